What follows belongs to an exercise in optimizing a design on an open flow for small area and a short achievable clock period; a production flow would make more cautious choices. At most, simulation tests tie the RTL to the original design; equivalence was not proved. Runs are listed by start time; runs that overlapped did not see each other's results, and the first one shown may already differ from the original design. Some runs may be left out. An edit can pass the tests and still lose a function that they never use. Function not checked in runs 1 to 4 and 8: the RTL went through the layout flow alone. Power is estimated from default activity; no workload was simulated.

**run.sh**
```bash
#!/bin/bash
# synth_recipe.tcl (not shown) runs the flow's synth.tcl, then flattens the netlist and writes it again
# the make line also repeats each setting of config.mk as NAME=value (left out here)
make -C /OpenROAD-flow-scripts/flow DESIGN_CONFIG=/design/flow/config.mk WORK_HOME=/design/flow/orfs CLKGATE_MAP_FILE= SYNTH_SCRIPT=/design/flow/synth_recipe.tcl finish
```
**config.mk**
```make
export PLATFORM = sky130hd
export DESIGN_NAME = chk4_accum
export DESIGN_NICKNAME = chk4_accum
export VERILOG_FILES = /design/flow/design.v
export SDC_FILE = /design/flow/constraint.sdc
export NUM_CORES = 4
export LEC_CHECK = 0
export CAP_MARGIN = 20
export CORE_MARGIN = 2
export CORE_UTILIZATION = 40
export SLEW_MARGIN = 20
```
**constraint.sdc**
```tcl
create_clock -name core_clock -period 28.0 [get_ports {clk}]
set_input_delay 5.6000 -clock core_clock [delete_from_list [all_inputs] [get_ports {clk}]]
set_output_delay 5.6000 -clock core_clock [all_outputs]
set_load 0.01 [all_outputs]
```
**design.v**
```verilog
module chk4_accum (
    input  wire        clk,
    input  wire        rst,         
    input  wire        init,        
    input  wire [2:0]  in_cnt,      
    input  wire [31:0] in_data,     
    output wire [31:0] chk_value,
    output wire [31:0] byte_count
);
    localparam [16:0] X = 17'd65513;
    reg [15:0] ca, cb, ci;
    reg [31:0] bc;
    assign chk_value  = {ca, cb};
    assign byte_count = bc;
    wire [15:0] a0 = init ? 16'd0 : ca;
    wire [15:0] b0 = init ? 16'd1 : cb;
    wire [15:0] i0 = init ? 16'd1 : ci;
    wire [31:0] n0 = init ? 32'd0 : bc;
    wire [15:0] sa [0:4];
    wire [15:0] sb [0:4];
    wire [15:0] si [0:4];
    assign sa[0] = a0;
    assign sb[0] = b0;
    assign si[0] = i0;
    genvar k;
    generate
        for (k = 0; k < 4; k = k + 1) begin : step
            wire [7:0]  v     = in_data[8*k +: 8];
            wire        en    = (in_cnt > k);
            wire [17:0] a_sum = {2'b00, sa[k]} + {2'b00, si[k]} + {10'd0, v};
            wire [17:0] a_mod = (a_sum >= {X, 1'b0}) ? a_sum - {X, 1'b0} :
                                (a_sum >= {1'b0, X}) ? a_sum - {1'b0, X} : a_sum;
            wire [16:0] b_sum = {1'b0, sb[k]} + a_mod[16:0];
            wire [16:0] b_mod = (b_sum >= X) ? b_sum - X : b_sum;
            wire [15:0] i_inc = (si[k] == 16'd65512) ? 16'd0 : si[k] + 16'd1;
            assign sa[k+1] = en ? a_mod[15:0] : sa[k];
            assign sb[k+1] = en ? b_mod[15:0] : sb[k];
            assign si[k+1] = en ? i_inc       : si[k];
        end
    endgenerate
    wire [2:0] nbytes = (in_cnt > 3'd4) ? 3'd4 : in_cnt;
    always @(posedge clk) begin
        if (rst) begin
            ca <= 16'd0;
            cb <= 16'd1;
            ci <= 16'd1;
            bc <= 32'd0;
        end else begin
            ca <= sa[4];
            cb <= sb[4];
            ci <= si[4];
            bc <= n0 + {29'd0, nbytes};
        end
    end
endmodule
```
==> impl_metrics.yaml, run 1 <==
outcome:
  status: "timing/DRC/antenna clean"
clock_tree:
  cts.path.max_buffers: 2
  clockRootBuffer: "clkbuf_16"
  cts.htree.levels: 3
  insertion_delay_ns: 0.35
  clk_pin_slew_ns: 0.07
  cts_tree: "built"
  clock-sinks: 80
  numCtsBuffers: 9
critical_path:
  cp.required_ns: 28.22
  reg2reg_to: "cb[3]$_SDFF_PP0_"
  crit_end: "cb[3]$_SDFF_PP0_"
  criticalPathCategory: "in2reg"
  critPathLaunchType: "input port"
  end_kind: "register"
  crit_start: "init"
  cpPeakStageDelay_ns: 0.61
  crit_top_cell: "ha_1"
  rr_worst_depth: 75
  worst_ep_arrival_time_ns: 27.10
  cpMaxStageDelayCell: "or4_1"
  cp_max_fo: 11
  r2r_start: "ci[1]$_SDFF_PP0_"
  reg2reg_slack_ns: 6.16
finish:
  antenna_cells: 0
  drive_gt1_share_pct: 6.83
  seq_area_mm2: 0.00160
  num-nets-final: 3110
  final_common_cell: "nor2_1"
  multi_input_area_mm2: 0.0170
  final_cell_mix: "nor2_1, nand2_1, ha_1"
  fin_cells: 3463
  syn2layout_area_growth_pct: 11.3
  post-route-util_pct: 44.8
  fill_cells: 4979
sta:
  fin_crit_sh_pct: 96.0
  tightest_slew_ns: 1.02
  fmax_mhz: 37.2
  finClkSkew_ns: 0.0116
  maxSlewViolCount: 0
  relSlewSlack_pct: 32.2
  setup-tns-final_ns: 0
  hold_viol_final: 0
  hold_ws_ns: 0.504
  setup_violations: 0
  post-route-min-period_ns: 26.88
grt:
  busiest_layer: "met2"
  grt_pass1_wl_um: 126000
  use_met2_pct: 52.9
  overflow: 0
  grtUsageMet3_pct: 4.32
  antenna_found_initial: 2
  grt_pass1_vias: 20400
  grt_use_total_pct: 32.5
  globalRouteMet1Util_pct: 43.1
  grt_max_degree: 43
floorplan:
  dieHeight_um: 225
  initial_core_util_pct: 40.3
  ioPinCount: 102
  design.core.area_mm2: 0.0486
  die_area_mm2: 0.0507
  die_width_um: 225
  rows: 81
logic_synthesis:
  syn_nets: 3034
  synth-edff-count: 0
  synth_top_area_share_pct: 12.5
  synth_cell_types: 102
  synth_area_leaders: "ha_1, dfxtp_1, xnor2_1"
  synthFlopType: "dfxtp_1"
  synth-seq-cells: 80
  yosysTopAreaCell: "ha_1"
  yosysWarnings: 1
  syn_area_mm2: 0.0196
  syn_inst: 2760
  postSynthAreaPerCell_um2: 7.10
  synth_async_sr_flop_share_pct: 0
  ys_seq_area_share_pct: 8.18
routing:
  drc_errors: 0
  routedWlPerCell_um: 24.4
  drt-total-wl_um: 84400
  dr.pass1.iters: 6
  ant_nets: 0
  vias: 21800
  drt_iter0_drc: 2102
  via_per_inst: 6.29
placement:
  dp_cells: 3444
  hpwl_um: 71200
  routabilityCongestion: 0.997
  portBuffers: 101
run:
  drv_cap: 0
hold_path:
  hp-class: "reg2reg"
cell families (layout without fill, tap and decap cells):
| family | Yosys count | count (layout) | synth area share, % |
|---|---|---|---|
| AO/OA/AOI/OAI | 787 | 787 | 27.2 |
| XOR/XNOR | 234 | 234 | 10.5 |
| adder cells (fa/ha/maj) | 236 | 236 | 16.6 |
| buffers and inverters | 260 | 341 | 5.18 |
| flip-flops | 80 | 80 | 8.18 |
| multiplexers | 54 | 54 | 2.96 |
| AND/OR/NAND/NOR | 1109 | 1109 | 29.4 |
routing by layer:
metal	vias to the layer above	wire length, µm
met2	932	38000
li1	10300	-
met5	-	13
met1	10400	36200
met4	2	4100
met3	192	6110
sequential cells by signal, summed over array words and instances (netlist names):
register,flops
ca,16
ci,16
cb,16
bc,32
cell type report:
type                    instances  share of cell area [%]
clock buffers                  10                    1.10
clock inverters                 6                   0.241
inverters                     163                    2.81
multi-input cells            2420                    78.2
flip-flops and latches         80                    7.35
well taps                     622                    3.57
repair buffers                162                    6.72
Yosys cell counts (all sizes together), types with 41 or more instances:
| library cell | instances |
|---|---|
| o21ai | 161 |
| inv | 162 |
| nor2b | 67 |
| xor2 | 91 |
| a211oi | 44 |
| and2 | 43 |
| fa | 41 |
| a21o | 67 |
| nand2 | 234 |
| a21oi | 180 |
| o21a | 44 |
| clkbuf | 74 |
| nor2 | 285 |
| xnor2 | 143 |
| dfxtp | 80 |
| nand4 | 45 |
| nand2b | 43 |
| nand3 | 83 |
| ha | 195 |
| nor3 | 87 |
metrics by stage:
step	area, µm²	setup slack (ns)
3_3_place_gp	21400	0.328
3_5_place_dp	21400	-0.0270
5_1_grt	21800	-0.124
2_1_floorplan	19600	2.55
6_report	21800	1.12
4_1_cts	21700	0.222
critical path: cells and delay by family:
kind                     cells  cell delay [ns]
AO/OA/AOI/OAI               32             8.81
AND/OR/NAND/NOR             20             5.70
adder cells (fa/ha/maj)     10             3.80
buffers and inverters        9             1.47
XOR/XNOR                     5             1.30
multiplexers                 1             0.39
what timing repair did:
action / in CTS / in global routing
gates resized for setup: 0 / 16
endpoints found under the setup margin: 0 / 16
setup buffers: 0 / 3
hold buffers: 0 / 0
worst min path at each step:
stage	start	end	slack (ns)	cells after the start
3_5_place_dp	bc[8]$_SDFF_PP0_	bc[8]$_SDFF_PP0_	0.49	2
6_report	bc[8]$_SDFF_PP0_	bc[8]$_SDFF_PP0_	0.50	2
4_1_cts	bc[8]$_SDFF_PP0_	bc[8]$_SDFF_PP0_	0.50	2
2_1_floorplan	bc[8]$_SDFF_PP0_	bc[8]$_SDFF_PP0_	0.51	2
5_1_grt	bc[8]$_SDFF_PP0_	bc[8]$_SDFF_PP0_	0.53	2
3_3_place_gp	bc[8]$_SDFF_PP0_	bc[8]$_SDFF_PP0_	0.48	2
Power of run 1 is not shown: default switching activity piles up to over one toggle a cycle in this logic, so the estimate is an artifact.
==> inputs of run 2 (changes only) <==
==> design.v (replaced) <==
module chk4_accum (
    input  wire        clk,
    input  wire        rst,         
    input  wire        init,        
    input  wire [2:0]  in_cnt,      
    input  wire [31:0] in_data,     
    output wire [31:0] chk_value,
    output wire [31:0] byte_count
);
    reg [18:0] ra;
    reg [19:0] rb;
    reg [15:0] ri;
    reg [31:0] bc;
    wire z  = rst | init;              
    wire nz = ~z;
    wire c4 = in_cnt[2] & ~rst;        
    wire c1 = in_cnt[0] & ~in_cnt[2] & ~rst;
    wire c2 = in_cnt[1] & ~in_cnt[2] & ~rst;
    wire h1 = c1 & ~c2;
    wire h2 = c2 & ~c1;
    wire h3 = c1 & c2;
    wire h4 = c4;
    wire h13 = c1;
    wire h23 = c2;
    wire h24 = h2 | h4;
    wire h34 = h3 | h4;
    wire e1 = h1 | h2 | h3 | h4;       
    wire e2 = h2 | h3 | h4;
    wire e3 = h3 | h4;
    wire e4 = h4;
    wire [2:0] k = {c4, c2, c1};
    wire g1 = h1 & nz;
    wire g2 = h2 & nz;
    wire g3 = h3 & nz;
    wire g4 = h4 & nz;
    wire g13 = h13 & nz;
    wire g23 = h23 & nz;
    wire g34 = h34 & nz;
    wire [3:0] ca = h4 ? (z ? 4'd10 : 4'd6) :
                    h3 ? (z ? 4'd6  : 4'd3) :
                    h2 ? (z ? 4'd3  : 4'd1) :
                    h1 ? (z ? 4'd1  : 4'd0) : 4'd0;
    wire [4:0] cb = h4 ? (z ? 5'd21 : 5'd10) :
                    h3 ? (z ? 5'd11 : 5'd4)  :
                    h2 ? (z ? 5'd5  : 5'd1)  :
                    h1 ? (z ? 5'd2  : 5'd0)  : (z ? 5'd1 : 5'd0);
    wire fa1, fa2;
    chk4_ha ufa1 (.a(ra[0]), .b(ra[16]), .s(fa1), .co(fa2));
    wire fa3, fa4;
    chk4_fa ufa3 (.a(ra[1]), .b(ra[16]), .c(ra[17]), .s(fa3), .co(fa4));
    wire fa5, fa6;
    chk4_ha ufa5 (.a(fa2), .b(fa3), .s(fa5), .co(fa6));
    wire fa7, fa8;
    chk4_fa ufa7 (.a(ra[2]), .b(ra[16]), .c(ra[17]), .s(fa7), .co(fa8));
    wire fa9, fa10;
    chk4_fa ufa9 (.a(ra[18]), .b(fa4), .c(fa7), .s(fa9), .co(fa10));
    wire fa11, fa12;
    chk4_ha ufa11 (.a(fa6), .b(fa9), .s(fa11), .co(fa12));
    wire fa13, fa14;
    chk4_fa ufa13 (.a(ra[3]), .b(ra[17]), .c(ra[18]), .s(fa13), .co(fa14));
    wire fa15, fa16;
    chk4_fa ufa15 (.a(fa8), .b(fa13), .c(fa10), .s(fa15), .co(fa16));
    wire fa17, fa18;
    chk4_ha ufa17 (.a(fa12), .b(fa15), .s(fa17), .co(fa18));
    wire fa19, fa20;
    chk4_fa ufa19 (.a(ra[4]), .b(ra[16]), .c(ra[18]), .s(fa19), .co(fa20));
    wire fa21, fa22;
    chk4_fa ufa21 (.a(fa14), .b(fa19), .c(fa16), .s(fa21), .co(fa22));
    wire fa23, fa24;
    chk4_ha ufa23 (.a(fa18), .b(fa21), .s(fa23), .co(fa24));
    wire fa25, fa26;
    chk4_fa ufa25 (.a(ra[5]), .b(ra[17]), .c(fa20), .s(fa25), .co(fa26));
    wire fa27, fa28;
    chk4_fa ufa27 (.a(fa25), .b(fa22), .c(fa24), .s(fa27), .co(fa28));
    wire fa29, fa30;
    chk4_fa ufa29 (.a(ra[6]), .b(ra[18]), .c(fa26), .s(fa29), .co(fa30));
    wire fa31, fa32;
    chk4_ha ufa31 (.a(fa28), .b(fa29), .s(fa31), .co(fa32));
    wire fa33, fa34;
    chk4_fa ufa33 (.a(ra[7]), .b(fa30), .c(fa32), .s(fa33), .co(fa34));
    wire fa35, fa36;
    chk4_ha ufa35 (.a(ra[8]), .b(fa34), .s(fa35), .co(fa36));
    wire fa37, fa38;
    chk4_ha ufa37 (.a(ra[9]), .b(fa36), .s(fa37), .co(fa38));
    wire fa39, fa40;
    chk4_ha ufa39 (.a(ra[10]), .b(fa38), .s(fa39), .co(fa40));
    wire fa41, fa42;
    chk4_ha ufa41 (.a(ra[11]), .b(fa40), .s(fa41), .co(fa42));
    wire fa43, fa44;
    chk4_ha ufa43 (.a(ra[12]), .b(fa42), .s(fa43), .co(fa44));
    wire fa45, fa46;
    chk4_ha ufa45 (.a(ra[13]), .b(fa44), .s(fa45), .co(fa46));
    wire fa47, fa48;
    chk4_ha ufa47 (.a(ra[14]), .b(fa46), .s(fa47), .co(fa48));
    wire fa49, fa50;
    chk4_ha ufa49 (.a(ra[15]), .b(fa48), .s(fa49), .co(fa50));
    wire [16:0] far = {fa50, fa49, fa47, fa45, fa43, fa41, fa39, fa37, fa35, fa33, fa31, fa27, fa23, fa17, fa11, fa5, fa1};
    wire fb1, fb2;
    chk4_ha ufb1 (.a(rb[0]), .b(rb[16]), .s(fb1), .co(fb2));
    wire fb3, fb4;
    chk4_fa ufb3 (.a(rb[1]), .b(rb[16]), .c(rb[17]), .s(fb3), .co(fb4));
    wire fb5, fb6;
    chk4_ha ufb5 (.a(fb2), .b(fb3), .s(fb5), .co(fb6));
    wire fb7, fb8;
    chk4_fa ufb7 (.a(rb[2]), .b(rb[16]), .c(rb[17]), .s(fb7), .co(fb8));
    wire fb9, fb10;
    chk4_fa ufb9 (.a(rb[18]), .b(fb4), .c(fb7), .s(fb9), .co(fb10));
    wire fb11, fb12;
    chk4_ha ufb11 (.a(fb6), .b(fb9), .s(fb11), .co(fb12));
    wire fb13, fb14;
    chk4_fa ufb13 (.a(rb[3]), .b(rb[17]), .c(rb[18]), .s(fb13), .co(fb14));
    wire fb15, fb16;
    chk4_fa ufb15 (.a(rb[19]), .b(fb8), .c(fb13), .s(fb15), .co(fb16));
    wire fb17, fb18;
    chk4_fa ufb17 (.a(fb10), .b(fb15), .c(fb12), .s(fb17), .co(fb18));
    wire fb19, fb20;
    chk4_fa ufb19 (.a(rb[4]), .b(rb[16]), .c(rb[18]), .s(fb19), .co(fb20));
    wire fb21, fb22;
    chk4_fa ufb21 (.a(rb[19]), .b(fb14), .c(fb19), .s(fb21), .co(fb22));
    wire fb23, fb24;
    chk4_fa ufb23 (.a(fb16), .b(fb21), .c(fb18), .s(fb23), .co(fb24));
    wire fb25, fb26;
    chk4_fa ufb25 (.a(rb[5]), .b(rb[17]), .c(rb[19]), .s(fb25), .co(fb26));
    wire fb27, fb28;
    chk4_fa ufb27 (.a(fb20), .b(fb25), .c(fb22), .s(fb27), .co(fb28));
    wire fb29, fb30;
    chk4_ha ufb29 (.a(fb24), .b(fb27), .s(fb29), .co(fb30));
    wire fb31, fb32;
    chk4_fa ufb31 (.a(rb[6]), .b(rb[18]), .c(fb26), .s(fb31), .co(fb32));
    wire fb33, fb34;
    chk4_fa ufb33 (.a(fb31), .b(fb28), .c(fb30), .s(fb33), .co(fb34));
    wire fb35, fb36;
    chk4_fa ufb35 (.a(rb[7]), .b(rb[19]), .c(fb32), .s(fb35), .co(fb36));
    wire fb37, fb38;
    chk4_ha ufb37 (.a(fb34), .b(fb35), .s(fb37), .co(fb38));
    wire fb39, fb40;
    chk4_fa ufb39 (.a(rb[8]), .b(fb36), .c(fb38), .s(fb39), .co(fb40));
    wire fb41, fb42;
    chk4_ha ufb41 (.a(rb[9]), .b(fb40), .s(fb41), .co(fb42));
    wire fb43, fb44;
    chk4_ha ufb43 (.a(rb[10]), .b(fb42), .s(fb43), .co(fb44));
    wire fb45, fb46;
    chk4_ha ufb45 (.a(rb[11]), .b(fb44), .s(fb45), .co(fb46));
    wire fb47, fb48;
    chk4_ha ufb47 (.a(rb[12]), .b(fb46), .s(fb47), .co(fb48));
    wire fb49, fb50;
    chk4_ha ufb49 (.a(rb[13]), .b(fb48), .s(fb49), .co(fb50));
    wire fb51, fb52;
    chk4_ha ufb51 (.a(rb[14]), .b(fb50), .s(fb51), .co(fb52));
    wire fb53, fb54;
    chk4_ha ufb53 (.a(rb[15]), .b(fb52), .s(fb53), .co(fb54));
    wire [16:0] fbr = {fb54, fb53, fb51, fb49, fb47, fb45, fb43, fb41, fb39, fb37, fb33, fb29, fb23, fb17, fb11, fb5, fb1};
    wire xa1, xa2;
    chk4_fa uxa1 (.a((nz & far[0])), .b((g13 & ri[0])), .c(ca[0]), .s(xa1), .co(xa2));
    wire xa3, xa4;
    chk4_fa uxa3 (.a((e1 & in_data[0])), .b((e2 & in_data[8])), .c((e3 & in_data[16])), .s(xa3), .co(xa4));
    wire xa5, xa6;
    chk4_fa uxa5 (.a((e4 & in_data[24])), .b(xa1), .c(xa3), .s(xa5), .co(xa6));
    wire xa7, xa8;
    chk4_fa uxa7 (.a((nz & far[1])), .b(((g23 & ri[0]))), .c((g13 & ri[1])), .s(xa7), .co(xa8));
    wire xa9, xa10;
    chk4_fa uxa9 (.a(ca[1]), .b((e1 & in_data[1])), .c((e2 & in_data[9])), .s(xa9), .co(xa10));
    wire xa11, xa12;
    chk4_fa uxa11 (.a((e3 & in_data[17])), .b((e4 & in_data[25])), .c(xa2), .s(xa11), .co(xa12));
    wire xa13, xa14;
    chk4_fa uxa13 (.a(xa4), .b(xa7), .c(xa9), .s(xa13), .co(xa14));
    wire xa15, xa16;
    chk4_fa uxa15 (.a(xa6), .b(xa11), .c(xa13), .s(xa15), .co(xa16));
    wire xa17, xa18;
    chk4_fa uxa17 (.a((nz & far[2])), .b(((g23 & ri[1]) | (g4 & ri[0]))), .c((g13 & ri[2])), .s(xa17), .co(xa18));
    wire xa19, xa20;
    chk4_fa uxa19 (.a(ca[2]), .b((e1 & in_data[2])), .c((e2 & in_data[10])), .s(xa19), .co(xa20));
    wire xa21, xa22;
    chk4_fa uxa21 (.a((e3 & in_data[18])), .b((e4 & in_data[26])), .c(xa8), .s(xa21), .co(xa22));
    wire xa23, xa24;
    chk4_fa uxa23 (.a(xa10), .b(xa17), .c(xa19), .s(xa23), .co(xa24));
    wire xa25, xa26;
    chk4_fa uxa25 (.a(xa12), .b(xa14), .c(xa21), .s(xa25), .co(xa26));
    wire xa27, xa28;
    chk4_fa uxa27 (.a(xa23), .b(xa16), .c(xa25), .s(xa27), .co(xa28));
    wire xa29, xa30;
    chk4_fa uxa29 (.a((nz & far[3])), .b(((g23 & ri[2]) | (g4 & ri[1]))), .c((g13 & ri[3])), .s(xa29), .co(xa30));
    wire xa31, xa32;
    chk4_fa uxa31 (.a(ca[3]), .b((e1 & in_data[3])), .c((e2 & in_data[11])), .s(xa31), .co(xa32));
    wire xa33, xa34;
    chk4_fa uxa33 (.a((e3 & in_data[19])), .b((e4 & in_data[27])), .c(xa18), .s(xa33), .co(xa34));
    wire xa35, xa36;
    chk4_fa uxa35 (.a(xa20), .b(xa29), .c(xa31), .s(xa35), .co(xa36));
    wire xa37, xa38;
    chk4_fa uxa37 (.a(xa22), .b(xa24), .c(xa33), .s(xa37), .co(xa38));
    wire xa39, xa40;
    chk4_fa uxa39 (.a(xa35), .b(xa26), .c(xa37), .s(xa39), .co(xa40));
    wire xa41, xa42;
    chk4_ha uxa41 (.a(xa28), .b(xa39), .s(xa41), .co(xa42));
    wire xa43, xa44;
    chk4_fa uxa43 (.a((nz & far[4])), .b(((g23 & ri[3]) | (g4 & ri[2]))), .c((g13 & ri[4])), .s(xa43), .co(xa44));
    wire xa45, xa46;
    chk4_fa uxa45 (.a((e1 & in_data[4])), .b((e2 & in_data[12])), .c((e3 & in_data[20])), .s(xa45), .co(xa46));
    wire xa47, xa48;
    chk4_fa uxa47 (.a((e4 & in_data[28])), .b(xa30), .c(xa32), .s(xa47), .co(xa48));
    wire xa49, xa50;
    chk4_fa uxa49 (.a(xa43), .b(xa45), .c(xa34), .s(xa49), .co(xa50));
    wire xa51, xa52;
    chk4_fa uxa51 (.a(xa36), .b(xa47), .c(xa38), .s(xa51), .co(xa52));
    wire xa53, xa54;
    chk4_fa uxa53 (.a(xa49), .b(xa40), .c(xa51), .s(xa53), .co(xa54));
    wire xa55, xa56;
    chk4_ha uxa55 (.a(xa42), .b(xa53), .s(xa55), .co(xa56));
    wire xa57, xa58;
    chk4_fa uxa57 (.a((nz & far[5])), .b(((g23 & ri[4]) | (g4 & ri[3]))), .c((g13 & ri[5])), .s(xa57), .co(xa58));
    wire xa59, xa60;
    chk4_fa uxa59 (.a((e1 & in_data[5])), .b((e2 & in_data[13])), .c((e3 & in_data[21])), .s(xa59), .co(xa60));
    wire xa61, xa62;
    chk4_fa uxa61 (.a((e4 & in_data[29])), .b(xa44), .c(xa46), .s(xa61), .co(xa62));
    wire xa63, xa64;
    chk4_fa uxa63 (.a(xa57), .b(xa59), .c(xa48), .s(xa63), .co(xa64));
    wire xa65, xa66;
    chk4_fa uxa65 (.a(xa61), .b(xa50), .c(xa63), .s(xa65), .co(xa66));
    wire xa67, xa68;
    chk4_fa uxa67 (.a(xa52), .b(xa65), .c(xa54), .s(xa67), .co(xa68));
    wire xa69, xa70;
    chk4_ha uxa69 (.a(xa56), .b(xa67), .s(xa69), .co(xa70));
    wire xa71, xa72;
    chk4_fa uxa71 (.a((nz & far[6])), .b(((g23 & ri[5]) | (g4 & ri[4]))), .c((g13 & ri[6])), .s(xa71), .co(xa72));
    wire xa73, xa74;
    chk4_fa uxa73 (.a((e1 & in_data[6])), .b((e2 & in_data[14])), .c((e3 & in_data[22])), .s(xa73), .co(xa74));
    wire xa75, xa76;
    chk4_fa uxa75 (.a((e4 & in_data[30])), .b(xa58), .c(xa60), .s(xa75), .co(xa76));
    wire xa77, xa78;
    chk4_fa uxa77 (.a(xa71), .b(xa73), .c(xa62), .s(xa77), .co(xa78));
    wire xa79, xa80;
    chk4_fa uxa79 (.a(xa75), .b(xa64), .c(xa77), .s(xa79), .co(xa80));
    wire xa81, xa82;
    chk4_fa uxa81 (.a(xa66), .b(xa79), .c(xa68), .s(xa81), .co(xa82));
    wire xa83, xa84;
    chk4_ha uxa83 (.a(xa70), .b(xa81), .s(xa83), .co(xa84));
    wire xa85, xa86;
    chk4_fa uxa85 (.a((nz & far[7])), .b(((g23 & ri[6]) | (g4 & ri[5]))), .c((g13 & ri[7])), .s(xa85), .co(xa86));
    wire xa87, xa88;
    chk4_fa uxa87 (.a((e1 & in_data[7])), .b((e2 & in_data[15])), .c((e3 & in_data[23])), .s(xa87), .co(xa88));
    wire xa89, xa90;
    chk4_fa uxa89 (.a((e4 & in_data[31])), .b(xa72), .c(xa74), .s(xa89), .co(xa90));
    wire xa91, xa92;
    chk4_fa uxa91 (.a(xa85), .b(xa87), .c(xa76), .s(xa91), .co(xa92));
    wire xa93, xa94;
    chk4_fa uxa93 (.a(xa89), .b(xa78), .c(xa91), .s(xa93), .co(xa94));
    wire xa95, xa96;
    chk4_fa uxa95 (.a(xa80), .b(xa93), .c(xa82), .s(xa95), .co(xa96));
    wire xa97, xa98;
    chk4_ha uxa97 (.a(xa84), .b(xa95), .s(xa97), .co(xa98));
    wire xa99, xa100;
    chk4_fa uxa99 (.a((nz & far[8])), .b(((g23 & ri[7]) | (g4 & ri[6]))), .c((g13 & ri[8])), .s(xa99), .co(xa100));
    wire xa101, xa102;
    chk4_fa uxa101 (.a(xa86), .b(xa88), .c(xa99), .s(xa101), .co(xa102));
    wire xa103, xa104;
    chk4_fa uxa103 (.a(xa90), .b(xa101), .c(xa92), .s(xa103), .co(xa104));
    wire xa105, xa106;
    chk4_fa uxa105 (.a(xa94), .b(xa103), .c(xa96), .s(xa105), .co(xa106));
    wire xa107, xa108;
    chk4_ha uxa107 (.a(xa98), .b(xa105), .s(xa107), .co(xa108));
    wire xa109, xa110;
    chk4_fa uxa109 (.a((nz & far[9])), .b(((g23 & ri[8]) | (g4 & ri[7]))), .c((g13 & ri[9])), .s(xa109), .co(xa110));
    wire xa111, xa112;
    chk4_fa uxa111 (.a(xa100), .b(xa109), .c(xa102), .s(xa111), .co(xa112));
    wire xa113, xa114;
    chk4_fa uxa113 (.a(xa111), .b(xa104), .c(xa106), .s(xa113), .co(xa114));
    wire xa115, xa116;
    chk4_ha uxa115 (.a(xa108), .b(xa113), .s(xa115), .co(xa116));
    wire xa117, xa118;
    chk4_fa uxa117 (.a((nz & far[10])), .b(((g23 & ri[9]) | (g4 & ri[8]))), .c((g13 & ri[10])), .s(xa117), .co(xa118));
    wire xa119, xa120;
    chk4_fa uxa119 (.a(xa110), .b(xa117), .c(xa112), .s(xa119), .co(xa120));
    wire xa121, xa122;
    chk4_fa uxa121 (.a(xa119), .b(xa114), .c(xa116), .s(xa121), .co(xa122));
    wire xa123, xa124;
    chk4_fa uxa123 (.a((nz & far[11])), .b(((g23 & ri[10]) | (g4 & ri[9]))), .c((g13 & ri[11])), .s(xa123), .co(xa124));
    wire xa125, xa126;
    chk4_fa uxa125 (.a(xa118), .b(xa123), .c(xa120), .s(xa125), .co(xa126));
    wire xa127, xa128;
    chk4_ha uxa127 (.a(xa122), .b(xa125), .s(xa127), .co(xa128));
    wire xa129, xa130;
    chk4_fa uxa129 (.a((nz & far[12])), .b(((g23 & ri[11]) | (g4 & ri[10]))), .c((g13 & ri[12])), .s(xa129), .co(xa130));
    wire xa131, xa132;
    chk4_fa uxa131 (.a(xa124), .b(xa129), .c(xa126), .s(xa131), .co(xa132));
    wire xa133, xa134;
    chk4_ha uxa133 (.a(xa128), .b(xa131), .s(xa133), .co(xa134));
    wire xa135, xa136;
    chk4_fa uxa135 (.a((nz & far[13])), .b(((g23 & ri[12]) | (g4 & ri[11]))), .c((g13 & ri[13])), .s(xa135), .co(xa136));
    wire xa137, xa138;
    chk4_fa uxa137 (.a(xa130), .b(xa135), .c(xa132), .s(xa137), .co(xa138));
    wire xa139, xa140;
    chk4_ha uxa139 (.a(xa134), .b(xa137), .s(xa139), .co(xa140));
    wire xa141, xa142;
    chk4_fa uxa141 (.a((nz & far[14])), .b(((g23 & ri[13]) | (g4 & ri[12]))), .c((g13 & ri[14])), .s(xa141), .co(xa142));
    wire xa143, xa144;
    chk4_fa uxa143 (.a(xa136), .b(xa141), .c(xa138), .s(xa143), .co(xa144));
    wire xa145, xa146;
    chk4_ha uxa145 (.a(xa140), .b(xa143), .s(xa145), .co(xa146));
    wire xa147, xa148;
    chk4_fa uxa147 (.a((nz & far[15])), .b(((g23 & ri[14]) | (g4 & ri[13]))), .c((g13 & ri[15])), .s(xa147), .co(xa148));
    wire xa149, xa150;
    chk4_fa uxa149 (.a(xa142), .b(xa147), .c(xa144), .s(xa149), .co(xa150));
    wire xa151, xa152;
    chk4_ha uxa151 (.a(xa146), .b(xa149), .s(xa151), .co(xa152));
    wire xa153, xa154;
    chk4_fa uxa153 (.a((nz & far[16])), .b(((g23 & ri[15]) | (g4 & ri[14]))), .c(xa148), .s(xa153), .co(xa154));
    wire xa155, xa156;
    chk4_fa uxa155 (.a(xa153), .b(xa150), .c(xa152), .s(xa155), .co(xa156));
    wire xa157, xa158;
    chk4_fa uxa157 (.a(((g4 & ri[15]))), .b(xa154), .c(xa156), .s(xa157), .co(xa158));
    wire [18:0] sa = {xa158, xa157, xa155, xa151, xa145, xa139, xa133, xa127, xa121, xa115, xa107, xa97, xa83, xa69, xa55, xa41, xa27, xa15, xa5};
    wire xb1, xb2;
    chk4_fa uxb1 (.a((nz & fbr[0])), .b((g13 & far[0])), .c(((g1 & ri[0]))), .s(xb1), .co(xb2));
    wire xb3, xb4;
    chk4_fa uxb3 (.a(((g2 & ri[0]))), .b(cb[0]), .c(((h1 & in_data[0]))), .s(xb3), .co(xb4));
    wire xb5, xb6;
    chk4_fa uxb5 (.a(((h2 & in_data[8]))), .b(((h3 & in_data[0]) | (h4 & in_data[8]))), .c(((h3 & in_data[16]))), .s(xb5), .co(xb6));
    wire xb7, xb8;
    chk4_fa uxb7 (.a((h4 & in_data[24])), .b(xb1), .c(xb3), .s(xb7), .co(xb8));
    wire xb9, xb10;
    chk4_ha uxb9 (.a(xb5), .b(xb7), .s(xb9), .co(xb10));
    wire xb11, xb12;
    chk4_fa uxb11 (.a((nz & fbr[1])), .b(((g23 & far[0]))), .c((g13 & far[1])), .s(xb11), .co(xb12));
    wire xb13, xb14;
    chk4_fa uxb13 (.a(((g1 & ri[1]) | (g2 & ri[0]))), .b(((g2 & ri[1]) | (g34 & ri[0]))), .c(cb[1]), .s(xb13), .co(xb14));
    wire xb15, xb16;
    chk4_fa uxb15 (.a(((h1 & in_data[1]) | (h23 & in_data[0]))), .b(((h2 & in_data[9]) | (h34 & in_data[8]))), .c(((h3 & in_data[1]) | (h4 & in_data[9]))), .s(xb15), .co(xb16));
    wire xb17, xb18;
    chk4_fa uxb17 (.a(((h3 & in_data[17]) | (h4 & in_data[16]))), .b((h4 & in_data[25])), .c(xb2), .s(xb17), .co(xb18));
    wire xb19, xb20;
    chk4_fa uxb19 (.a(xb4), .b(xb6), .c(xb11), .s(xb19), .co(xb20));
    wire xb21, xb22;
    chk4_fa uxb21 (.a(xb13), .b(xb15), .c(xb8), .s(xb21), .co(xb22));
    wire xb23, xb24;
    chk4_fa uxb23 (.a(xb17), .b(xb19), .c(xb10), .s(xb23), .co(xb24));
    wire xb25, xb26;
    chk4_ha uxb25 (.a(xb21), .b(xb23), .s(xb25), .co(xb26));
    wire xb27, xb28;
    chk4_fa uxb27 (.a((nz & fbr[2])), .b(((g23 & far[1]) | (g4 & far[0]))), .c((g13 & far[2])), .s(xb27), .co(xb28));
    wire xb29, xb30;
    chk4_fa uxb29 (.a(((g1 & ri[2]) | (g2 & ri[1]) | (g3 & ri[0]))), .b(((g2 & ri[2]) | (g34 & ri[1]))), .c(cb[2]), .s(xb29), .co(xb30));
    wire xb31, xb32;
    chk4_fa uxb31 (.a(((h1 & in_data[2]) | (h23 & in_data[1]) | (h4 & in_data[0]))), .b(((h2 & in_data[10]) | (h34 & in_data[9]))), .c(((h3 & in_data[2]) | (h4 & in_data[10]))), .s(xb31), .co(xb32));
    wire xb33, xb34;
    chk4_fa uxb33 (.a(((h3 & in_data[18]) | (h4 & in_data[17]))), .b((h4 & in_data[26])), .c(xb12), .s(xb33), .co(xb34));
    wire xb35, xb36;
    chk4_fa uxb35 (.a(xb14), .b(xb16), .c(xb27), .s(xb35), .co(xb36));
    wire xb37, xb38;
    chk4_fa uxb37 (.a(xb29), .b(xb31), .c(xb18), .s(xb37), .co(xb38));
    wire xb39, xb40;
    chk4_fa uxb39 (.a(xb20), .b(xb33), .c(xb35), .s(xb39), .co(xb40));
    wire xb41, xb42;
    chk4_fa uxb41 (.a(xb22), .b(xb37), .c(xb39), .s(xb41), .co(xb42));
    wire xb43, xb44;
    chk4_fa uxb43 (.a(xb24), .b(xb41), .c(xb26), .s(xb43), .co(xb44));
    wire xb45, xb46;
    chk4_fa uxb45 (.a((nz & fbr[3])), .b(((g23 & far[2]) | (g4 & far[1]))), .c((g13 & far[3])), .s(xb45), .co(xb46));
    wire xb47, xb48;
    chk4_fa uxb47 (.a(((g1 & ri[3]) | (g2 & ri[2]) | (g3 & ri[1]) | (g4 & ri[0]))), .b(((g2 & ri[3]) | (g34 & ri[2]))), .c(cb[3]), .s(xb47), .co(xb48));
    wire xb49, xb50;
    chk4_fa uxb49 (.a(((h1 & in_data[3]) | (h23 & in_data[2]) | (h4 & in_data[1]))), .b(((h2 & in_data[11]) | (h34 & in_data[10]))), .c(((h3 & in_data[3]) | (h4 & in_data[11]))), .s(xb49), .co(xb50));
    wire xb51, xb52;
    chk4_fa uxb51 (.a(((h3 & in_data[19]) | (h4 & in_data[18]))), .b((h4 & in_data[27])), .c(xb28), .s(xb51), .co(xb52));
    wire xb53, xb54;
    chk4_fa uxb53 (.a(xb30), .b(xb32), .c(xb45), .s(xb53), .co(xb54));
    wire xb55, xb56;
    chk4_fa uxb55 (.a(xb47), .b(xb49), .c(xb34), .s(xb55), .co(xb56));
    wire xb57, xb58;
    chk4_fa uxb57 (.a(xb36), .b(xb51), .c(xb53), .s(xb57), .co(xb58));
    wire xb59, xb60;
    chk4_fa uxb59 (.a(xb38), .b(xb55), .c(xb40), .s(xb59), .co(xb60));
    wire xb61, xb62;
    chk4_fa uxb61 (.a(xb57), .b(xb42), .c(xb59), .s(xb61), .co(xb62));
    wire xb63, xb64;
    chk4_ha uxb63 (.a(xb44), .b(xb61), .s(xb63), .co(xb64));
    wire xb65, xb66;
    chk4_fa uxb65 (.a((nz & fbr[4])), .b(((g23 & far[3]) | (g4 & far[2]))), .c((g13 & far[4])), .s(xb65), .co(xb66));
    wire xb67, xb68;
    chk4_fa uxb67 (.a(((g1 & ri[4]) | (g2 & ri[3]) | (g3 & ri[2]) | (g4 & ri[1]))), .b(((g2 & ri[4]) | (g34 & ri[3]))), .c(cb[4]), .s(xb67), .co(xb68));
    wire xb69, xb70;
    chk4_fa uxb69 (.a(((h1 & in_data[4]) | (h23 & in_data[3]) | (h4 & in_data[2]))), .b(((h2 & in_data[12]) | (h34 & in_data[11]))), .c(((h3 & in_data[4]) | (h4 & in_data[12]))), .s(xb69), .co(xb70));
    wire xb71, xb72;
    chk4_fa uxb71 (.a(((h3 & in_data[20]) | (h4 & in_data[19]))), .b((h4 & in_data[28])), .c(xb46), .s(xb71), .co(xb72));
    wire xb73, xb74;
    chk4_fa uxb73 (.a(xb48), .b(xb50), .c(xb65), .s(xb73), .co(xb74));
    wire xb75, xb76;
    chk4_fa uxb75 (.a(xb67), .b(xb69), .c(xb52), .s(xb75), .co(xb76));
    wire xb77, xb78;
    chk4_fa uxb77 (.a(xb54), .b(xb71), .c(xb73), .s(xb77), .co(xb78));
    wire xb79, xb80;
    chk4_fa uxb79 (.a(xb56), .b(xb75), .c(xb58), .s(xb79), .co(xb80));
    wire xb81, xb82;
    chk4_fa uxb81 (.a(xb77), .b(xb60), .c(xb79), .s(xb81), .co(xb82));
    wire xb83, xb84;
    chk4_fa uxb83 (.a(xb62), .b(xb81), .c(xb64), .s(xb83), .co(xb84));
    wire xb85, xb86;
    chk4_fa uxb85 (.a((nz & fbr[5])), .b(((g23 & far[4]) | (g4 & far[3]))), .c((g13 & far[5])), .s(xb85), .co(xb86));
    wire xb87, xb88;
    chk4_fa uxb87 (.a(((g1 & ri[5]) | (g2 & ri[4]) | (g3 & ri[3]) | (g4 & ri[2]))), .b(((g2 & ri[5]) | (g34 & ri[4]))), .c(((h1 & in_data[5]) | (h23 & in_data[4]) | (h4 & in_data[3]))), .s(xb87), .co(xb88));
    wire xb89, xb90;
    chk4_fa uxb89 (.a(((h2 & in_data[13]) | (h34 & in_data[12]))), .b(((h3 & in_data[5]) | (h4 & in_data[13]))), .c(((h3 & in_data[21]) | (h4 & in_data[20]))), .s(xb89), .co(xb90));
    wire xb91, xb92;
    chk4_fa uxb91 (.a((h4 & in_data[29])), .b(xb66), .c(xb68), .s(xb91), .co(xb92));
    wire xb93, xb94;
    chk4_fa uxb93 (.a(xb70), .b(xb85), .c(xb87), .s(xb93), .co(xb94));
    wire xb95, xb96;
    chk4_fa uxb95 (.a(xb89), .b(xb72), .c(xb74), .s(xb95), .co(xb96));
    wire xb97, xb98;
    chk4_fa uxb97 (.a(xb91), .b(xb93), .c(xb76), .s(xb97), .co(xb98));
    wire xb99, xb100;
    chk4_fa uxb99 (.a(xb78), .b(xb95), .c(xb97), .s(xb99), .co(xb100));
    wire xb101, xb102;
    chk4_fa uxb101 (.a(xb80), .b(xb99), .c(xb82), .s(xb101), .co(xb102));
    wire xb103, xb104;
    chk4_ha uxb103 (.a(xb84), .b(xb101), .s(xb103), .co(xb104));
    wire xb105, xb106;
    chk4_fa uxb105 (.a((nz & fbr[6])), .b(((g23 & far[5]) | (g4 & far[4]))), .c((g13 & far[6])), .s(xb105), .co(xb106));
    wire xb107, xb108;
    chk4_fa uxb107 (.a(((g1 & ri[6]) | (g2 & ri[5]) | (g3 & ri[4]) | (g4 & ri[3]))), .b(((g2 & ri[6]) | (g34 & ri[5]))), .c(((h1 & in_data[6]) | (h23 & in_data[5]) | (h4 & in_data[4]))), .s(xb107), .co(xb108));
    wire xb109, xb110;
    chk4_fa uxb109 (.a(((h2 & in_data[14]) | (h34 & in_data[13]))), .b(((h3 & in_data[6]) | (h4 & in_data[14]))), .c(((h3 & in_data[22]) | (h4 & in_data[21]))), .s(xb109), .co(xb110));
    wire xb111, xb112;
    chk4_fa uxb111 (.a((h4 & in_data[30])), .b(xb86), .c(xb88), .s(xb111), .co(xb112));
    wire xb113, xb114;
    chk4_fa uxb113 (.a(xb90), .b(xb105), .c(xb107), .s(xb113), .co(xb114));
    wire xb115, xb116;
    chk4_fa uxb115 (.a(xb109), .b(xb92), .c(xb94), .s(xb115), .co(xb116));
    wire xb117, xb118;
    chk4_fa uxb117 (.a(xb111), .b(xb113), .c(xb96), .s(xb117), .co(xb118));
    wire xb119, xb120;
    chk4_fa uxb119 (.a(xb115), .b(xb98), .c(xb117), .s(xb119), .co(xb120));
    wire xb121, xb122;
    chk4_fa uxb121 (.a(xb100), .b(xb119), .c(xb102), .s(xb121), .co(xb122));
    wire xb123, xb124;
    chk4_ha uxb123 (.a(xb104), .b(xb121), .s(xb123), .co(xb124));
    wire xb125, xb126;
    chk4_fa uxb125 (.a((nz & fbr[7])), .b(((g23 & far[6]) | (g4 & far[5]))), .c((g13 & far[7])), .s(xb125), .co(xb126));
    wire xb127, xb128;
    chk4_fa uxb127 (.a(((g1 & ri[7]) | (g2 & ri[6]) | (g3 & ri[5]) | (g4 & ri[4]))), .b(((g2 & ri[7]) | (g34 & ri[6]))), .c(((h1 & in_data[7]) | (h23 & in_data[6]) | (h4 & in_data[5]))), .s(xb127), .co(xb128));
    wire xb129, xb130;
    chk4_fa uxb129 (.a(((h2 & in_data[15]) | (h34 & in_data[14]))), .b(((h3 & in_data[7]) | (h4 & in_data[15]))), .c(((h3 & in_data[23]) | (h4 & in_data[22]))), .s(xb129), .co(xb130));
    wire xb131, xb132;
    chk4_fa uxb131 (.a((h4 & in_data[31])), .b(xb106), .c(xb108), .s(xb131), .co(xb132));
    wire xb133, xb134;
    chk4_fa uxb133 (.a(xb110), .b(xb125), .c(xb127), .s(xb133), .co(xb134));
    wire xb135, xb136;
    chk4_fa uxb135 (.a(xb129), .b(xb112), .c(xb114), .s(xb135), .co(xb136));
    wire xb137, xb138;
    chk4_fa uxb137 (.a(xb131), .b(xb133), .c(xb116), .s(xb137), .co(xb138));
    wire xb139, xb140;
    chk4_fa uxb139 (.a(xb135), .b(xb118), .c(xb137), .s(xb139), .co(xb140));
    wire xb141, xb142;
    chk4_fa uxb141 (.a(xb120), .b(xb139), .c(xb122), .s(xb141), .co(xb142));
    wire xb143, xb144;
    chk4_ha uxb143 (.a(xb124), .b(xb141), .s(xb143), .co(xb144));
    wire xb145, xb146;
    chk4_fa uxb145 (.a((nz & fbr[8])), .b(((g23 & far[7]) | (g4 & far[6]))), .c((g13 & far[8])), .s(xb145), .co(xb146));
    wire xb147, xb148;
    chk4_fa uxb147 (.a(((g1 & ri[8]) | (g2 & ri[7]) | (g3 & ri[6]) | (g4 & ri[5]))), .b(((g2 & ri[8]) | (g34 & ri[7]))), .c(((h23 & in_data[7]) | (h4 & in_data[6]))), .s(xb147), .co(xb148));
    wire xb149, xb150;
    chk4_fa uxb149 (.a(((h34 & in_data[15]))), .b(((h4 & in_data[23]))), .c(xb126), .s(xb149), .co(xb150));
    wire xb151, xb152;
    chk4_fa uxb151 (.a(xb128), .b(xb130), .c(xb145), .s(xb151), .co(xb152));
    wire xb153, xb154;
    chk4_fa uxb153 (.a(xb147), .b(xb132), .c(xb134), .s(xb153), .co(xb154));
    wire xb155, xb156;
    chk4_fa uxb155 (.a(xb149), .b(xb151), .c(xb136), .s(xb155), .co(xb156));
    wire xb157, xb158;
    chk4_fa uxb157 (.a(xb153), .b(xb138), .c(xb155), .s(xb157), .co(xb158));
    wire xb159, xb160;
    chk4_fa uxb159 (.a(xb140), .b(xb157), .c(xb142), .s(xb159), .co(xb160));
    wire xb161, xb162;
    chk4_ha uxb161 (.a(xb144), .b(xb159), .s(xb161), .co(xb162));
    wire xb163, xb164;
    chk4_fa uxb163 (.a((nz & fbr[9])), .b(((g23 & far[8]) | (g4 & far[7]))), .c((g13 & far[9])), .s(xb163), .co(xb164));
    wire xb165, xb166;
    chk4_fa uxb165 (.a(((g1 & ri[9]) | (g2 & ri[8]) | (g3 & ri[7]) | (g4 & ri[6]))), .b(((g2 & ri[9]) | (g34 & ri[8]))), .c(((h4 & in_data[7]))), .s(xb165), .co(xb166));
    wire xb167, xb168;
    chk4_fa uxb167 (.a(xb146), .b(xb148), .c(xb163), .s(xb167), .co(xb168));
    wire xb169, xb170;
    chk4_fa uxb169 (.a(xb165), .b(xb150), .c(xb152), .s(xb169), .co(xb170));
    wire xb171, xb172;
    chk4_fa uxb171 (.a(xb167), .b(xb154), .c(xb169), .s(xb171), .co(xb172));
    wire xb173, xb174;
    chk4_fa uxb173 (.a(xb156), .b(xb171), .c(xb158), .s(xb173), .co(xb174));
    wire xb175, xb176;
    chk4_fa uxb175 (.a(xb173), .b(xb160), .c(xb162), .s(xb175), .co(xb176));
    wire xb177, xb178;
    chk4_fa uxb177 (.a((nz & fbr[10])), .b(((g23 & far[9]) | (g4 & far[8]))), .c((g13 & far[10])), .s(xb177), .co(xb178));
    wire xb179, xb180;
    chk4_fa uxb179 (.a(((g1 & ri[10]) | (g2 & ri[9]) | (g3 & ri[8]) | (g4 & ri[7]))), .b(((g2 & ri[10]) | (g34 & ri[9]))), .c(xb164), .s(xb179), .co(xb180));
    wire xb181, xb182;
    chk4_fa uxb181 (.a(xb166), .b(xb177), .c(xb168), .s(xb181), .co(xb182));
    wire xb183, xb184;
    chk4_fa uxb183 (.a(xb179), .b(xb170), .c(xb181), .s(xb183), .co(xb184));
    wire xb185, xb186;
    chk4_fa uxb185 (.a(xb172), .b(xb183), .c(xb174), .s(xb185), .co(xb186));
    wire xb187, xb188;
    chk4_ha uxb187 (.a(xb176), .b(xb185), .s(xb187), .co(xb188));
    wire xb189, xb190;
    chk4_fa uxb189 (.a((nz & fbr[11])), .b(((g23 & far[10]) | (g4 & far[9]))), .c((g13 & far[11])), .s(xb189), .co(xb190));
    wire xb191, xb192;
    chk4_fa uxb191 (.a(((g1 & ri[11]) | (g2 & ri[10]) | (g3 & ri[9]) | (g4 & ri[8]))), .b(((g2 & ri[11]) | (g34 & ri[10]))), .c(xb178), .s(xb191), .co(xb192));
    wire xb193, xb194;
    chk4_fa uxb193 (.a(xb189), .b(xb180), .c(xb191), .s(xb193), .co(xb194));
    wire xb195, xb196;
    chk4_fa uxb195 (.a(xb182), .b(xb193), .c(xb184), .s(xb195), .co(xb196));
    wire xb197, xb198;
    chk4_fa uxb197 (.a(xb195), .b(xb186), .c(xb188), .s(xb197), .co(xb198));
    wire xb199, xb200;
    chk4_fa uxb199 (.a((nz & fbr[12])), .b(((g23 & far[11]) | (g4 & far[10]))), .c((g13 & far[12])), .s(xb199), .co(xb200));
    wire xb201, xb202;
    chk4_fa uxb201 (.a(((g1 & ri[12]) | (g2 & ri[11]) | (g3 & ri[10]) | (g4 & ri[9]))), .b(((g2 & ri[12]) | (g34 & ri[11]))), .c(xb190), .s(xb201), .co(xb202));
    wire xb203, xb204;
    chk4_fa uxb203 (.a(xb199), .b(xb192), .c(xb201), .s(xb203), .co(xb204));
    wire xb205, xb206;
    chk4_fa uxb205 (.a(xb194), .b(xb203), .c(xb196), .s(xb205), .co(xb206));
    wire xb207, xb208;
    chk4_ha uxb207 (.a(xb198), .b(xb205), .s(xb207), .co(xb208));
    wire xb209, xb210;
    chk4_fa uxb209 (.a((nz & fbr[13])), .b(((g23 & far[12]) | (g4 & far[11]))), .c((g13 & far[13])), .s(xb209), .co(xb210));
    wire xb211, xb212;
    chk4_fa uxb211 (.a(((g1 & ri[13]) | (g2 & ri[12]) | (g3 & ri[11]) | (g4 & ri[10]))), .b(((g2 & ri[13]) | (g34 & ri[12]))), .c(xb200), .s(xb211), .co(xb212));
    wire xb213, xb214;
    chk4_fa uxb213 (.a(xb209), .b(xb202), .c(xb211), .s(xb213), .co(xb214));
    wire xb215, xb216;
    chk4_fa uxb215 (.a(xb204), .b(xb213), .c(xb206), .s(xb215), .co(xb216));
    wire xb217, xb218;
    chk4_ha uxb217 (.a(xb208), .b(xb215), .s(xb217), .co(xb218));
    wire xb219, xb220;
    chk4_fa uxb219 (.a((nz & fbr[14])), .b(((g23 & far[13]) | (g4 & far[12]))), .c((g13 & far[14])), .s(xb219), .co(xb220));
    wire xb221, xb222;
    chk4_fa uxb221 (.a(((g1 & ri[14]) | (g2 & ri[13]) | (g3 & ri[12]) | (g4 & ri[11]))), .b(((g2 & ri[14]) | (g34 & ri[13]))), .c(xb210), .s(xb221), .co(xb222));
    wire xb223, xb224;
    chk4_fa uxb223 (.a(xb219), .b(xb212), .c(xb221), .s(xb223), .co(xb224));
    wire xb225, xb226;
    chk4_fa uxb225 (.a(xb214), .b(xb223), .c(xb216), .s(xb225), .co(xb226));
    wire xb227, xb228;
    chk4_ha uxb227 (.a(xb218), .b(xb225), .s(xb227), .co(xb228));
    wire xb229, xb230;
    chk4_fa uxb229 (.a((nz & fbr[15])), .b(((g23 & far[14]) | (g4 & far[13]))), .c((g13 & far[15])), .s(xb229), .co(xb230));
    wire xb231, xb232;
    chk4_fa uxb231 (.a(((g1 & ri[15]) | (g2 & ri[14]) | (g3 & ri[13]) | (g4 & ri[12]))), .b(((g2 & ri[15]) | (g34 & ri[14]))), .c(xb220), .s(xb231), .co(xb232));
    wire xb233, xb234;
    chk4_fa uxb233 (.a(xb229), .b(xb222), .c(xb231), .s(xb233), .co(xb234));
    wire xb235, xb236;
    chk4_fa uxb235 (.a(xb224), .b(xb233), .c(xb226), .s(xb235), .co(xb236));
    wire xb237, xb238;
    chk4_ha uxb237 (.a(xb228), .b(xb235), .s(xb237), .co(xb238));
    wire xb239, xb240;
    chk4_fa uxb239 (.a((nz & fbr[16])), .b(((g23 & far[15]) | (g4 & far[14]))), .c((g13 & far[16])), .s(xb239), .co(xb240));
    wire xb241, xb242;
    chk4_fa uxb241 (.a(((g2 & ri[15]) | (g3 & ri[14]) | (g4 & ri[13]))), .b(((g34 & ri[15]))), .c(xb230), .s(xb241), .co(xb242));
    wire xb243, xb244;
    chk4_fa uxb243 (.a(xb239), .b(xb232), .c(xb241), .s(xb243), .co(xb244));
    wire xb245, xb246;
    chk4_fa uxb245 (.a(xb234), .b(xb243), .c(xb236), .s(xb245), .co(xb246));
    wire xb247, xb248;
    chk4_ha uxb247 (.a(xb238), .b(xb245), .s(xb247), .co(xb248));
    wire xb249, xb250;
    chk4_fa uxb249 (.a(((g23 & far[16]) | (g4 & far[15]))), .b(((g3 & ri[15]) | (g4 & ri[14]))), .c(xb240), .s(xb249), .co(xb250));
    wire xb251, xb252;
    chk4_fa uxb251 (.a(xb242), .b(xb249), .c(xb244), .s(xb251), .co(xb252));
    wire xb253, xb254;
    chk4_fa uxb253 (.a(xb251), .b(xb246), .c(xb248), .s(xb253), .co(xb254));
    wire xb255, xb256;
    chk4_fa uxb255 (.a(((g4 & far[16]))), .b(((g4 & ri[15]))), .c(xb250), .s(xb255), .co(xb256));
    wire xb257, xb258;
    chk4_fa uxb257 (.a(xb255), .b(xb252), .c(xb254), .s(xb257), .co(xb258));
    wire xb259, xb260;
    chk4_ha uxb259 (.a(xb256), .b(xb258), .s(xb259), .co(xb260));
    wire [19:0] sb = {xb259, xb257, xb253, xb247, xb237, xb227, xb217, xb207, xb197, xb187, xb175, xb161, xb143, xb123, xb103, xb83, xb63, xb43, xb25, xb9};
    wire [15:0] i0 = z ? 16'd1 : ri;
    wire [16:0] si = {1'b0, i0} + {14'd0, k};
    wire [15:0] ni = si[16] ? {11'd0, si[4:0] + 5'd23} : si[15:0];
    wire ga = far[16] | ((&far[15:5]) & (far[4:0] >= 5'd9));
    wire gb = fbr[16] | ((&fbr[15:5]) & (fbr[4:0] >= 5'd9));
    wire [10:0] ta = {1'b0, far[9:0]} + 11'd23;
    wire [10:0] tb = {1'b0, fbr[9:0]} + 11'd23;
    wire [15:0] oa = ga ? {6'd0, ta[9:0]} : far[15:0];
    wire [15:0] ob = gb ? {6'd0, tb[9:0]} : fbr[15:0];
    assign chk_value  = {oa, ob};
    assign byte_count = bc;
    always @(posedge clk) begin
        ra <= sa;
        rb <= sb;
        ri <= ni;
        bc <= (z ? 32'd0 : bc) + {29'd0, k};
    end
endmodule
module chk4_fa (input wire a, input wire b, input wire c, output wire s, output wire co);
    assign s  = a ^ b ^ c;
    assign co = (a & b) | (a & c) | (b & c);
endmodule
module chk4_ha (input wire a, input wire b, output wire s, output wire co);
    assign s  = a ^ b;
    assign co = a & b;
endmodule
--- a/config.mk
+++ b/config.mk
@@ -9,3 +9,5 @@
 export CORE_MARGIN = 2
 export CORE_UTILIZATION = 40
 export SLEW_MARGIN = 20
+export SYNTH_HIERARCHICAL = 1
+export SYNTH_MINIMUM_KEEP_SIZE = 0
==> run 2 against run 1 <==
Effect of this change:
- still clean
- first-iteration DRC count shrank 71%
- die area shrank 44%
- non-clock buffer count shrank 51
- fmax grew 76%
- synthesized area shrank 45%
- cell count shrank 59%
- sequential share of layout area grew 6.7 points
- final area shrank 43%
- synthesized cell count shrank 63%
- sequential cell count grew 7
- global-route usage shrank 11 points
- critical endpoint is now rb[19]$_DFF_P_
==> impl_metrics.yaml, run 2 <==
grt:
  grt_use_total_pct: 21.6
  overflow: 0
  grt_pass1_wl_um: 47500
  grtUsageMet3_pct: 2.99
  grt_max_degree: 64
  antenna_found_initial: 0
  busiest_layer: "met2"
  use_met2_pct: 35.8
  grt_pass1_vias: 8201
  globalRouteMet1Util_pct: 29.6
logic_synthesis:
  postSynthAreaPerCell_um2: 10.6
  synthFlopType: "dfxtp_1"
  synth_top_area_share_pct: 38.6
  synth-edff-count: 0
  yosysWarnings: 7
  syn_area_mm2: 0.0109
  synth-seq-cells: 87
  yosysTopAreaCell: "fa_1"
  ys_seq_area_share_pct: 16.0
  synth_async_sr_flop_share_pct: 0
  syn_inst: 1025
  syn_nets: 1334
  yosysMostFrequentCell: "fa_1"
  synth_cell_types: 59
  synth_area_leaders: "fa_1, dfxtp_1, ha_1"
  synthTopCellsByCount: "fa_1, and2_1, dfxtp_1"
routing:
  drt_iter0_drc: 614
  drt-total-wl_um: 29300
  routedWlPerCell_um: 20.6
  vias: 7889
  ant_nets: 0
  dr.pass1.iters: 8
  via_per_inst: 5.54
  drc_errors: 0
finish:
  largest_register_ffs: 32
  final_common_cell: "fa_1"
  design_area_mm2: 0.0124
  top_register: "bc"
  syn2layout_area_growth_pct: 14.5
  drive_gt1_share_pct: 5.17
  num-nets-final: 1388
  antenna_cells: 0
  final_cell_mix: "fa_1, and2_1, clkdlybuf4s50_1"
  post-route-util_pct: 46.4
  top_regs: "bc: 32 flops, rb: 20 flops, ra: 19 flops"
critical_path:
  cp_max_fo: 33
  critPathLaunchType: "input port"
  r2r_start: "ra[16]$_DFF_P_"
  rr_worst_depth: 27
  cpMaxStageDelayCell: "clkdlybuf4s50_1"
  end_kind: "register"
  reg2reg_slack_ns: 17.58
  criticalPathCategory: "in2reg"
  reg2reg_to: "rb[19]$_DFF_P_"
  cp.required_ns: 28.24
  worst_ep_arrival_time_ns: 15.53
  crit_top_cell: "fa_1"
  cpPeakStageDelay_ns: 0.97
hold_path:
  holdCritStartpoint: "bc[31]$_DFF_P_"
  hp-class: "reg2reg"
  min_path_cells: 2
  holdPathEnd: "bc[31]$_DFF_P_"
floorplan:
  dieHeight_um: 169
  die_area_mm2: 0.0285
  die_width_um: 169
  ioPinCount: 102
  rows: 60
  design.core.area_mm2: 0.0268
  initial_core_util_pct: 40.5
power_and_ir_drop:
  ir_drop_mv: 0.0339
  leakage_nw: 5.58
  p_per_area_mw_per_mm2: 48.9
sta:
  setup-tns-final_ns: 0
  rsz0062_at_grt: "false"
  hold_viol_final: 0
  setup_violations: 0
  maxSlewViolCount: 0
  post-route-min-period_ns: 15.29
  fmax_mhz: 65.4
  hold_ws_ns: 0.482
  fin_ws_ns: 12.71
  finClkSkew_ns: 0.0127
  fin_crit_sh_pct: 54.6
  tightest_slew_ns: 1.07
  relSlewSlack_pct: 28.8
clock_tree:
  cts-resized-gates: 0
  numCtsBuffers: 9
  cts_setup_buffers: 0
  cts_tree: "built"
  insertion_delay_ns: 0.36
  cts.path.max_buffers: 2
  clk_pin_slew_ns: 0.08
  clockRootBuffer: "clkbuf_16"
  clock-sinks: 87
  cts_hold_buf: 0
  cts.htree.levels: 3
placement:
  hpwl_um: 23100
  routabilityCongestion: 0.859
  place_ws_ns: 12.39
  dpl_cell_area_mm2: 0.0121
  portBuffers: 101
outcome:
  status: "timing/DRC/antenna clean"
run:
  drv_cap: 0
==> run 2: changes by cell type after synthesis, moves of 133 or more <==
cell / previous run / this run
a21oi_1: 178 / 19
fa_1: 41 / 209
ha_1: 195 / 62
inv_1: 159 / 21
nand2_1: 234 / 47
nor2_1: 275 / 82
o21ai_0: 157 / 24
==> run 2: worst max path at each step <==
stage	start	end	slack, ns
after floorplan	init	rb[19]$_DFF_P_	14.37
final	in_cnt[2]	rb[19]$_DFF_P_	12.71
after global routing	in_cnt[2]	rb[19]$_DFF_P_	12.17
after detailed placement	in_cnt[2]	rb[19]$_DFF_P_	12.39
after global placement	in_cnt[2]	rb[19]$_DFF_P_	12.61
after CTS	in_cnt[2]	rb[19]$_DFF_P_	12.78
==> run 2: where the power goes <==
part / switching, mW / internal, mW / total [mW]
Combinational: 0.173 / 0.141 / 0.314
Clock: 0.0594 / 0.0795 / 0.139
Sequential: 0.0112 / 0.144 / 0.155
==> run 2: stage by stage <==
stage | total power, mW | cells
2_1_floorplan | 0.347 | 1025
3_3_place_gp | 0.474 | 1409
3_5_place_dp | 0.475 | 1409
4_1_cts | 0.618 | 1425
5_1_grt | 0.654 | 1425
6_report | 0.608 | 1425
==> run 2: worst max-delay path, delay by kind of cell <==
kind                     cells  cell delay, ns
AND/OR/NAND/NOR              4            1.58
buffers and inverters        2            1.35
adder cells (fa/ha/maj)     21            6.70
AO/OA/AOI/OAI                2            0.26
==> run 2: per-layer routing <==
metal  share of wire (%)  vias up
li1                    -     3625
met1                  44     4004
met2                  49      224
met4                 2.6        0
met5                   0        -
met3                 4.1       36
==> run 2: area by class of cell <==
cell class | count | area (µm²)
Clock inverter | 7 | 106
Multi-Input combinational cell | 849 | 8760
Fill cell | 2508 | 14400
Sequential cell | 87 | 1740
Timing Repair Buffer | 111 | 1090
Inverter | 21 | 78.8
Clock buffer | 9 | 225
Tap cell | 341 | 427
==> run 2: kinds of logic after synthesis <==
kind of cell	synth area share, %
and+or+nand+nor	17.0
adders and majority gates	45.8
AOI/OAI and AO/OA	11.4
buffers and inverters	3.38
DFF	16.0
xor gates and xnor gates	4.44
muxes	1.98
==> run 2: Yosys stat by module, one instance, submodules excluded <==
module,area [µm²],cells,flops+latches
chk4_fa,20.0,1,0
chk4_accum,6020,764,87
chk4_ha,12.5,1,0
==> inputs of run 3 (changes only) <==
--- a/config.mk
+++ b/config.mk
@@ -7,7 +7,8 @@
 export LEC_CHECK = 0
 export CAP_MARGIN = 20
 export CORE_MARGIN = 2
-export CORE_UTILIZATION = 40
+export CORE_UTILIZATION = 65
+export CTS_BUF_LIST = sky130_fd_sc_hd__clkbuf_4 sky130_fd_sc_hd__clkbuf_8
 export SLEW_MARGIN = 20
 export SYNTH_HIERARCHICAL = 1
 export SYNTH_MINIMUM_KEEP_SIZE = 0
==> run 3 against run 2 <==
Effect of this change:
- routed wire length fell by 4.5%
- synthesized cell count did not move
- non-clock buffer count fell by 1
- final area fell by 2.2%
==> impl_metrics.yaml, run 3 <==
outcome:
  status: "timing/DRC/antenna clean"
finish:
  drive_gt1_share_pct: 4.99
  num-nets-final: 1387
  final_common_cell: "fa_1"
  largest_register_ffs: 32
  syn2layout_area_growth_pct: 12.0
  top_regs: "bc: 32 flops, rb: 20 flops, ra: 19 flops"
  design_area_mm2: 0.0122
  final_cell_mix: "fa_1, and2_1, clkdlybuf4s50_1"
  antenna_cells: 0
  top_register: "bc"
  fin_cells: 1303
  post-route-util_pct: 73.8
routing:
  routedWlPerCell_um: 21.5
  drt_iter0_drc: 755
  drc_errors: 0
  ant_nets: 0
  dr.pass1.iters: 9
  via_per_inst: 6.27
  vias: 8170
  drt-total-wl_um: 28000
critical_path:
  criticalPathCategory: "in2reg"
  crit_family: "adder cells"
  cpPeakStageDelay_ns: 0.78
  end_kind: "register"
  critPathLaunchType: "input port"
  critical_path_buf_inv_count: 1
  cpMaxStageDelayCell: "clkdlybuf4s50_1"
  cp.required_ns: 28.29
  worst_ep_arrival_time_ns: 15.50
  crit_top_cell: "fa_1"
  cp_max_fo: 28
power_and_ir_drop:
  leakage_nw: 5.53
  p_per_area_mw_per_mm2: 47.6
  ir_drop_mv: 0.0377
grt:
  antenna_found_initial: 0
  grt_use_total_pct: 33.0
  grt_pass1_vias: 8359
  grt_max_degree: 64
  overflow: 0
  grt_pass1_wl_um: 45300
logic_synthesis:
  yosysMostFrequentCell: "fa_1"
  synth_area_leaders: "fa_1, dfxtp_1, ha_1"
  synth_cell_types: 59
  synth_top_area_share_pct: 38.6
  synth_async_sr_flop_share_pct: 0
  syn_area_mm2: 0.0109
  synth-seq-cells: 87
  yosysWarnings: 7
  yosysTopAreaCell: "fa_1"
  postSynthAreaPerCell_um2: 10.6
  synth-edff-count: 0
  synthTopCellsByCount: "fa_1, and2_1, dfxtp_1"
  syn_nets: 1334
  synthFlopType: "dfxtp_1"
  syn_inst: 1025
  ys_seq_area_share_pct: 16.0
clock_tree:
  cts.path.max_buffers: 2
  cts.htree.levels: 3
  clockRootBuffer: "clkbuf_8"
  cts_tree: "built"
  clk_pin_slew_ns: 0.11
  cts_setup_buffers: 0
  numCtsBuffers: 9
  insertion_delay_ns: 0.40
  cts-resized-gates: 0
  cts_hold_buf: 0
  clock-sinks: 87
sta:
  setup_violations: 0
  finClkSkew_ns: 0.0222
  fmax_mhz: 65.7
  fin_crit_sh_pct: 54.4
  maxSlewViolCount: 0
  tightest_slew_ns: 1.07
  setup-tns-final_ns: 0
  hold_viol_final: 0
  post-route-min-period_ns: 15.22
  relSlewSlack_pct: 28.4
  rsz0062_at_grt: "false"
placement:
  dpl_cell_area_mm2: 0.0119
  dp_cells: 1287
  portBuffers: 101
  hpwl_um: 21700
  routabilityCongestion: 0.868
floorplan:
  ioPinCount: 102
  die_width_um: 133
  die_area_mm2: 0.0177
  dieHeight_um: 133
  rows: 47
  initial_core_util_pct: 65.9
  design.core.area_mm2: 0.0165
hold_path:
  hp-class: "reg2reg"
run:
  drv_cap: 0
run 3: cell counts after synthesis:
Identical to the previous run, type by type.
run 3: where the power goes:
group | internal, mW | switching [mW] | total (mW)
Clock | 0.0433 | 0.0580 | 0.101
Combinational | 0.144 | 0.177 | 0.321
Sequential | 0.144 | 0.0125 | 0.156
Total | 0.330 | 0.248 | 0.578
run 3: Yosys stat by module, one instance, submodules excluded:
| module | times used | cells | flops+latches | area [µm²] |
|---|---|---|---|---|
| chk4_accum | 1 | 764 | 87 | 6020 |
| chk4_fa | 209 | 1 | 0 | 20.0 |
| chk4_ha | 52 | 1 | 0 | 12.5 |
run 3: worst paths after layout:
| check | from | to | slack (ns) | cells after the start |
|---|---|---|---|---|
| worst max-delay path | rst | rb[19]$_DFF_P_ | 12.78 | 27 |
| worst min-delay path | bc[31]$_DFF_P_ | bc[31]$_DFF_P_ | 0.49 | 2 |
| worst max register to register | ra[17]$_DFF_P_ | rb[19]$_DFF_P_ | 17.56 | 27 |
| worst min register to register | bc[31]$_DFF_P_ | bc[31]$_DFF_P_ | 0.49 | 2 |
run 3: logic make-up (layout without fill, tap and decap cells):
family | after synthesis | after routing | synth area share [%]
flops | 87 | 87 | 16.0
compound gates | 162 | 162 | 11.4
fa+ha+maj | 272 | 272 | 45.8
xor+xnor | 55 | 55 | 4.44
mux | 20 | 20 | 1.98
simple gates | 340 | 340 | 17.0
buf+inv | 89 | 147 | 3.38
run 3: metrics by stage:
stage | worst slack (ns) | hold slack [ns] | total power [mW]
finish | 12.78 | 0.490 | 0.578
CTS | 12.90 | 0.493 | 0.579
global route | 12.27 | 0.536 | 0.617
global placement | 12.31 | 0.466 | 0.470
floorplan | 14.37 | 0.497 | 0.347
detailed placement | 12.47 | 0.477 | 0.474
run 3: area by class of cell:
type / count / area [µm²]
tap: 220 / 275
inverter: 21 / 78.8
sequential: 87 / 1740
multi-input combinational: 849 / 8770
timing repair buffer: 110 / 1080
clock inverter: 7 / 88.8
fill: 1240 / 4310
clock buffer: 9 / 124
run 3: worst reg2reg max path, stage by stage (launching register included):
cell and delay [ns]:
dfxtp_1 0.55, fa_1 0.50, fa_1 0.39, fa_1 0.40
fa_1 0.45, ha_1 0.21, fa_1 0.78, and2_1 0.22
fa_1 0.44, fa_1 0.49, fa_1 0.54, fa_1 0.45
fa_1 0.44, fa_1 0.39, fa_1 0.38, fa_1 0.44
ha_1 0.21, fa_1 0.39, ha_1 0.23, fa_1 0.37
ha_1 0.21, ha_1 0.19, ha_1 0.19, ha_1 0.19
ha_1 0.21, fa_1 0.40, fa_1 0.38, ha_1 0.28
run 3: metal layers:
layer  global-route usage [%]  wire [µm]  vias up  part of all wire (%)
met3                     5.75       1680       72                   6.0
met5                        0          0        -                     0
met1                     45.0      11500     4160                    41
li1                         -          -     3613                     -
met4                     13.5       1120        0                   4.0
met2                     53.2      13700      325                    49
==> inputs of run 4 (changes only) <==
==> design.v (replaced) <==
module chk4_accum (
    input  wire        clk,
    input  wire        rst,         
    input  wire        init,        
    input  wire [2:0]  in_cnt,      
    input  wire [31:0] in_data,     
    output wire [31:0] chk_value,
    output wire [31:0] byte_count
);
    reg [18:0] ra;
    reg [19:0] rb;
    reg [15:0] ri;
    reg [31:0] bc;
    wire z  = rst | init;              
    wire nz = ~z;
    wire c4 = in_cnt[2] & ~rst;        
    wire c1 = in_cnt[0] & ~in_cnt[2] & ~rst;
    wire c2 = in_cnt[1] & ~in_cnt[2] & ~rst;
    wire h1 = c1 & ~c2;
    wire h2 = c2 & ~c1;
    wire h3 = c1 & c2;
    wire h4 = c4;
    wire h13 = c1;
    wire h23 = c2;
    wire h24 = h2 | h4;
    wire h34 = h3 | h4;
    wire e1 = h1 | h2 | h3 | h4;       
    wire e2 = h2 | h3 | h4;
    wire e3 = h3 | h4;
    wire e4 = h4;
    wire [2:0] k = {c4, c2, c1};
    wire g1 = h1 & nz;
    wire g2 = h2 & nz;
    wire g3 = h3 & nz;
    wire g4 = h4 & nz;
    wire g13 = h13 & nz;
    wire g23 = h23 & nz;
    wire g34 = h34 & nz;
    wire [3:0] ca = h4 ? (z ? 4'd10 : 4'd6) :
                    h3 ? (z ? 4'd6  : 4'd3) :
                    h2 ? (z ? 4'd3  : 4'd1) :
                    h1 ? (z ? 4'd1  : 4'd0) : 4'd0;
    wire [4:0] cb = h4 ? (z ? 5'd21 : 5'd10) :
                    h3 ? (z ? 5'd11 : 5'd4)  :
                    h2 ? (z ? 5'd5  : 5'd1)  :
                    h1 ? (z ? 5'd2  : 5'd0)  : (z ? 5'd1 : 5'd0);
    wire fa1, fa2;
    chk4_fa ufa1 (.a(ra[1]), .b(ra[16]), .c(ra[17]), .s(fa1), .co(fa2));
    wire fa3, fa4;
    chk4_fa ufa3 (.a(ra[2]), .b(ra[16]), .c(ra[17]), .s(fa3), .co(fa4));
    wire fa5, fa6;
    chk4_fa ufa5 (.a(ra[18]), .b(fa2), .c(fa3), .s(fa5), .co(fa6));
    wire fa7, fa8;
    chk4_fa ufa7 (.a(ra[3]), .b(ra[17]), .c(ra[18]), .s(fa7), .co(fa8));
    wire fa9, fa10;
    chk4_fa ufa9 (.a(fa4), .b(fa7), .c(fa6), .s(fa9), .co(fa10));
    wire fa11, fa12;
    chk4_fa ufa11 (.a(ra[4]), .b(ra[16]), .c(ra[18]), .s(fa11), .co(fa12));
    wire fa13, fa14;
    chk4_fa ufa13 (.a(fa8), .b(fa11), .c(fa10), .s(fa13), .co(fa14));
    wire fa15, fa16;
    chk4_fa ufa15 (.a(ra[5]), .b(ra[17]), .c(fa12), .s(fa15), .co(fa16));
    wire fa17, fa18;
    chk4_fa ufa17 (.a(ra[6]), .b(ra[18]), .c(fa16), .s(fa17), .co(fa18));
    wire fa19, fa20;
    chk4_ha ufa19 (.a(ra[0]), .b(ra[16]), .s(fa19), .co(fa20));
    wire fa21, fa22;
    chk4_ha ufa21 (.a(fa1), .b(fa20), .s(fa21), .co(fa22));
    wire fa23, fa24;
    chk4_ha ufa23 (.a(fa5), .b(fa22), .s(fa23), .co(fa24));
    wire fa25, fa26;
    chk4_ha ufa25 (.a(fa9), .b(fa24), .s(fa25), .co(fa26));
    wire fa27, fa28;
    chk4_ha ufa27 (.a(fa13), .b(fa26), .s(fa27), .co(fa28));
    wire fa29, fa30;
    chk4_fa ufa29 (.a(fa14), .b(fa15), .c(fa28), .s(fa29), .co(fa30));
    wire fa31, fa32;
    chk4_ha ufa31 (.a(fa17), .b(fa30), .s(fa31), .co(fa32));
    wire fa33, fa34;
    chk4_fa ufa33 (.a(ra[7]), .b(fa18), .c(fa32), .s(fa33), .co(fa34));
    wire fa35, fa36;
    chk4_ha ufa35 (.a(ra[8]), .b(fa34), .s(fa35), .co(fa36));
    wire fa37, fa38;
    chk4_ha ufa37 (.a(ra[9]), .b(fa36), .s(fa37), .co(fa38));
    wire fa39, fa40;
    chk4_ha ufa39 (.a(ra[10]), .b(fa38), .s(fa39), .co(fa40));
    wire fa41, fa42;
    chk4_ha ufa41 (.a(ra[11]), .b(fa40), .s(fa41), .co(fa42));
    wire fa43, fa44;
    chk4_ha ufa43 (.a(ra[12]), .b(fa42), .s(fa43), .co(fa44));
    wire fa45, fa46;
    chk4_ha ufa45 (.a(ra[13]), .b(fa44), .s(fa45), .co(fa46));
    wire fa47, fa48;
    chk4_ha ufa47 (.a(ra[14]), .b(fa46), .s(fa47), .co(fa48));
    wire fa49, fa50;
    chk4_ha ufa49 (.a(ra[15]), .b(fa48), .s(fa49), .co(fa50));
    wire [16:0] far = {fa50, fa49, fa47, fa45, fa43, fa41, fa39, fa37, fa35, fa33, fa31, fa29, fa27, fa25, fa23, fa21, fa19};
    wire fb1, fb2;
    chk4_fa ufb1 (.a(rb[1]), .b(rb[16]), .c(rb[17]), .s(fb1), .co(fb2));
    wire fb3, fb4;
    chk4_fa ufb3 (.a(rb[2]), .b(rb[16]), .c(rb[17]), .s(fb3), .co(fb4));
    wire fb5, fb6;
    chk4_fa ufb5 (.a(rb[18]), .b(fb2), .c(fb3), .s(fb5), .co(fb6));
    wire fb7, fb8;
    chk4_fa ufb7 (.a(rb[3]), .b(rb[17]), .c(rb[18]), .s(fb7), .co(fb8));
    wire fb9, fb10;
    chk4_fa ufb9 (.a(rb[19]), .b(fb4), .c(fb7), .s(fb9), .co(fb10));
    wire fb11, fb12;
    chk4_fa ufb11 (.a(rb[4]), .b(rb[16]), .c(rb[18]), .s(fb11), .co(fb12));
    wire fb13, fb14;
    chk4_fa ufb13 (.a(rb[19]), .b(fb8), .c(fb11), .s(fb13), .co(fb14));
    wire fb15, fb16;
    chk4_fa ufb15 (.a(rb[5]), .b(rb[17]), .c(rb[19]), .s(fb15), .co(fb16));
    wire fb17, fb18;
    chk4_fa ufb17 (.a(fb12), .b(fb15), .c(fb14), .s(fb17), .co(fb18));
    wire fb19, fb20;
    chk4_fa ufb19 (.a(rb[6]), .b(rb[18]), .c(fb16), .s(fb19), .co(fb20));
    wire fb21, fb22;
    chk4_fa ufb21 (.a(rb[7]), .b(rb[19]), .c(fb20), .s(fb21), .co(fb22));
    wire fb23, fb24;
    chk4_ha ufb23 (.a(rb[0]), .b(rb[16]), .s(fb23), .co(fb24));
    wire fb25, fb26;
    chk4_ha ufb25 (.a(fb1), .b(fb24), .s(fb25), .co(fb26));
    wire fb27, fb28;
    chk4_ha ufb27 (.a(fb5), .b(fb26), .s(fb27), .co(fb28));
    wire fb29, fb30;
    chk4_fa ufb29 (.a(fb6), .b(fb9), .c(fb28), .s(fb29), .co(fb30));
    wire fb31, fb32;
    chk4_fa ufb31 (.a(fb10), .b(fb13), .c(fb30), .s(fb31), .co(fb32));
    wire fb33, fb34;
    chk4_ha ufb33 (.a(fb17), .b(fb32), .s(fb33), .co(fb34));
    wire fb35, fb36;
    chk4_fa ufb35 (.a(fb18), .b(fb19), .c(fb34), .s(fb35), .co(fb36));
    wire fb37, fb38;
    chk4_ha ufb37 (.a(fb21), .b(fb36), .s(fb37), .co(fb38));
    wire fb39, fb40;
    chk4_fa ufb39 (.a(rb[8]), .b(fb22), .c(fb38), .s(fb39), .co(fb40));
    wire fb41, fb42;
    chk4_ha ufb41 (.a(rb[9]), .b(fb40), .s(fb41), .co(fb42));
    wire fb43, fb44;
    chk4_ha ufb43 (.a(rb[10]), .b(fb42), .s(fb43), .co(fb44));
    wire fb45, fb46;
    chk4_ha ufb45 (.a(rb[11]), .b(fb44), .s(fb45), .co(fb46));
    wire fb47, fb48;
    chk4_ha ufb47 (.a(rb[12]), .b(fb46), .s(fb47), .co(fb48));
    wire fb49, fb50;
    chk4_ha ufb49 (.a(rb[13]), .b(fb48), .s(fb49), .co(fb50));
    wire fb51, fb52;
    chk4_ha ufb51 (.a(rb[14]), .b(fb50), .s(fb51), .co(fb52));
    wire fb53, fb54;
    chk4_ha ufb53 (.a(rb[15]), .b(fb52), .s(fb53), .co(fb54));
    wire [16:0] fbr = {fb54, fb53, fb51, fb49, fb47, fb45, fb43, fb41, fb39, fb37, fb35, fb33, fb31, fb29, fb27, fb25, fb23};
    wire xa1, xa2;
    chk4_ha uxa1 (.a((nz & far[0])), .b((g13 & ri[0])), .s(xa1), .co(xa2));
    wire xa3, xa4;
    chk4_fa uxa3 (.a((nz & far[1])), .b(((g23 & ri[0]))), .c((g13 & ri[1])), .s(xa3), .co(xa4));
    wire xa5, xa6;
    chk4_ha uxa5 (.a(ca[1]), .b((e1 & in_data[1])), .s(xa5), .co(xa6));
    wire xa7, xa8;
    chk4_fa uxa7 (.a((nz & far[2])), .b(((g23 & ri[1]) | (g4 & ri[0]))), .c((g13 & ri[2])), .s(xa7), .co(xa8));
    wire xa9, xa10;
    chk4_fa uxa9 (.a(ca[2]), .b((e1 & in_data[2])), .c((e2 & in_data[10])), .s(xa9), .co(xa10));
    wire xa11, xa12;
    chk4_fa uxa11 (.a((nz & far[3])), .b(((g23 & ri[2]) | (g4 & ri[1]))), .c((g13 & ri[3])), .s(xa11), .co(xa12));
    wire xa13, xa14;
    chk4_fa uxa13 (.a(ca[3]), .b((e1 & in_data[3])), .c((e2 & in_data[11])), .s(xa13), .co(xa14));
    wire xa15, xa16;
    chk4_fa uxa15 (.a((nz & far[4])), .b(((g23 & ri[3]) | (g4 & ri[2]))), .c((g13 & ri[4])), .s(xa15), .co(xa16));
    wire xa17, xa18;
    chk4_ha uxa17 (.a((e1 & in_data[4])), .b((e2 & in_data[12])), .s(xa17), .co(xa18));
    wire xa19, xa20;
    chk4_fa uxa19 (.a((nz & far[5])), .b(((g23 & ri[4]) | (g4 & ri[3]))), .c((g13 & ri[5])), .s(xa19), .co(xa20));
    wire xa21, xa22;
    chk4_ha uxa21 (.a((e1 & in_data[5])), .b((e2 & in_data[13])), .s(xa21), .co(xa22));
    wire xa23, xa24;
    chk4_fa uxa23 (.a((nz & far[6])), .b(((g23 & ri[5]) | (g4 & ri[4]))), .c((g13 & ri[6])), .s(xa23), .co(xa24));
    wire xa25, xa26;
    chk4_ha uxa25 (.a((e1 & in_data[6])), .b((e2 & in_data[14])), .s(xa25), .co(xa26));
    wire xa27, xa28;
    chk4_fa uxa27 (.a((nz & far[7])), .b(((g23 & ri[6]) | (g4 & ri[5]))), .c((g13 & ri[7])), .s(xa27), .co(xa28));
    wire xa29, xa30;
    chk4_ha uxa29 (.a((e1 & in_data[7])), .b((e2 & in_data[15])), .s(xa29), .co(xa30));
    wire xa31, xa32;
    chk4_fa uxa31 (.a(ca[0]), .b((e1 & in_data[0])), .c((e2 & in_data[8])), .s(xa31), .co(xa32));
    wire xa33, xa34;
    chk4_fa uxa33 (.a((e2 & in_data[9])), .b((e3 & in_data[17])), .c((e4 & in_data[25])), .s(xa33), .co(xa34));
    wire xa35, xa36;
    chk4_ha uxa35 (.a(xa2), .b(xa5), .s(xa35), .co(xa36));
    wire xa37, xa38;
    chk4_fa uxa37 (.a((e3 & in_data[18])), .b((e4 & in_data[26])), .c(xa6), .s(xa37), .co(xa38));
    wire xa39, xa40;
    chk4_fa uxa39 (.a(xa4), .b(xa7), .c(xa9), .s(xa39), .co(xa40));
    wire xa41, xa42;
    chk4_fa uxa41 (.a((e3 & in_data[19])), .b((e4 & in_data[27])), .c(xa8), .s(xa41), .co(xa42));
    wire xa43, xa44;
    chk4_fa uxa43 (.a(xa10), .b(xa11), .c(xa13), .s(xa43), .co(xa44));
    wire xa45, xa46;
    chk4_fa uxa45 (.a((e3 & in_data[20])), .b((e4 & in_data[28])), .c(xa17), .s(xa45), .co(xa46));
    wire xa47, xa48;
    chk4_fa uxa47 (.a(xa12), .b(xa14), .c(xa15), .s(xa47), .co(xa48));
    wire xa49, xa50;
    chk4_fa uxa49 (.a((e3 & in_data[21])), .b((e4 & in_data[29])), .c(xa18), .s(xa49), .co(xa50));
    wire xa51, xa52;
    chk4_fa uxa51 (.a(xa21), .b(xa16), .c(xa19), .s(xa51), .co(xa52));
    wire xa53, xa54;
    chk4_fa uxa53 (.a((e3 & in_data[22])), .b((e4 & in_data[30])), .c(xa22), .s(xa53), .co(xa54));
    wire xa55, xa56;
    chk4_fa uxa55 (.a(xa25), .b(xa20), .c(xa23), .s(xa55), .co(xa56));
    wire xa57, xa58;
    chk4_fa uxa57 (.a((e3 & in_data[23])), .b((e4 & in_data[31])), .c(xa26), .s(xa57), .co(xa58));
    wire xa59, xa60;
    chk4_fa uxa59 (.a(xa29), .b(xa24), .c(xa27), .s(xa59), .co(xa60));
    wire xa61, xa62;
    chk4_fa uxa61 (.a((nz & far[8])), .b(((g23 & ri[7]) | (g4 & ri[6]))), .c((g13 & ri[8])), .s(xa61), .co(xa62));
    wire xa63, xa64;
    chk4_ha uxa63 (.a(xa30), .b(xa28), .s(xa63), .co(xa64));
    wire xa65, xa66;
    chk4_ha uxa65 (.a((nz & far[9])), .b(((g23 & ri[8]) | (g4 & ri[7]))), .s(xa65), .co(xa66));
    wire xa67, xa68;
    chk4_ha uxa67 (.a((e3 & in_data[16])), .b((e4 & in_data[24])), .s(xa67), .co(xa68));
    wire xa69, xa70;
    chk4_fa uxa69 (.a(xa32), .b(xa33), .c(xa3), .s(xa69), .co(xa70));
    wire xa71, xa72;
    chk4_fa uxa71 (.a(xa34), .b(xa36), .c(xa37), .s(xa71), .co(xa72));
    wire xa73, xa74;
    chk4_fa uxa73 (.a(xa38), .b(xa40), .c(xa41), .s(xa73), .co(xa74));
    wire xa75, xa76;
    chk4_fa uxa75 (.a(xa45), .b(xa42), .c(xa44), .s(xa75), .co(xa76));
    wire xa77, xa78;
    chk4_fa uxa77 (.a(xa46), .b(xa49), .c(xa48), .s(xa77), .co(xa78));
    wire xa79, xa80;
    chk4_fa uxa79 (.a(xa50), .b(xa53), .c(xa52), .s(xa79), .co(xa80));
    wire xa81, xa82;
    chk4_fa uxa81 (.a(xa54), .b(xa57), .c(xa56), .s(xa81), .co(xa82));
    wire xa83, xa84;
    chk4_fa uxa83 (.a(xa61), .b(xa58), .c(xa63), .s(xa83), .co(xa84));
    wire xa85, xa86;
    chk4_fa uxa85 (.a((g13 & ri[9])), .b(xa65), .c(xa62), .s(xa85), .co(xa86));
    wire xa87, xa88;
    chk4_fa uxa87 (.a((nz & far[10])), .b(((g23 & ri[9]) | (g4 & ri[8]))), .c((g13 & ri[10])), .s(xa87), .co(xa88));
    wire xa89, xa90;
    chk4_ha uxa89 (.a((nz & far[11])), .b(((g23 & ri[10]) | (g4 & ri[9]))), .s(xa89), .co(xa90));
    wire xa91, xa92;
    chk4_ha uxa91 (.a((nz & far[12])), .b(((g23 & ri[11]) | (g4 & ri[10]))), .s(xa91), .co(xa92));
    wire xa93, xa94;
    chk4_ha uxa93 (.a((nz & far[13])), .b(((g23 & ri[12]) | (g4 & ri[11]))), .s(xa93), .co(xa94));
    wire xa95, xa96;
    chk4_ha uxa95 (.a((nz & far[14])), .b(((g23 & ri[13]) | (g4 & ri[12]))), .s(xa95), .co(xa96));
    wire xa97, xa98;
    chk4_ha uxa97 (.a((nz & far[15])), .b(((g23 & ri[14]) | (g4 & ri[13]))), .s(xa97), .co(xa98));
    wire xa99, xa100;
    chk4_ha uxa99 (.a(xa67), .b(xa1), .s(xa99), .co(xa100));
    wire xa101, xa102;
    chk4_fa uxa101 (.a(xa68), .b(xa35), .c(xa69), .s(xa101), .co(xa102));
    wire xa103, xa104;
    chk4_fa uxa103 (.a(xa70), .b(xa39), .c(xa71), .s(xa103), .co(xa104));
    wire xa105, xa106;
    chk4_fa uxa105 (.a(xa43), .b(xa72), .c(xa73), .s(xa105), .co(xa106));
    wire xa107, xa108;
    chk4_fa uxa107 (.a(xa47), .b(xa74), .c(xa75), .s(xa107), .co(xa108));
    wire xa109, xa110;
    chk4_fa uxa109 (.a(xa51), .b(xa76), .c(xa77), .s(xa109), .co(xa110));
    wire xa111, xa112;
    chk4_fa uxa111 (.a(xa55), .b(xa78), .c(xa79), .s(xa111), .co(xa112));
    wire xa113, xa114;
    chk4_fa uxa113 (.a(xa59), .b(xa80), .c(xa81), .s(xa113), .co(xa114));
    wire xa115, xa116;
    chk4_fa uxa115 (.a(xa60), .b(xa83), .c(xa82), .s(xa115), .co(xa116));
    wire xa117, xa118;
    chk4_fa uxa117 (.a(xa64), .b(xa85), .c(xa84), .s(xa117), .co(xa118));
    wire xa119, xa120;
    chk4_fa uxa119 (.a(xa66), .b(xa87), .c(xa86), .s(xa119), .co(xa120));
    wire xa121, xa122;
    chk4_fa uxa121 (.a((g13 & ri[11])), .b(xa89), .c(xa88), .s(xa121), .co(xa122));
    wire xa123, xa124;
    chk4_fa uxa123 (.a((g13 & ri[12])), .b(xa90), .c(xa91), .s(xa123), .co(xa124));
    wire xa125, xa126;
    chk4_fa uxa125 (.a((g13 & ri[13])), .b(xa92), .c(xa93), .s(xa125), .co(xa126));
    wire xa127, xa128;
    chk4_fa uxa127 (.a((g13 & ri[14])), .b(xa94), .c(xa95), .s(xa127), .co(xa128));
    wire xa129, xa130;
    chk4_fa uxa129 (.a((g13 & ri[15])), .b(xa96), .c(xa97), .s(xa129), .co(xa130));
    wire xa131, xa132;
    chk4_fa uxa131 (.a((nz & far[16])), .b(((g23 & ri[15]) | (g4 & ri[14]))), .c(xa98), .s(xa131), .co(xa132));
    wire xa133, xa134;
    chk4_ha uxa133 (.a(xa99), .b(xa31), .s(xa133), .co(xa134));
    wire xa135, xa136;
    chk4_fa uxa135 (.a(xa100), .b(xa101), .c(xa134), .s(xa135), .co(xa136));
    wire xa137, xa138;
    chk4_fa uxa137 (.a(xa102), .b(xa103), .c(xa136), .s(xa137), .co(xa138));
    wire xa139, xa140;
    chk4_fa uxa139 (.a(xa104), .b(xa105), .c(xa138), .s(xa139), .co(xa140));
    wire xa141, xa142;
    chk4_fa uxa141 (.a(xa106), .b(xa107), .c(xa140), .s(xa141), .co(xa142));
    wire xa143, xa144;
    chk4_fa uxa143 (.a(xa108), .b(xa109), .c(xa142), .s(xa143), .co(xa144));
    wire xa145, xa146;
    chk4_fa uxa145 (.a(xa110), .b(xa111), .c(xa144), .s(xa145), .co(xa146));
    wire xa147, xa148;
    chk4_fa uxa147 (.a(xa112), .b(xa113), .c(xa146), .s(xa147), .co(xa148));
    wire xa149, xa150;
    chk4_ha uxa149 (.a(xa114), .b(xa115), .s(xa149), .co(xa150));
    wire xa151, xa152;
    chk4_fa uxa151 (.a(xa116), .b(xa117), .c(xa150), .s(xa151), .co(xa152));
    wire xa153, xa154;
    chk4_fa uxa153 (.a(xa118), .b(xa119), .c(xa152), .s(xa153), .co(xa154));
    wire xa155, xa156;
    chk4_fa uxa155 (.a(xa120), .b(xa121), .c(xa154), .s(xa155), .co(xa156));
    wire xa157, xa158;
    chk4_fa uxa157 (.a(xa122), .b(xa123), .c(xa156), .s(xa157), .co(xa158));
    wire xa159, xa160;
    chk4_fa uxa159 (.a(xa124), .b(xa125), .c(xa158), .s(xa159), .co(xa160));
    wire xa161 = ~(xa114 ^ xa115);
    wire xa162 = xa114 | xa115;
    wire xa163, xa164;
    chk4_fa uxa163 (.a(xa116), .b(xa117), .c(xa162), .s(xa163), .co(xa164));
    wire xa165, xa166;
    chk4_fa uxa165 (.a(xa118), .b(xa119), .c(xa164), .s(xa165), .co(xa166));
    wire xa167, xa168;
    chk4_fa uxa167 (.a(xa120), .b(xa121), .c(xa166), .s(xa167), .co(xa168));
    wire xa169, xa170;
    chk4_fa uxa169 (.a(xa122), .b(xa123), .c(xa168), .s(xa169), .co(xa170));
    wire xa171, xa172;
    chk4_fa uxa171 (.a(xa124), .b(xa125), .c(xa170), .s(xa171), .co(xa172));
    wire xa173 = xa148 ? xa161 : xa149;
    wire xa174 = xa148 ? xa163 : xa151;
    wire xa175 = xa148 ? xa165 : xa153;
    wire xa176 = xa148 ? xa167 : xa155;
    wire xa177 = xa148 ? xa169 : xa157;
    wire xa178 = xa148 ? xa171 : xa159;
    wire xa179 = xa160 | (xa148 & xa172);
    wire xa180, xa181;
    chk4_ha uxa180 (.a(xa126), .b(xa127), .s(xa180), .co(xa181));
    wire xa182, xa183;
    chk4_fa uxa182 (.a(xa128), .b(xa129), .c(xa181), .s(xa182), .co(xa183));
    wire xa184, xa185;
    chk4_fa uxa184 (.a(xa130), .b(xa131), .c(xa183), .s(xa184), .co(xa185));
    wire xa186, xa187;
    chk4_fa uxa186 (.a(xa132), .b(((g4 & ri[15]))), .c(xa185), .s(xa186), .co(xa187));
    wire xa188 = ~(xa126 ^ xa127);
    wire xa189 = xa126 | xa127;
    wire xa190, xa191;
    chk4_fa uxa190 (.a(xa128), .b(xa129), .c(xa189), .s(xa190), .co(xa191));
    wire xa192, xa193;
    chk4_fa uxa192 (.a(xa130), .b(xa131), .c(xa191), .s(xa192), .co(xa193));
    wire xa194, xa195;
    chk4_fa uxa194 (.a(xa132), .b(((g4 & ri[15]))), .c(xa193), .s(xa194), .co(xa195));
    wire xa196 = xa179 ? xa188 : xa180;
    wire xa197 = xa179 ? xa190 : xa182;
    wire xa198 = xa179 ? xa192 : xa184;
    wire xa199 = xa179 ? xa194 : xa186;
    wire xa200 = xa179 ? xa195 : xa187;
    wire [18:0] sa = {xa200, xa199, xa198, xa197, xa196, xa178, xa177, xa176, xa175, xa174, xa173, xa147, xa145, xa143, xa141, xa139, xa137, xa135, xa133};
    wire xb1, xb2;
    chk4_ha uxb1 (.a((nz & fbr[0])), .b((g13 & far[0])), .s(xb1), .co(xb2));
    wire xb3, xb4;
    chk4_fa uxb3 (.a((nz & fbr[1])), .b(((g23 & far[0]))), .c((g13 & far[1])), .s(xb3), .co(xb4));
    wire xb5, xb6;
    chk4_ha uxb5 (.a(((g1 & ri[1]) | (g2 & ri[0]))), .b(((g2 & ri[1]) | (g34 & ri[0]))), .s(xb5), .co(xb6));
    wire xb7, xb8;
    chk4_fa uxb7 (.a((nz & fbr[2])), .b(((g23 & far[1]) | (g4 & far[0]))), .c((g13 & far[2])), .s(xb7), .co(xb8));
    wire xb9, xb10;
    chk4_fa uxb9 (.a(((g1 & ri[2]) | (g2 & ri[1]) | (g3 & ri[0]))), .b(((g2 & ri[2]) | (g34 & ri[1]))), .c(cb[2]), .s(xb9), .co(xb10));
    wire xb11, xb12;
    chk4_fa uxb11 (.a((nz & fbr[3])), .b(((g23 & far[2]) | (g4 & far[1]))), .c((g13 & far[3])), .s(xb11), .co(xb12));
    wire xb13, xb14;
    chk4_fa uxb13 (.a(((g1 & ri[3]) | (g2 & ri[2]) | (g3 & ri[1]) | (g4 & ri[0]))), .b(((g2 & ri[3]) | (g34 & ri[2]))), .c(cb[3]), .s(xb13), .co(xb14));
    wire xb15, xb16;
    chk4_fa uxb15 (.a((nz & fbr[4])), .b(((g23 & far[3]) | (g4 & far[2]))), .c((g13 & far[4])), .s(xb15), .co(xb16));
    wire xb17, xb18;
    chk4_fa uxb17 (.a(((g1 & ri[4]) | (g2 & ri[3]) | (g3 & ri[2]) | (g4 & ri[1]))), .b(((g2 & ri[4]) | (g34 & ri[3]))), .c(cb[4]), .s(xb17), .co(xb18));
    wire xb19, xb20;
    chk4_fa uxb19 (.a((nz & fbr[5])), .b(((g23 & far[4]) | (g4 & far[3]))), .c((g13 & far[5])), .s(xb19), .co(xb20));
    wire xb21, xb22;
    chk4_ha uxb21 (.a(((g1 & ri[5]) | (g2 & ri[4]) | (g3 & ri[3]) | (g4 & ri[2]))), .b(((g2 & ri[5]) | (g34 & ri[4]))), .s(xb21), .co(xb22));
    wire xb23, xb24;
    chk4_fa uxb23 (.a((nz & fbr[6])), .b(((g23 & far[5]) | (g4 & far[4]))), .c((g13 & far[6])), .s(xb23), .co(xb24));
    wire xb25, xb26;
    chk4_ha uxb25 (.a(((g1 & ri[6]) | (g2 & ri[5]) | (g3 & ri[4]) | (g4 & ri[3]))), .b(((g2 & ri[6]) | (g34 & ri[5]))), .s(xb25), .co(xb26));
    wire xb27, xb28;
    chk4_fa uxb27 (.a((nz & fbr[7])), .b(((g23 & far[6]) | (g4 & far[5]))), .c((g13 & far[7])), .s(xb27), .co(xb28));
    wire xb29, xb30;
    chk4_ha uxb29 (.a(((g1 & ri[7]) | (g2 & ri[6]) | (g3 & ri[5]) | (g4 & ri[4]))), .b(((g2 & ri[7]) | (g34 & ri[6]))), .s(xb29), .co(xb30));
    wire xb31, xb32;
    chk4_ha uxb31 (.a((nz & fbr[8])), .b(((g23 & far[7]) | (g4 & far[6]))), .s(xb31), .co(xb32));
    wire xb33, xb34;
    chk4_fa uxb33 (.a(((g1 & ri[0]))), .b(((g2 & ri[0]))), .c(cb[0]), .s(xb33), .co(xb34));
    wire xb35, xb36;
    chk4_ha uxb35 (.a(((h1 & in_data[0]))), .b(((h2 & in_data[8]))), .s(xb35), .co(xb36));
    wire xb37, xb38;
    chk4_fa uxb37 (.a(cb[1]), .b(((h1 & in_data[1]) | (h23 & in_data[0]))), .c(((h2 & in_data[9]) | (h34 & in_data[8]))), .s(xb37), .co(xb38));
    wire xb39, xb40;
    chk4_fa uxb39 (.a(((h3 & in_data[1]) | (h4 & in_data[9]))), .b(((h3 & in_data[17]) | (h4 & in_data[16]))), .c((h4 & in_data[25])), .s(xb39), .co(xb40));
    wire xb41, xb42;
    chk4_ha uxb41 (.a(xb2), .b(xb5), .s(xb41), .co(xb42));
    wire xb43, xb44;
    chk4_fa uxb43 (.a(((h1 & in_data[2]) | (h23 & in_data[1]) | (h4 & in_data[0]))), .b(((h2 & in_data[10]) | (h34 & in_data[9]))), .c(((h3 & in_data[2]) | (h4 & in_data[10]))), .s(xb43), .co(xb44));
    wire xb45, xb46;
    chk4_fa uxb45 (.a(((h3 & in_data[18]) | (h4 & in_data[17]))), .b((h4 & in_data[26])), .c(xb6), .s(xb45), .co(xb46));
    wire xb47, xb48;
    chk4_fa uxb47 (.a(xb4), .b(xb7), .c(xb9), .s(xb47), .co(xb48));
    wire xb49, xb50;
    chk4_fa uxb49 (.a(((h1 & in_data[3]) | (h23 & in_data[2]) | (h4 & in_data[1]))), .b(((h2 & in_data[11]) | (h34 & in_data[10]))), .c(((h3 & in_data[3]) | (h4 & in_data[11]))), .s(xb49), .co(xb50));
    wire xb51, xb52;
    chk4_fa uxb51 (.a(((h3 & in_data[19]) | (h4 & in_data[18]))), .b((h4 & in_data[27])), .c(xb8), .s(xb51), .co(xb52));
    wire xb53, xb54;
    chk4_fa uxb53 (.a(xb10), .b(xb11), .c(xb13), .s(xb53), .co(xb54));
    wire xb55, xb56;
    chk4_fa uxb55 (.a(((h1 & in_data[4]) | (h23 & in_data[3]) | (h4 & in_data[2]))), .b(((h2 & in_data[12]) | (h34 & in_data[11]))), .c(((h3 & in_data[4]) | (h4 & in_data[12]))), .s(xb55), .co(xb56));
    wire xb57, xb58;
    chk4_fa uxb57 (.a(((h3 & in_data[20]) | (h4 & in_data[19]))), .b((h4 & in_data[28])), .c(xb12), .s(xb57), .co(xb58));
    wire xb59, xb60;
    chk4_fa uxb59 (.a(xb14), .b(xb15), .c(xb17), .s(xb59), .co(xb60));
    wire xb61, xb62;
    chk4_fa uxb61 (.a(((h1 & in_data[5]) | (h23 & in_data[4]) | (h4 & in_data[3]))), .b(((h2 & in_data[13]) | (h34 & in_data[12]))), .c(((h3 & in_data[5]) | (h4 & in_data[13]))), .s(xb61), .co(xb62));
    wire xb63, xb64;
    chk4_fa uxb63 (.a(((h3 & in_data[21]) | (h4 & in_data[20]))), .b((h4 & in_data[29])), .c(xb21), .s(xb63), .co(xb64));
    wire xb65, xb66;
    chk4_fa uxb65 (.a(xb16), .b(xb18), .c(xb19), .s(xb65), .co(xb66));
    wire xb67, xb68;
    chk4_fa uxb67 (.a(((h1 & in_data[6]) | (h23 & in_data[5]) | (h4 & in_data[4]))), .b(((h2 & in_data[14]) | (h34 & in_data[13]))), .c(((h3 & in_data[6]) | (h4 & in_data[14]))), .s(xb67), .co(xb68));
    wire xb69, xb70;
    chk4_fa uxb69 (.a(((h3 & in_data[22]) | (h4 & in_data[21]))), .b((h4 & in_data[30])), .c(xb22), .s(xb69), .co(xb70));
    wire xb71, xb72;
    chk4_fa uxb71 (.a(xb25), .b(xb20), .c(xb23), .s(xb71), .co(xb72));
    wire xb73, xb74;
    chk4_fa uxb73 (.a(((h1 & in_data[7]) | (h23 & in_data[6]) | (h4 & in_data[5]))), .b(((h2 & in_data[15]) | (h34 & in_data[14]))), .c(((h3 & in_data[7]) | (h4 & in_data[15]))), .s(xb73), .co(xb74));
    wire xb75, xb76;
    chk4_fa uxb75 (.a(((h3 & in_data[23]) | (h4 & in_data[22]))), .b((h4 & in_data[31])), .c(xb26), .s(xb75), .co(xb76));
    wire xb77, xb78;
    chk4_fa uxb77 (.a(xb29), .b(xb24), .c(xb27), .s(xb77), .co(xb78));
    wire xb79, xb80;
    chk4_fa uxb79 (.a((g13 & far[8])), .b(((g1 & ri[8]) | (g2 & ri[7]) | (g3 & ri[6]) | (g4 & ri[5]))), .c(((g2 & ri[8]) | (g34 & ri[7]))), .s(xb79), .co(xb80));
    wire xb81, xb82;
    chk4_fa uxb81 (.a(((h23 & in_data[7]) | (h4 & in_data[6]))), .b(((h34 & in_data[15]))), .c(((h4 & in_data[23]))), .s(xb81), .co(xb82));
    wire xb83, xb84;
    chk4_fa uxb83 (.a(xb30), .b(xb31), .c(xb28), .s(xb83), .co(xb84));
    wire xb85, xb86;
    chk4_fa uxb85 (.a((nz & fbr[9])), .b(((g23 & far[8]) | (g4 & far[7]))), .c((g13 & far[9])), .s(xb85), .co(xb86));
    wire xb87, xb88;
    chk4_fa uxb87 (.a(((g1 & ri[9]) | (g2 & ri[8]) | (g3 & ri[7]) | (g4 & ri[6]))), .b(((g2 & ri[9]) | (g34 & ri[8]))), .c(((h4 & in_data[7]))), .s(xb87), .co(xb88));
    wire xb89, xb90;
    chk4_ha uxb89 (.a((nz & fbr[10])), .b(((g23 & far[9]) | (g4 & far[8]))), .s(xb89), .co(xb90));
    wire xb91, xb92;
    chk4_fa uxb91 (.a(((h3 & in_data[0]) | (h4 & in_data[8]))), .b(((h3 & in_data[16]))), .c((h4 & in_data[24])), .s(xb91), .co(xb92));
    wire xb93, xb94;
    chk4_fa uxb93 (.a(xb36), .b(xb34), .c(xb37), .s(xb93), .co(xb94));
    wire xb95, xb96;
    chk4_ha uxb95 (.a(xb39), .b(xb3), .s(xb95), .co(xb96));
    wire xb97, xb98;
    chk4_fa uxb97 (.a(xb38), .b(xb40), .c(xb43), .s(xb97), .co(xb98));
    wire xb99, xb100;
    chk4_fa uxb99 (.a(xb42), .b(xb45), .c(xb47), .s(xb99), .co(xb100));
    wire xb101, xb102;
    chk4_fa uxb101 (.a(xb44), .b(xb49), .c(xb46), .s(xb101), .co(xb102));
    wire xb103, xb104;
    chk4_fa uxb103 (.a(xb48), .b(xb51), .c(xb53), .s(xb103), .co(xb104));
    wire xb105, xb106;
    chk4_fa uxb105 (.a(xb50), .b(xb55), .c(xb52), .s(xb105), .co(xb106));
    wire xb107, xb108;
    chk4_fa uxb107 (.a(xb54), .b(xb57), .c(xb59), .s(xb107), .co(xb108));
    wire xb109, xb110;
    chk4_fa uxb109 (.a(xb56), .b(xb61), .c(xb63), .s(xb109), .co(xb110));
    wire xb111, xb112;
    chk4_fa uxb111 (.a(xb58), .b(xb60), .c(xb65), .s(xb111), .co(xb112));
    wire xb113, xb114;
    chk4_fa uxb113 (.a(xb62), .b(xb67), .c(xb64), .s(xb113), .co(xb114));
    wire xb115, xb116;
    chk4_fa uxb115 (.a(xb69), .b(xb66), .c(xb71), .s(xb115), .co(xb116));
    wire xb117, xb118;
    chk4_fa uxb117 (.a(xb68), .b(xb73), .c(xb70), .s(xb117), .co(xb118));
    wire xb119, xb120;
    chk4_fa uxb119 (.a(xb75), .b(xb72), .c(xb77), .s(xb119), .co(xb120));
    wire xb121, xb122;
    chk4_fa uxb121 (.a(xb74), .b(xb79), .c(xb81), .s(xb121), .co(xb122));
    wire xb123, xb124;
    chk4_fa uxb123 (.a(xb76), .b(xb78), .c(xb83), .s(xb123), .co(xb124));
    wire xb125, xb126;
    chk4_fa uxb125 (.a(xb32), .b(xb80), .c(xb82), .s(xb125), .co(xb126));
    wire xb127, xb128;
    chk4_fa uxb127 (.a(xb85), .b(xb87), .c(xb84), .s(xb127), .co(xb128));
    wire xb129, xb130;
    chk4_fa uxb129 (.a((g13 & far[10])), .b(((g1 & ri[10]) | (g2 & ri[9]) | (g3 & ri[8]) | (g4 & ri[7]))), .c(((g2 & ri[10]) | (g34 & ri[9]))), .s(xb129), .co(xb130));
    wire xb131, xb132;
    chk4_fa uxb131 (.a(xb89), .b(xb86), .c(xb88), .s(xb131), .co(xb132));
    wire xb133, xb134;
    chk4_fa uxb133 (.a((nz & fbr[11])), .b(((g23 & far[10]) | (g4 & far[9]))), .c((g13 & far[11])), .s(xb133), .co(xb134));
    wire xb135, xb136;
    chk4_fa uxb135 (.a(((g1 & ri[11]) | (g2 & ri[10]) | (g3 & ri[9]) | (g4 & ri[8]))), .b(((g2 & ri[11]) | (g34 & ri[10]))), .c(xb90), .s(xb135), .co(xb136));
    wire xb137, xb138;
    chk4_fa uxb137 (.a((nz & fbr[12])), .b(((g23 & far[11]) | (g4 & far[10]))), .c((g13 & far[12])), .s(xb137), .co(xb138));
    wire xb139, xb140;
    chk4_ha uxb139 (.a(((g1 & ri[12]) | (g2 & ri[11]) | (g3 & ri[10]) | (g4 & ri[9]))), .b(((g2 & ri[12]) | (g34 & ri[11]))), .s(xb139), .co(xb140));
    wire xb141, xb142;
    chk4_fa uxb141 (.a((nz & fbr[13])), .b(((g23 & far[12]) | (g4 & far[11]))), .c((g13 & far[13])), .s(xb141), .co(xb142));
    wire xb143, xb144;
    chk4_ha uxb143 (.a(((g1 & ri[13]) | (g2 & ri[12]) | (g3 & ri[11]) | (g4 & ri[10]))), .b(((g2 & ri[13]) | (g34 & ri[12]))), .s(xb143), .co(xb144));
    wire xb145, xb146;
    chk4_fa uxb145 (.a((nz & fbr[14])), .b(((g23 & far[13]) | (g4 & far[12]))), .c((g13 & far[14])), .s(xb145), .co(xb146));
    wire xb147, xb148;
    chk4_ha uxb147 (.a(((g1 & ri[14]) | (g2 & ri[13]) | (g3 & ri[12]) | (g4 & ri[11]))), .b(((g2 & ri[14]) | (g34 & ri[13]))), .s(xb147), .co(xb148));
    wire xb149, xb150;
    chk4_fa uxb149 (.a((nz & fbr[15])), .b(((g23 & far[14]) | (g4 & far[13]))), .c((g13 & far[15])), .s(xb149), .co(xb150));
    wire xb151, xb152;
    chk4_ha uxb151 (.a(((g1 & ri[15]) | (g2 & ri[14]) | (g3 & ri[13]) | (g4 & ri[12]))), .b(((g2 & ri[15]) | (g34 & ri[14]))), .s(xb151), .co(xb152));
    wire xb153, xb154;
    chk4_fa uxb153 (.a((nz & fbr[16])), .b(((g23 & far[15]) | (g4 & far[14]))), .c((g13 & far[16])), .s(xb153), .co(xb154));
    wire xb155, xb156;
    chk4_ha uxb155 (.a(((g2 & ri[15]) | (g3 & ri[14]) | (g4 & ri[13]))), .b(((g34 & ri[15]))), .s(xb155), .co(xb156));
    wire xb157, xb158;
    chk4_ha uxb157 (.a(xb35), .b(xb1), .s(xb157), .co(xb158));
    wire xb159, xb160;
    chk4_fa uxb159 (.a(xb92), .b(xb41), .c(xb95), .s(xb159), .co(xb160));
    wire xb161, xb162;
    chk4_fa uxb161 (.a(xb96), .b(xb94), .c(xb97), .s(xb161), .co(xb162));
    wire xb163, xb164;
    chk4_fa uxb163 (.a(xb98), .b(xb101), .c(xb100), .s(xb163), .co(xb164));
    wire xb165, xb166;
    chk4_fa uxb165 (.a(xb102), .b(xb105), .c(xb104), .s(xb165), .co(xb166));
    wire xb167, xb168;
    chk4_fa uxb167 (.a(xb109), .b(xb106), .c(xb108), .s(xb167), .co(xb168));
    wire xb169, xb170;
    chk4_fa uxb169 (.a(xb110), .b(xb113), .c(xb112), .s(xb169), .co(xb170));
    wire xb171, xb172;
    chk4_fa uxb171 (.a(xb114), .b(xb117), .c(xb116), .s(xb171), .co(xb172));
    wire xb173, xb174;
    chk4_fa uxb173 (.a(xb121), .b(xb118), .c(xb120), .s(xb173), .co(xb174));
    wire xb175, xb176;
    chk4_fa uxb175 (.a(xb122), .b(xb125), .c(xb124), .s(xb175), .co(xb176));
    wire xb177, xb178;
    chk4_fa uxb177 (.a(xb129), .b(xb126), .c(xb131), .s(xb177), .co(xb178));
    wire xb179, xb180;
    chk4_fa uxb179 (.a(xb130), .b(xb133), .c(xb135), .s(xb179), .co(xb180));
    wire xb181, xb182;
    chk4_fa uxb181 (.a(xb139), .b(xb134), .c(xb137), .s(xb181), .co(xb182));
    wire xb183, xb184;
    chk4_fa uxb183 (.a(xb140), .b(xb143), .c(xb138), .s(xb183), .co(xb184));
    wire xb185, xb186;
    chk4_fa uxb185 (.a(xb144), .b(xb147), .c(xb142), .s(xb185), .co(xb186));
    wire xb187, xb188;
    chk4_fa uxb187 (.a(xb148), .b(xb151), .c(xb146), .s(xb187), .co(xb188));
    wire xb189, xb190;
    chk4_fa uxb189 (.a(xb152), .b(xb155), .c(xb150), .s(xb189), .co(xb190));
    wire xb191, xb192;
    chk4_fa uxb191 (.a(((g23 & far[16]) | (g4 & far[15]))), .b(((g3 & ri[15]) | (g4 & ri[14]))), .c(xb156), .s(xb191), .co(xb192));
    wire xb193, xb194;
    chk4_ha uxb193 (.a(xb91), .b(xb33), .s(xb193), .co(xb194));
    wire xb195, xb196;
    chk4_fa uxb195 (.a(xb158), .b(xb93), .c(xb159), .s(xb195), .co(xb196));
    wire xb197, xb198;
    chk4_fa uxb197 (.a(xb160), .b(xb161), .c(xb99), .s(xb197), .co(xb198));
    wire xb199, xb200;
    chk4_fa uxb199 (.a(xb162), .b(xb103), .c(xb163), .s(xb199), .co(xb200));
    wire xb201, xb202;
    chk4_fa uxb201 (.a(xb107), .b(xb164), .c(xb165), .s(xb201), .co(xb202));
    wire xb203, xb204;
    chk4_fa uxb203 (.a(xb111), .b(xb166), .c(xb167), .s(xb203), .co(xb204));
    wire xb205, xb206;
    chk4_fa uxb205 (.a(xb115), .b(xb168), .c(xb169), .s(xb205), .co(xb206));
    wire xb207, xb208;
    chk4_fa uxb207 (.a(xb119), .b(xb170), .c(xb171), .s(xb207), .co(xb208));
    wire xb209, xb210;
    chk4_fa uxb209 (.a(xb123), .b(xb172), .c(xb173), .s(xb209), .co(xb210));
    wire xb211, xb212;
    chk4_fa uxb211 (.a(xb127), .b(xb174), .c(xb175), .s(xb211), .co(xb212));
    wire xb213, xb214;
    chk4_fa uxb213 (.a(xb128), .b(xb177), .c(xb176), .s(xb213), .co(xb214));
    wire xb215, xb216;
    chk4_fa uxb215 (.a(xb132), .b(xb179), .c(xb178), .s(xb215), .co(xb216));
    wire xb217, xb218;
    chk4_fa uxb217 (.a(xb136), .b(xb181), .c(xb180), .s(xb217), .co(xb218));
    wire xb219, xb220;
    chk4_fa uxb219 (.a(xb141), .b(xb182), .c(xb183), .s(xb219), .co(xb220));
    wire xb221, xb222;
    chk4_fa uxb221 (.a(xb145), .b(xb184), .c(xb185), .s(xb221), .co(xb222));
    wire xb223, xb224;
    chk4_fa uxb223 (.a(xb149), .b(xb186), .c(xb187), .s(xb223), .co(xb224));
    wire xb225, xb226;
    chk4_fa uxb225 (.a(xb153), .b(xb188), .c(xb189), .s(xb225), .co(xb226));
    wire xb227, xb228;
    chk4_fa uxb227 (.a(xb154), .b(xb191), .c(xb190), .s(xb227), .co(xb228));
    wire xb229, xb230;
    chk4_fa uxb229 (.a(((g4 & far[16]))), .b(((g4 & ri[15]))), .c(xb192), .s(xb229), .co(xb230));
    wire xb231, xb232;
    chk4_ha uxb231 (.a(xb193), .b(xb157), .s(xb231), .co(xb232));
    wire xb233, xb234;
    chk4_fa uxb233 (.a(xb194), .b(xb195), .c(xb232), .s(xb233), .co(xb234));
    wire xb235, xb236;
    chk4_fa uxb235 (.a(xb196), .b(xb197), .c(xb234), .s(xb235), .co(xb236));
    wire xb237, xb238;
    chk4_fa uxb237 (.a(xb198), .b(xb199), .c(xb236), .s(xb237), .co(xb238));
    wire xb239, xb240;
    chk4_fa uxb239 (.a(xb200), .b(xb201), .c(xb238), .s(xb239), .co(xb240));
    wire xb241, xb242;
    chk4_fa uxb241 (.a(xb202), .b(xb203), .c(xb240), .s(xb241), .co(xb242));
    wire xb243, xb244;
    chk4_fa uxb243 (.a(xb204), .b(xb205), .c(xb242), .s(xb243), .co(xb244));
    wire xb245, xb246;
    chk4_fa uxb245 (.a(xb206), .b(xb207), .c(xb244), .s(xb245), .co(xb246));
    wire xb247, xb248;
    chk4_ha uxb247 (.a(xb208), .b(xb209), .s(xb247), .co(xb248));
    wire xb249, xb250;
    chk4_fa uxb249 (.a(xb210), .b(xb211), .c(xb248), .s(xb249), .co(xb250));
    wire xb251, xb252;
    chk4_fa uxb251 (.a(xb212), .b(xb213), .c(xb250), .s(xb251), .co(xb252));
    wire xb253, xb254;
    chk4_fa uxb253 (.a(xb214), .b(xb215), .c(xb252), .s(xb253), .co(xb254));
    wire xb255, xb256;
    chk4_fa uxb255 (.a(xb216), .b(xb217), .c(xb254), .s(xb255), .co(xb256));
    wire xb257, xb258;
    chk4_fa uxb257 (.a(xb218), .b(xb219), .c(xb256), .s(xb257), .co(xb258));
    wire xb259 = ~(xb208 ^ xb209);
    wire xb260 = xb208 | xb209;
    wire xb261, xb262;
    chk4_fa uxb261 (.a(xb210), .b(xb211), .c(xb260), .s(xb261), .co(xb262));
    wire xb263, xb264;
    chk4_fa uxb263 (.a(xb212), .b(xb213), .c(xb262), .s(xb263), .co(xb264));
    wire xb265, xb266;
    chk4_fa uxb265 (.a(xb214), .b(xb215), .c(xb264), .s(xb265), .co(xb266));
    wire xb267, xb268;
    chk4_fa uxb267 (.a(xb216), .b(xb217), .c(xb266), .s(xb267), .co(xb268));
    wire xb269, xb270;
    chk4_fa uxb269 (.a(xb218), .b(xb219), .c(xb268), .s(xb269), .co(xb270));
    wire xb271 = xb246 ? xb259 : xb247;
    wire xb272 = xb246 ? xb261 : xb249;
    wire xb273 = xb246 ? xb263 : xb251;
    wire xb274 = xb246 ? xb265 : xb253;
    wire xb275 = xb246 ? xb267 : xb255;
    wire xb276 = xb246 ? xb269 : xb257;
    wire xb277 = xb258 | (xb246 & xb270);
    wire xb278, xb279;
    chk4_ha uxb278 (.a(xb220), .b(xb221), .s(xb278), .co(xb279));
    wire xb280, xb281;
    chk4_fa uxb280 (.a(xb222), .b(xb223), .c(xb279), .s(xb280), .co(xb281));
    wire xb282, xb283;
    chk4_fa uxb282 (.a(xb224), .b(xb225), .c(xb281), .s(xb282), .co(xb283));
    wire xb284, xb285;
    chk4_fa uxb284 (.a(xb226), .b(xb227), .c(xb283), .s(xb284), .co(xb285));
    wire xb286, xb287;
    chk4_fa uxb286 (.a(xb228), .b(xb229), .c(xb285), .s(xb286), .co(xb287));
    wire xb288, xb289;
    chk4_ha uxb288 (.a(xb230), .b(xb287), .s(xb288), .co(xb289));
    wire xb290 = ~(xb220 ^ xb221);
    wire xb291 = xb220 | xb221;
    wire xb292, xb293;
    chk4_fa uxb292 (.a(xb222), .b(xb223), .c(xb291), .s(xb292), .co(xb293));
    wire xb294, xb295;
    chk4_fa uxb294 (.a(xb224), .b(xb225), .c(xb293), .s(xb294), .co(xb295));
    wire xb296, xb297;
    chk4_fa uxb296 (.a(xb226), .b(xb227), .c(xb295), .s(xb296), .co(xb297));
    wire xb298, xb299;
    chk4_fa uxb298 (.a(xb228), .b(xb229), .c(xb297), .s(xb298), .co(xb299));
    wire xb300, xb301;
    chk4_ha uxb300 (.a(xb230), .b(xb299), .s(xb300), .co(xb301));
    wire xb302 = xb277 ? xb290 : xb278;
    wire xb303 = xb277 ? xb292 : xb280;
    wire xb304 = xb277 ? xb294 : xb282;
    wire xb305 = xb277 ? xb296 : xb284;
    wire xb306 = xb277 ? xb298 : xb286;
    wire xb307 = xb277 ? xb300 : xb288;
    wire [19:0] sb = {xb307, xb306, xb305, xb304, xb303, xb302, xb276, xb275, xb274, xb273, xb272, xb271, xb245, xb243, xb241, xb239, xb237, xb235, xb233, xb231};
    wire [15:0] i0 = z ? 16'd1 : ri;
    wire [16:0] si = {1'b0, i0} + {14'd0, k};
    wire [15:0] ni = si[16] ? {11'd0, si[4:0] + 5'd23} : si[15:0];
    wire [3:0]  lo = {1'b0, bc[2:0] & {3{nz}}} + {1'b0, k};
    wire [31:0] cc;                    
    wire [31:0] cs;                    
    wire p0 = &bc[10:3];
    wire p1 = &bc[18:11];
    wire p2 = &bc[26:19];
    assign cc[3]  = lo[3];
    assign cc[11] = lo[3] & p0;
    assign cc[19] = lo[3] & p0 & p1;
    assign cc[27] = lo[3] & p0 & p1 & p2;
    genvar j;
    generate
        for (j = 3; j < 32; j = j + 1) begin : inc
            wire co;
            chk4_ha u (.a(bc[j]), .b(cc[j]), .s(cs[j]), .co(co));
            if (j != 10 && j != 18 && j != 26 && j != 31) begin : rip
                assign cc[j + 1] = co;
            end
        end
    endgenerate
    assign cc[2:0] = 3'd0;
    assign cs[2:0] = lo[2:0];
    wire [31:0] nbc = {cs[31:3] & {29{nz}}, lo[2:0]};
    wire ga = far[16] | ((&far[15:5]) & (far[4:0] >= 5'd9));
    wire gb = fbr[16] | ((&fbr[15:5]) & (fbr[4:0] >= 5'd9));
    wire [10:0] ta = {1'b0, far[9:0]} + 11'd23;
    wire [10:0] tb = {1'b0, fbr[9:0]} + 11'd23;
    wire [15:0] oa = ga ? {6'd0, ta[9:0]} : far[15:0];
    wire [15:0] ob = gb ? {6'd0, tb[9:0]} : fbr[15:0];
    assign chk_value  = {oa, ob};
    assign byte_count = bc;
    always @(posedge clk) begin
        ra <= sa;
        rb <= sb;
        ri <= ni;
        bc <= nbc;
    end
endmodule
module chk4_fa (input wire a, input wire b, input wire c, output wire s, output wire co);
    assign s  = a ^ b ^ c;
    assign co = (a & b) | (a & c) | (b & c);
endmodule
module chk4_ha (input wire a, input wire b, output wire s, output wire co);
    assign s  = a ^ b;
    assign co = a & b;
endmodule
--- a/config.mk
+++ b/config.mk
@@ -7,8 +7,7 @@
 export LEC_CHECK = 0
 export CAP_MARGIN = 20
 export CORE_MARGIN = 2
-export CORE_UTILIZATION = 65
-export CTS_BUF_LIST = sky130_fd_sc_hd__clkbuf_4 sky130_fd_sc_hd__clkbuf_8
+export CORE_UTILIZATION = 40
 export SLEW_MARGIN = 20
 export SYNTH_HIERARCHICAL = 1
 export SYNTH_MINIMUM_KEEP_SIZE = 0
==> run 4 against run 3 <==
Effect of this change:
- global-route usage is 11 points lower
- combinational power is 2% lower
- synthesized cell count up 3.9%
- setup slack gained 1.8 ns
- via count grew 2.8%
- total power rose by 4.7%
- sequential cell count stayed put
- critical path type unchanged
- critical endpoint unchanged
- largest cell class unchanged
- largest power group unchanged
- highest routed layer unchanged
==> impl_metrics.yaml, run 4 <==
routing:
  via_per_inst: 5.59
  dr.pass1.iters: 9
  routedWlPerCell_um: 20.6
  drt_iter0_drc: 717
  drc_errors: 0
  ant_nets: 0
  vias: 8402
  drt-total-wl_um: 30900
logic_synthesis:
  synth-edff-count: 0
  yosysMostFrequentCell: "fa_1"
  synthTopCellsByCount: "fa_1, and2_1, ha_1"
  synthAdderAreaFrac_pct: 50.4
  synth_compound_area_share_pct: 11.0
  yosysTopAreaCell: "fa_1"
  postSynthAreaPerCell_um2: 10.8
  synth-xor-area-share_pct: 2.28
  syn_inst: 1065
  synth_comb_area_leader: "adder cells"
  synth_cell_types: 59
  synth-seq-cells: 87
  syn_nets: 1434
  yosysWarnings: 7
  yosys.area_share.simple_pct: 14.7
  synthFlopType: "dfxtp_1"
  synth_top_area_share_pct: 38.7
  synth_async_sr_flop_share_pct: 0
  synth_area_leaders: "fa_1, dfxtp_1, ha_1"
  syn_area_mm2: 0.0115
  synthMuxAreaShare_pct: 2.48
  ys_seq_area_share_pct: 15.1
sta:
  tightest_slew_ns: 1.16
  hold_ws_ns: 0.578
  setup-tns-final_ns: 0
  rsz0062_at_grt: "false"
  maxSlewViolCount: 0
  post-route-min-period_ns: 13.43
  setup_violations: 0
  fin_crit_sh_pct: 47.9
  finClkSkew_ns: 0.0111
  hold_viol_final: 0
  fin_ws_ns: 14.57
  relSlewSlack_pct: 22.3
  fmax_mhz: 74.5
grt:
  grt_use_total_pct: 21.6
  grt_pass1_vias: 8988
  antenna_found_initial: 0
  grt_max_degree: 51
  overflow: 0
  grt_pass1_wl_um: 50200
placement:
  hpwl_um: 24700
  dpl_cell_area_mm2: 0.0128
  portBuffers: 101
  routabilityCongestion: 0.910
  place_ws_ns: 14.27
  dp_cells: 1486
power_and_ir_drop:
  leakage_nw: 6.33
  ir_drop_mv: 0.0310
  p_per_area_mw_per_mm2: 46.0
  finalPower_mw: 0.605
finish:
  final_cell_mix: "fa_1, and2_1, ha_1"
  fill_cells: 2772
  num-nets-final: 1482
  top_register: "bc"
  syn2layout_area_growth_pct: 13.8
  antenna_cells: 0
  design_area_mm2: 0.0131
  top_regs: "bc: 32 flops, rb: 20 flops, ra: 19 flops"
  largest_register_ffs: 32
  final_common_cell: "fa_1"
  drive_gt1_share_pct: 5.90
  post-route-util_pct: 46.1
  fin_cells: 1502
clock_tree:
  cts_setup_buffers: 0
  cts-resized-gates: 0
  cts_hold_buf: 0
  cts.path.max_buffers: 2
  cts.htree.levels: 3
  clockRootBuffer: "clkbuf_16"
  clock-sinks: 87
  cts_tree: "built"
  insertion_delay_ns: 0.37
  clk_pin_slew_ns: 0.07
  numCtsBuffers: 9
hold_path:
  hp-class: "reg2reg"
floorplan:
  dieHeight_um: 174
  initial_core_util_pct: 40.4
  die_width_um: 174
  design.core.area_mm2: 0.0285
  rows: 62
  ioPinCount: 102
  die_area_mm2: 0.0302
critical_path:
  worst_ep_arrival_time_ns: 13.67
  cp_max_fo: 33
  cp.required_ns: 28.25
  criticalPathCategory: "in2reg"
  reg2reg_slack_ns: 18.48
  critPathLaunchType: "input port"
  end_kind: "register"
outcome:
  status: "timing/DRC/antenna clean"
run:
  drv_cap: 0
[run 4: changes by cell type after synthesis, moves of 14 or more]
cell / previous run / this run
ha_1: 62 / 108
nor2_1: 82 / 45
and3_1: 11 / 32
inv_1: 21 / 39
xor2_1: 29 / 12
a21oi_1: 19 / 35
fa_1: 209 / 223
nand3_1: 21 / 7
[run 4: critical path, cell delays in order]
cell and delay [ns]:
clkdlybuf4s50_1 0.40, buf_4 0.23, or3b_1 0.64, nor2_2 0.97, a22oi_1 0.22, o2bb2ai_1 0.25
fa_1 0.44, fa_1 0.53, fa_1 0.44, fa_1 0.48, fa_1 0.42, fa_1 0.39
fa_1 0.39, fa_1 0.38, fa_1 0.39, fa_1 0.52, a21oi_1 0.54, mux2_2 0.41
[run 4: path summary, 6_finish.rpt]
check | startpoint | end | depth (start not counted)
worst min register to register | bc[28]$_DFF_P_ | bc[28]$_DFF_P_ | 2
worst min-delay path | bc[28]$_DFF_P_ | bc[28]$_DFF_P_ | 2
worst max register to register | ra[17]$_DFF_P_ | rb[19]$_DFF_P_ | 24
worst max-delay path | in_cnt[2] | rb[19]$_DFF_P_ | 18
[run 4: report_power, final]
part / switching (mW) / total [mW] / internal (mW)
Sequential: 0.0112 / 0.155 / 0.144
Clock: 0.0610 / 0.134 / 0.0730
Combinational: 0.170 / 0.316 / 0.146
[run 4: final cells by class]
type / count / area, µm² / share of cell area, %
tap: 384 / 480 / 3.65
timing repair buffer: 113 / 1100 / 8.38
inverter: 39 / 146 / 1.11
clock buffer: 11 / 243 / 1.85
clock inverter: 5 / 63.8 / 0.485
multi-input combinational: 863 / 9370 / 71.3
sequential: 87 / 1740 / 13.2
[run 4: logic make-up after synthesis]
family,after synthesis
fa+ha+maj,332
xor+xnor,30
mux,26
simple gates,305
flops,87
buf+inv,115
compound gates,170
[run 4: metal layers]
metal	GRT usage [%]	wire length, µm	up-vias
li1	-	-	3760
met1	28.0	12700	4242
met2	35.4	14900	338
met3	4.97	2230	62
met4	7.95	1180	0
met5	0	0	-
[run 4: per-module statistics from Yosys (local to each module, per instance)]
module | flip-flops and latches | copies in the design | area, µm² | cells
chk4_fa | 0 | 222 | 20.0 | 1
chk4_ha | 0 | 96 | 12.5 | 1
chk4_accum | 87 | 1 | 5900 | 747
==> inputs of run 5 (changes only) <==
--- a/design.v
+++ b/design.v
@@ -659,9 +659,6 @@
     wire xb306 = xb277 ? xb298 : xb286;
     wire xb307 = xb277 ? xb300 : xb288;
     wire [19:0] sb = {xb307, xb306, xb305, xb304, xb303, xb302, xb276, xb275, xb274, xb273, xb272, xb271, xb245, xb243, xb241, xb239, xb237, xb235, xb233, xb231};
-    wire [15:0] i0 = z ? 16'd1 : ri;
-    wire [16:0] si = {1'b0, i0} + {14'd0, k};
-    wire [15:0] ni = si[16] ? {11'd0, si[4:0] + 5'd23} : si[15:0];
     wire [3:0]  lo = {1'b0, bc[2:0] & {3{nz}}} + {1'b0, k};
     wire [31:0] cc;                    
     wire [31:0] cs;                    
@@ -685,6 +682,18 @@
     assign cc[2:0] = 3'd0;
     assign cs[2:0] = lo[2:0];
     wire [31:0] nbc = {cs[31:3] & {29{nz}}, lo[2:0]};
+    wire [3:0]  ilo = {1'b0, ri[2:1] & {2{nz}}, ri[0] | z} + {1'b0, k};
+    wire [16:3] ic;                    
+    wire [15:3] is;
+    assign ic[3] = ilo[3];
+    generate
+        for (j = 3; j < 16; j = j + 1) begin : iinc
+            chk4_ha u (.a(ri[j]), .b(ic[j]), .s(is[j]), .co(ic[j + 1]));
+        end
+    endgenerate
+    wire        iw = ic[16];           
+    wire [4:0]  iwl = {3'd0, ilo[1:0]} + 5'd23;
+    wire [15:0] ni = iw ? {11'd0, iwl} : {is[15:3] & {13{nz}}, ilo[2:0]};
     wire ga = far[16] | ((&far[15:5]) & (far[4:0] >= 5'd9));
     wire gb = fbr[16] | ((&fbr[15:5]) & (fbr[4:0] >= 5'd9));
     wire [10:0] ta = {1'b0, far[9:0]} + 11'd23;
==> flow/run.sh (new file) <==
#!/bin/bash
# The standard layout (standard.sh, all steps), with the port buffers placed
# by flow/ports.tcl before global placement instead of by the standard call,
# and timing repair asked to leave a setup margin (the clock and constraints
# are unchanged).
set -euo pipefail
here=$(pwd)
export DONT_BUFFER_PORTS=1
export PRE_GLOBAL_PLACE_TCL="$here/flow/ports.tcl"
export SETUP_SLACK_MARGIN=18
bash standard.sh > "$here/standard.log" 2>&1
==> flow/ports.tcl (new file) <==
# Port buffers (in place of the standard flow's single buffer_ports call):
# every input and every output port still gets its own buffer, but with a
# plain buffer cell of a suitable size instead of the default delay buffer.
buffer_ports -inputs -buffer_cell sky130_fd_sc_hd__buf_2
buffer_ports -outputs -buffer_cell sky130_fd_sc_hd__buf_1
==> standard.sh (new file) <==
#!/bin/bash
# synth_recipe.tcl (not shown) runs the flow's synth.tcl, then flattens the netlist and writes it again
# the make line also repeats each setting of config.mk as NAME=value (left out here)
make -C /OpenROAD-flow-scripts/flow DESIGN_CONFIG=/design/flow/config.mk WORK_HOME=/design/flow/orfs CLKGATE_MAP_FILE= SYNTH_SCRIPT=/design/flow/synth_recipe.tcl "${@:-finish}"
--- a/config.mk
+++ b/config.mk
@@ -7,7 +7,8 @@
 export LEC_CHECK = 0
 export CAP_MARGIN = 20
 export CORE_MARGIN = 2
-export CORE_UTILIZATION = 40
+export CORE_UTILIZATION = 65
+export CTS_BUF_LIST = sky130_fd_sc_hd__clkbuf_4 sky130_fd_sc_hd__clkbuf_8
 export SLEW_MARGIN = 20
 export SYNTH_HIERARCHICAL = 1
 export SYNTH_MINIMUM_KEEP_SIZE = 0
removed: run.sh
==> run 5 against run 4 <==
Effect of this change:
- still clean
- non-clock buffer count is 44 lower
- fmax rose by 13%
- global-route usage grew 14 points
- critical path depth grew 4
- sequential cell count unchanged
- routed wire length is 0.81% higher
- via count shrank 2.5%
==> impl_metrics.yaml, run 5 <==
outcome:
  status: "timing/DRC/antenna clean"
clock_tree:
  cts.htree.levels: 3
  numCtsBuffers: 9
  insertion_delay_ns: 0.40
  clk_pin_slew_ns: 0.11
  cts_tree: "built"
  clock-sinks: 87
  clockRootBuffer: "clkbuf_8"
  cts.path.max_buffers: 2
  cts_hold_buf: 0
finish:
  top_regs: "bc: 32 flops, rb: 20 flops, ra: 19 flops"
  drive_gt1_share_pct: 23.9
  num-nets-final: 1411
  design_area_mm2: 0.0129
  top_register: "bc"
  multi_input_area_mm2: 0.00986
  seq_area_mm2: 0.00176
  largest_register_ffs: 32
  syn2layout_area_growth_pct: 13.7
  antenna_cells: 0
  final_common_cell: "fa_1"
  final_cell_mix: "fa_1, and2_1, ha_1"
  fill_cells: 1157
critical_path:
  critPathLaunchType: "register"
  r2r_start: "ra[17]$_DFF_P_"
  cp.required_ns: 22.40
  reg2reg_to: "rb[16]$_DFF_P_"
  worst_ep_arrival_time_ns: 6.30
  criticalPathCategory: "reg2out"
  reg2reg_slack_ns: 19.39
  end_kind: "primary output"
  crit_end: "chk_value[22]"
  rr_worst_depth: 23
  cp_max_fo: 5
  crit_start: "ra[17]$_DFF_P_"
routing:
  drt-total-wl_um: 31200
  via_per_inst: 6.53
  ant_nets: 0
  dr.pass1.iters: 9
  drc_errors: 0
  drt_iter0_drc: 801
  vias: 8196
  routedWlPerCell_um: 24.9
floorplan:
  die_width_um: 136
  ioPinCount: 102
  rows: 48
  die_area_mm2: 0.0186
  initial_core_util_pct: 66.1
  dieHeight_um: 136
  design.core.area_mm2: 0.0172
power_and_ir_drop:
  p_per_area_mw_per_mm2: 47.1
  leakage_nw: 6.59
  ir_drop_mv: 0.0484
logic_synthesis:
  yosysTopAreaCell: "fa_1"
  ys_seq_area_share_pct: 15.3
  synthTopCellsByCount: "fa_1, ha_1, and2_1"
  postSynthAreaPerCell_um2: 11.4
  yosysWarnings: 7
  syn_nets: 1388
  synth-edff-count: 0
  syn_inst: 1002
  yosysMostFrequentCell: "fa_1"
  synth_cell_types: 49
  syn_area_mm2: 0.0114
  synth_async_sr_flop_share_pct: 0
  synth-seq-cells: 87
  synthFlopType: "dfxtp_1"
  synth_area_leaders: "fa_1, dfxtp_1, ha_1"
  synth_top_area_share_pct: 39.2
hold_path:
  holdCritStartpoint: "bc[0]$_DFF_P_"
  hp-class: "reg2reg"
sta:
  fin_crit_sh_pct: 42.5
  hold_viol_final: 0
  relSlewSlack_pct: 46.0
  finClkSkew_ns: 0.0113
  setup_violations: 0
  maxSlewViolCount: 0
  fmax_mhz: 84.1
  hold_ws_ns: 0.675
  rsz0062_at_grt: "true"
  fin_ws_ns: 16.10
  tightest_slew_ns: 0.804
  setup-tns-final_ns: 0
  post-route-min-period_ns: 11.90
placement:
  dpl_cell_area_mm2: 0.0117
  hpwl_um: 23700
  routabilityCongestion: 0.948
  portBuffers: 98
  place_ws_ns: 15.67
grt:
  grt_pass1_vias: 8910
  overflow: 0
  antenna_found_initial: 0
  grt_use_total_pct: 35.2
  grt_max_degree: 63
  grt_pass1_wl_um: 48400
run:
  drv_cap: 0
run 5: cell types whose count changed after synthesis, moves of 6 or more:
cell / previous run / this run
nand2_1: 46 / 62
ha_1: 108 / 125
o21ai_0: 23 / 14
and2_1: 110 / 123
clkbuf_1: 62 / 27
a21oi_1: 35 / 13
xnor2_1: 18 / 11
a22oi_1: 10 / 4
buf_2: 5 / 24
nor2_1: 45 / 23
run 5: per-stage QoR:
step,utilization (%),total power [mW],instances
2_1_floorplan,-,0.379,1002
3_3_place_gp,67.6,0.467,1170
3_5_place_dp,67.6,0.473,1170
6_report,75.1,0.609,1255
4_1_cts,74.0,0.598,1238
5_1_grt,75.1,0.645,1255
run 5: per-layer routing:
| layer | GRT usage [%] | share of wire (%) | vias to the layer above |
|---|---|---|---|
| met2 | 58.5 | 50 | 438 |
| met1 | 43.2 | 37 | 4208 |
| met3 | 9.32 | 8.5 | 88 |
| met4 | 16.0 | 4.8 | 0 |
| li1 | - | - | 3462 |
| met5 | 0 | 0 | - |
run 5: what timing repair did:
item / in CTS / in global routing
setup buffers: 45 / 17
pin swaps: 81 / 46
gates cloned: 7 / 0
setup endpoints to repair: 62 / 71
gates resized for setup: 115 / 17
run 5: cell families (layout without fill, tap and decap cells):
group / count (synthesis) / after routing / synth area share, %
DFF: 87 / 87 / 15.3
and+or+nand+nor: 289 / 292 / 14.3
xor gates and xnor gates: 19 / 19 / 1.46
muxes: 27 / 27 / 2.59
buffers and inverters: 104 / 129 / 4.27
AOI/OAI and AO/OA: 128 / 128 / 9.10
adders and majority gates: 348 / 348 / 52.9
run 5: how the worst min path moves through the flow:
stage                  endpoint  slack [ns]  cells past startpoint
2_1_floorplan  ri[4]$_SDFF_PP1_        0.54                      2
3_3_place_gp      bc[0]$_DFF_P_        0.64                      2
3_5_place_dp      bc[0]$_DFF_P_        0.65                      2
4_1_cts           bc[0]$_DFF_P_        0.68                      2
5_1_grt          bc[29]$_DFF_P_        0.70                      2
6_report          bc[0]$_DFF_P_        0.68                      2
run 5: power breakdown:
part / total (mW) / internal (mW) / switching (mW)
clock: 0.0937 / 0.0359 / 0.0578
sequential: 0.156 / 0.143 / 0.0127
combinational: 0.360 / 0.161 / 0.199
total: 0.609 / 0.340 / 0.270
run 5: area by class of cell:
class                           count  area share, %
Clock buffer                        9          0.957
Tap cell                          225           2.17
Sequential cell                    87           13.6
Inverter                           42           1.35
Timing Repair Buffer               69           5.04
Clock inverter                      7          0.667
Timing Repair inverter              2         0.0676
Multi-Input combinational cell    814           76.2
run 5: modules after synthesis, one instance, submodules excluded:
module      times used  cells inside  flops+latches  area, µm²
chk4_accum           1           671             87       5580
chk4_fa            222             1              0       20.0
chk4_ha            109             1              0       12.5
run 5: critical path, cell delays in order (launching register included):
cell and delay [ns]:
dfxtp_4 0.40, fa_1 0.49, fa_2 0.36, fa_2 0.34
fa_1 0.47, ha_2 0.22, fa_2 0.37, ha_4 0.17
fa_2 0.40, ha_4 0.19, ha_4 0.16, ha_4 0.16
ha_4 0.16, ha_4 0.16, ha_4 0.16, ha_4 0.15
ha_4 0.26, nand4_1 0.23, buf_4 0.24, a2111oi_4 0.20
buf_6 0.19, o211ai_1 0.14, xnor2_2 0.27
==> inputs of run 6 (changes only) <==
--- a/flow/run.sh
+++ b/flow/run.sh
@@ -7,5 +7,5 @@
 here=$(pwd)
 export DONT_BUFFER_PORTS=1
 export PRE_GLOBAL_PLACE_TCL="$here/flow/ports.tcl"
-export SETUP_SLACK_MARGIN=18
+export SETUP_SLACK_MARGIN=16
 bash standard.sh > "$here/standard.log" 2>&1
==> run 6 against run 5 <==
Effect of this change:
- cell count down 4.5%
- global-route usage fell by 2.0 points
- final area down 7.3%
- synthesized area is the same
- sequential power hardly changed
- combinational power fell by 13%
- critical path type unchanged
- largest cell class unchanged
- largest power group unchanged
==> impl_metrics.yaml, run 6 <==
finish:
  final_common_cell: "fa_1"
  syn2layout_area_growth_pct: 5.37
  top_register: "bc"
  num-nets-final: 1355
  design_area_mm2: 0.0120
  largest_register_ffs: 32
  final_cell_mix: "fa_1, and2_1, ha_1"
  top_regs: "bc: 32 flops, rb: 20 flops, ra: 19 flops"
  fill_cells: 1279
  drive_gt1_share_pct: 11.9
  antenna_cells: 0
clock_tree:
  cts.path.max_buffers: 2
  clk_pin_slew_ns: 0.10
  cts.htree.levels: 3
  cts_tree: "built"
  clock-sinks: 87
  clockRootBuffer: "clkbuf_8"
  numCtsBuffers: 9
  insertion_delay_ns: 0.39
placement:
  place_ws_ns: 15.16
  portBuffers: 98
  dpl_cell_area_mm2: 0.0114
  hpwl_um: 23300
  routabilityCongestion: 0.950
sta:
  setup-tns-final_ns: 0
  fin_ws_ns: 16.12
  rsz0062_at_grt: "false"
  finClkSkew_ns: 0.0138
  relSlewSlack_pct: 53.3
  fmax_mhz: 84.2
  maxSlewViolCount: 0
  fin_crit_sh_pct: 42.4
  setup_violations: 0
  tightest_slew_ns: 0.695
  hold_viol_final: 0
  post-route-min-period_ns: 11.88
logic_synthesis:
  synth_top_area_share_pct: 39.2
  synthTopCellsByCount: "fa_1, ha_1, and2_1"
  syn_nets: 1388
  yosysMostFrequentCell: "fa_1"
  postSynthAreaPerCell_um2: 11.4
  yosysTopAreaCell: "fa_1"
  synth-seq-cells: 87
  ys_seq_area_share_pct: 15.3
  synthFlopType: "dfxtp_1"
  synth-edff-count: 0
  synth_cell_types: 49
  synth_async_sr_flop_share_pct: 0
  yosysWarnings: 7
  syn_area_mm2: 0.0114
  synth_area_leaders: "fa_1, dfxtp_1, ha_1"
  syn_inst: 1002
critical_path:
  cp_max_fo: 5
  worst_ep_arrival_time_ns: 6.28
  criticalPathCategory: "reg2out"
  end_kind: "primary output"
  critPathLaunchType: "register"
  cp.required_ns: 22.40
grt:
  grt_use_total_pct: 33.2
  grt_pass1_vias: 8389
  busiest_layer: "met2"
  grt_max_degree: 63
  grtUsageMet3_pct: 7.90
  use_met2_pct: 54.4
  globalRouteMet1Util_pct: 42.3
  grt_pass1_wl_um: 45800
  antenna_found_initial: 0
  overflow: 0
power_and_ir_drop:
  leakage_nw: 6.26
  ir_drop_mv: 0.0435
  p_per_area_mw_per_mm2: 46.8
floorplan:
  die_area_mm2: 0.0186
  ioPinCount: 102
  dieHeight_um: 136
  rows: 48
  design.core.area_mm2: 0.0172
  initial_core_util_pct: 66.1
  die_width_um: 136
routing:
  drt_iter0_drc: 607
  drc_errors: 0
  ant_nets: 0
  vias: 7772
  via_per_inst: 6.48
  dr.pass1.iters: 9
  drt-total-wl_um: 29400
  routedWlPerCell_um: 24.5
outcome:
  status: "timing/DRC/antenna clean"
hold_path:
  hp-class: "reg2reg"
run:
  drv_cap: 0
==> run 6: cell counts after synthesis <==
No cell type changed its count.
==> run 6: stage by stage <==
stage	hold WS [ns]	power (mW)	util, %	instances
final	0.668	0.562	69.6	1199
after global routing	0.702	0.600	69.6	1199
after CTS	0.675	0.554	68.1	1189
after detailed placement	0.649	0.453	66.2	1171
after global placement	0.640	0.444	66.2	1171
after floorplan	0.544	0.365	-	1002
==> run 6: modules after synthesis, one instance, submodules excluded <==
module      cell area [µm²]  cells inside  copies in the design
chk4_accum             5580           671                     1
chk4_fa                20.0             1                   222
chk4_ha                12.5             1                   109
==> run 6: metal layers <==
| metal | up-vias | share of wire [%] |
|---|---|---|
| met5 | - | 0 |
| met4 | 0 | 4.5 |
| met3 | 78 | 8.5 |
| met2 | 367 | 49 |
| met1 | 3985 | 38 |
| li1 | 3342 | - |
==> run 6: report_power, final <==
| group | total (mW) | leakage, nW | switching (mW) | internal (mW) |
|---|---|---|---|---|
| Clock | 0.0933 | 0.104 | 0.0575 | 0.0358 |
| Combinational | 0.315 | 5.44 | 0.182 | 0.133 |
| Sequential | 0.154 | 0.713 | 0.0109 | 0.143 |
==> run 6: timing repair <==
item | in CTS | in global routing
hold endpoints to repair | 0 | 0
setup buffers | 2 | 8
setup endpoints to repair | 46 | 38
hold buffers | 0 | 0
pin swaps | 5 | 27
resized for setup | 26 | 41
cloned | 0 | 2
==> run 6: final cells by class <==
cell class	count	area, µm²	share of cell area [%]
repair inverters	1	5.00	0.0417
multi-input cells	812	9450	78.7
clock inverters	7	83.8	0.699
flip-flops and latches	87	1760	14.6
well taps	225	282	2.35
repair buffers	16	133	1.11
clock buffers	9	124	1.03
inverters	42	166	1.39
==> run 6: worst max-delay path, stage by stage, from the launching register on <==
cell and delay [ns]:
dfxtp_4 0.40, fa_1 0.51, fa_2 0.39, fa_2 0.37
fa_1 0.47, ha_2 0.20, fa_2 0.39, ha_4 0.18
fa_2 0.40, ha_4 0.19, ha_4 0.16, ha_4 0.15
ha_2 0.19, ha_4 0.16, ha_4 0.16, ha_4 0.15
ha_4 0.28, nand4_1 0.20, o31a_1 0.44, nor3_2 0.26
xor2_2 0.24
==> run 6: logic make-up after synthesis <==
| family | synth area share, % |
|---|---|
| mux | 2.59 |
| buf+inv | 4.27 |
| fa+ha+maj | 52.9 |
| flops | 15.3 |
| compound gates | 9.10 |
| xor+xnor | 1.46 |
| simple gates | 14.3 |
==> run 6: worst paths after layout <==
| check | from | depth (start not counted) | slack (ns) | end |
|---|---|---|---|---|
| max | ra[16]$_DFF_P_ | 20 | 16.12 | chk_value[25] |
| min | bc[31]$_DFF_P_ | 2 | 0.67 | bc[31]$_DFF_P_ |
| max reg2reg | ra[16]$_DFF_P_ | 22 | 18.99 | rb[18]$_DFF_P_ |
| min reg2reg | bc[31]$_DFF_P_ | 2 | 0.67 | bc[31]$_DFF_P_ |
==> inputs of run 7 (changes only) <==
--- a/design.v
+++ b/design.v
@@ -78,23 +78,31 @@
     chk4_ha ufa31 (.a(fa17), .b(fa30), .s(fa31), .co(fa32));
     wire fa33, fa34;
     chk4_fa ufa33 (.a(ra[7]), .b(fa18), .c(fa32), .s(fa33), .co(fa34));
-    wire fa35, fa36;
-    chk4_ha ufa35 (.a(ra[8]), .b(fa34), .s(fa35), .co(fa36));
-    wire fa37, fa38;
-    chk4_ha ufa37 (.a(ra[9]), .b(fa36), .s(fa37), .co(fa38));
-    wire fa39, fa40;
-    chk4_ha ufa39 (.a(ra[10]), .b(fa38), .s(fa39), .co(fa40));
-    wire fa41, fa42;
-    chk4_ha ufa41 (.a(ra[11]), .b(fa40), .s(fa41), .co(fa42));
-    wire fa43, fa44;
-    chk4_ha ufa43 (.a(ra[12]), .b(fa42), .s(fa43), .co(fa44));
-    wire fa45, fa46;
-    chk4_ha ufa45 (.a(ra[13]), .b(fa44), .s(fa45), .co(fa46));
-    wire fa47, fa48;
-    chk4_ha ufa47 (.a(ra[14]), .b(fa46), .s(fa47), .co(fa48));
-    wire fa49, fa50;
-    chk4_ha ufa49 (.a(ra[15]), .b(fa48), .s(fa49), .co(fa50));
-    wire [16:0] far = {fa50, fa49, fa47, fa45, fa43, fa41, fa39, fa37, fa35, fa33, fa31, fa29, fa27, fa25, fa23, fa21, fa19};
+    wire fa35 = ~ra[8];
+    wire fa36, fa37;
+    chk4_ha ufa36 (.a(ra[9]), .b(ra[8]), .s(fa36), .co(fa37));
+    wire fa38, fa39;
+    chk4_ha ufa38 (.a(ra[10]), .b(fa37), .s(fa38), .co(fa39));
+    wire fa40, fa41;
+    chk4_ha ufa40 (.a(ra[11]), .b(fa39), .s(fa40), .co(fa41));
+    wire fa42, fa43;
+    chk4_ha ufa42 (.a(ra[12]), .b(fa41), .s(fa42), .co(fa43));
+    wire fa44, fa45;
+    chk4_ha ufa44 (.a(ra[13]), .b(fa43), .s(fa44), .co(fa45));
+    wire fa46, fa47;
+    chk4_ha ufa46 (.a(ra[14]), .b(fa45), .s(fa46), .co(fa47));
+    wire fa48, fa49;
+    chk4_ha ufa48 (.a(ra[15]), .b(fa47), .s(fa48), .co(fa49));
+    wire fa50 = fa34 ? fa35 : ra[8];
+    wire fa51 = fa34 ? fa36 : ra[9];
+    wire fa52 = fa34 ? fa38 : ra[10];
+    wire fa53 = fa34 ? fa40 : ra[11];
+    wire fa54 = fa34 ? fa42 : ra[12];
+    wire fa55 = fa34 ? fa44 : ra[13];
+    wire fa56 = fa34 ? fa46 : ra[14];
+    wire fa57 = fa34 ? fa48 : ra[15];
+    wire fa58 = fa34 ? fa49 : 1'b0;
+    wire [16:0] far = {fa58, fa57, fa56, fa55, fa54, fa53, fa52, fa51, fa50, fa33, fa31, fa29, fa27, fa25, fa23, fa21, fa19};
     wire fb1, fb2;
     chk4_fa ufb1 (.a(rb[1]), .b(rb[16]), .c(rb[17]), .s(fb1), .co(fb2));
     wire fb3, fb4;
@@ -134,7 +142,7 @@
     wire fb37, fb38;
     chk4_ha ufb37 (.a(fb21), .b(fb36), .s(fb37), .co(fb38));
     wire fb39, fb40;
-    chk4_fa ufb39 (.a(rb[8]), .b(fb22), .c(fb38), .s(fb39), .co(fb40));
+    chk4_ha ufb39 (.a(rb[8]), .b(fb22), .s(fb39), .co(fb40));
     wire fb41, fb42;
     chk4_ha ufb41 (.a(rb[9]), .b(fb40), .s(fb41), .co(fb42));
     wire fb43, fb44;
@@ -149,7 +157,32 @@
     chk4_ha ufb51 (.a(rb[14]), .b(fb50), .s(fb51), .co(fb52));
     wire fb53, fb54;
     chk4_ha ufb53 (.a(rb[15]), .b(fb52), .s(fb53), .co(fb54));
-    wire [16:0] fbr = {fb54, fb53, fb51, fb49, fb47, fb45, fb43, fb41, fb39, fb37, fb35, fb33, fb31, fb29, fb27, fb25, fb23};
+    wire fb55 = ~(rb[8] ^ fb22);
+    wire fb56 = rb[8] | fb22;
+    wire fb57, fb58;
+    chk4_ha ufb57 (.a(rb[9]), .b(fb56), .s(fb57), .co(fb58));
+    wire fb59, fb60;
+    chk4_ha ufb59 (.a(rb[10]), .b(fb58), .s(fb59), .co(fb60));
+    wire fb61, fb62;
+    chk4_ha ufb61 (.a(rb[11]), .b(fb60), .s(fb61), .co(fb62));
+    wire fb63, fb64;
+    chk4_ha ufb63 (.a(rb[12]), .b(fb62), .s(fb63), .co(fb64));
+    wire fb65, fb66;
+    chk4_ha ufb65 (.a(rb[13]), .b(fb64), .s(fb65), .co(fb66));
+    wire fb67, fb68;
+    chk4_ha ufb67 (.a(rb[14]), .b(fb66), .s(fb67), .co(fb68));
+    wire fb69, fb70;
+    chk4_ha ufb69 (.a(rb[15]), .b(fb68), .s(fb69), .co(fb70));
+    wire fb71 = fb38 ? fb55 : fb39;
+    wire fb72 = fb38 ? fb57 : fb41;
+    wire fb73 = fb38 ? fb59 : fb43;
+    wire fb74 = fb38 ? fb61 : fb45;
+    wire fb75 = fb38 ? fb63 : fb47;
+    wire fb76 = fb38 ? fb65 : fb49;
+    wire fb77 = fb38 ? fb67 : fb51;
+    wire fb78 = fb38 ? fb69 : fb53;
+    wire fb79 = fb38 ? fb70 : fb54;
+    wire [16:0] fbr = {fb79, fb78, fb77, fb76, fb75, fb74, fb73, fb72, fb71, fb37, fb35, fb33, fb31, fb29, fb27, fb25, fb23};
     wire xa1, xa2;
     chk4_ha uxa1 (.a((nz & far[0])), .b((g13 & ri[0])), .s(xa1), .co(xa2));
     wire xa3, xa4;
--- a/flow/run.sh
+++ b/flow/run.sh
@@ -7,5 +7,5 @@
 here=$(pwd)
 export DONT_BUFFER_PORTS=1
 export PRE_GLOBAL_PLACE_TCL="$here/flow/ports.tcl"
-export SETUP_SLACK_MARGIN=16
+export SETUP_SLACK_MARGIN=18
 bash standard.sh > "$here/standard.log" 2>&1
==> run 7 against run 6 <==
Effect of this change:
- largest cell class unchanged
- critical endpoint is now rb[17]$_DFF_P_
- routed wire length up 12%
- sequential share of layout area down 1.2 points
- fmax up 7.8%
==> impl_metrics.yaml, run 7 <==
outcome:
  status: "timing/DRC/antenna clean"
finish:
  num-nets-final: 1449
  top_register: "bc"
  syn2layout_area_growth_pct: 12.7
  design_area_mm2: 0.0130
  largest_register_ffs: 32
  drive_gt1_share_pct: 21.1
  final_common_cell: "fa_1"
  post-route-util_pct: 75.0
  top_regs: "bc: 32 flops, rb: 20 flops, ra: 19 flops"
  final_cell_mix: "fa_1, ha_1, and2_1"
critical_path:
  crit_end: "rb[17]$_DFF_P_"
  cp_max_fo: 18
  criticalPathCategory: "in2reg"
  rr_worst_depth: 26
  reg2reg_to: "rb[17]$_DFF_P_"
  crit_start: "rst"
  r2r_start: "ra[16]$_DFF_P_"
  cp.required_ns: 28.28
  critPathLaunchType: "input port"
  end_kind: "register"
  reg2reg_slack_ns: 19.19
  worst_ep_arrival_time_ns: 11.31
sta:
  post-route-min-period_ns: 11.02
  maxSlewViolCount: 0
  hold_viol_final: 0
  relSlewSlack_pct: 44.5
  tightest_slew_ns: 0.809
  rsz0062_at_grt: "true"
  fmax_mhz: 90.7
  fin_crit_sh_pct: 39.4
  hold_ws_ns: 0.670
  setup-tns-final_ns: 0
  finClkSkew_ns: 0.0165
  setup_violations: 0
floorplan:
  ioPinCount: 102
  die_area_mm2: 0.0189
  die_width_um: 137
  rows: 48
  initial_core_util_pct: 66.5
  dieHeight_um: 137
  design.core.area_mm2: 0.0174
clock_tree:
  insertion_delay_ns: 0.40
  cts.htree.levels: 3
  cts_tree: "built"
  clock-sinks: 87
  clockRootBuffer: "clkbuf_8"
  clk_pin_slew_ns: 0.09
  numCtsBuffers: 9
  cts.path.max_buffers: 2
power_and_ir_drop:
  ir_drop_mv: 0.0531
  leakage_nw: 6.52
  p_per_area_mw_per_mm2: 46.0
  finalPower_mw: 0.599
placement:
  dpl_cell_area_mm2: 0.0118
  hpwl_um: 25200
  portBuffers: 98
  routabilityCongestion: 0.960
routing:
  drt_iter0_drc: 798
  dr.pass1.iters: 5
  drc_errors: 0
  ant_nets: 0
  vias: 8445
  drt-total-wl_um: 33100
  via_per_inst: 6.56
  routedWlPerCell_um: 25.7
logic_synthesis:
  synthFlopType: "dfxtp_1"
  synth-seq-cells: 87
  yosysMostFrequentCell: "fa_1"
  synthTopCellsByCount: "fa_1, ha_1, and2_1"
  synth_top_area_share_pct: 38.5
  syn_inst: 1043
  synth_cell_types: 54
  synth_area_leaders: "fa_1, dfxtp_1, ha_1"
  yosysTopAreaCell: "fa_1"
  synth_async_sr_flop_share_pct: 0
  yosysWarnings: 7
  syn_nets: 1436
  postSynthAreaPerCell_um2: 11.1
  ys_seq_area_share_pct: 15.1
  synth-edff-count: 0
  syn_area_mm2: 0.0115
grt:
  grt_pass1_vias: 9260
  antenna_found_initial: 0
  overflow: 0
  grt_use_total_pct: 37.2
  grt_max_degree: 50
  grt_pass1_wl_um: 51700
run:
  drv_cap: 0
hold_path:
  hp-class: "reg2reg"
-- run 7: kinds of logic after synthesis --
logic type,share of synthesized area [%]
AOI/OAI and AO/OA,10.2
xor gates and xnor gates,1.65
adders and majority gates,52.9
buffers and inverters,3.57
DFF,15.1
muxes,3.16
and+or+nand+nor,13.5
-- run 7: worst min path at each step --
stage / start / to / slack, ns / cells past startpoint
2_1_floorplan: ri[4]$_SDFF_PP1_ / ri[4]$_SDFF_PP1_ / 0.55 / 2
3_5_place_dp: bc[0]$_DFF_P_ / bc[0]$_DFF_P_ / 0.65 / 2
5_1_grt: bc[0]$_DFF_P_ / bc[0]$_DFF_P_ / 0.71 / 2
3_3_place_gp: bc[30]$_DFF_P_ / bc[30]$_DFF_P_ / 0.63 / 2
6_report: bc[27]$_DFF_P_ / bc[27]$_DFF_P_ / 0.67 / 2
4_1_cts: bc[31]$_DFF_P_ / bc[31]$_DFF_P_ / 0.68 / 2
-- run 7: metal layers --
layer  vias to the layer above  share of wire [%]  routed length [µm]  GRT usage, %
li1                       3569                  -                   -             -
met1                      4418                 39               13100          49.2
met2                       404                 49               16300          60.6
met3                        54                8.8                2910          9.57
met4                         0                2.5                 813          11.7
met5                         -                  0                   0             0
-- run 7: cell type report --
type,instances,area (µm²)
clock inverters,4,28.8
diodes,1,2.50
well taps,225,282
multi-input cells,858,10000
clock buffers,12,165
fillers,1124,4340
flip-flops and latches,87,1750
repair buffers,61,591
inverters,39,155
-- run 7: per-stage QoR --
| step | cells | setup slack, ns |
|---|---|---|
| 6_report | 1287 | 16.98 |
| 5_1_grt | 1286 | 16.90 |
| 4_1_cts | 1278 | 17.04 |
| 3_5_place_dp | 1212 | 16.07 |
| 3_3_place_gp | 1212 | 16.27 |
| 2_1_floorplan | 1043 | 16.56 |
-- run 7: repair_timing --
action | 4_1_cts | 5_1_grt
gates cloned | 6 | 0
pin swaps | 38 | 21
setup buffers | 44 | 8
gates resized for setup | 97 | 22
setup endpoints to repair | 59 | 69
hold buffers | 0 | 0
-- run 7: Yosys stat by module (local to each module, per instance) --
| module | cells | times used | cell area, µm² | flip-flops and latches |
|---|---|---|---|---|
| chk4_ha | 1 | 116 | 12.5 | 0 |
| chk4_fa | 1 | 221 | 20.0 | 0 |
| chk4_accum | 706 | 1 | 5670 | 87 |
-- run 7: worst max-delay path: stages --
cell and delay [ns]:
nand2b_4 0.13, clkinvlp_4 0.13, nand2b_1 0.41, o22ai_1 0.21
fa_1 0.56, fa_1 0.45, fa_2 0.55, fa_1 0.44
fa_2 0.35, fa_2 0.34, fa_2 0.34, fa_2 0.35
fa_2 0.36, fa_2 0.41, a21oi_4 0.20, buf_12 0.14
mux2_4 0.30
-- run 7: where the power goes --
| group | switching, mW | total [mW] | leakage (nW) | internal, mW |
|---|---|---|---|---|
| clock network | 0.0492 | 0.0887 | 0.0946 | 0.0395 |
| logic | 0.197 | 0.353 | 5.71 | 0.156 |
| registers | 0.0133 | 0.157 | 0.712 | 0.144 |
==> inputs of run 8 (changes only) <==
--- a/design.v
+++ b/design.v
@@ -328,62 +328,70 @@
     wire xa143, xa144;
     chk4_fa uxa143 (.a(xa108), .b(xa109), .c(xa142), .s(xa143), .co(xa144));
     wire xa145, xa146;
-    chk4_fa uxa145 (.a(xa110), .b(xa111), .c(xa144), .s(xa145), .co(xa146));
+    chk4_ha uxa145 (.a(xa110), .b(xa111), .s(xa145), .co(xa146));
     wire xa147, xa148;
     chk4_fa uxa147 (.a(xa112), .b(xa113), .c(xa146), .s(xa147), .co(xa148));
     wire xa149, xa150;
-    chk4_ha uxa149 (.a(xa114), .b(xa115), .s(xa149), .co(xa150));
+    chk4_fa uxa149 (.a(xa114), .b(xa115), .c(xa148), .s(xa149), .co(xa150));
     wire xa151, xa152;
     chk4_fa uxa151 (.a(xa116), .b(xa117), .c(xa150), .s(xa151), .co(xa152));
-    wire xa153, xa154;
-    chk4_fa uxa153 (.a(xa118), .b(xa119), .c(xa152), .s(xa153), .co(xa154));
+    wire xa153 = ~(xa110 ^ xa111);
+    wire xa154 = xa110 | xa111;
     wire xa155, xa156;
-    chk4_fa uxa155 (.a(xa120), .b(xa121), .c(xa154), .s(xa155), .co(xa156));
+    chk4_fa uxa155 (.a(xa112), .b(xa113), .c(xa154), .s(xa155), .co(xa156));
     wire xa157, xa158;
-    chk4_fa uxa157 (.a(xa122), .b(xa123), .c(xa156), .s(xa157), .co(xa158));
+    chk4_fa uxa157 (.a(xa114), .b(xa115), .c(xa156), .s(xa157), .co(xa158));
     wire xa159, xa160;
-    chk4_fa uxa159 (.a(xa124), .b(xa125), .c(xa158), .s(xa159), .co(xa160));
-    wire xa161 = ~(xa114 ^ xa115);
-    wire xa162 = xa114 | xa115;
-    wire xa163, xa164;
-    chk4_fa uxa163 (.a(xa116), .b(xa117), .c(xa162), .s(xa163), .co(xa164));
-    wire xa165, xa166;
-    chk4_fa uxa165 (.a(xa118), .b(xa119), .c(xa164), .s(xa165), .co(xa166));
-    wire xa167, xa168;
-    chk4_fa uxa167 (.a(xa120), .b(xa121), .c(xa166), .s(xa167), .co(xa168));
-    wire xa169, xa170;
-    chk4_fa uxa169 (.a(xa122), .b(xa123), .c(xa168), .s(xa169), .co(xa170));
-    wire xa171, xa172;
-    chk4_fa uxa171 (.a(xa124), .b(xa125), .c(xa170), .s(xa171), .co(xa172));
-    wire xa173 = xa148 ? xa161 : xa149;
-    wire xa174 = xa148 ? xa163 : xa151;
-    wire xa175 = xa148 ? xa165 : xa153;
-    wire xa176 = xa148 ? xa167 : xa155;
-    wire xa177 = xa148 ? xa169 : xa157;
-    wire xa178 = xa148 ? xa171 : xa159;
-    wire xa179 = xa160 | (xa148 & xa172);
+    chk4_fa uxa159 (.a(xa116), .b(xa117), .c(xa158), .s(xa159), .co(xa160));
+    wire xa161 = xa144 ? xa153 : xa145;
+    wire xa162 = xa144 ? xa155 : xa147;
+    wire xa163 = xa144 ? xa157 : xa149;
+    wire xa164 = xa144 ? xa159 : xa151;
+    wire xa165 = xa152 | (xa144 & xa160);
+    wire xa166, xa167;
+    chk4_ha uxa166 (.a(xa118), .b(xa119), .s(xa166), .co(xa167));
+    wire xa168, xa169;
+    chk4_fa uxa168 (.a(xa120), .b(xa121), .c(xa167), .s(xa168), .co(xa169));
+    wire xa170, xa171;
+    chk4_fa uxa170 (.a(xa122), .b(xa123), .c(xa169), .s(xa170), .co(xa171));
+    wire xa172, xa173;
+    chk4_fa uxa172 (.a(xa124), .b(xa125), .c(xa171), .s(xa172), .co(xa173));
+    wire xa174 = ~(xa118 ^ xa119);
+    wire xa175 = xa118 | xa119;
+    wire xa176, xa177;
+    chk4_fa uxa176 (.a(xa120), .b(xa121), .c(xa175), .s(xa176), .co(xa177));
+    wire xa178, xa179;
+    chk4_fa uxa178 (.a(xa122), .b(xa123), .c(xa177), .s(xa178), .co(xa179));
     wire xa180, xa181;
-    chk4_ha uxa180 (.a(xa126), .b(xa127), .s(xa180), .co(xa181));
-    wire xa182, xa183;
-    chk4_fa uxa182 (.a(xa128), .b(xa129), .c(xa181), .s(xa182), .co(xa183));
-    wire xa184, xa185;
-    chk4_fa uxa184 (.a(xa130), .b(xa131), .c(xa183), .s(xa184), .co(xa185));
-    wire xa186, xa187;
-    chk4_fa uxa186 (.a(xa132), .b(((g4 & ri[15]))), .c(xa185), .s(xa186), .co(xa187));
-    wire xa188 = ~(xa126 ^ xa127);
-    wire xa189 = xa126 | xa127;
-    wire xa190, xa191;
-    chk4_fa uxa190 (.a(xa128), .b(xa129), .c(xa189), .s(xa190), .co(xa191));
-    wire xa192, xa193;
-    chk4_fa uxa192 (.a(xa130), .b(xa131), .c(xa191), .s(xa192), .co(xa193));
-    wire xa194, xa195;
-    chk4_fa uxa194 (.a(xa132), .b(((g4 & ri[15]))), .c(xa193), .s(xa194), .co(xa195));
-    wire xa196 = xa179 ? xa188 : xa180;
-    wire xa197 = xa179 ? xa190 : xa182;
-    wire xa198 = xa179 ? xa192 : xa184;
-    wire xa199 = xa179 ? xa194 : xa186;
-    wire xa200 = xa179 ? xa195 : xa187;
-    wire [18:0] sa = {xa200, xa199, xa198, xa197, xa196, xa178, xa177, xa176, xa175, xa174, xa173, xa147, xa145, xa143, xa141, xa139, xa137, xa135, xa133};
+    chk4_fa uxa180 (.a(xa124), .b(xa125), .c(xa179), .s(xa180), .co(xa181));
+    wire xa182 = xa165 ? xa174 : xa166;
+    wire xa183 = xa165 ? xa176 : xa168;
+    wire xa184 = xa165 ? xa178 : xa170;
+    wire xa185 = xa165 ? xa180 : xa172;
+    wire xa186 = xa173 | (xa165 & xa181);
+    wire xa187, xa188;
+    chk4_ha uxa187 (.a(xa126), .b(xa127), .s(xa187), .co(xa188));
+    wire xa189, xa190;
+    chk4_fa uxa189 (.a(xa128), .b(xa129), .c(xa188), .s(xa189), .co(xa190));
+    wire xa191, xa192;
+    chk4_fa uxa191 (.a(xa130), .b(xa131), .c(xa190), .s(xa191), .co(xa192));
+    wire xa193 = ~(xa126 ^ xa127);
+    wire xa194 = xa126 | xa127;
+    wire xa195, xa196;
+    chk4_fa uxa195 (.a(xa128), .b(xa129), .c(xa194), .s(xa195), .co(xa196));
+    wire xa197, xa198;
+    chk4_fa uxa197 (.a(xa130), .b(xa131), .c(xa196), .s(xa197), .co(xa198));
+    wire xa199 = xa186 ? xa193 : xa187;
+    wire xa200 = xa186 ? xa195 : xa189;
+    wire xa201 = xa186 ? xa197 : xa191;
+    wire xa202 = xa192 | (xa186 & xa198);
+    wire xa203, xa204;
+    chk4_ha uxa203 (.a(xa132), .b(((g4 & ri[15]))), .s(xa203), .co(xa204));
+    wire xa205 = ~(xa132 ^ ((g4 & ri[15])));
+    wire xa206 = xa132 | ((g4 & ri[15]));
+    wire xa207 = xa202 ? xa205 : xa203;
+    wire xa208 = xa202 ? xa206 : xa204;
+    wire [18:0] sa = {xa208, xa207, xa201, xa200, xa199, xa185, xa184, xa183, xa182, xa164, xa163, xa162, xa161, xa143, xa141, xa139, xa137, xa135, xa133};
     wire xb1, xb2;
     chk4_ha uxb1 (.a((nz & fbr[0])), .b((g13 & far[0])), .s(xb1), .co(xb2));
     wire xb3, xb4;
@@ -627,71 +635,79 @@
     wire xb241, xb242;
     chk4_fa uxb241 (.a(xb202), .b(xb203), .c(xb240), .s(xb241), .co(xb242));
     wire xb243, xb244;
-    chk4_fa uxb243 (.a(xb204), .b(xb205), .c(xb242), .s(xb243), .co(xb244));
+    chk4_ha uxb243 (.a(xb204), .b(xb205), .s(xb243), .co(xb244));
     wire xb245, xb246;
     chk4_fa uxb245 (.a(xb206), .b(xb207), .c(xb244), .s(xb245), .co(xb246));
     wire xb247, xb248;
-    chk4_ha uxb247 (.a(xb208), .b(xb209), .s(xb247), .co(xb248));
+    chk4_fa uxb247 (.a(xb208), .b(xb209), .c(xb246), .s(xb247), .co(xb248));
     wire xb249, xb250;
     chk4_fa uxb249 (.a(xb210), .b(xb211), .c(xb248), .s(xb249), .co(xb250));
-    wire xb251, xb252;
-    chk4_fa uxb251 (.a(xb212), .b(xb213), .c(xb250), .s(xb251), .co(xb252));
+    wire xb251 = ~(xb204 ^ xb205);
+    wire xb252 = xb204 | xb205;
     wire xb253, xb254;
-    chk4_fa uxb253 (.a(xb214), .b(xb215), .c(xb252), .s(xb253), .co(xb254));
+    chk4_fa uxb253 (.a(xb206), .b(xb207), .c(xb252), .s(xb253), .co(xb254));
     wire xb255, xb256;
-    chk4_fa uxb255 (.a(xb216), .b(xb217), .c(xb254), .s(xb255), .co(xb256));
+    chk4_fa uxb255 (.a(xb208), .b(xb209), .c(xb254), .s(xb255), .co(xb256));
     wire xb257, xb258;
-    chk4_fa uxb257 (.a(xb218), .b(xb219), .c(xb256), .s(xb257), .co(xb258));
-    wire xb259 = ~(xb208 ^ xb209);
-    wire xb260 = xb208 | xb209;
-    wire xb261, xb262;
-    chk4_fa uxb261 (.a(xb210), .b(xb211), .c(xb260), .s(xb261), .co(xb262));
-    wire xb263, xb264;
-    chk4_fa uxb263 (.a(xb212), .b(xb213), .c(xb262), .s(xb263), .co(xb264));
-    wire xb265, xb266;
-    chk4_fa uxb265 (.a(xb214), .b(xb215), .c(xb264), .s(xb265), .co(xb266));
-    wire xb267, xb268;
-    chk4_fa uxb267 (.a(xb216), .b(xb217), .c(xb266), .s(xb267), .co(xb268));
-    wire xb269, xb270;
-    chk4_fa uxb269 (.a(xb218), .b(xb219), .c(xb268), .s(xb269), .co(xb270));
-    wire xb271 = xb246 ? xb259 : xb247;
-    wire xb272 = xb246 ? xb261 : xb249;
-    wire xb273 = xb246 ? xb263 : xb251;
-    wire xb274 = xb246 ? xb265 : xb253;
-    wire xb275 = xb246 ? xb267 : xb255;
-    wire xb276 = xb246 ? xb269 : xb257;
-    wire xb277 = xb258 | (xb246 & xb270);
+    chk4_fa uxb257 (.a(xb210), .b(xb211), .c(xb256), .s(xb257), .co(xb258));
+    wire xb259 = xb242 ? xb251 : xb243;
+    wire xb260 = xb242 ? xb253 : xb245;
+    wire xb261 = xb242 ? xb255 : xb247;
+    wire xb262 = xb242 ? xb257 : xb249;
+    wire xb263 = xb250 | (xb242 & xb258);
+    wire xb264, xb265;
+    chk4_ha uxb264 (.a(xb212), .b(xb213), .s(xb264), .co(xb265));
+    wire xb266, xb267;
+    chk4_fa uxb266 (.a(xb214), .b(xb215), .c(xb265), .s(xb266), .co(xb267));
+    wire xb268, xb269;
+    chk4_fa uxb268 (.a(xb216), .b(xb217), .c(xb267), .s(xb268), .co(xb269));
+    wire xb270, xb271;
+    chk4_fa uxb270 (.a(xb218), .b(xb219), .c(xb269), .s(xb270), .co(xb271));
+    wire xb272 = ~(xb212 ^ xb213);
+    wire xb273 = xb212 | xb213;
+    wire xb274, xb275;
+    chk4_fa uxb274 (.a(xb214), .b(xb215), .c(xb273), .s(xb274), .co(xb275));
+    wire xb276, xb277;
+    chk4_fa uxb276 (.a(xb216), .b(xb217), .c(xb275), .s(xb276), .co(xb277));
     wire xb278, xb279;
-    chk4_ha uxb278 (.a(xb220), .b(xb221), .s(xb278), .co(xb279));
-    wire xb280, xb281;
-    chk4_fa uxb280 (.a(xb222), .b(xb223), .c(xb279), .s(xb280), .co(xb281));
-    wire xb282, xb283;
-    chk4_fa uxb282 (.a(xb224), .b(xb225), .c(xb281), .s(xb282), .co(xb283));
-    wire xb284, xb285;
-    chk4_fa uxb284 (.a(xb226), .b(xb227), .c(xb283), .s(xb284), .co(xb285));
-    wire xb286, xb287;
-    chk4_fa uxb286 (.a(xb228), .b(xb229), .c(xb285), .s(xb286), .co(xb287));
-    wire xb288, xb289;
-    chk4_ha uxb288 (.a(xb230), .b(xb287), .s(xb288), .co(xb289));
-    wire xb290 = ~(xb220 ^ xb221);
-    wire xb291 = xb220 | xb221;
-    wire xb292, xb293;
-    chk4_fa uxb292 (.a(xb222), .b(xb223), .c(xb291), .s(xb292), .co(xb293));
-    wire xb294, xb295;
-    chk4_fa uxb294 (.a(xb224), .b(xb225), .c(xb293), .s(xb294), .co(xb295));
-    wire xb296, xb297;
-    chk4_fa uxb296 (.a(xb226), .b(xb227), .c(xb295), .s(xb296), .co(xb297));
-    wire xb298, xb299;
-    chk4_fa uxb298 (.a(xb228), .b(xb229), .c(xb297), .s(xb298), .co(xb299));
-    wire xb300, xb301;
-    chk4_ha uxb300 (.a(xb230), .b(xb299), .s(xb300), .co(xb301));
-    wire xb302 = xb277 ? xb290 : xb278;
-    wire xb303 = xb277 ? xb292 : xb280;
-    wire xb304 = xb277 ? xb294 : xb282;
-    wire xb305 = xb277 ? xb296 : xb284;
-    wire xb306 = xb277 ? xb298 : xb286;
-    wire xb307 = xb277 ? xb300 : xb288;
-    wire [19:0] sb = {xb307, xb306, xb305, xb304, xb303, xb302, xb276, xb275, xb274, xb273, xb272, xb271, xb245, xb243, xb241, xb239, xb237, xb235, xb233, xb231};
+    chk4_fa uxb278 (.a(xb218), .b(xb219), .c(xb277), .s(xb278), .co(xb279));
+    wire xb280 = xb263 ? xb272 : xb264;
+    wire xb281 = xb263 ? xb274 : xb266;
+    wire xb282 = xb263 ? xb276 : xb268;
+    wire xb283 = xb263 ? xb278 : xb270;
+    wire xb284 = xb271 | (xb263 & xb279);
+    wire xb285, xb286;
+    chk4_ha uxb285 (.a(xb220), .b(xb221), .s(xb285), .co(xb286));
+    wire xb287, xb288;
+    chk4_fa uxb287 (.a(xb222), .b(xb223), .c(xb286), .s(xb287), .co(xb288));
+    wire xb289, xb290;
+    chk4_fa uxb289 (.a(xb224), .b(xb225), .c(xb288), .s(xb289), .co(xb290));
+    wire xb291 = ~(xb220 ^ xb221);
+    wire xb292 = xb220 | xb221;
+    wire xb293, xb294;
+    chk4_fa uxb293 (.a(xb222), .b(xb223), .c(xb292), .s(xb293), .co(xb294));
+    wire xb295, xb296;
+    chk4_fa uxb295 (.a(xb224), .b(xb225), .c(xb294), .s(xb295), .co(xb296));
+    wire xb297 = xb284 ? xb291 : xb285;
+    wire xb298 = xb284 ? xb293 : xb287;
+    wire xb299 = xb284 ? xb295 : xb289;
+    wire xb300 = xb290 | (xb284 & xb296);
+    wire xb301, xb302;
+    chk4_ha uxb301 (.a(xb226), .b(xb227), .s(xb301), .co(xb302));
+    wire xb303, xb304;
+    chk4_fa uxb303 (.a(xb228), .b(xb229), .c(xb302), .s(xb303), .co(xb304));
+    wire xb305, xb306;
+    chk4_ha uxb305 (.a(xb230), .b(xb304), .s(xb305), .co(xb306));
+    wire xb307 = ~(xb226 ^ xb227);
+    wire xb308 = xb226 | xb227;
+    wire xb309, xb310;
+    chk4_fa uxb309 (.a(xb228), .b(xb229), .c(xb308), .s(xb309), .co(xb310));
+    wire xb311, xb312;
+    chk4_ha uxb311 (.a(xb230), .b(xb310), .s(xb311), .co(xb312));
+    wire xb313 = xb300 ? xb307 : xb301;
+    wire xb314 = xb300 ? xb309 : xb303;
+    wire xb315 = xb300 ? xb311 : xb305;
+    wire [19:0] sb = {xb315, xb314, xb313, xb299, xb298, xb297, xb283, xb282, xb281, xb280, xb262, xb261, xb260, xb259, xb241, xb239, xb237, xb235, xb233, xb231};
     wire [3:0]  lo = {1'b0, bc[2:0] & {3{nz}}} + {1'b0, k};
     wire [31:0] cc;                    
     wire [31:0] cs;                    
==> run 8 against run 7 <==
Effect of this change:
- still clean
- sequential share of layout area decreased by 1.1 points
- non-clock buffer count grew 46
- clock-buffer cell count decreased by 3
- critical path depth is 3 lower
- largest cell class unchanged
==> impl_metrics.yaml, run 8 <==
outcome:
  status: "timing/DRC/antenna clean"
grt:
  grt_pass1_vias: 9090
  grt_max_degree: 36
  grt_use_total_pct: 34.1
  overflow: 0
  antenna_found_initial: 2
  grt_pass1_wl_um: 50500
finish:
  syn2layout_area_growth_pct: 21.2
  top_regs: "bc: 32 flops, rb: 20 flops, ra: 19 flops"
  final_common_cell: "fa_1"
  largest_register_ffs: 32
  design_area_mm2: 0.0142
  drive_gt1_share_pct: 26.8
  fill_cells: 1116
  top_register: "bc"
  final_cell_mix: "fa_1, ha_1, and2_1"
  fin_cells: 1371
  num-nets-final: 1531
run:
  drv_cap: 0
critical_path:
  critical_path_buf_inv_count: 0
  worst_ep_arrival_time_ns: 5.23
  reg2reg_to: "rb[19]$_DFF_P_"
  cp.required_ns: 22.40
  r2r_start: "ra[16]$_DFF_P_"
  cpMaxStageDelayCell: "or4_4"
  crit_family: "adder cells"
  crit_top_cell: "fa_2"
  cpPeakStageDelay_ns: 0.56
  rr_worst_depth: 25
  crit_start: "ra[16]$_DFF_P_"
  cp_max_fo: 5
  end_kind: "primary output"
  criticalPathCategory: "reg2out"
  reg2reg_slack_ns: 19.70
  critPathLaunchType: "register"
  crit_chain: "fa_1 > fa_2 > fa_2 > fa_1 > ha_2 > fa_2 > ha_2 > fa_2 > xnor2_4 > or4_4 > a2111oi_4 > a21o_4 > and4_4 > xor2_4"
floorplan:
  design.core.area_mm2: 0.0178
  die_area_mm2: 0.0191
  dieHeight_um: 138
  initial_core_util_pct: 65.7
  ioPinCount: 102
  rows: 49
  die_width_um: 138
logic_synthesis:
  yosysTopAreaCell: "fa_1"
  synthFlopType: "dfxtp_1"
  syn_nets: 1475
  yosys.area_share.simple_pct: 13.4
  synthMuxAreaShare_pct: 4.01
  synth_top_area_share_pct: 37.3
  synth_compound_area_share_pct: 9.63
  yosysWarnings: 7
  ys_seq_area_share_pct: 14.9
  synth-seq-cells: 87
  syn_inst: 1078
  synth_area_leaders: "fa_1, ha_1, dfxtp_1"
  synth_comb_area_leader: "adder cells"
  synth_async_sr_flop_share_pct: 0
  postSynthAreaPerCell_um2: 10.9
  synth-xor-area-share_pct: 1.78
  yosysMostFrequentCell: "fa_1"
  synthTopCellsByCount: "fa_1, ha_1, and2_1"
  synthAdderAreaFrac_pct: 52.3
  synth-edff-count: 0
  syn_area_mm2: 0.0117
  synth_cell_types: 47
sta:
  hold_ws_ns: 0.663
  finClkSkew_ns: 0.0141
  tightest_slew_ns: 0.821
  relSlewSlack_pct: 43.7
  setup_violations: 0
  setup-tns-final_ns: 0
  maxSlewViolCount: 0
  fin_crit_sh_pct: 38.7
  post-route-min-period_ns: 10.83
  hold_viol_final: 0
  rsz0062_at_grt: "true"
  fmax_mhz: 92.4
clock_tree:
  insertion_delay_ns: 0.39
  cts_tree: "built"
  cts_hold_buf: 0
  clock-sinks: 87
  cts.htree.levels: 3
  clockRootBuffer: "clkbuf_8"
  numCtsBuffers: 9
  cts.path.max_buffers: 2
  clk_pin_slew_ns: 0.10
placement:
  portBuffers: 99
  hpwl_um: 22400
  dp_cells: 1250
  routabilityCongestion: 0.837
  dpl_cell_area_mm2: 0.0122
routing:
  routedWlPerCell_um: 23.5
  drt_iter0_drc: 730
  ant_nets: 0
  drc_errors: 0
  drt-total-wl_um: 32300
  dr.pass1.iters: 6
  vias: 8589
  via_per_inst: 6.26
power_and_ir_drop:
  finalPower_mw: 0.688
  p_per_area_mw_per_mm2: 48.4
  ir_drop_mv: 0.0554
  leakage_nw: 7.04
hold_path:
  hp-class: "reg2reg"
  holdPathEnd: "bc[30]$_DFF_P_"
  holdCritStartpoint: "bc[30]$_DFF_P_"
  min_path_cells: 2
run 8: worst max-delay path by stage:
| stage | endpoint | depth (start not counted) | slack [ns] |
|---|---|---|---|
| floorplan | rb[18]$_DFF_P_ | 22 | 16.86 |
| global placement | rb[19]$_DFF_P_ | 20 | 16.07 |
| detailed placement | rb[19]$_DFF_P_ | 20 | 15.94 |
| CTS | chk_value[23] | 14 | 17.16 |
| global route | chk_value[24] | 15 | 17.02 |
| finish | chk_value[23] | 14 | 17.17 |
run 8: Yosys stat by module, one instance, submodules excluded:
module,cells inside,times used
chk4_accum,741,1
chk4_ha,1,120
chk4_fa,1,217
run 8: area by class of cell:
class | instances | area, µm² | share of cell area [%]
Clock buffer | 9 | 124 | 0.872
Timing Repair Buffer | 107 | 1190 | 8.39
Antenna cell | 3 | 7.51 | 0.0529
Multi-Input combinational cell | 874 | 10500 | 74.1
Inverter | 55 | 210 | 1.48
Clock inverter | 7 | 103 | 0.723
Sequential cell | 87 | 1760 | 12.4
Tap cell | 229 | 287 | 2.02
run 8: repair_timing:
action / in CTS / in global routing
setup buffers: 77 / 16
pin swaps: 68 / 38
gates cloned: 9 / 0
endpoints found under the setup margin: 73 / 55
resized for setup: 133 / 45
run 8: cell families (layout without fill, tap and decap cells):
kind of cell | count (synthesis) | after routing
other | 0 | 3
DFF | 87 | 87
adders and majority gates | 359 | 359
and+or+nand+nor | 301 | 303
xor gates and xnor gates | 23 | 23
buffers and inverters | 119 | 178
muxes | 45 | 45
AOI/OAI and AO/OA | 144 | 144
run 8: worst register-to-register path: cells and delay by family, from the launching register on:
family | cells | cell delay (ns)
buffers and inverters | 4 | 0.38
AOI/OAI and AO/OA | 3 | 0.91
DFF | 1 | 0.39
muxes | 1 | 0.31
and+or+nand+nor | 1 | 0.14
adders and majority gates | 16 | 6.05
run 8: per-stage QoR:
stage | setup slack, ns | util (%)
floorplan | 16.86 | -
global placement | 16.07 | 68.3
detailed placement | 15.94 | 68.3
CTS | 17.16 | 77.5
global route | 17.02 | 79.6
finish | 17.17 | 79.6
run 8: report_power, final:
group / leakage, nW / switching, mW / internal, mW / total [mW]
clock: 0.111 / 0.0529 / 0.0514 / 0.104
combinational: 6.21 / 0.229 / 0.198 / 0.426
sequential: 0.714 / 0.0133 / 0.144 / 0.157
total: 7.04 / 0.295 / 0.393 / 0.688
run 8: metal layers:
| metal | share of wire, % | up-vias | track usage, % |
|---|---|---|---|
| li1 | - | 3760 | - |
| met3 | 6.9 | 95 | 6.20 |
| met4 | 4.2 | 0 | 12.7 |
| met2 | 48 | 387 | 54.3 |
| met1 | 41 | 4347 | 47.3 |
| met5 | 0 | - | 0 |
==> inputs of run 9 (changes only) <==
==> design.v: back to that of run 7 <==
--- a/flow/run.sh
+++ b/flow/run.sh
@@ -7,5 +7,5 @@
 here=$(pwd)
 export DONT_BUFFER_PORTS=1
 export PRE_GLOBAL_PLACE_TCL="$here/flow/ports.tcl"
-export SETUP_SLACK_MARGIN=18
+export SETUP_SLACK_MARGIN=16.5
 bash standard.sh > "$here/standard.log" 2>&1
==> run 9 against run 8 <==
Effect of this change:
- total power is 19% lower
- highest routed layer unchanged
- non-clock buffer count is 87 lower
- combinational power is 27% lower
- sequential share of layout area is 2.0 points higher
- cell count is 9.3% lower
- critical path type is now in2reg
- largest power group unchanged
- routed wire length is 6.5% lower
- still clean
- critical endpoint is now ra[15]$_DFF_P_
==> impl_metrics.yaml, run 9 <==
floorplan:
  dieHeight_um: 137
  die_width_um: 137
  initial_core_util_pct: 66.5
  ioPinCount: 102
  design.core.area_mm2: 0.0174
  die_area_mm2: 0.0189
  rows: 48
critical_path:
  critPathLaunchType: "input port"
  criticalPathCategory: "in2reg"
  cpMaxStageDelayCell: "fa_1"
  worst_ep_arrival_time_ns: 11.60
  reg2reg_slack_ns: 18.93
  cp_max_fo: 17
  critical_path_buf_inv_count: 0
  crit_chain: "nor2_2 > nand2_2 > nor2_4 > and2_1 > fa_1 > fa_1 > fa_1 > fa_1 > fa_1 > fa_1 > fa_1 > fa_1 > fa_1 > fa_2 > a21oi_4 > mux2_2"
  worst-path-stages: 16
  crit_family: "adder cells"
  end_kind: "register"
  rr_worst_depth: 24
  cpPeakStageDelay_ns: 0.52
  crit_top_cell: "fa_1"
  cp.required_ns: 28.30
finish:
  num-nets-final: 1406
  post-route-util_pct: 69.7
  design_area_mm2: 0.0121
  syn2layout_area_growth_pct: 4.78
  drive_gt1_share_pct: 10.6
  final_cell_mix: "fa_1, ha_1, and2_1"
  top_regs: "bc: 32 flops, rb: 20 flops, ra: 19 flops"
  largest_register_ffs: 32
  fin_cells: 1243
  top_register: "bc"
  antenna_cells: 0
  final_common_cell: "fa_1"
  seq_area_mm2: 0.00174
  multi_input_area_mm2: 0.00958
  fill_cells: 1317
grt:
  antenna_found_initial: 2
  overflow: 0
  grt_pass1_vias: 8431
  grt_pass1_wl_um: 46700
  grt_max_degree: 50
  grt_use_total_pct: 33.7
sta:
  rsz0062_at_grt: "false"
  fmax_mhz: 88.5
  fin_ws_ns: 16.70
  fin_crit_sh_pct: 40.4
  relSlewSlack_pct: 51.8
  finClkSkew_ns: 0.0212
  setup_violations: 0
  setup-tns-final_ns: 0
  post-route-min-period_ns: 11.30
  hold_viol_final: 0
  maxSlewViolCount: 0
  tightest_slew_ns: 0.721
  hold_ws_ns: 0.674
logic_synthesis:
  synthTopCellsByCount: "fa_1, ha_1, and2_1"
  synth-seq-cells: 87
  postSynthAreaPerCell_um2: 11.1
  yosysTopAreaCell: "fa_1"
  synthFlopType: "dfxtp_1"
  syn_area_mm2: 0.0115
  yosysMostFrequentCell: "fa_1"
  synth_top_area_share_pct: 38.5
  synth_area_leaders: "fa_1, dfxtp_1, ha_1"
  synth-edff-count: 0
  syn_nets: 1436
  yosysWarnings: 7
  syn_inst: 1043
  synth_async_sr_flop_share_pct: 0
  ys_seq_area_share_pct: 15.1
  synth_cell_types: 54
hold_path:
  min_path_cells: 2
  hp-class: "reg2reg"
power_and_ir_drop:
  power_frac_clock_pct: 16.3
  power_frac_seq_pct: 28.1
  internal_power_mw: 0.311
  switchingPower_mw: 0.249
  p_comb_share_pct: 55.6
  swShare_pct: 44.5
  leakage_nw: 6.19
  finalPower_mw: 0.560
  p_per_area_mw_per_mm2: 46.3
  ir_drop_mv: 0.0529
placement:
  dp_cells: 1210
  place_ws_ns: 15.88
  dpl_cell_area_mm2: 0.0117
  portBuffers: 98
  routabilityCongestion: 0.976
  hpwl_um: 24600
clock_tree:
  cts_hold_buf: 0
  clockRootBuffer: "clkbuf_8"
  numCtsBuffers: 9
  insertion_delay_ns: 0.40
  cts.path.max_buffers: 2
  cts.htree.levels: 3
  clock-sinks: 87
  clk_pin_slew_ns: 0.11
  cts_tree: "built"
run:
  drv_cap: 0
routing:
  vias: 7955
  via_per_inst: 6.40
  drc_errors: 0
  dr.pass1.iters: 5
  drt_iter0_drc: 551
  ant_nets: 0
  routedWlPerCell_um: 24.3
  drt-total-wl_um: 30200
outcome:
  status: "timing/DRC/antenna clean"
-- run 9: cell types whose count changed after synthesis, moves of 10 or more --
cell | previous run | this run
a22oi_1 | 3 | 25
and2_1 | 110 | 120
buf_2 | 0 | 12
inv_1 | 55 | 38
a221o_1 | 11 | 1
nand2_1 | 50 | 39
mux2i_1 | 30 | 14
-- run 9: metal layers --
| metal | track usage, % | up-vias | part of all wire (%) |
|---|---|---|---|
| met5 | 0 | - | 0 |
| met4 | 8.82 | 0 | 2.3 |
| met3 | 9.12 | 40 | 8.8 |
| met2 | 53.3 | 336 | 47 |
| met1 | 46.5 | 4095 | 42 |
| li1 | - | 3484 | - |
-- run 9: final cells by class --
type                            instances  area share, %
Clock inverter                          7          0.600
Clock buffer                            9           1.02
Tap cell                              225           2.33
Multi-Input combinational cell        856           79.2
Inverter                               39           1.22
Timing Repair Buffer                   20           1.24
Sequential cell                        87           14.4
-- run 9: per-module statistics from Yosys (local to each module, per instance) --
module | area, µm² | cells | times used | flops+latches
chk4_ha | 12.5 | 1 | 116 | 0
chk4_accum | 5670 | 706 | 1 | 87
chk4_fa | 20.0 | 1 | 221 | 0
-- run 9: tightest hold or removal path, stage by stage (launching register included) --
cell	delay, ns
dfxtp_1	0.40
ha_1	0.15
and2_1	0.10
-- run 9: kinds of logic (layout without fill, tap and decap cells) --
| group | after synthesis | after routing | share of synthesized area [%] |
|---|---|---|---|
| adders and majority gates | 355 | 355 | 52.9 |
| and+or+nand+nor | 292 | 294 | 13.5 |
| AOI/OAI and AO/OA | 153 | 153 | 10.2 |
| buffers and inverters | 102 | 75 | 3.57 |
| DFF | 87 | 87 | 15.1 |
| muxes | 34 | 34 | 3.16 |
| xor gates and xnor gates | 20 | 20 | 1.65 |
-- run 9: final timing paths --
path / from / end
setup / recovery: rst / ra[15]$_DFF_P_
hold / removal: bc[31]$_DFF_P_ / bc[31]$_DFF_P_
setup reg to reg: ra[17]$_DFF_P_ / rb[16]$_DFF_P_
hold reg to reg: bc[31]$_DFF_P_ / bc[31]$_DFF_P_
-- run 9: timing repair --
item / CTS / global route
pin swaps: 2 / 8
cloned: 1 / 1
resized for setup: 2 / 10
endpoints found under the setup margin: 16 / 18
setup buffers: 3 / 12
-- run 9: power groups by stage --
stage	logic [mW]	clock network, mW	registers [mW]
after CTS	0.306	0.0930	0.158
after detailed placement	0.302	0	0.160
after global placement	0.287	0	0.160
after floorplan	0.226	0	0.156
after global routing	0.344	0.0980	0.160
final	0.311	0.0914	0.158
==> inputs of run 10 (changes only) <==
--- a/flow/run.sh
+++ b/flow/run.sh
@@ -7,5 +7,5 @@
 here=$(pwd)
 export DONT_BUFFER_PORTS=1
 export PRE_GLOBAL_PLACE_TCL="$here/flow/ports.tcl"
-export SETUP_SLACK_MARGIN=16.5
+export SETUP_SLACK_MARGIN=17
 bash standard.sh > "$here/standard.log" 2>&1
==> run 10 against run 9 <==
Effect of this change:
- non-clock buffer count is 20 higher
- setup slack better by 0.26 ns
- total power is 5.7% higher
- via count is 2.8% higher
- sequential cell count stayed put
- hold slack worse by 0.0083 ns
- critical endpoint is now rb[18]$_DFF_P_
- highest routed layer unchanged
==> impl_metrics.yaml, run 10 <==
run:
  drv_cap: 0
logic_synthesis:
  synth_cell_types: 54
  yosysTopAreaCell: "fa_1"
  synth-edff-count: 0
  synthFlopType: "dfxtp_1"
  syn_area_mm2: 0.0115
  syn_inst: 1043
  synthTopCellsByCount: "fa_1, ha_1, and2_1"
  synth_area_leaders: "fa_1, dfxtp_1, ha_1"
  synth_top_area_share_pct: 38.5
  yosysWarnings: 7
  syn_nets: 1436
  ys_seq_area_share_pct: 15.1
  synth-seq-cells: 87
  postSynthAreaPerCell_um2: 11.1
  yosysMostFrequentCell: "fa_1"
  synth_async_sr_flop_share_pct: 0
grt:
  grt_max_degree: 50
  grt_pass1_vias: 8683
  overflow: 0
  grt_use_total_pct: 35.1
  grt_pass1_wl_um: 48400
  antenna_found_initial: 0
critical_path:
  crit_end: "rb[18]$_DFF_P_"
  crit_start: "init"
  cp_max_fo: 19
  reg2reg_to: "rb[18]$_DFF_P_"
  critPathLaunchType: "input port"
  worst_ep_arrival_time_ns: 11.32
  cp.required_ns: 28.27
  criticalPathCategory: "in2reg"
  rr_worst_depth: 26
  end_kind: "register"
  r2r_start: "ra[16]$_DFF_P_"
  reg2reg_slack_ns: 19.05
finish:
  final_cell_mix: "fa_1, ha_1, and2_1"
  num-nets-final: 1428
  fin_cells: 1265
  drive_gt1_share_pct: 15.0
  top_register: "bc"
  post-route-util_pct: 72.4
  syn2layout_area_growth_pct: 8.77
  antenna_cells: 0
  design_area_mm2: 0.0126
  final_common_cell: "fa_1"
  fill_cells: 1220
  top_regs: "bc: 32 flops, rb: 20 flops, ra: 19 flops"
  largest_register_ffs: 32
clock_tree:
  cts.path.max_buffers: 2
  clock-sinks: 87
  insertion_delay_ns: 0.39
  cts_tree: "built"
  clk_pin_slew_ns: 0.09
  cts.htree.levels: 3
  clockRootBuffer: "clkbuf_8"
  numCtsBuffers: 9
sta:
  hold_viol_final: 0
  post-route-min-period_ns: 11.04
  setup-tns-final_ns: 0
  hold_ws_ns: 0.666
  tightest_slew_ns: 0.690
  fin_crit_sh_pct: 39.4
  relSlewSlack_pct: 52.7
  maxSlewViolCount: 0
  finClkSkew_ns: 0.0215
  setup_violations: 0
  rsz0062_at_grt: "true"
  fmax_mhz: 90.6
placement:
  dp_cells: 1212
  hpwl_um: 25000
  portBuffers: 98
  routabilityCongestion: 0.932
  dpl_cell_area_mm2: 0.0118
floorplan:
  die_width_um: 137
  design.core.area_mm2: 0.0174
  initial_core_util_pct: 66.5
  rows: 48
  dieHeight_um: 137
  die_area_mm2: 0.0189
  ioPinCount: 102
routing:
  vias: 8177
  drt_iter0_drc: 585
  routedWlPerCell_um: 24.7
  ant_nets: 0
  via_per_inst: 6.46
  drt-total-wl_um: 31300
  drc_errors: 0
  dr.pass1.iters: 8
power_and_ir_drop:
  leakage_nw: 6.38
  ir_drop_mv: 0.0574
  p_per_area_mw_per_mm2: 47.1
hold_path:
  hp-class: "reg2reg"
outcome:
  status: "timing/DRC/antenna clean"
## run 10: cell count changes in the layout (fill, tap and decap cells not counted), sizes merged
cell	delta
buf	+20
bufinv	+3
clkinv	-2
inv	-1
o21ai	+1
or2	+1
## run 10: repair_timing
action                     4_1_cts  5_1_grt
pin swaps                       16       10
hold buffers                     0        0
cloned                           6        0
setup endpoints to repair       37       41
setup buffers                   22        9
resized for setup               38       19
## run 10: stage by stage
stage          worst slack, ns  total power [mW]
2_1_floorplan            16.56             0.385
3_3_place_gp             16.28             0.450
3_5_place_dp             16.10             0.460
4_1_cts                  17.00             0.586
5_1_grt                  16.84             0.637
6_report                 16.96             0.592
## run 10: modules after synthesis, one instance, submodules excluded
module / cells / flip-flops and latches
chk4_fa: 1 / 0
chk4_accum: 706 / 87
chk4_ha: 1 / 0
## run 10: kinds of logic (layout without fill, tap and decap cells)
family	count (synthesis)	in the layout	share of synthesized area [%]
simple gates	292	295	13.5
buf+inv	102	95	3.57
mux	34	34	3.16
compound gates	153	154	10.2
fa+ha+maj	355	355	52.9
xor+xnor	20	20	1.65
flops	87	87	15.1
## run 10: power breakdown
part	switching (mW)	internal [mW]
Sequential	0.0136	0.144
Combinational	0.185	0.138
Clock	0.0509	0.0605
## run 10: cell type report
cell class,instances,area (µm²),share of cell area [%]
Timing Repair Buffer,40,347,2.76
Multi-Input combinational cell,858,9780,77.9
Tap cell,225,282,2.24
Clock buffer,9,124,0.986
Clock inverter,7,126,1.01
Sequential cell,87,1750,13.9
Inverter,39,151,1.21
## run 10: how the worst min path moves through the flow
stage	start	endpoint	depth (start not counted)
final	bc[31]$_DFF_P_	bc[31]$_DFF_P_	2
after global routing	bc[0]$_DFF_P_	bc[0]$_DFF_P_	2
after CTS	bc[27]$_DFF_P_	bc[27]$_DFF_P_	2
after detailed placement	bc[27]$_DFF_P_	bc[27]$_DFF_P_	2
after global placement	bc[31]$_DFF_P_	bc[31]$_DFF_P_	2
after floorplan	ri[4]$_SDFF_PP1_	ri[4]$_SDFF_PP1_	2
## run 10: metal layers
metal	part of all wire (%)	up-vias	GRT usage, %
met5	0	-	0
met2	48	393	57.4
met4	3.2	0	12.3
met3	9.7	68	11.1
li1	-	3531	-
met1	39	4185	44.2
## run 10: worst max-delay path, cell delays in order
cell and delay, ns:
or3_4 0.43, nor3b_4 0.24, buf_6 0.16, a22oi_2 0.08, nand2_2 0.12, ha_4 0.21, fa_1 0.50, fa_2 0.36
fa_1 0.50, fa_1 0.43, inv_1 0.08, ha_2 0.16, inv_2 0.03, fa_2 0.34, fa_2 0.37, fa_2 0.35
fa_2 0.35, fa_2 0.37, a21oi_4 0.18, buf_12 0.14, mux2_4 0.30
==> inputs of run 11 (changes only) <==
==> flow/run.sh (replaced) <==
#!/bin/bash
# The standard layout (standard.sh, all steps) with two changes:
# - the standard port buffering (buffer_ports, every input and output port
#   gets a buffer) uses the plain buffer sky130_fd_sc_hd__buf_1 instead of the
#   default delay buffer; timing repair may resize it;
# - timing repair is asked to leave a setup margin (the clock period and the
#   constraints are unchanged).
set -euo pipefail
here=$(pwd)
export BUFFER_PORTS_ARGS="-buffer_cell sky130_fd_sc_hd__buf_1"
export SETUP_SLACK_MARGIN=16
bash standard.sh > "$here/standard.log" 2>&1
removed: flow/ports.tcl
==> run 11 against run 10 <==
Effect of this change:
- via count is 2.2% higher
- fmax is 6.6% lower
- cell count is 6.3% higher
- routed wire length is 6.9% lower
- hold slack worse by 0.079 ns
- sequential share of layout area hardly changed
- clock power hardly changed
- critical path depth is 1 lower
- sequential cell count stayed put
- synthesized cell count stayed put
- critical path type unchanged
- critical endpoint is now rb[15]$_DFF_P_
- largest power group unchanged
==> impl_metrics.yaml, run 11 <==
critical_path:
  end_kind: "register"
  critPathLaunchType: "input port"
  crit_top_cell: "fa_1"
  r2r_start: "rb[17]$_DFF_P_"
  critical_path_buf_inv_count: 6
  cpMaxStageDelayCell: "fa_1"
  crit_family: "adder cells"
  cp_max_fo: 17
  worst_ep_arrival_time_ns: 12.10
  criticalPathCategory: "in2reg"
  reg2reg_to: "rb[15]$_DFF_P_"
  rr_worst_depth: 22
  reg2reg_slack_ns: 18.89
  cp.required_ns: 28.28
  crit_chain: "clkbuf_4 > nand2b_1 > clkinvlp_4 > buf_4 > a222oi_1 > inv_1 > fa_1 > fa_1 > fa_1 > fa_1 > inv_1 > ha_1 > inv_1 > fa_1 > fa_1 > fa_1 > fa_1 > fa_1 > a21oi_4 > mux2_2"
  cpPeakStageDelay_ns: 0.57
logic_synthesis:
  synth_compound_area_share_pct: 10.2
  synthTopCellsByCount: "fa_1, ha_1, and2_1"
  yosysMostFrequentCell: "fa_1"
  yosysTopAreaCell: "fa_1"
  syn_area_mm2: 0.0115
  syn_inst: 1043
  yosys.area_share.simple_pct: 13.5
  syn_nets: 1436
  synth_top_area_share_pct: 38.5
  synth-edff-count: 0
  synth-seq-cells: 87
  synth_cell_types: 54
  synth_comb_area_leader: "adder cells"
  synth-xor-area-share_pct: 1.65
  yosysWarnings: 7
  synthFlopType: "dfxtp_1"
  synth_area_leaders: "fa_1, dfxtp_1, ha_1"
  postSynthAreaPerCell_um2: 11.1
  synth_async_sr_flop_share_pct: 0
  synthMuxAreaShare_pct: 3.16
  ys_seq_area_share_pct: 15.1
  synthAdderAreaFrac_pct: 52.9
clock_tree:
  cts_tree: "built"
  cts.path.max_buffers: 2
  insertion_delay_ns: 0.39
  numCtsBuffers: 9
  clock-sinks: 87
  clk_pin_slew_ns: 0.11
  clockRootBuffer: "clkbuf_8"
  cts.htree.levels: 3
finish:
  multi_input_area_mm2: 0.00950
  largest_register_ffs: 32
  final_common_cell: "fa_1"
  num-nets-final: 1507
  drive_gt1_share_pct: 8.31
  fill_cells: 1380
  post-route-util_pct: 71.8
  seq_area_mm2: 0.00174
  syn2layout_area_growth_pct: 7.96
  final_cell_mix: "fa_1, ha_1, and2_1"
  top_register: "bc"
  top_regs: "bc: 32 flops, rb: 20 flops, ra: 19 flops"
floorplan:
  ioPinCount: 102
  dieHeight_um: 137
  die_width_um: 137
  rows: 48
  die_area_mm2: 0.0189
  design.core.area_mm2: 0.0174
  initial_core_util_pct: 66.5
grt:
  grt_pass1_wl_um: 45800
  grt_pass1_vias: 8536
  antenna_found_initial: 2
  overflow: 0
  grt_max_degree: 50
  grt_use_total_pct: 32.8
sta:
  tightest_slew_ns: 0.877
  finClkSkew_ns: 0.0122
  fin_crit_sh_pct: 42.2
  maxSlewViolCount: 0
  rsz0062_at_grt: "true"
  setup-tns-final_ns: 0
  hold_ws_ns: 0.587
  hold_viol_final: 0
  fin_ws_ns: 16.18
  relSlewSlack_pct: 40.9
  setup_violations: 0
  fmax_mhz: 84.6
  post-route-min-period_ns: 11.82
placement:
  place_ws_ns: 14.97
  hpwl_um: 23300
  portBuffers: 101
  routabilityCongestion: 0.953
hold_path:
  min_path_cells: 2
  holdPathEnd: "bc[0]$_DFF_P_"
  holdCritStartpoint: "bc[0]$_DFF_P_"
  hp-class: "reg2reg"
routing:
  routedWlPerCell_um: 21.6
  ant_nets: 0
  dr.pass1.iters: 5
  drt-total-wl_um: 29100
  drt_iter0_drc: 725
  via_per_inst: 6.21
  drc_errors: 0
  vias: 8354
outcome:
  status: "timing/DRC/antenna clean"
run:
  drv_cap: 0
power_and_ir_drop:
  finalPower_mw: 0.588
  ir_drop_mv: 0.0482
  leakage_nw: 6.35
  p_per_area_mw_per_mm2: 47.1
-- run 11: cell count changes in the layout (fill, tap and decap cells not counted), moves of 3 or more --
cell | previous run | this run
ha_1 | 130 | 133
buf_4 | 31 | 19
nand2_1 | 35 | 39
buf_6 | 3 | 0
fa_1 | 197 | 220
nor2_4 | 7 | 2
mux2_4 | 5 | 0
mux2_2 | 15 | 20
fa_2 | 25 | 2
nor2_2 | 4 | 7
buf_1 | 0 | 96
-- run 11: worst max path at each step --
stage | startpoint | endpoint | slack (ns) | depth (start not counted)
finish | rst | rb[15]$_DFF_P_ | 16.18 | 20
global route | rst | rb[19]$_DFF_P_ | 16.00 | 21
CTS | in_cnt[0] | rb[15]$_DFF_P_ | 16.00 | 17
detailed placement | in_cnt[2] | rb[15]$_DFF_P_ | 14.97 | 17
global placement | rst | rb[19]$_DFF_P_ | 15.08 | 17
floorplan | rst | rb[15]$_DFF_P_ | 16.01 | 21
-- run 11: final cells by class --
type	count	share of cell area, %
clock inverter	7	0.903
clock buffer	9	0.993
sequential	87	14.0
tap	225	2.26
timing repair inverter	1	0.0602
timing repair buffer	121	4.41
inverter	39	1.21
multi-input combinational	855	76.2
antenna	1	0.0201
-- run 11: timing repair --
action,CTS,global route
gates resized for setup,17,11
hold buffers,0,0
pin swaps,3,1
setup buffers,8,4
gates cloned,2,0
endpoints found under the setup margin,17,18
-- run 11: metal layers --
metal | vias to the layer above | wire length (µm) | GRT usage [%]
met5 | - | 13 | 0
met4 | 2 | 947 | 11.6
met3 | 71 | 2340 | 7.28
met2 | 374 | 13700 | 51.4
met1 | 4215 | 12100 | 45.4
li1 | 3692 | - | -
-- run 11: worst min-delay path, cell delays in order (launching register included) --
cell     delay, ns
dfxtp_1       0.34
and2_1        0.12
ha_1          0.11
-- run 11: logic make-up (layout without fill, tap and decap cells) --
kind of cell	count (synthesis)	after routing
adder cells (fa/ha/maj)	355	355
AND/OR/NAND/NOR	292	293
AO/OA/AOI/OAI	153	153
buffers and inverters	102	177
flip-flops	87	87
multiplexers	34	34
XOR/XNOR	20	20
other	0	1
-- run 11: per-stage QoR --
step,instances,instance area [µm²]
after floorplan,1043,11600
after global placement,1314,12000
after detailed placement,1314,12000
after CTS,1340,12400
after global routing,1344,12500
final,1345,12500
-- run 11: per-module statistics from Yosys (local to each module, per instance) --
module | copies in the design | flip-flops and latches | cells
chk4_accum | 1 | 87 | 706
chk4_fa | 221 | 0 | 1
chk4_ha | 116 | 0 | 1
-- run 11: report_power, final --
group          leakage [nW]  internal [mW]  switching (mW)
combinational          5.53          0.135           0.188
clock                 0.115         0.0523          0.0564
sequential            0.710          0.144          0.0124
==> inputs of run 12 (changes only) <==
--- a/flow/run.sh
+++ b/flow/run.sh
@@ -8,5 +8,5 @@
 set -euo pipefail
 here=$(pwd)
 export BUFFER_PORTS_ARGS="-buffer_cell sky130_fd_sc_hd__buf_1"
-export SETUP_SLACK_MARGIN=16
+export SETUP_SLACK_MARGIN=16.5
 bash standard.sh > "$here/standard.log" 2>&1
==> run 12 against run 11 <==
Effect of this change:
- still clean on timing, DRC and antenna
- via count fell by 0.56%
- die area unchanged
- non-clock buffer count is 3 higher
- combinational power barely moved
- clock power fell by 17%
- sequential cell count unchanged
- hold slack got worse by 0.0046 ns
- utilization up 0.71 points
- clock-buffer cell count stayed put
- cell count increased by 0.37%
==> impl_metrics.yaml, run 12 <==
critical_path:
  cp_max_fo: 19
  criticalPathCategory: "in2reg"
  cp.required_ns: 28.27
  crit_start: "init"
  worst_ep_arrival_time_ns: 11.65
  critPathLaunchType: "input port"
  end_kind: "register"
  r2r_start: "rb[17]$_DFF_P_"
floorplan:
  rows: 48
  initial_core_util_pct: 66.5
  die_width_um: 137
  design.core.area_mm2: 0.0174
  die_area_mm2: 0.0189
  dieHeight_um: 137
  ioPinCount: 102
sta:
  setup-tns-final_ns: 0
  post-route-min-period_ns: 11.38
  hold_viol_final: 0
  setup_violations: 0
  finClkSkew_ns: 0.0280
  relSlewSlack_pct: 42.7
  rsz0062_at_grt: "false"
  fin_ws_ns: 16.62
  fin_crit_sh_pct: 40.6
  tightest_slew_ns: 0.835
  maxSlewViolCount: 0
  fmax_mhz: 87.9
clock_tree:
  clk_pin_slew_ns: 0.09
  clockRootBuffer: "clkbuf_8"
  insertion_delay_ns: 0.40
  numCtsBuffers: 9
  clock-sinks: 87
  cts_tree: "built"
  cts.path.max_buffers: 2
  cts.htree.levels: 3
  cts_hold_buf: 0
logic_synthesis:
  synth-xor-area-share_pct: 1.65
  synth_async_sr_flop_share_pct: 0
  syn_nets: 1436
  syn_inst: 1043
  yosysMostFrequentCell: "fa_1"
  synthTopCellsByCount: "fa_1, ha_1, and2_1"
  synth_area_leaders: "fa_1, dfxtp_1, ha_1"
  synth_cell_types: 54
  synth-seq-cells: 87
  yosysTopAreaCell: "fa_1"
  synthAdderAreaFrac_pct: 52.9
  synth-edff-count: 0
  syn_area_mm2: 0.0115
  synth_comb_area_leader: "adder cells"
  synth_compound_area_share_pct: 10.2
  synthFlopType: "dfxtp_1"
  synthMuxAreaShare_pct: 3.16
  postSynthAreaPerCell_um2: 11.1
  synth_top_area_share_pct: 38.5
  yosys.area_share.simple_pct: 13.5
  ys_seq_area_share_pct: 15.1
  yosysWarnings: 7
grt:
  grt_use_total_pct: 32.9
  grt_max_degree: 50
  antenna_found_initial: 1
  overflow: 0
  grt_pass1_vias: 8454
  grt_pass1_wl_um: 45700
finish:
  final_cell_mix: "fa_1, ha_1, and2_1"
  final_common_cell: "fa_1"
  top_register: "bc"
  top_regs: "bc: 32 flops, rb: 20 flops, ra: 19 flops"
  num-nets-final: 1512
  post-route-util_pct: 72.5
  largest_register_ffs: 32
  drive_gt1_share_pct: 11.1
  syn2layout_area_growth_pct: 9.02
power_and_ir_drop:
  p_comb_share_pct: 56.6
  leakage_nw: 6.36
  power_frac_seq_pct: 27.5
  switchingPower_mw: 0.253
  p_per_area_mw_per_mm2: 45.3
  internal_power_mw: 0.317
  ir_drop_mv: 0.0524
  power_frac_clock_pct: 15.9
  swShare_pct: 44.4
placement:
  portBuffers: 101
  hpwl_um: 23600
  routabilityCongestion: 0.984
  place_ws_ns: 15.39
routing:
  via_per_inst: 6.15
  drt-total-wl_um: 29600
  vias: 8307
  routedWlPerCell_um: 21.9
  drc_errors: 0
  drt_iter0_drc: 512
  ant_nets: 0
  dr.pass1.iters: 6
hold_path:
  holdCritStartpoint: "bc[0]$_DFF_P_"
  hp-class: "reg2reg"
run:
  drv_cap: 0
outcome:
  status: "timing/DRC/antenna clean"
## run 12: changes by cell type in the layout (fill, tap and decap cells not counted), moves of 3 or more
cell     previous run  this run
fa_1              220       201
buf_6               0         4
nor2_4              2         6
nand2_1            39        36
fa_2                2        21
buf_4              19        22
## run 12: cell families (layout without fill, tap and decap cells)
| logic type | after synthesis | in the layout |
|---|---|---|
| and+or+nand+nor | 292 | 296 |
| DFF | 87 | 87 |
| AOI/OAI and AO/OA | 153 | 153 |
| xor gates and xnor gates | 20 | 20 |
| adders and majority gates | 355 | 355 |
| muxes | 34 | 34 |
| buffers and inverters | 102 | 179 |
| other | 0 | 1 |
## run 12: worst max-delay path, stage by stage
cell and delay (ns):
buf_6 0.15, or3_4 0.47, nor3b_4 0.23, buf_6 0.17, a22oi_1 0.09, nand2_1 0.11
ha_1 0.26, fa_1 0.50, fa_2 0.37, fa_1 0.52, fa_1 0.45, inv_1 0.09
ha_1 0.14, inv_1 0.05, fa_1 0.38, fa_2 0.36, fa_2 0.34, fa_2 0.36
fa_2 0.39, a21oi_4 0.25, mux2_2 0.37
## run 12: power by group through the flow
| stage | registers (mW) | logic, mW | clock network [mW] |
|---|---|---|---|
| 3_3_place_gp | 0.159 | 0.305 | 0 |
| 6_report | 0.157 | 0.323 | 0.0905 |
| 3_5_place_dp | 0.160 | 0.313 | 0 |
| 5_1_grt | 0.159 | 0.362 | 0.0965 |
| 2_1_floorplan | 0.156 | 0.226 | 0 |
| 4_1_cts | 0.157 | 0.319 | 0.0929 |
## run 12: per-module statistics from Yosys, one instance, submodules excluded
module	cell area [µm²]	flip-flops and latches	cells inside
chk4_fa	20.0	0	1
chk4_accum	5670	87	706
chk4_ha	12.5	0	1
## run 12: per-layer routing
metal  part of all wire [%]  routed length [µm]  up-vias  track usage [%]
li1                       -                   -     3705                -
met1                     41               12100     4207             44.6
met2                     47               13800      347             50.2
met3                    9.7                2880       48             10.7
met4                    2.5                 730        0             11.2
met5                      0                   0        -                0
## run 12: area by class of cell
cell class,instances,area [µm²]
Timing Repair Buffer,124,583
Clock buffer,9,124
Sequential cell,87,1740
Tap cell,225,282
Antenna cell,1,2.50
Inverter,39,149
Fill cell,1278,4760
Multi-Input combinational cell,858,9630
Clock inverter,7,75.1
## run 12: path summary, 6_finish.rpt
kind                                        to  slack [ns]  cells after the start
worst min-delay path             bc[0]$_DFF_P_        0.58                      2
worst min register to register   bc[0]$_DFF_P_        0.58                      2
worst max-delay path            rb[17]$_DFF_P_       16.62                     21
worst max register to register  rb[17]$_DFF_P_       18.95                     22
## run 12: repair_timing
action | 4_1_cts | 5_1_grt
setup endpoints to repair | 32 | 25
resized for setup | 25 | 24
pin swaps | 8 | 6
gates cloned | 3 | 1
setup buffers | 17 | 2
## run 12: metrics by stage
stage,area (µm²),std cells,power [mW],hold WS [ns]
final,12600,1350,0.570,0.583
after global routing,12600,1349,0.618,0.604
after CTS,12500,1346,0.569,0.585
after detailed placement,12100,1310,0.473,0.558
after global placement,12100,1310,0.465,0.561
after floorplan,11700,1043,0.381,0.547
==> inputs of run 13 (changes only) <==
--- a/config.mk
+++ b/config.mk
@@ -7,7 +7,7 @@
 export LEC_CHECK = 0
 export CAP_MARGIN = 20
 export CORE_MARGIN = 2
-export CORE_UTILIZATION = 65
+export CORE_UTILIZATION = 75
 export CTS_BUF_LIST = sky130_fd_sc_hd__clkbuf_4 sky130_fd_sc_hd__clkbuf_8
 export SLEW_MARGIN = 20
 export SYNTH_HIERARCHICAL = 1
==> run 13 against run 12 <==
Effect of this change:
- hold slack worse by 0.0022 ns
- global-route usage is 3.8 points higher
- clock skew is 0.011 ns lower
- total power is 1.5% lower
- clock power is 7.6% lower
- sequential cell count stayed put
- register-to-register slack better by 0.10 ns
- first-iteration DRC count is 81% higher
- synthesized cell count stayed put
- critical endpoint is now ra[17]$_DFF_P_
- largest power group unchanged
==> impl_metrics.yaml, run 13 <==
logic_synthesis:
  postSynthAreaPerCell_um2: 11.1
  synth_async_sr_flop_share_pct: 0
  yosysTopAreaCell: "fa_1"
  synth-xor-area-share_pct: 1.65
  synth_cell_types: 54
  synth_area_leaders: "fa_1, dfxtp_1, ha_1"
  syn_nets: 1436
  synthFlopType: "dfxtp_1"
  synth_compound_area_share_pct: 10.2
  synthMuxAreaShare_pct: 3.16
  yosysWarnings: 7
  synth_top_area_share_pct: 38.5
  yosysMostFrequentCell: "fa_1"
  synthAdderAreaFrac_pct: 52.9
  syn_inst: 1043
  synth_comb_area_leader: "adder cells"
  yosys.area_share.simple_pct: 13.5
  synth-seq-cells: 87
  syn_area_mm2: 0.0115
  ys_seq_area_share_pct: 15.1
  synthTopCellsByCount: "fa_1, ha_1, and2_1"
  synth-edff-count: 0
grt:
  grt_pass1_vias: 8333
  antenna_found_initial: 0
  grt_pass1_wl_um: 44800
  grt_max_degree: 50
  grtUsageMet3_pct: 11.1
  globalRouteMet1Util_pct: 50.7
  overflow: 0
  use_met2_pct: 57.1
  grt_use_total_pct: 36.7
  busiest_layer: "met2"
clock_tree:
  numCtsBuffers: 9
  cts.htree.levels: 3
  clk_pin_slew_ns: 0.10
  insertion_delay_ns: 0.39
  cts_hold_buf: 0
  cts_tree: "built"
  clockRootBuffer: "clkbuf_8"
  cts.path.max_buffers: 2
  clock-sinks: 87
power_and_ir_drop:
  p_comb_share_pct: 57.3
  p_per_area_mw_per_mm2: 44.9
  ir_drop_mv: 0.0625
  power_frac_clock_pct: 14.9
  switchingPower_mw: 0.247
  internal_power_mw: 0.314
  leakage_nw: 6.34
  power_frac_seq_pct: 27.8
  swShare_pct: 44.0
  finalPower_mw: 0.561
sta:
  tightest_slew_ns: 0.701
  post-route-min-period_ns: 11.40
  rsz0062_at_grt: "true"
  hold_viol_final: 0
  fin_crit_sh_pct: 40.7
  setup_violations: 0
  finClkSkew_ns: 0.0168
  maxSlewViolCount: 0
  fmax_mhz: 87.7
  relSlewSlack_pct: 51.9
  setup-tns-final_ns: 0
placement:
  portBuffers: 101
  hpwl_um: 23100
  routabilityCongestion: 1.04
critical_path:
  critPathLaunchType: "input port"
  reg2reg_slack_ns: 19.05
  cp_max_fo: 18
  criticalPathCategory: "in2reg"
  crit_start: "in_cnt[1]"
  rr_worst_depth: 24
  end_kind: "register"
  reg2reg_to: "rb[19]$_DFF_P_"
  cp.required_ns: 28.29
  worst_ep_arrival_time_ns: 11.69
  crit_end: "ra[17]$_DFF_P_"
  r2r_start: "ra[16]$_DFF_P_"
floorplan:
  dieHeight_um: 128
  rows: 45
  ioPinCount: 102
  initial_core_util_pct: 76.3
  die_area_mm2: 0.0164
  design.core.area_mm2: 0.0151
  die_width_um: 128
finish:
  drive_gt1_share_pct: 10.8
  fill_cells: 912
  num-nets-final: 1510
  final_common_cell: "fa_1"
  final_cell_mix: "fa_1, ha_1, and2_1"
  largest_register_ffs: 32
  syn2layout_area_growth_pct: 8.25
  top_regs: "bc: 32 flops, rb: 20 flops, ra: 19 flops"
  antenna_cells: 0
  top_register: "bc"
hold_path:
  hp-class: "reg2reg"
routing:
  vias: 8404
  routedWlPerCell_um: 22.2
  dr.pass1.iters: 9
  drt_iter0_drc: 929
  ant_nets: 0
  via_per_inst: 6.42
  drt-total-wl_um: 29100
  drc_errors: 0
run:
  drv_cap: 0
outcome:
  status: "timing/DRC/antenna clean"
-- run 13: per-layer routing --
layer	vias up	wire, µm
met5	-	0
met4	0	987
met3	78	2820
met2	431	13400
met1	4208	11900
li1	3687	-
-- run 13: per-module statistics from Yosys, one instance, submodules excluded --
module,cells inside,flip-flops and latches,copies in the design
chk4_accum,706,87,1
chk4_fa,1,0,221
chk4_ha,1,0,116
-- run 13: power groups by stage --
stage	Sequential, mW	Clock (mW)	Combinational, mW
finish	0.156	0.0836	0.321
global route	0.158	0.0895	0.357
CTS	0.156	0.0850	0.314
detailed placement	0.159	0	0.306
global placement	0.159	0	0.298
floorplan	0.156	0	0.226
-- run 13: final cells by class --
| type | instances | area, µm² | share of cell area, % |
|---|---|---|---|
| flip-flops and latches | 87 | 1740 | 13.9 |
| repair buffers | 123 | 583 | 4.66 |
| multi-input cells | 857 | 9620 | 77.0 |
| clock inverters | 6 | 46.3 | 0.370 |
| clock buffers | 9 | 124 | 0.991 |
| inverters | 39 | 149 | 1.19 |
| well taps | 188 | 235 | 1.88 |
-- run 13: how the worst min path moves through the flow --
stage,startpoint,to,slack (ns),depth (start not counted)
6_report,bc[0]$_DFF_P_,bc[0]$_DFF_P_,0.58,2
5_1_grt,bc[0]$_DFF_P_,bc[0]$_DFF_P_,0.61,2
4_1_cts,bc[0]$_DFF_P_,bc[0]$_DFF_P_,0.59,2
3_5_place_dp,bc[0]$_DFF_P_,bc[0]$_DFF_P_,0.56,2
3_3_place_gp,bc[0]$_DFF_P_,bc[0]$_DFF_P_,0.55,2
2_1_floorplan,ri[4]$_SDFF_PP1_,ri[4]$_SDFF_PP1_,0.55,2
-- run 13: worst max-delay path, cell delays in order --
cell and delay, ns:
buf_2 0.30, a21oi_2 0.16, nor2_4 0.37, and2_1 0.23, fa_1 0.51, fa_1 0.56
fa_1 0.44, fa_1 0.42, fa_1 0.40, fa_1 0.41, fa_1 0.39, fa_1 0.39
fa_1 0.39, fa_2 0.47, a21oi_4 0.28, mux2_2 0.36
-- run 13: through the flow --
step	setup slack (ns)	area (µm²)	util, %	hold WS (ns)	instances
2_1_floorplan	16.50	11700	-	0.547	1043
3_3_place_gp	15.58	12100	79.6	0.555	1273
3_5_place_dp	15.47	12100	79.6	0.563	1273
4_1_cts	16.52	12400	81.7	0.587	1301
5_1_grt	16.46	12500	82.6	0.609	1309
6_report	16.60	12500	82.6	0.580	1309
-- run 13: kinds of logic (layout without fill, tap and decap cells) --
family / Yosys count / count (layout)
compound gates: 153 / 153
xor+xnor: 20 / 20
simple gates: 292 / 295
flops: 87 / 87
mux: 34 / 34
buf+inv: 102 / 177
fa+ha+maj: 355 / 355
-- run 13: what timing repair did --
action                                  CTS  global route
gates cloned                              2             1
setup buffers                            11             7
pin swaps                                 6             8
endpoints found under the setup margin   29            19
resized for setup                        20            23
==> inputs of run 14 (changes only) <==
--- a/flow/run.sh
+++ b/flow/run.sh
@@ -8,5 +8,5 @@
 set -euo pipefail
 here=$(pwd)
 export BUFFER_PORTS_ARGS="-buffer_cell sky130_fd_sc_hd__buf_1"
-export SETUP_SLACK_MARGIN=16.5
+export SETUP_SLACK_MARGIN=17
 bash standard.sh > "$here/standard.log" 2>&1
--- a/config.mk
+++ b/config.mk
@@ -7,8 +7,9 @@
 export LEC_CHECK = 0
 export CAP_MARGIN = 20
 export CORE_MARGIN = 2
-export CORE_UTILIZATION = 75
+export CORE_UTILIZATION = 65
 export CTS_BUF_LIST = sky130_fd_sc_hd__clkbuf_4 sky130_fd_sc_hd__clkbuf_8
 export SLEW_MARGIN = 20
 export SYNTH_HIERARCHICAL = 1
 export SYNTH_MINIMUM_KEEP_SIZE = 0
+export TNS_END_PERCENT = 0
==> run 14 against run 13 <==
Effect of this change:
- still clean
- sequential cell count stayed put
- critical path depth is 5 higher
- die area is 15% higher
- cell count is 6.4% higher
- hold slack better by 0.015 ns
- final area is 5.4% higher
- fmax is 0.70% higher
- utilization is 6.6 points lower
- non-clock buffer count is 45 higher
- combinational power is 6% higher
- first-iteration DRC count is 29% lower
- critical path type unchanged
- largest cell class unchanged
==> impl_metrics.yaml, run 14 <==
outcome:
  status: "timing/DRC/antenna clean"
hold_path:
  hp-class: "reg2reg"
finish:
  largest_register_ffs: 32
  num-nets-final: 1556
  top_register: "bc"
  top_regs: "bc: 32 flops, rb: 20 flops, ra: 19 flops"
  design_area_mm2: 0.0132
  drive_gt1_share_pct: 16.8
  final_common_cell: "fa_1"
  final_cell_mix: "fa_1, ha_1, and2_1"
  fin_cells: 1393
  antenna_cells: 0
  syn2layout_area_growth_pct: 14.1
sta:
  hold_viol_final: 0
  tightest_slew_ns: 0.670
  post-route-min-period_ns: 11.32
  fin_crit_sh_pct: 40.4
  fmax_mhz: 88.4
  setup-tns-final_ns: 0
  finClkSkew_ns: 0.0222
  setup_violations: 0
  rsz0062_at_grt: "true"
  relSlewSlack_pct: 54.1
  maxSlewViolCount: 0
run:
  drv_cap: 0
critical_path:
  cp_max_fo: 15
  cpMaxStageDelayCell: "fa_1"
  end_kind: "register"
  crit_top_cell: "fa_2"
  criticalPathCategory: "in2reg"
  worst_ep_arrival_time_ns: 11.59
  cpPeakStageDelay_ns: 0.59
  critPathLaunchType: "input port"
  cp.required_ns: 28.27
  crit_chain: "buf_12 > nor2_4 > nand2_4 > nor2_4 > buf_4 > a22o_1 > fa_1 > fa_2 > fa_2 > fa_1 > fa_1 > inv_1 > ha_2 > inv_2 > fa_2 > fa_2 > fa_2 > fa_2 > fa_2 > a21oi_4 > mux2_4"
grt:
  grt_pass1_wl_um: 46200
  antenna_found_initial: 0
  grt_use_total_pct: 33.2
  grt_pass1_vias: 8474
  grt_max_degree: 50
  overflow: 0
routing:
  drt-total-wl_um: 30700
  vias: 8606
  drt_iter0_drc: 661
  ant_nets: 0
  routedWlPerCell_um: 22.1
  via_per_inst: 6.18
  drc_errors: 0
  dr.pass1.iters: 7
floorplan:
  die_width_um: 137
  die_area_mm2: 0.0189
  dieHeight_um: 137
  initial_core_util_pct: 66.5
  design.core.area_mm2: 0.0174
  rows: 48
  ioPinCount: 102
placement:
  dp_cells: 1311
  portBuffers: 101
  routabilityCongestion: 0.937
  hpwl_um: 23300
  dpl_cell_area_mm2: 0.0121
power_and_ir_drop:
  leakage_nw: 6.62
  ir_drop_mv: 0.0538
  p_per_area_mw_per_mm2: 44.3
logic_synthesis:
  yosysTopAreaCell: "fa_1"
  synth-edff-count: 0
  yosysMostFrequentCell: "fa_1"
  synth_top_area_share_pct: 38.5
  synth-seq-cells: 87
  syn_nets: 1436
  synth_area_leaders: "fa_1, dfxtp_1, ha_1"
  synthTopCellsByCount: "fa_1, ha_1, and2_1"
  yosysWarnings: 7
  synth_cell_types: 54
  syn_inst: 1043
  ys_seq_area_share_pct: 15.1
  syn_area_mm2: 0.0115
  synthFlopType: "dfxtp_1"
  synth_async_sr_flop_share_pct: 0
  postSynthAreaPerCell_um2: 11.1
clock_tree:
  cts_hold_buf: 0
  clockRootBuffer: "clkbuf_8"
  cts.path.max_buffers: 2
  insertion_delay_ns: 0.39
  clk_pin_slew_ns: 0.10
  clock-sinks: 87
  cts.htree.levels: 3
  numCtsBuffers: 9
  cts_tree: "built"
run 14: cell counts after synthesis:
No cell type changed its count.
run 14: worst paths after layout:
check	from	endpoint	slack, ns	cells after the start
worst max-delay path	in_cnt[2]	rb[19]$_DFF_P_	16.68	21
worst min-delay path	bc[28]$_DFF_P_	bc[28]$_DFF_P_	0.60	2
worst max register to register	ra[16]$_DFF_P_	rb[19]$_DFF_P_	18.91	24
worst min register to register	bc[28]$_DFF_P_	bc[28]$_DFF_P_	0.60	2
run 14: per-layer routing:
metal	up-vias	share of wire, %	global-route usage [%]
met5	-	0	0
met4	0	3.6	8.76
met3	87	8.8	8.20
met2	426	47	52.4
met1	4305	41	46.1
li1	3788	-	-
run 14: stage by stage:
| step | power (mW) | util [%] | hold slack, ns | setup WS, ns |
|---|---|---|---|---|
| after CTS | 0.570 | 73.5 | 0.597 | 16.73 |
| after global routing | 0.631 | 75.9 | 0.621 | 16.58 |
| after detailed placement | 0.469 | 69.9 | 0.573 | 15.41 |
| after floorplan | 0.381 | - | 0.547 | 16.51 |
| final | 0.584 | 75.9 | 0.596 | 16.68 |
| after global placement | 0.464 | 69.9 | 0.555 | 15.55 |
run 14: power by group:
| part | internal (mW) | switching, mW | total (mW) |
|---|---|---|---|
| clock | 0.0349 | 0.0536 | 0.0884 |
| sequential | 0.144 | 0.0134 | 0.157 |
| combinational | 0.148 | 0.191 | 0.339 |
| total | 0.326 | 0.258 | 0.584 |
run 14: area by class of cell:
type	count	area (µm²)
timing repair buffer	168	1040
clock inverter	7	70.1
fill	1206	4180
clock buffer	9	124
sequential	87	1740
inverter	39	151
tap	225	282
multi-input combinational	858	9760
run 14: Yosys stat by module (local to each module, per instance):
| module | cells inside | cell area, µm² |
|---|---|---|
| chk4_accum | 706 | 5670 |
| chk4_ha | 1 | 12.5 |
| chk4_fa | 1 | 20.0 |
run 14: cells by family after synthesis:
group / synth area share, %
xor gates and xnor gates: 1.65
AOI/OAI and AO/OA: 10.2
buffers and inverters: 3.57
muxes: 3.16
DFF: 15.1
adders and majority gates: 52.9
and+or+nand+nor: 13.5
run 14: worst max-delay path: cells and delay by family:
kind                       cells  cell delay [ns]
AOI/OAI and AO/OA              2             0.44
adders and majority gates     11             4.35
buffers and inverters          4             0.40
muxes                          1             0.33
and+or+nand+nor                3             0.46
run 14: timing repair:
action                     4_1_cts  5_1_grt
cloned                           5        1
pin swaps                       18       42
gates resized for setup         55       45
setup endpoints to repair       51       55
setup buffers                   28       32
==> inputs of run 15 (changes only) <==
--- a/flow/run.sh
+++ b/flow/run.sh
@@ -8,5 +8,5 @@
 set -euo pipefail
 here=$(pwd)
 export BUFFER_PORTS_ARGS="-buffer_cell sky130_fd_sc_hd__buf_1"
-export SETUP_SLACK_MARGIN=17
+export SETUP_SLACK_MARGIN=16.5
 bash standard.sh > "$here/standard.log" 2>&1
==> run 15 against run 14 <==
Effect of this change:
- still clean
- register-to-register slack about the same
- clock skew decreased by 0.0033 ns
- synthesized cell count unchanged
- sequential power about the same
- combinational power decreased by 5.9%
==> impl_metrics.yaml, run 15 <==
finish:
  final_cell_mix: "fa_1, ha_1, and2_1"
  drive_gt1_share_pct: 10.8
  largest_register_ffs: 32
  syn2layout_area_growth_pct: 8.95
  top_regs: "bc: 32 flops, rb: 20 flops, ra: 19 flops"
  antenna_cells: 0
  top_register: "bc"
  final_common_cell: "fa_1"
  num-nets-final: 1512
  fill_cells: 1302
grt:
  busiest_layer: "met2"
  globalRouteMet1Util_pct: 46.5
  grt_pass1_vias: 8150
  grt_max_degree: 50
  grt_pass1_wl_um: 44700
  overflow: 0
  grt_use_total_pct: 32.1
  grtUsageMet3_pct: 5.85
  use_met2_pct: 50.9
  antenna_found_initial: 1
power_and_ir_drop:
  p_per_area_mw_per_mm2: 45.4
  ir_drop_mv: 0.0558
  finalPower_mw: 0.571
  leakage_nw: 6.36
critical_path:
  end_kind: "register"
  criticalPathCategory: "in2reg"
  critical_path_buf_inv_count: 4
  crit_family: "adder cells"
  worst_ep_arrival_time_ns: 11.71
  cpMaxStageDelayCell: "fa_1"
  critPathLaunchType: "input port"
  cp.required_ns: 28.28
  cpPeakStageDelay_ns: 0.48
  cp_max_fo: 11
  crit_chain: "clkbuf_4 > nand2b_4 > nor3_4 > buf_4 > a222oi_1 > nand2_1 > fa_1 > fa_2 > fa_1 > fa_1 > fa_2 > inv_1 > ha_1 > inv_1 > fa_1 > fa_1 > fa_2 > fa_2 > fa_2 > a21oi_4 > mux2_2"
routing:
  vias: 8262
  drc_errors: 0
  via_per_inst: 6.12
  dr.pass1.iters: 6
  ant_nets: 0
  drt-total-wl_um: 29100
  drt_iter0_drc: 655
  routedWlPerCell_um: 21.6
logic_synthesis:
  yosysWarnings: 7
  syn_inst: 1043
  syn_nets: 1436
  synthFlopType: "dfxtp_1"
  synth-edff-count: 0
  yosysTopAreaCell: "fa_1"
  synth_area_leaders: "fa_1, dfxtp_1, ha_1"
  synth_cell_types: 54
  synth_async_sr_flop_share_pct: 0
  ys_seq_area_share_pct: 15.1
  syn_area_mm2: 0.0115
  synthTopCellsByCount: "fa_1, ha_1, and2_1"
  postSynthAreaPerCell_um2: 11.1
  yosysMostFrequentCell: "fa_1"
  synth-seq-cells: 87
  synth_top_area_share_pct: 38.5
sta:
  rsz0062_at_grt: "true"
  hold_viol_final: 0
  fin_crit_sh_pct: 40.9
  maxSlewViolCount: 0
  setup-tns-final_ns: 0
  hold_ws_ns: 0.586
  setup_violations: 0
  tightest_slew_ns: 0.721
  finClkSkew_ns: 0.0189
  post-route-min-period_ns: 11.44
  relSlewSlack_pct: 50.6
  fmax_mhz: 87.4
  fin_ws_ns: 16.56
floorplan:
  dieHeight_um: 137
  initial_core_util_pct: 66.5
  die_area_mm2: 0.0189
  design.core.area_mm2: 0.0174
  die_width_um: 137
  ioPinCount: 102
  rows: 48
hold_path:
  hp-class: "reg2reg"
clock_tree:
  cts.path.max_buffers: 2
  numCtsBuffers: 9
  cts.htree.levels: 3
  insertion_delay_ns: 0.40
  clock-sinks: 87
  clockRootBuffer: "clkbuf_8"
  cts_tree: "built"
  clk_pin_slew_ns: 0.09
  cts_hold_buf: 0
run:
  drv_cap: 0
placement:
  portBuffers: 101
  place_ws_ns: 15.45
  routabilityCongestion: 0.960
  hpwl_um: 23400
outcome:
  status: "timing/DRC/antenna clean"
run 15: final cells by class:
class                      instances  area [µm²]  share of cell area (%)
clock inverter                     7        90.1                   0.716
multi-input combinational        858        9620                    76.4
clock buffer                       9         124                   0.984
sequential                        87        1740                    13.9
tap                              225         282                    2.24
inverter                          39         148                    1.17
timing repair buffer             124         579                    4.60
run 15: worst min-delay path, cell delays in order (launching register included):
cell	delay, ns
dfxtp_1	0.34
ha_1	0.12
and2_1	0.10
run 15: where the power goes:
group / internal (mW) / switching (mW) / leakage (nW)
Combinational: 0.137 / 0.182 / 5.55
Clock: 0.0432 / 0.0529 / 0.101
Sequential: 0.144 / 0.0127 / 0.711
Total: 0.324 / 0.247 / 6.36
run 15: kinds of logic (layout without fill, tap and decap cells):
| group | count (synthesis) | after routing | synth area share [%] |
|---|---|---|---|
| adders and majority gates | 355 | 355 | 52.9 |
| and+or+nand+nor | 292 | 295 | 13.5 |
| AOI/OAI and AO/OA | 153 | 154 | 10.2 |
| buffers and inverters | 102 | 179 | 3.57 |
| DFF | 87 | 87 | 15.1 |
| muxes | 34 | 34 | 3.16 |
| xor gates and xnor gates | 20 | 20 | 1.65 |
run 15: metal layers:
metal,routed length (µm),up-vias
met5,0,-
met4,585,0
met3,2110,41
met2,13600,322
met1,12800,4197
li1,-,3702
run 15: worst paths after layout:
kind                                     start              to  slack (ns)  cells after the start
worst max-delay path                 in_cnt[0]  rb[17]$_DFF_P_       16.56                     21
worst min-delay path            bc[31]$_DFF_P_  bc[31]$_DFF_P_        0.59                      2
worst max register to register  rb[17]$_DFF_P_  rb[17]$_DFF_P_       18.91                     22
worst min register to register  bc[31]$_DFF_P_  bc[31]$_DFF_P_        0.59                      2
run 15: what timing repair did:
action,CTS,global route
endpoints found under the hold margin,0,0
pin swaps,6,8
setup buffers,12,7
setup endpoints to repair,29,30
cloned,2,2
gates resized for setup,17,26
run 15: per-stage QoR:
step                      area [µm²]  std cells  util, %
after floorplan                11700       1043        -
after global placement         12100       1310     69.7
after detailed placement       12100       1310     69.7
after CTS                      12500       1340     71.8
after global routing           12600       1349     72.5
final                          12600       1349     72.5
run 15: per-module statistics from Yosys, one instance, submodules excluded:
module      cell area [µm²]  times used  flip-flops and latches
chk4_accum             5670           1                      87
chk4_fa                20.0         221                       0
chk4_ha                12.5         116                       0
==> inputs of run 16 (changes only) <==
==> design.v: back to that of run 5 <==
==> run.sh (new file) <==
#!/bin/bash
# synth_recipe.tcl (not shown) runs the flow's synth.tcl, then flattens the netlist and writes it again
# the make line also repeats each setting of config.mk as NAME=value (left out here)
make -C /OpenROAD-flow-scripts/flow DESIGN_CONFIG=/design/flow/config.mk WORK_HOME=/design/flow/orfs CLKGATE_MAP_FILE= SYNTH_SCRIPT=/design/flow/synth_recipe.tcl finish
--- a/config.mk
+++ b/config.mk
@@ -12,4 +12,3 @@
 export SLEW_MARGIN = 20
 export SYNTH_HIERARCHICAL = 1
 export SYNTH_MINIMUM_KEEP_SIZE = 0
-export TNS_END_PERCENT = 0
removed: flow/run.sh
removed: standard.sh
==> run 16 against run 15 <==
Effect of this change:
- clock power increased by 3.4%
- non-clock buffer count decreased by 17
- sequential share of layout area decreased by 0.058 points
- first-iteration DRC count decreased by 5.3%
- die area decreased by 1.4%
- global-route usage increased by 0.59 points
- setup slack got worse by 2.2 ns
- synthesized cell count decreased by 3.9%
- fmax decreased by 16%
- total power increased by 2.8%
- largest power group unchanged
- cell count decreased by 4.5%
==> impl_metrics.yaml, run 16 <==
critical_path:
  end_kind: "register"
  crit_chain: "clkdlybuf4s50_1 > or3b_1 > inv_4 > and2_1 > a22o_1 > fa_1 > ha_1 > fa_1 > fa_1 > fa_1 > fa_1 > fa_1 > fa_1 > fa_1 > fa_1 > fa_1 > a21oi_1 > mux2_2"
  crit_start: "rst"
  cpPeakStageDelay_ns: 0.77
  worst_ep_arrival_time_ns: 13.91
  reg2reg_slack_ns: 18.38
  cpMaxStageDelayCell: "clkdlybuf4s50_1"
  r2r_start: "ra[16]$_DFF_P_"
  cp_max_fo: 32
  cp.required_ns: 28.28
  crit_top_cell: "fa_1"
  critPathLaunchType: "input port"
  criticalPathCategory: "in2reg"
clock_tree:
  clockRootBuffer: "clkbuf_8"
  numCtsBuffers: 9
  clock-sinks: 87
  cts-resized-gates: 0
  cts_setup_buffers: 0
  cts.htree.levels: 3
  cts_hold_buf: 0
  insertion_delay_ns: 0.40
  cts_tree: "built"
  cts.path.max_buffers: 2
  clk_pin_slew_ns: 0.11
sta:
  rsz0062_at_grt: "false"
  maxSlewViolCount: 0
  relSlewSlack_pct: 40.3
  fin_crit_sh_pct: 48.7
  tightest_slew_ns: 0.895
  hold_ws_ns: 0.590
  hold_viol_final: 0
  fin_ws_ns: 14.37
  fmax_mhz: 73.4
  finClkSkew_ns: 0.0204
  post-route-min-period_ns: 13.63
  setup-tns-final_ns: 0
  setup_violations: 0
logic_synthesis:
  synth_async_sr_flop_share_pct: 0
  synthTopCellsByCount: "fa_1, ha_1, and2_1"
  yosysTopAreaCell: "fa_1"
  synthFlopType: "dfxtp_1"
  syn_inst: 1002
  synth-seq-cells: 87
  synth_top_area_share_pct: 39.2
  syn_nets: 1388
  yosysMostFrequentCell: "fa_1"
  synth_cell_types: 49
  postSynthAreaPerCell_um2: 11.4
  syn_area_mm2: 0.0114
  yosysWarnings: 7
  synth-edff-count: 0
  synth_area_leaders: "fa_1, dfxtp_1, ha_1"
  ys_seq_area_share_pct: 15.3
finish:
  drive_gt1_share_pct: 5.55
  design_area_mm2: 0.0126
  top_register: "bc"
  syn2layout_area_growth_pct: 10.8
  top_regs: "bc: 32 flops, rb: 20 flops, ra: 19 flops"
  final_cell_mix: "fa_1, ha_1, and2_1"
  final_common_cell: "fa_1"
  num-nets-final: 1444
  largest_register_ffs: 32
  fin_cells: 1288
  antenna_cells: 0
floorplan:
  initial_core_util_pct: 66.1
  die_width_um: 136
  ioPinCount: 102
  rows: 48
  design.core.area_mm2: 0.0172
  dieHeight_um: 136
  die_area_mm2: 0.0186
routing:
  vias: 8059
  ant_nets: 0
  drc_errors: 0
  via_per_inst: 6.26
  routedWlPerCell_um: 22.2
  drt_iter0_drc: 620
  dr.pass1.iters: 8
  drt-total-wl_um: 28500
grt:
  antenna_found_initial: 0
  grt_use_total_pct: 32.7
  overflow: 0
  grt_max_degree: 63
  grt_pass1_vias: 8428
  grt_pass1_wl_um: 45100
power_and_ir_drop:
  swShare_pct: 42.2
  leakage_nw: 6.58
  internal_power_mw: 0.339
  p_per_area_mw_per_mm2: 46.5
  power_frac_clock_pct: 16.9
  ir_drop_mv: 0.0558
  power_frac_seq_pct: 26.3
  p_comb_share_pct: 56.8
  switchingPower_mw: 0.248
outcome:
  status: "timing/DRC/antenna clean"
placement:
  hpwl_um: 23000
  dp_cells: 1272
  dpl_cell_area_mm2: 0.0124
  place_ws_ns: 14.03
  routabilityCongestion: 0.935
  portBuffers: 101
hold_path:
  hp-class: "reg2reg"
  holdCritStartpoint: "bc[30]$_DFF_P_"
run:
  drv_cap: 0
## run 16: worst max-delay path: cells and delay by family
| kind | cells | cell delay, ns |
|---|---|---|
| muxes | 1 | 0.40 |
| AOI/OAI and AO/OA | 2 | 0.80 |
| adders and majority gates | 11 | 4.58 |
| buffers and inverters | 2 | 1.11 |
| and+or+nand+nor | 2 | 1.39 |
## run 16: final timing paths
check / cells after the start / endpoint
worst min register to register: 2 / bc[30]$_DFF_P_
worst max-delay path: 18 / rb[16]$_DFF_P_
worst max register to register: 24 / rb[16]$_DFF_P_
worst min-delay path: 2 / bc[30]$_DFF_P_
## run 16: stage by stage
step	utilization (%)	power, mW
3_3_place_gp	72.0	0.480
4_1_cts	73.2	0.590
6_report	73.2	0.587
2_1_floorplan	-	0.364
3_5_place_dp	72.0	0.490
5_1_grt	73.2	0.630
## run 16: layout make-up
type,count,area (µm²)
Multi-Input combinational cell,811,9170
Clock buffer,9,124
Timing Repair Buffer,107,1060
Tap cell,225,282
Fill cell,1273,4620
Sequential cell,87,1740
Clock inverter,7,85.1
Inverter,42,160
## run 16: cell families after synthesis
logic type	count (synthesis)	share of synthesized area [%]
XOR/XNOR	19	1.46
multiplexers	27	2.59
flip-flops	87	15.3
adder cells (fa/ha/maj)	348	52.9
AO/OA/AOI/OAI	128	9.10
buffers and inverters	104	4.27
AND/OR/NAND/NOR	289	14.3
## run 16: layer usage
layer | track usage, % | routed length (µm) | up-vias
met3 | 7.23 | 2400 | 72
met4 | 13.6 | 1100 | 0
met5 | 0 | 0 | -
li1 | - | - | 3525
met1 | 43.7 | 11400 | 4083
met2 | 51.8 | 13600 | 379
## run 16: power groups by stage
stage | sequential (mW) | clock (mW) | combinational (mW)
global placement | 0.157 | 0 | 0.323
CTS | 0.154 | 0.101 | 0.335
finish | 0.154 | 0.0993 | 0.333
detailed placement | 0.157 | 0 | 0.333
global route | 0.156 | 0.106 | 0.368
floorplan | 0.154 | 0 | 0.210
## run 16: Yosys stat by module, one instance, submodules excluded
module	cells	flip-flops and latches
chk4_accum	671	87
chk4_fa	1	0
chk4_ha	1	0
==> inputs of run 17 (changes only) <==
==> design.v: back to that of run 7 <==
==> flow/run.sh (new file) <==
#!/bin/bash
# The standard layout (standard.sh, all steps) with two changes:
# - the standard port buffering (buffer_ports, every input and output port
#   gets a buffer) uses the plain buffer sky130_fd_sc_hd__buf_2 instead of the
#   default delay buffer; timing repair may resize it;
# - timing repair is asked to leave a setup margin (the clock period and the
#   constraints are unchanged).
set -euo pipefail
here=$(pwd)
export BUFFER_PORTS_ARGS="-buffer_cell sky130_fd_sc_hd__buf_2"
export SETUP_SLACK_MARGIN=16.5
bash standard.sh > "$here/standard.log" 2>&1
==> standard.sh (new file) <==
#!/bin/bash
# synth_recipe.tcl (not shown) runs the flow's synth.tcl, then flattens the netlist and writes it again
# the make line also repeats each setting of config.mk as NAME=value (left out here)
make -C /OpenROAD-flow-scripts/flow DESIGN_CONFIG=/design/flow/config.mk WORK_HOME=/design/flow/orfs CLKGATE_MAP_FILE= SYNTH_SCRIPT=/design/flow/synth_recipe.tcl "${@:-finish}"
removed: run.sh
==> run 17 against run 16 <==
Effect of this change:
- highest routed layer unchanged
- routed wire length up 2.7%
- cell count rose by 5.4%
- via count up 3.6%
- die area increased by 1.4%
- critical endpoint unchanged
==> impl_metrics.yaml, run 17 <==
outcome:
  status: "timing/DRC/antenna clean"
floorplan:
  initial_core_util_pct: 66.5
  die_area_mm2: 0.0189
  design.core.area_mm2: 0.0174
  ioPinCount: 102
  die_width_um: 137
  rows: 48
  dieHeight_um: 137
sta:
  fmax_mhz: 88.2
  relSlewSlack_pct: 47.8
  setup_violations: 0
  tightest_slew_ns: 0.761
  rsz0062_at_grt: "false"
  post-route-min-period_ns: 11.33
  setup-tns-final_ns: 0
  maxSlewViolCount: 0
  fin_crit_sh_pct: 40.5
  hold_viol_final: 0
  finClkSkew_ns: 0.0219
clock_tree:
  numCtsBuffers: 9
  clock-sinks: 87
  cts.path.max_buffers: 2
  clockRootBuffer: "clkbuf_8"
  cts.htree.levels: 3
  insertion_delay_ns: 0.40
  clk_pin_slew_ns: 0.11
  cts_tree: "built"
logic_synthesis:
  yosysTopAreaCell: "fa_1"
  syn_inst: 1043
  synth_async_sr_flop_share_pct: 0
  syn_nets: 1436
  synthTopCellsByCount: "fa_1, ha_1, and2_1"
  synth-seq-cells: 87
  synth_cell_types: 54
  yosysMostFrequentCell: "fa_1"
  syn_area_mm2: 0.0115
  synth-edff-count: 0
  yosysWarnings: 7
  synth_top_area_share_pct: 38.5
  postSynthAreaPerCell_um2: 11.1
  ys_seq_area_share_pct: 15.1
  synth_area_leaders: "fa_1, dfxtp_1, ha_1"
  synthFlopType: "dfxtp_1"
placement:
  dpl_cell_area_mm2: 0.0122
  routabilityCongestion: 0.968
  portBuffers: 101
  hpwl_um: 23200
critical_path:
  critPathLaunchType: "input port"
  end_kind: "register"
  reg2reg_slack_ns: 19.04
  cp_max_fo: 18
  cp.required_ns: 28.28
  cpMaxStageDelayCell: "fa_1"
  worst_ep_arrival_time_ns: 11.61
  crit_top_cell: "fa_1"
  criticalPathCategory: "in2reg"
  crit_chain: "buf_8 > nor2_4 > nand2_2 > nor2_4 > and2_1 > fa_1 > fa_1 > fa_1 > fa_1 > fa_1 > inv_1 > ha_1 > inv_1 > fa_1 > fa_2 > fa_2 > fa_2 > fa_2 > a21oi_4 > mux2_2"
  cpPeakStageDelay_ns: 0.51
finish:
  design_area_mm2: 0.0128
  top_register: "bc"
  syn2layout_area_growth_pct: 10.9
  post-route-util_pct: 73.8
  largest_register_ffs: 32
  fill_cells: 1291
  num-nets-final: 1521
  final_common_cell: "fa_1"
  top_regs: "bc: 32 flops, rb: 20 flops, ra: 19 flops"
  antenna_cells: 0
  final_cell_mix: "fa_1, ha_1, and2_1"
  drive_gt1_share_pct: 20.5
routing:
  drt-total-wl_um: 29300
  routedWlPerCell_um: 21.6
  via_per_inst: 6.15
  vias: 8349
  drt_iter0_drc: 835
  drc_errors: 0
  ant_nets: 0
  dr.pass1.iters: 6
grt:
  grt_use_total_pct: 32.2
  overflow: 0
  grt_max_degree: 50
  antenna_found_initial: 0
  grt_pass1_wl_um: 44700
  grt_pass1_vias: 8291
power_and_ir_drop:
  ir_drop_mv: 0.0464
  p_per_area_mw_per_mm2: 44.8
  leakage_nw: 6.76
run:
  drv_cap: 0
hold_path:
  hp-class: "reg2reg"
## run 17: logic make-up (layout without fill, tap and decap cells)
group / after synthesis / after routing / share of synthesized area [%]
fa+ha+maj: 355 / 355 / 52.9
simple gates: 292 / 296 / 13.5
compound gates: 153 / 153 / 10.2
buf+inv: 102 / 188 / 3.57
flops: 87 / 87 / 15.1
mux: 34 / 34 / 3.16
xor+xnor: 20 / 20 / 1.65
## run 17: what timing repair did
| item | in CTS | in global routing |
|---|---|---|
| setup buffers | 14 | 14 |
| pin swaps | 7 | 15 |
| cloned | 3 | 1 |
| endpoints found under the setup margin | 23 | 20 |
| gates resized for setup | 15 | 24 |
| hold buffers | 0 | 0 |
## run 17: layout make-up
cell class	count	area (µm²)	area share [%]
Clock buffer	9	124	0.967
Clock inverter	7	72.6	0.566
Inverter	39	149	1.16
Multi-Input combinational cell	858	9650	75.3
Sequential cell	87	1740	13.6
Tap cell	225	282	2.20
Timing Repair Buffer	133	797	6.22
## run 17: worst paths after layout
path                   from              to  depth (start not counted)
min reg2reg  bc[31]$_DFF_P_  bc[31]$_DFF_P_                          2
min          bc[31]$_DFF_P_  bc[31]$_DFF_P_                          2
max reg2reg  rb[17]$_DFF_P_  rb[16]$_DFF_P_                         22
max                     rst  rb[16]$_DFF_P_                         20
## run 17: layer usage
metal	vias to the layer above	track usage, %	wire, µm	part of all wire (%)
li1	3718	-	-	-
met3	46	7.80	2590	8.8
met4	0	10.4	759	2.6
met2	379	48.3	13400	46
met5	-	0	0	0
met1	4206	46.2	12600	43
## run 17: power breakdown
part           total [mW]  internal (mW)  switching [mW]
clock network      0.0905         0.0350          0.0555
registers           0.157          0.144          0.0126
logic               0.327          0.143           0.183
## run 17: critical path, delay by kind of cell
kind / cells / cell delay (ns)
and+or+nand+nor: 4 / 0.84
buffers and inverters: 3 / 0.28
adders and majority gates: 11 / 4.27
muxes: 1 / 0.37
AOI/OAI and AO/OA: 1 / 0.25
## run 17: metrics by stage
step | power, mW | hold slack [ns] | cells | worst slack (ns)
3_5_place_dp | 0.476 | 0.563 | 1310 | 15.69
3_3_place_gp | 0.468 | 0.555 | 1310 | 15.51
4_1_cts | 0.573 | 0.597 | 1343 | 16.49
2_1_floorplan | 0.381 | 0.547 | 1043 | 16.50
6_report | 0.574 | 0.586 | 1358 | 16.67
5_1_grt | 0.622 | 0.615 | 1358 | 16.50
## run 17: Yosys stat by module (local to each module, per instance)
module,area (µm²),cells inside,flip-flops and latches
chk4_fa,20.0,1,0
chk4_accum,5670,706,87
chk4_ha,12.5,1,0

separate check: timing with driven ports:
In the flow no input, the clock included, has a driving cell. The finished layouts below were timed again as built, in two steps. Step 1 sets driving cells, clkbuf_16 on the clock port and buf_2 on the other inputs (assumed; they add their load-dependent delay and slew). Step 2 adds t to the input delays and takes it off the output delays; t is the mean of the earliest and latest rising clock arrival at the registers after step 1. Input paths then give back, and output paths get back, about the clock's delay inside the block. a / b / c = no drivers / after step 1 / after step 2; a / b = the first two.
| run | shift t [ns] | setup WS [ns] | worst slew at a driven data input, ns |
|---|---|---|---|
| run 1 | 0.400 | 1.119 / 1.148 / 0.748 | 0.07 |
| run 2 | 0.400 | 12.712 / 12.725 / 12.325 | 0.04 |
| run 3 | 0.430 | 12.782 / 12.799 / 12.369 | 0.04 |
| run 4 | 0.412 | 14.574 / 14.591 / 14.178 | 0.05 |
| run 5 | 0.435 | 16.105 / 16.061 / 15.980 | 0.52 |
| run 6 | 0.427 | 16.120 / 15.965 / 15.538 | 0.52 |
| run 7 | 0.433 | 16.979 / 16.524 / 16.091 | 0.51 |
| run 8 | 0.423 | 17.173 / 16.725 / 16.302 | 0.77 |
| run 9 | 0.423 | 16.698 / 16.423 / 16.000 | 0.43 |
| run 10 | 0.427 | 16.957 / 16.581 / 16.154 | 0.50 |
| run 11 | 0.427 | 16.180 / 16.187 / 15.760 | 0.06 |
| run 12 | 0.431 | 16.622 / 16.632 / 16.200 | 0.05 |
| run 13 | 0.424 | 16.603 / 16.589 / 16.164 | 0.07 |
| run 14 | 0.425 | 16.682 / 16.666 / 16.240 | 0.09 |
| run 15 | 0.427 | 16.560 / 16.530 / 16.103 | 0.07 |
| run 16 | 0.430 | 14.375 / 14.379 / 13.949 | 0.05 |
| run 17 | 0.434 | 16.669 / 16.668 / 16.233 | 0.05 |
After both steps setup and hold are still met in every run listed. The setup slack of run 7, which loses most, moves by -0.455 ns with the drivers and by -0.888 ns with both steps.
